What follows belongs to an exercise in optimizing a design on an open flow for small area; a production flow would make more cautious choices.
In this exercise RTL edits were held to simulation tests only and were not proved equivalent to the original.
Order is by start time. A run may have started before the one above it ended, and the first run may already hold edits.
Not every run is shown, and edits may drop behaviour that the tests do not exercise. No driver is modelled on the clock port, so clocking that relies on it looks cheaper here than on a real chip.

==> design.v <==
module dsrd_gamma (
    input  wire [7:0] din,
    output reg  [7:0] dout
);
    always @(*) begin
        case (din)
            8'd0: dout = 8'd0;
            8'd1: dout = 8'd0;
            8'd2: dout = 8'd0;
            8'd3: dout = 8'd0;
            8'd4: dout = 8'd0;
            8'd5: dout = 8'd0;
            8'd6: dout = 8'd0;
            8'd7: dout = 8'd0;
            8'd8: dout = 8'd0;
            8'd9: dout = 8'd0;
            8'd10: dout = 8'd0;
            8'd11: dout = 8'd0;
            8'd12: dout = 8'd0;
            8'd13: dout = 8'd0;
            8'd14: dout = 8'd0;
            8'd15: dout = 8'd1;
            8'd16: dout = 8'd1;
            8'd17: dout = 8'd1;
            8'd18: dout = 8'd1;
            8'd19: dout = 8'd1;
            8'd20: dout = 8'd1;
            8'd21: dout = 8'd1;
            8'd22: dout = 8'd1;
            8'd23: dout = 8'd1;
            8'd24: dout = 8'd1;
            8'd25: dout = 8'd2;
            8'd26: dout = 8'd2;
            8'd27: dout = 8'd2;
            8'd28: dout = 8'd2;
            8'd29: dout = 8'd2;
            8'd30: dout = 8'd2;
            8'd31: dout = 8'd2;
            8'd32: dout = 8'd3;
            8'd33: dout = 8'd3;
            8'd34: dout = 8'd3;
            8'd35: dout = 8'd3;
            8'd36: dout = 8'd3;
            8'd37: dout = 8'd4;
            8'd38: dout = 8'd4;
            8'd39: dout = 8'd4;
            8'd40: dout = 8'd4;
            8'd41: dout = 8'd5;
            8'd42: dout = 8'd5;
            8'd43: dout = 8'd5;
            8'd44: dout = 8'd5;
            8'd45: dout = 8'd6;
            8'd46: dout = 8'd6;
            8'd47: dout = 8'd6;
            8'd48: dout = 8'd6;
            8'd49: dout = 8'd7;
            8'd50: dout = 8'd7;
            8'd51: dout = 8'd7;
            8'd52: dout = 8'd8;
            8'd53: dout = 8'd8;
            8'd54: dout = 8'd8;
            8'd55: dout = 8'd9;
            8'd56: dout = 8'd9;
            8'd57: dout = 8'd9;
            8'd58: dout = 8'd10;
            8'd59: dout = 8'd10;
            8'd60: dout = 8'd11;
            8'd61: dout = 8'd11;
            8'd62: dout = 8'd11;
            8'd63: dout = 8'd12;
            8'd64: dout = 8'd12;
            8'd65: dout = 8'd13;
            8'd66: dout = 8'd13;
            8'd67: dout = 8'd13;
            8'd68: dout = 8'd14;
            8'd69: dout = 8'd14;
            8'd70: dout = 8'd15;
            8'd71: dout = 8'd15;
            8'd72: dout = 8'd16;
            8'd73: dout = 8'd16;
            8'd74: dout = 8'd17;
            8'd75: dout = 8'd17;
            8'd76: dout = 8'd18;
            8'd77: dout = 8'd18;
            8'd78: dout = 8'd19;
            8'd79: dout = 8'd19;
            8'd80: dout = 8'd20;
            8'd81: dout = 8'd20;
            8'd82: dout = 8'd21;
            8'd83: dout = 8'd22;
            8'd84: dout = 8'd22;
            8'd85: dout = 8'd23;
            8'd86: dout = 8'd23;
            8'd87: dout = 8'd24;
            8'd88: dout = 8'd25;
            8'd89: dout = 8'd25;
            8'd90: dout = 8'd26;
            8'd91: dout = 8'd26;
            8'd92: dout = 8'd27;
            8'd93: dout = 8'd28;
            8'd94: dout = 8'd28;
            8'd95: dout = 8'd29;
            8'd96: dout = 8'd30;
            8'd97: dout = 8'd30;
            8'd98: dout = 8'd31;
            8'd99: dout = 8'd32;
            8'd100: dout = 8'd33;
            8'd101: dout = 8'd33;
            8'd102: dout = 8'd34;
            8'd103: dout = 8'd35;
            8'd104: dout = 8'd35;
            8'd105: dout = 8'd36;
            8'd106: dout = 8'd37;
            8'd107: dout = 8'd38;
            8'd108: dout = 8'd39;
            8'd109: dout = 8'd39;
            8'd110: dout = 8'd40;
            8'd111: dout = 8'd41;
            8'd112: dout = 8'd42;
            8'd113: dout = 8'd43;
            8'd114: dout = 8'd43;
            8'd115: dout = 8'd44;
            8'd116: dout = 8'd45;
            8'd117: dout = 8'd46;
            8'd118: dout = 8'd47;
            8'd119: dout = 8'd48;
            8'd120: dout = 8'd49;
            8'd121: dout = 8'd49;
            8'd122: dout = 8'd50;
            8'd123: dout = 8'd51;
            8'd124: dout = 8'd52;
            8'd125: dout = 8'd53;
            8'd126: dout = 8'd54;
            8'd127: dout = 8'd55;
            8'd128: dout = 8'd56;
            8'd129: dout = 8'd57;
            8'd130: dout = 8'd58;
            8'd131: dout = 8'd59;
            8'd132: dout = 8'd60;
            8'd133: dout = 8'd61;
            8'd134: dout = 8'd62;
            8'd135: dout = 8'd63;
            8'd136: dout = 8'd64;
            8'd137: dout = 8'd65;
            8'd138: dout = 8'd66;
            8'd139: dout = 8'd67;
            8'd140: dout = 8'd68;
            8'd141: dout = 8'd69;
            8'd142: dout = 8'd70;
            8'd143: dout = 8'd71;
            8'd144: dout = 8'd73;
            8'd145: dout = 8'd74;
            8'd146: dout = 8'd75;
            8'd147: dout = 8'd76;
            8'd148: dout = 8'd77;
            8'd149: dout = 8'd78;
            8'd150: dout = 8'd79;
            8'd151: dout = 8'd81;
            8'd152: dout = 8'd82;
            8'd153: dout = 8'd83;
            8'd154: dout = 8'd84;
            8'd155: dout = 8'd85;
            8'd156: dout = 8'd87;
            8'd157: dout = 8'd88;
            8'd158: dout = 8'd89;
            8'd159: dout = 8'd90;
            8'd160: dout = 8'd91;
            8'd161: dout = 8'd93;
            8'd162: dout = 8'd94;
            8'd163: dout = 8'd95;
            8'd164: dout = 8'd97;
            8'd165: dout = 8'd98;
            8'd166: dout = 8'd99;
            8'd167: dout = 8'd100;
            8'd168: dout = 8'd102;
            8'd169: dout = 8'd103;
            8'd170: dout = 8'd105;
            8'd171: dout = 8'd106;
            8'd172: dout = 8'd107;
            8'd173: dout = 8'd109;
            8'd174: dout = 8'd110;
            8'd175: dout = 8'd111;
            8'd176: dout = 8'd113;
            8'd177: dout = 8'd114;
            8'd178: dout = 8'd116;
            8'd179: dout = 8'd117;
            8'd180: dout = 8'd119;
            8'd181: dout = 8'd120;
            8'd182: dout = 8'd121;
            8'd183: dout = 8'd123;
            8'd184: dout = 8'd124;
            8'd185: dout = 8'd126;
            8'd186: dout = 8'd127;
            8'd187: dout = 8'd129;
            8'd188: dout = 8'd130;
            8'd189: dout = 8'd132;
            8'd190: dout = 8'd133;
            8'd191: dout = 8'd135;
            8'd192: dout = 8'd137;
            8'd193: dout = 8'd138;
            8'd194: dout = 8'd140;
            8'd195: dout = 8'd141;
            8'd196: dout = 8'd143;
            8'd197: dout = 8'd145;
            8'd198: dout = 8'd146;
            8'd199: dout = 8'd148;
            8'd200: dout = 8'd149;
            8'd201: dout = 8'd151;
            8'd202: dout = 8'd153;
            8'd203: dout = 8'd154;
            8'd204: dout = 8'd156;
            8'd205: dout = 8'd158;
            8'd206: dout = 8'd159;
            8'd207: dout = 8'd161;
            8'd208: dout = 8'd163;
            8'd209: dout = 8'd165;
            8'd210: dout = 8'd166;
            8'd211: dout = 8'd168;
            8'd212: dout = 8'd170;
            8'd213: dout = 8'd172;
            8'd214: dout = 8'd173;
            8'd215: dout = 8'd175;
            8'd216: dout = 8'd177;
            8'd217: dout = 8'd179;
            8'd218: dout = 8'd181;
            8'd219: dout = 8'd182;
            8'd220: dout = 8'd184;
            8'd221: dout = 8'd186;
            8'd222: dout = 8'd188;
            8'd223: dout = 8'd190;
            8'd224: dout = 8'd192;
            8'd225: dout = 8'd194;
            8'd226: dout = 8'd196;
            8'd227: dout = 8'd197;
            8'd228: dout = 8'd199;
            8'd229: dout = 8'd201;
            8'd230: dout = 8'd203;
            8'd231: dout = 8'd205;
            8'd232: dout = 8'd207;
            8'd233: dout = 8'd209;
            8'd234: dout = 8'd211;
            8'd235: dout = 8'd213;
            8'd236: dout = 8'd215;
            8'd237: dout = 8'd217;
            8'd238: dout = 8'd219;
            8'd239: dout = 8'd221;
            8'd240: dout = 8'd223;
            8'd241: dout = 8'd225;
            8'd242: dout = 8'd227;
            8'd243: dout = 8'd229;
            8'd244: dout = 8'd231;
            8'd245: dout = 8'd234;
            8'd246: dout = 8'd236;
            8'd247: dout = 8'd238;
            8'd248: dout = 8'd240;
            8'd249: dout = 8'd242;
            8'd250: dout = 8'd244;
            8'd251: dout = 8'd246;
            8'd252: dout = 8'd248;
            8'd253: dout = 8'd251;
            8'd254: dout = 8'd253;
            8'd255: dout = 8'd255;
            default: dout = 8'd0;
        endcase
    end
endmodule
module dsrd_framepool (
    input  wire       clk,
    input  wire       wr_en,
    input  wire [1:0] wr_slot,
    input  wire [7:0] wr_addr,
    input  wire [7:0] wr_data,
    input  wire [2:0] clr,
    input  wire [1:0] rd_slot,
    input  wire [7:0] rd_addr,
    output wire [7:0] rd_data
);
    localparam NBYTES = 192;
    wire [NBYTES*8-1:0] slot_bits [0:2];
    genvar s, a;
    generate
        for (s = 0; s < 3; s = s + 1) begin : g_slot
            for (a = 0; a < NBYTES; a = a + 1) begin : g_byte
                reg [7:0] mem_byte;
                always @(posedge clk) begin
                    if (clr[s])
                        mem_byte <= 8'h00;
                    else if (wr_en && wr_slot == s && wr_addr == a)
                        mem_byte <= wr_data;
                end
                assign slot_bits[s][a*8 +: 8] = mem_byte;
            end
        end
    endgenerate
    reg [NBYTES*8-1:0] rd_frame;
    always @(*) begin
        case (rd_slot)
            2'd0:    rd_frame = slot_bits[0];
            2'd1:    rd_frame = slot_bits[1];
            default: rd_frame = slot_bits[2];
        endcase
    end
    assign rd_data = rd_frame[rd_addr*8 +: 8];
endmodule
module dsrd_core (
    input  wire       clk,
    input  wire       rst,         
    input  wire       tick,        
    input  wire       rx_valid,    
    input  wire [7:0] rx_data,
    output reg        sck,         
    output reg        lat,         
    output reg        blank,       
    output reg        drv_rst,     
    output reg        sda,         
    output reg  [7:0] row          
);
    localparam [2:0]  RST_HOLD_TICKS  = 3'd1;
    localparam [2:0]  RST_PULSE_TICKS = 3'd1;
    localparam [2:0]  SETTLE_TICKS    = 3'd4;
    localparam [15:0] PERIOD_TICKS    = 16'd8;
    localparam [7:0]  INIT_BITS       = 8'd144;
    localparam [3:0] S_HOLD   = 4'd0,    
                     S_PULSE  = 4'd1,    
                     S_SETTLE = 4'd2,    
                     S_BDATA  = 4'd3,    
                     S_BCLK   = 4'd4,    
                     S_BLAT0  = 4'd5,    
                     S_BLAT1  = 4'd6,    
                     S_BEND   = 4'd7,    
                     S_IDLE   = 4'd8,    
                     S_DATA   = 4'd9,    
                     S_CLK    = 4'd10,   
                     S_OFF    = 4'd11,   
                     S_ON     = 4'd12,   
                     S_LAT0   = 4'd13,   
                     S_LAT1   = 4'd14;   
    reg  [3:0]  state;
    reg  [2:0]  tcnt;         
    reg  [7:0]  bitcnt;       
    reg  [2:0]  rowcnt;       
    reg  signed [15:0] lag;   
    reg         running;      
    reg  [1:0]  cur_h;        
    reg  [1:0]  rx_h;         
    reg  [1:0]  next_h;       
    reg         next_v;       
    reg         collecting;
    reg  [7:0]  pos;
    wire rx_go     = running && rx_valid;
    wire rx_sof    = rx_go && rx_data == 8'hFF;
    wire rx_store  = rx_go && rx_data != 8'hFF && collecting;
    wire publish   = rx_store && pos == 8'd191;
    wire row_end   = (state == S_LAT1);
    wire swap_req  = row_end && rowcnt == 3'd7;
    wire boot      = (state == S_BEND);
    wire [1:0] free_h  = 2'd3 - cur_h - rx_h;
    wire [1:0] pub_next_h = publish ? rx_h   : next_h;
    wire       pub_next_v = publish ? 1'b1   : next_v;
    wire [1:0] pub_rx_h   = publish ? free_h : rx_h;
    wire       do_swap  = swap_req && pub_next_v;
    reg  [2:0] clr;
    always @(*) begin
        clr = 3'b000;
        if (boot)
            clr = 3'b011;
        else if (publish)
            clr[free_h] = 1'b1;
    end
    always @(posedge clk) begin
        if (rst) begin
            running    <= 1'b0;
            collecting <= 1'b0;
            pos        <= 8'd0;
            cur_h      <= 2'd0;
            rx_h       <= 2'd1;
            next_h     <= 2'd0;
            next_v     <= 1'b0;
        end else if (boot) begin
            running    <= 1'b1;
            collecting <= 1'b0;
            pos        <= 8'd0;
            cur_h      <= 2'd0;
            rx_h       <= 2'd1;
            next_h     <= 2'd0;
            next_v     <= 1'b0;
        end else begin
            if (rx_sof) begin
                collecting <= 1'b1;
                pos        <= 8'd0;
            end else if (publish) begin
                collecting <= 1'b0;
                pos        <= 8'd0;
            end else if (rx_store) begin
                pos        <= pos + 8'd1;
            end
            rx_h <= pub_rx_h;
            if (do_swap) begin
                cur_h  <= pub_next_h;
                next_v <= 1'b0;
            end else begin
                next_h <= pub_next_h;
                next_v <= pub_next_v;
            end
        end
    end
    wire [4:0] byte_idx = bitcnt[7:3];
    wire [7:0] rd_addr  = {5'd0, rowcnt} * 8'd24 + 8'd23 - {3'd0, byte_idx};
    wire [7:0] rd_data;
    wire [7:0] gamma_data;
    dsrd_framepool u_pool (
        .clk     (clk),
        .wr_en   (rx_store),
        .wr_slot (rx_h),
        .wr_addr (pos),
        .wr_data (rx_data),
        .clr     (clr),
        .rd_slot (cur_h),
        .rd_addr (rd_addr),
        .rd_data (rd_data)
    );
    dsrd_gamma u_gamma (
        .din  (rd_data),
        .dout (gamma_data)
    );
    wire cur_bit = gamma_data[3'd7 - bitcnt[2:0]];
    always @(posedge clk) begin
        if (rst || boot)
            lag <= 16'sd0;
        else
            lag <= lag + (tick ? 16'sd1 : 16'sd0)
                       - (row_end ? PERIOD_TICKS : 16'sd0);
    end
    wire [2:0] prev_row = rowcnt - 3'd1;
    always @(posedge clk) begin
        if (rst) begin
            state   <= S_HOLD;
            tcnt    <= 3'd0;
            bitcnt  <= 8'd0;
            rowcnt  <= 3'd0;
            sck     <= 1'b0;
            lat     <= 1'b1;
            blank   <= 1'b1;
            drv_rst <= 1'b1;
            sda     <= 1'b0;
            row     <= 8'd0;
        end else begin
            case (state)
                S_HOLD: if (tick) begin
                    if (tcnt == RST_HOLD_TICKS - 3'd1) begin
                        tcnt    <= 3'd0;
                        drv_rst <= 1'b0;
                        state   <= S_PULSE;
                    end else
                        tcnt <= tcnt + 3'd1;
                end
                S_PULSE: if (tick) begin
                    if (tcnt == RST_PULSE_TICKS - 3'd1) begin
                        tcnt    <= 3'd0;
                        drv_rst <= 1'b1;
                        state   <= S_SETTLE;
                    end else
                        tcnt <= tcnt + 3'd1;
                end
                S_SETTLE: if (tick) begin
                    if (tcnt == SETTLE_TICKS - 3'd1) begin
                        tcnt   <= 3'd0;
                        blank  <= 1'b0;
                        bitcnt <= 8'd0;
                        state  <= S_BDATA;
                    end else
                        tcnt <= tcnt + 3'd1;
                end
                S_BDATA: begin
                    sda   <= 1'b1;
                    sck   <= 1'b0;
                    state <= S_BCLK;
                end
                S_BCLK: begin
                    sck <= 1'b1;
                    if (bitcnt == INIT_BITS - 8'd1)
                        state <= S_BLAT0;
                    else begin
                        bitcnt <= bitcnt + 8'd1;
                        state  <= S_BDATA;
                    end
                end
                S_BLAT0: begin
                    sck   <= 1'b0;
                    lat   <= 1'b0;
                    state <= S_BLAT1;
                end
                S_BLAT1: begin
                    lat   <= 1'b1;
                    state <= S_BEND;
                end
                S_BEND: begin
                    blank  <= 1'b1;
                    rowcnt <= 3'd0;
                    state  <= S_IDLE;
                end
                S_IDLE: if (!lag[15]) begin
                    bitcnt <= 8'd0;
                    state  <= S_DATA;
                end
                S_DATA: begin
                    sda   <= cur_bit;
                    sck   <= 1'b0;
                    state <= S_CLK;
                end
                S_CLK: begin
                    sck    <= 1'b1;
                    bitcnt <= bitcnt + 8'd1;
                    if (bitcnt == 8'd127)
                        state <= S_OFF;
                    else if (bitcnt == 8'd191)
                        state <= S_ON;
                    else
                        state <= S_DATA;
                end
                S_OFF: begin
                    sck           <= 1'b0;
                    row[prev_row] <= 1'b0;
                    state         <= S_DATA;
                end
                S_ON: begin
                    sck         <= 1'b0;
                    row[rowcnt] <= 1'b1;
                    state       <= S_LAT0;
                end
                S_LAT0: begin
                    lat   <= 1'b0;
                    state <= S_LAT1;
                end
                S_LAT1: begin
                    lat    <= 1'b1;
                    rowcnt <= rowcnt + 3'd1;
                    state  <= S_IDLE;
                end
                default: state <= S_HOLD;
            endcase
        end
    end
endmodule
==> run.sh <==
#!/bin/bash
# synth_recipe.tcl (not shown) runs the flow's synth.tcl, then flattens the netlist and writes it again
# the make line also repeats each setting of config.mk as NAME=value (left out here)
make -C /OpenROAD-flow-scripts/flow DESIGN_CONFIG=/design/flow/config.mk WORK_HOME=/design/flow/orfs CLKGATE_MAP_FILE= SYNTH_SCRIPT=/design/flow/synth_recipe.tcl finish
==> config.mk <==
export PLATFORM = sky130hd
export DESIGN_NAME = dsrd_core
export DESIGN_NICKNAME = dsrd_core
export VERILOG_FILES = /design/flow/design.v
export SDC_FILE = /design/flow/constraint.sdc
export NUM_CORES = 8
export LEC_CHECK = 0
export CAP_MARGIN = 20
export CORE_MARGIN = 2
export CORE_UTILIZATION = 45
export PLACE_DENSITY = 0.6
export SLEW_MARGIN = 20
==> constraint.sdc <==
create_clock -name core_clock -period 10.0 [get_ports {clk}]
set_input_delay 2.0000 -clock core_clock [delete_from_list [all_inputs] [get_ports {clk}]]
set_output_delay 2.0000 -clock core_clock [all_outputs]
set_load 0.01 [all_outputs]
==> results of run 1 <==
[metal layers]
layer  routed length (um)  global-route usage (%)  vias up
met4                60100                    22.1       44
met2               393000                    52.7    12700
met1               367000                    49.0   101000
met5                  300                       0        -
li1                     -                       -    90300
met3               108000                    9.77     2420
[registers in the layout, indices dropped and copies added (netlist names), 2 cells and up]
signal                         cells
bitcnt                             8
cur_h                              2
lag                               16
next_h                             2
pos                                8
row                                8
rowcnt                             3
rx_h                               2
state                              4
tcnt                               3
u_pool.g_slot.g_byte.mem_byte   4608
[kinds of logic after synthesis]
family	Yosys count	share of synthesized area (%)
mux	1920	12.6
fa+ha+maj	59	0.354
compound gates	9940	24.3
simple gates	7172	13.3
xor+xnor	40	0.170
buf+inv	2676	5.73
flops	4672	43.5
[cell usage after synthesis, types with 16 or more instances]
cell / instances / share of area, %
a32oi_1: 24 / 0.098
nand3_1: 632 / 1.5
xnor2_1: 26 / 0.11
mux2_1: 17 / 0.089
a221oi_1: 26 / 0.11
mux2_2: 478 / 2.5
buf_4: 119 / 0.42
and3_1: 18 / 0.052
o221ai_1: 41 / 0.17
clkbuf_1: 1788 / 3.1
a2111oi_0: 24 / 0.098
nand4_1: 22 / 0.064
o21ai_0: 4297 / 10
mux4_2: 579 / 6.1
nor2b_1: 75 / 0.22
nor2_1: 963 / 1.7
o211ai_1: 151 / 0.53
a22oi_1: 67 / 0.23
nand2b_1: 33 / 0.096
nor3_1: 101 / 0.24
o22ai_1: 134 / 0.39
a21oi_1: 4762 / 11
or2_2: 24 / 0.070
inv_1: 69 / 0.12
mux2i_1: 846 / 3.9
o32ai_1: 16 / 0.065
buf_6: 145 / 0.76
ha_1: 56 / 0.33
a211oi_1: 117 / 0.41
a31oi_1: 57 / 0.17
dfxtp_1: 4672 / 44
o31ai_1: 26 / 0.091
buf_2: 369 / 0.86
o2111ai_1: 20 / 0.082
buf_1: 155 / 0.27
nand2_1: 5196 / 9.1
a211o_1: 21 / 0.086
and2_1: 29 / 0.084
nor4_1: 19 / 0.055
or3_1: 21 / 0.061
[cell usage in the layout (no fill, tap or decap), drive strengths merged, types with 117 or more instances in the layout]
cell type	Yosys	routed
nand2	5197	5197
a21oi	4762	4762
dfxtp	4672	4672
o21ai	4312	4312
nor2	964	964
mux2i	846	846
clkbuf	1789	796
nand3	633	633
buf	809	609
mux4	579	579
mux2	495	495
o211ai	151	151
o22ai	135	135
a211oi	117	117
[path summary, 6_finish.rpt]
kind | to | slack (ns)
worst max register to register | sda$_SDFFE_PP0P_ | 0.42
worst max-delay path | sda$_SDFFE_PP0P_ | 0.42
worst min register to register | u_pool.g_slot[1].g_byte[189].mem_byte[5]$_SDFFE_PP0P_ | 0.45
worst min-delay path | u_pool.g_slot[1].g_byte[189].mem_byte[5]$_SDFFE_PP0P_ | 0.45
[worst register-to-register path: cells and delay by family (launching register included)]
family                   cells  cell delay (ns)
AO/OA/AOI/OAI                7             2.65
adder cells (fa/ha/maj)      4             2.32
flip-flops                   1             0.54
buffers and inverters        5             0.85
AND/OR/NAND/NOR              4             3.12
[layout make-up]
type	instances	area, um^2
multi-input combinational	19100	110000
sequential	4672	93500
tap	6375	7980
clock buffer	796	15600
antenna	111	278
clock inverter	136	1900
inverter	78	320
timing repair buffer	625	6230
fill	45500	240000
[through the flow]
stage               setup WS, ns  hold WS (ns)  cells
finish                     0.419         0.452  31900
global route               0.681         0.465  31800
CTS                         1.01         0.451  31800
floorplan                   4.51         0.431  26500
global placement           0.929         0.438  30900
detailed placement          1.03         0.443  30900
==> summary.md, run 1 <==
| Metric | Value |
|---|---|
| Setup CP Type | reg2reg |
| CP top delay family | simple AND/OR/NAND/NOR gates |
| Ys flop type | dfxtp_1 |
| Cell variety after synth | 97 |
| Clk buf depth | 4 |
| Io pins | 25 |
| Worst Setup SP | rowcnt[1]$_SDFFE_PP0P_ |
| CTS resizes | 0 |
| Hpwl dp | 561 mm |
| Core area | 475000 um^2 |
| 1st-iter DRT viols | 30700 |
| DIE AREA | 483000 um^2 |
| Wire per inst | 29.1 um |
| Slew headroom | 7.99% |
| CP max stage delay | 1.58 ns |
| Worst EP arrival | 10.56 ns |
| Setup tns final | 0 ns |
| Yosys warning total | 3 |
| # setup viols final | 0 |
| Slowest stage cell, crit path | fa_4 |
| Vias per inst | 6.47 |
| WHS Path Cells | 2 |
| Clock Skew | 0.0478 ns |
| #FFs+latches synth | 4672 |
| Fin area | 236000 um^2 |
| All-Layer GR Usage | 36.6% |
| Final Net Count | 25100 |
| FF-to-FF Start | rowcnt[1]$_SDFFE_PP0P_ |
| R2R cell count | 20 |
| Post-Synthesis Cell Area | 215000 um^2 |
| PortBufs | 24 |
| Hold Path Class | reg2reg |
| Placed Area | 218000 um^2 |
| Number of CTS-inserted buffers | 525 |
| Largest net degree at the start of global routing | 207 |
| Worst path cell trace | inv_1 > ha_1 > inv_1 > ha_1 > inv_1 > ha_4 > inv_1 > fa_4 > nand2_1 > nor3_1 > a211oi_1 > a221oi_2 > and2_1 > buf_4 > nand2_1 > o22ai_1 > a211oi_1 > a221oi_1 > o211ai_1 > o31a_1 |
| Post-Route WL | 929 mm |
| Clock Latency Late Sink | 1.12 ns |
| Vias in the first global route | 186000 |
| Post-layout minimum cycle time | 9.58 ns |
| Min-delay src | u_pool.g_slot[1].g_byte[189].mem_byte[5]$_SDFFE_PP0P_ |
| Syn_nets | 26600 |
| DR DRC count | 0 |
| CP Launch Type | flop |
| First-pass GRT wire length | 1340 mm |
| Average cell area after synthesis | 8.11 um^2 |
| Pre-Repair DR Iteration Count | 8 |
| Clock Tree Root | clkbuf_16 |
| Fraction of layout cells with a size suffix above 1 | 10.5% |
| CTS sink cnt | 4672 |
| Worst Setup End Kind | flop |
| Asr flop ratio synth | 0% |
| Hold-fix buffers at CTS | 0 |
| Via count of the routed design | 207000 |
| Post-synthesis sequential area ratio | 43.5% |
| CTS H-tree lvls | 6 |
| Total grt overflow | 0 |
| Status | complete, no violations |
| Slew @ Worst Pin | 1.37 ns |
| Critical Path Stages | 20 |
| Clock-pin slew on the worst setup and hold paths | 0.06 ns |
| Synth Instances | 26500 |
| Hold Violations, Final | 0 |
| Placer congestion estimate | 0.976 |
| RSZ-0062 raised after global routing | no |
| Worst Path Max Fanout | 35 |
| Cell seen most often among critical-path stages | inv_1 |
| Fin util | 49.6% |
| Cell Rows | 253 |
| CP bufs+invs | 5 |
| Fin. max-slew vios | 0 |
| Chip width | 695 um |
| Achievable frequency | 104 MHz |
| Part of the cycle the worst path needs | 95.8% |
| Initial antenna violation count | 80 |
| Required time of the critical path | 10.98 ns |
| Post-synth EDFFs | 0 |
| Area delta synth->final | 9.64% |
| CTS tree | built |
| Initial core utilization | 45.2% |
| Postcts setup bufs | 0 |
| Die H | 695 um |
| Max-cap violations | 0 |
| Routed Antenna Nets | 0 |
Power of run 1 is not shown: the default activity estimate is doubtful for this run.
==> run 2, diff against run 1 <==
--- a/design.v
+++ b/design.v
@@ -265,42 +265,35 @@
     end
 endmodule
 module dsrd_framepool (
-    input  wire       clk,
-    input  wire       wr_en,
-    input  wire [1:0] wr_slot,
-    input  wire [7:0] wr_addr,
-    input  wire [7:0] wr_data,
-    input  wire [2:0] clr,
-    input  wire [1:0] rd_slot,
-    input  wire [7:0] rd_addr,
-    output wire [7:0] rd_data
+    input  wire         clk,
+    input  wire [191:0] wr_data,    
+    input  wire [23:0]  wr_en,      
+    input  wire [4:0]   rd_col,
+    output wire [7:0]   rd_bits
 );
-    localparam NBYTES = 192;
-    wire [NBYTES*8-1:0] slot_bits [0:2];
-    genvar s, a;
+    localparam W = 192;
+    localparam N = 24;
+    reg  [N*W-1:0] ring;
+    wire [W-1:0]   last = ring[(N-1)*W +: W];
+    wire [W-1:0]   entry;
+    genvar c, b;
     generate
-        for (s = 0; s < 3; s = s + 1) begin : g_slot
-            for (a = 0; a < NBYTES; a = a + 1) begin : g_byte
-                reg [7:0] mem_byte;
-                always @(posedge clk) begin
-                    if (clr[s])
-                        mem_byte <= 8'h00;
-                    else if (wr_en && wr_slot == s && wr_addr == a)
-                        mem_byte <= wr_data;
-                end
-                assign slot_bits[s][a*8 +: 8] = mem_byte;
+        for (c = 0; c < 24; c = c + 1) begin : g_col
+            assign entry[c*8 +: 8] = wr_en[c] ? wr_data[c*8 +: 8] : last[c*8 +: 8];
+        end
+    endgenerate
+    always @(posedge clk)
+        ring <= {ring[(N-1)*W-1:0], entry};
+    generate
+        for (b = 0; b < 8; b = b + 1) begin : g_bit
+            wire [W-1:0] st = ring[(3*b)*W +: W];
+            wire [23:0]  lane;
+            for (c = 0; c < 24; c = c + 1) begin : g_lane
+                assign lane[c] = st[c*8 + 7 - b];
             end
+            assign rd_bits[b] = lane[rd_col];
         end
     endgenerate
-    reg [NBYTES*8-1:0] rd_frame;
-    always @(*) begin
-        case (rd_slot)
-            2'd0:    rd_frame = slot_bits[0];
-            2'd1:    rd_frame = slot_bits[1];
-            default: rd_frame = slot_bits[2];
-        endcase
-    end
-    assign rd_data = rd_frame[rd_addr*8 +: 8];
 endmodule
 module dsrd_core (
     input  wire       clk,
@@ -315,115 +308,127 @@
     output reg        sda,         
     output reg  [7:0] row          
 );
-    localparam [2:0]  RST_HOLD_TICKS  = 3'd1;
-    localparam [2:0]  RST_PULSE_TICKS = 3'd1;
-    localparam [2:0]  SETTLE_TICKS    = 3'd4;
-    localparam [15:0] PERIOD_TICKS    = 16'd8;
-    localparam [7:0]  INIT_BITS       = 8'd144;
-    localparam [3:0] S_HOLD   = 4'd0,    
-                     S_PULSE  = 4'd1,    
-                     S_SETTLE = 4'd2,    
-                     S_BDATA  = 4'd3,    
-                     S_BCLK   = 4'd4,    
-                     S_BLAT0  = 4'd5,    
-                     S_BLAT1  = 4'd6,    
-                     S_BEND   = 4'd7,    
-                     S_IDLE   = 4'd8,    
-                     S_DATA   = 4'd9,    
-                     S_CLK    = 4'd10,   
-                     S_OFF    = 4'd11,   
-                     S_ON     = 4'd12,   
-                     S_LAT0   = 4'd13,   
-                     S_LAT1   = 4'd14;   
-    reg  [3:0]  state;
-    reg  [2:0]  tcnt;         
-    reg  [7:0]  bitcnt;       
-    reg  [2:0]  rowcnt;       
+    localparam [15:0] PERIOD_TICKS = 16'd8;
+    localparam [2:0] S_HOLD   = 3'd0,    
+                     S_PULSE  = 3'd1,    
+                     S_SETTLE = 3'd2,    
+                     S_SHIFT  = 3'd3,    
+                     S_LAT0   = 3'd4,    
+                     S_LAT1   = 3'd5,    
+                     S_BEND   = 3'd6,    
+                     S_IDLE   = 3'd7;    
+    reg  [2:0]  state;
+    reg  [1:0]  tcnt;
+    reg  [4:0]  col;          
+    reg  [2:0]  bidx;         
+    reg  [1:0]  sub;          
+    reg  [2:0]  rowcnt;
     reg  signed [15:0] lag;   
-    reg         running;      
-    reg  [1:0]  cur_h;        
-    reg  [1:0]  rx_h;         
-    reg  [1:0]  next_h;       
-    reg         next_v;       
+    reg         running;
+    reg         bootf;        
+    reg  [1:0]  cur_h, rx_h, next_h;
+    reg         next_v;
     reg         collecting;
-    reg  [7:0]  pos;
+    reg  [2:0]  wr_row;       
+    reg  [4:0]  col_ptr;      
+    reg  [1:0]  prev_f;       
+    reg  [2:0]  prev_r;
+    reg  [4:0]  prev_lo;      
+    reg  [1:0]  ph_f;         
+    reg  [2:0]  ph_r;
     wire rx_go     = running && rx_valid;
     wire rx_sof    = rx_go && rx_data == 8'hFF;
     wire rx_store  = rx_go && rx_data != 8'hFF && collecting;
-    wire publish   = rx_store && pos == 8'd191;
-    wire row_end   = (state == S_LAT1);
+    wire row_done  = rx_store && col_ptr == 5'd23;
+    wire publish   = row_done && wr_row == 3'd7;
+    wire row_end   = (state == S_LAT1) && running;
     wire swap_req  = row_end && rowcnt == 3'd7;
     wire boot      = (state == S_BEND);
-    wire [1:0] free_h  = 2'd3 - cur_h - rx_h;
+    wire [1:0] free_h     = 2'd3 - cur_h - rx_h;
     wire [1:0] pub_next_h = publish ? rx_h   : next_h;
     wire       pub_next_v = publish ? 1'b1   : next_v;
     wire [1:0] pub_rx_h   = publish ? free_h : rx_h;
-    wire       do_swap  = swap_req && pub_next_v;
-    reg  [2:0] clr;
-    always @(*) begin
-        clr = 3'b000;
-        if (boot)
-            clr = 3'b011;
-        else if (publish)
-            clr[free_h] = 1'b1;
-    end
+    wire       do_swap    = swap_req && pub_next_v;
     always @(posedge clk) begin
-        if (rst) begin
-            running    <= 1'b0;
+        if (rst || boot) begin
+            running    <= boot;
             collecting <= 1'b0;
-            pos        <= 8'd0;
-            cur_h      <= 2'd0;
-            rx_h       <= 2'd1;
-            next_h     <= 2'd0;
-            next_v     <= 1'b0;
-        end else if (boot) begin
-            running    <= 1'b1;
-            collecting <= 1'b0;
-            pos        <= 8'd0;
+            wr_row     <= 3'd0;
+            col_ptr    <= 5'd0;
+            prev_f     <= 2'd0;
+            prev_r     <= 3'd0;
+            prev_lo    <= 5'd24;
             cur_h      <= 2'd0;
             rx_h       <= 2'd1;
             next_h     <= 2'd0;
             next_v     <= 1'b0;
+            bootf      <= 1'b1;
         end else begin
             if (rx_sof) begin
                 collecting <= 1'b1;
-                pos        <= 8'd0;
-            end else if (publish) begin
-                collecting <= 1'b0;
-                pos        <= 8'd0;
+                wr_row     <= 3'd0;
+                col_ptr    <= 5'd0;
+                if (col_ptr > prev_lo)
+                    prev_lo <= col_ptr;
             end else if (rx_store) begin
-                pos        <= pos + 8'd1;
+                if (col_ptr == 5'd23) begin
+                    col_ptr <= 5'd0;
+                    prev_f  <= rx_h;
+                    prev_r  <= wr_row;
+                    prev_lo <= 5'd0;
+                    wr_row  <= wr_row + 3'd1;
+                    if (wr_row == 3'd7)
+                        collecting <= 1'b0;
+                end else
+                    col_ptr <= col_ptr + 5'd1;
             end
             rx_h <= pub_rx_h;
             if (do_swap) begin
                 cur_h  <= pub_next_h;
                 next_v <= 1'b0;
+                bootf  <= 1'b0;
             end else begin
                 next_h <= pub_next_h;
                 next_v <= pub_next_v;
             end
         end
     end
-    wire [4:0] byte_idx = bitcnt[7:3];
-    wire [7:0] rd_addr  = {5'd0, rowcnt} * 8'd24 + 8'd23 - {3'd0, byte_idx};
-    wire [7:0] rd_data;
     wire [7:0] gamma_data;
-    dsrd_framepool u_pool (
-        .clk     (clk),
-        .wr_en   (rx_store),
-        .wr_slot (rx_h),
-        .wr_addr (pos),
-        .wr_data (rx_data),
-        .clr     (clr),
-        .rd_slot (cur_h),
-        .rd_addr (rd_addr),
-        .rd_data (rd_data)
-    );
     dsrd_gamma u_gamma (
-        .din  (rd_data),
+        .din  (rx_data),
         .dout (gamma_data)
     );
-    wire cur_bit = gamma_data[3'd7 - bitcnt[2:0]];
+    always @(posedge clk) begin
+        if (rst) begin
+            ph_f <= 2'd0;
+            ph_r <= 3'd0;
+        end else begin
+            ph_r <= ph_r + 3'd1;
+            if (ph_r == 3'd7)
+                ph_f <= (ph_f == 2'd2) ? 2'd0 : ph_f + 2'd1;
+        end
+    end
+    wire m_cur  = (ph_f == rx_h)   && (ph_r == wr_row);
+    wire m_prev = (ph_f == prev_f) && (ph_r == prev_r);
+    reg  [191:0] rowbuf;
+    wire [23:0]  xfer;
+    genvar c;
+    generate
+        for (c = 0; c < 24; c = c + 1) begin : g_rb
+            always @(posedge clk)
+                if (rx_store && col_ptr == c)
+                    rowbuf[c*8 +: 8] <= gamma_data;
+            assign xfer[c] = (c < col_ptr) ? m_cur : (c >= prev_lo && m_prev);
+        end
+    endgenerate
+    wire [7:0] rd_bits;
+    dsrd_framepool u_pool (
+        .clk     (clk),
+        .wr_data (rowbuf),
+        .wr_en   (xfer),
+        .rd_col  (col),
+        .rd_bits (rd_bits)
+    );
     always @(posedge clk) begin
         if (rst || boot)
             lag <= 16'sd0;
@@ -431,12 +436,15 @@
             lag <= lag + (tick ? 16'sd1 : 16'sd0)
                        - (row_end ? PERIOD_TICKS : 16'sd0);
     end
-    wire [2:0] prev_row = rowcnt - 3'd1;
+    wire at_slot = (ph_f == cur_h) && (ph_r == rowcnt);
+    wire byte_end = (sub == 2'd0) && (bidx == 3'd0);
     always @(posedge clk) begin
         if (rst) begin
             state   <= S_HOLD;
-            tcnt    <= 3'd0;
-            bitcnt  <= 8'd0;
+            tcnt    <= 2'd0;
+            col     <= 5'd0;
+            bidx    <= 3'd0;
+            sub     <= 2'd0;
             rowcnt  <= 3'd0;
             sck     <= 1'b0;
             lat     <= 1'b1;
@@ -447,97 +455,79 @@
         end else begin
             case (state)
                 S_HOLD: if (tick) begin
-                    if (tcnt == RST_HOLD_TICKS - 3'd1) begin
-                        tcnt    <= 3'd0;
-                        drv_rst <= 1'b0;
-                        state   <= S_PULSE;
-                    end else
-                        tcnt <= tcnt + 3'd1;
+                    drv_rst <= 1'b0;
+                    state   <= S_PULSE;
                 end
                 S_PULSE: if (tick) begin
-                    if (tcnt == RST_PULSE_TICKS - 3'd1) begin
-                        tcnt    <= 3'd0;
-                        drv_rst <= 1'b1;
-                        state   <= S_SETTLE;
-                    end else
-                        tcnt <= tcnt + 3'd1;
+                    drv_rst <= 1'b1;
+                    state   <= S_SETTLE;
                 end
                 S_SETTLE: if (tick) begin
-                    if (tcnt == SETTLE_TICKS - 3'd1) begin
-                        tcnt   <= 3'd0;
-                        blank  <= 1'b0;
-                        bitcnt <= 8'd0;
-                        state  <= S_BDATA;
+                    if (tcnt == 2'd3) begin
+                        tcnt  <= 2'd0;
+                        blank <= 1'b0;
+                        col   <= 5'd17;      
+                        bidx  <= 3'd0;
+                        sub   <= 2'd1;
+                        state <= S_SHIFT;
                     end else
-                        tcnt <= tcnt + 3'd1;
+                        tcnt <= tcnt + 2'd1;
                 end
-                S_BDATA: begin
-                    sda   <= 1'b1;
-                    sck   <= 1'b0;
-                    state <= S_BCLK;
+                S_SHIFT: begin
+                    case (sub)
+                        2'd0: begin
+                            sck <= 1'b0;
+                            sub <= 2'd1;
+                            if (byte_end) begin
+                                if (col == 5'd0) begin
+                                    if (running) begin
+                                        row   <= 8'd1 << rowcnt;
+                                        state <= S_LAT0;
+                                    end else begin
+                                        lat   <= 1'b0;
+                                        state <= S_LAT1;
+                                    end
+                                end else begin
+                                    col <= col - 5'd1;
+                                    if (col == 5'd8)
+                                        row <= 8'd0;
+                                end
+                            end
+                        end
+                        2'd1: begin
+                            sda <= running ? (rd_bits[bidx] & ~bootf) : 1'b1;
+                            sub <= 2'd2;
+                        end
+                        default: begin
+                            sck  <= 1'b1;
+                            sub  <= 2'd0;
+                            bidx <= bidx + 3'd1;
+                        end
+                    endcase
                 end
-                S_BCLK: begin
-                    sck <= 1'b1;
-                    if (bitcnt == INIT_BITS - 8'd1)
-                        state <= S_BLAT0;
-                    else begin
-                        bitcnt <= bitcnt + 8'd1;
-                        state  <= S_BDATA;
-                    end
-                end
-                S_BLAT0: begin
-                    sck   <= 1'b0;
+                S_LAT0: begin
                     lat   <= 1'b0;
-                    state <= S_BLAT1;
+                    state <= S_LAT1;
                 end
-                S_BLAT1: begin
-                    lat   <= 1'b1;
-                    state <= S_BEND;
+                S_LAT1: begin
+                    lat <= 1'b1;
+                    if (running) begin
+                        rowcnt <= rowcnt + 3'd1;
+                        state  <= S_IDLE;
+                    end else
+                        state  <= S_BEND;
                 end
                 S_BEND: begin
                     blank  <= 1'b1;
                     rowcnt <= 3'd0;
                     state  <= S_IDLE;
                 end
-                S_IDLE: if (!lag[15]) begin
-                    bitcnt <= 8'd0;
-                    state  <= S_DATA;
-                end
-                S_DATA: begin
-                    sda   <= cur_bit;
-                    sck   <= 1'b0;
-                    state <= S_CLK;
-                end
-                S_CLK: begin
-                    sck    <= 1'b1;
-                    bitcnt <= bitcnt + 8'd1;
-                    if (bitcnt == 8'd127)
-                        state <= S_OFF;
-                    else if (bitcnt == 8'd191)
-                        state <= S_ON;
-                    else
-                        state <= S_DATA;
-                end
-                S_OFF: begin
-                    sck           <= 1'b0;
-                    row[prev_row] <= 1'b0;
-                    state         <= S_DATA;
-                end
-                S_ON: begin
-                    sck         <= 1'b0;
-                    row[rowcnt] <= 1'b1;
-                    state       <= S_LAT0;
-                end
-                S_LAT0: begin
-                    lat   <= 1'b0;
-                    state <= S_LAT1;
-                end
-                S_LAT1: begin
-                    lat    <= 1'b1;
-                    rowcnt <= rowcnt + 3'd1;
-                    state  <= S_IDLE;
+                default: if (!lag[15] && at_slot) begin    
+                    col   <= 5'd23;
+                    bidx  <= 3'd0;
+                    sub   <= 2'd1;
+                    state <= S_SHIFT;
                 end
-                default: state <= S_HOLD;
             endcase
         end
     end
==> run 2 against run 1 <==
- hold slack got worse by 0.18 ns
- maximum frequency increased by 91%
- synthesized cell count shrank 77%
- synthesized area is 49% lower
- global-route usage down 23 points
==> summary.md, run 2 <==
| Metric | Value |
|---|---|
| DIE AREA | 245000 um^2 |
| Ranking of synthesized cells by area | dfxtp_1 86%, edfxtp_1 5.3%, mux2_2 1.9% |
| Cell Rows | 180 |
| M1 GR Usage | 19.6% |
| Most common library cells after synthesis | 4687 x dfxtp_1, 193 x edfxtp_1, 186 x mux2_2, 133 x nor2_1, 84 x nand2_1 |
| All-Layer GR Usage | 13.7% |
| Io pins | 25 |
| RSZ-0062 raised after global routing | no |
| Core area | 240000 um^2 |
| Slew headroom | 26.2% |
| Pre-Repair DR Iteration Count | 5 |
| Placer congestion estimate | 0.769 |
| Setup tns final | 0 ns |
| Post-synth top area share | 86.4% |
| Ys flop type | dfxtp_1 |
| Commonest non-fill, non-tap cells in the layout | 4683 x dfxtp_1, 441 x clkbuf_16, 193 x edfxtp_1, 186 x mux2_2, 133 x nor2_1 |
| Hpwl dp | 100 mm |
| Chip width | 495 um |
| Syn_nets | 6097 |
| Wire per inst | 16.8 um |
| Yosys warning total | 3 |
| Top reg by flops | u_pool.ring |
| Number of CTS-inserted buffers | 429 |
| Hold Violations, Final | 0 |
| Via count of the routed design | 41700 |
| First-pass GRT wire length | 252 mm |
| Required time of the critical path | 10.64 ns |
| Met2 Use GR | 20.7% |
| Hold Path Class | reg2reg |
| Vias per inst | 4.18 |
| Largest net degree at the start of global routing | 63 |
| Met3 Usage GRT | 2.63% |
| Status | complete, no violations |
| Post-Route WL | 167 mm |
| PortBufs | 24 |
| Fin util | 53.0% |
| Final Net Count | 6505 |
| CTS H-tree lvls | 5 |
| Top Registers | u_pool.ring: 4608 flops, rowbuf: 192 flops, lag: 16 flops |
| Synth Instances | 6032 |
| CTS resizes | 0 |
| Cell variety after synth | 84 |
| Area delta synth->final | 17.3% |
| CP Launch Type | primary input |
| Part of the cycle the worst path needs | 50.3% |
| Achievable frequency | 199 MHz |
| Cell taking the most area after synthesis | dfxtp_1 |
| Post-synthesis sequential area ratio | 91.7% |
| Max-cap violations | 0 |
| Setup CP Type | in2reg |
| Final WS setup | 4.97 ns |
| Postcts setup bufs | 0 |
| Fraction of layout cells with a size suffix above 1 | 15.0% |
| Initial core utilization | 45.2% |
| #FFs+latches synth | 4880 |
| Most frequent cell after synthesis | dfxtp_1 |
| Place WS | 3.85 ns |
| # setup viols final | 0 |
| CTS tree | built |
| Average cell area after synthesis | 18.0 um^2 |
| Clock-pin slew on the worst setup and hold paths | 0.07 ns |
| Clock Latency Late Sink | 0.95 ns |
| Post-layout minimum cycle time | 5.03 ns |
| Hold WS | 0.274 ns |
| Asr flop ratio synth | 0% |
| Worst Path Max Fanout | 25 |
| Routed Antenna Nets | 0 |
| Clock Skew | 0.0639 ns |
| Vias in the first global route | 42100 |
| Post-synth EDFFs | 193 |
| Worst Setup End Kind | flop |
| Die H | 495 um |
| Post-Synthesis Cell Area | 109000 um^2 |
| CTS sink cnt | 4880 |
| Hold-fix buffers at CTS | 0 |
| Clock Tree Root | clkbuf_16 |
| DR DRC count | 0 |
| Clk buf depth | 4 |
| GRT busiest layer | met2 |
| Slew @ Worst Pin | 1.11 ns |
| Total grt overflow | 0 |
| Commonest non-fill, non-tap cell in the layout | dfxtp_1 |
| 1st-iter DRT viols | 1979 |
| Max reg flops | 4608 |
| Fin. max-slew vios | 0 |
| Initial antenna violation count | 17 |
| Worst EP arrival | 5.67 ns |
## run 2: final cells by class
type	count	area [um^2]
antenna	13	32.5
inverter	51	191
clock inverter	152	1870
multi-input combinational	1021	8510
fill	18800	113000
sequential	4880	99600
tap	3185	3990
timing repair buffer	57	505
clock buffer	618	12600
## run 2: final timing paths
check	startpoint	endpoint	slack (ns)	cells past startpoint
min reg2reg	u_pool.ring[3804]$_DFF_P_	u_pool.ring[3996]$_DFF_P_	0.27	0
max reg2reg	col[0]$_SDFFE_PP0P_	sda$_SDFFE_PP0P_	5.96	9
max	rx_data[1]	rowbuf[153]$_DFFE_PP_	4.97	11
min	u_pool.ring[3804]$_DFF_P_	u_pool.ring[3996]$_DFF_P_	0.27	0
## run 2: worst max-delay path, stage by stage
cell             delay, ns
clkdlybuf4s50_1       0.85
inv_1                 0.42
ha_1                  0.60
nand2_1               0.26
o211ai_1              0.19
o31ai_1               0.09
mux4_2                0.47
nand2_1               0.08
o21ai_0               0.14
a21oi_2               0.17
buf_4                 0.39
## run 2: per-stage QoR
step                      std cells  cell area, um^2
after floorplan                6032           109000
after global placement         9192           113000
after detailed placement       9192           113000
after CTS                      9962           127000
after global routing           9965           127000
final                          9977           127000
## run 2: cells by family (layout without fill, tap and decap cells)
family	Yosys count	after routing	synth area share, %
AO/OA/AOI/OAI	281	281	1.77
adder cells (fa/ha/maj)	53	53	0.611
multiplexers	278	278	3.41
buffers and inverters	131	878	0.525
other	0	13	0
XOR/XNOR	34	34	0.274
AND/OR/NAND/NOR	375	375	1.67
flip-flops	4880	4880	91.7
## run 2: layer usage
layer,share of wire [%],up-vias
met5,0,-
met4,2.6,0
met3,3.9,368
met2,44,706
met1,50,20100
li1,-,20500
Power of run 2 is not shown: the default activity estimate is doubtful for this run.
==> run 3, diff against run 2 <==
--- a/config.mk
+++ b/config.mk
@@ -8,5 +8,7 @@
 export CAP_MARGIN = 20
 export CORE_MARGIN = 2
 export CORE_UTILIZATION = 45
+export CTS_BUF_LIST = sky130_fd_sc_hd__clkbuf_8
+export CTS_CLUSTER_SIZE = 30
 export PLACE_DENSITY = 0.6
 export SLEW_MARGIN = 20
==> run 3 against run 2 <==
- count of clock-buffer cells in the layout up 250
- setup slack better by 0.084 ns
- sequential share of layout area up 0.51 points
- still clean on timing, DRC and antenna
- via count up 3.5%
- core utilization down 0.34 points
- maximum frequency increased by 1.7%
- critical path depth unchanged
==> summary.md, run 3 <==
| Metric | Value |
|---|---|
| DIE AREA | 245000 um^2 |
| Chip width | 495 um |
| Placer congestion estimate | 0.769 |
| Vias per inst | 4.15 |
| Clock-pin slew on the worst setup and hold paths | 0.07 ns |
| Part of the cycle the worst path needs | 49.5% |
| CTS sink cnt | 4880 |
| Number of CTS-inserted buffers | 689 |
| Worst EP arrival | 5.74 ns |
| Synth Instances | 6032 |
| 1st-iter DRT viols | 2287 |
| Cell seen most often among critical-path stages | nand2_1 |
| Post-layout minimum cycle time | 4.95 ns |
| Routed Antenna Nets | 0 |
| Hold Violations, Final | 0 |
| Asr flop ratio synth | 0% |
| Ranking of synthesized cells by area | dfxtp_1 86%, edfxtp_1 5.3%, mux2_2 1.9% |
| First-pass GRT wire length | 258 mm |
| Slew headroom | 25.4% |
| Cell Rows | 180 |
| Cell taking the most area after synthesis | dfxtp_1 |
| Clock Tree Root | clkbuf_8 |
| Worst Path Max Fanout | 25 |
| Commonest non-fill, non-tap cells in the layout | 4683 x dfxtp_1, 868 x clkbuf_8, 286 x inv_1, 193 x edfxtp_1, 186 x mux2_2 |
| Worst path cell trace | clkdlybuf4s50_1 > inv_1 > ha_1 > nand2_1 > o211ai_1 > o31ai_1 > mux4_2 > nand2_1 > o21ai_0 > a21oi_2 > buf_4 |
| Most common library cells after synthesis | 4687 x dfxtp_1, 193 x edfxtp_1, 186 x mux2_2, 133 x nor2_1, 84 x nand2_1 |
| Postcts setup bufs | 0 |
| Core area | 240000 um^2 |
| XOR/XNOR Fraction of Synth Area | 0.274% |
| Via count of the routed design | 43200 |
| Io pins | 25 |
| Ys flop type | dfxtp_1 |
| Post-synthesis mux area share | 3.41% |
| CTS tree | built |
| Cell variety after synth | 84 |
| Largest net degree at the start of global routing | 63 |
| Post-synthesis sequential area ratio | 91.7% |
| Place WS | 3.85 ns |
| Fill cell count | 19000 |
| Achievable frequency | 202 MHz |
| Pre-Repair DR Iteration Count | 7 |
| #FFs+latches synth | 4880 |
| Simple-gate portion of the synthesized area | 1.67% |
| DR DRC count | 0 |
| Post-synth EDFFs | 193 |
| Hold Path Class | reg2reg |
| Compound-Gate Fraction of Synth Area | 1.77% |
| Yosys warning total | 3 |
| Setup CP Type | in2reg |
| RSZ-0062 raised after global routing | no |
| Top Registers | u_pool.ring: 4608 flops, rowbuf: 192 flops, lag: 16 flops |
| Slew @ Worst Pin | 1.12 ns |
| CTS resizes | 0 |
| Hpwl dp | 100 mm |
| CTS H-tree lvls | 6 |
| Initial core utilization | 45.2% |
| Post-synth top area share | 86.4% |
| Clock Latency Late Sink | 1.07 ns |
| CP Launch Type | primary input |
| Top reg by flops | u_pool.ring |
| Fin. max-slew vios | 0 |
| Multi-input gate area | 8510 um^2 |
| Max-cap violations | 0 |
| Worst Setup End Kind | flop |
| Die H | 495 um |
| Setup tns final | 0 ns |
| Post-Route WL | 169 mm |
| Commonest non-fill, non-tap cell in the layout | dfxtp_1 |
| Wire per inst | 16.3 um |
| Most frequent cell after synthesis | dfxtp_1 |
| Main combinational cell family by area after synthesis | multiplexers |
| Vias in the first global route | 44500 |
| Slowest stage cell, crit path | clkdlybuf4s50_1 |
| Area delta synth->final | 16.5% |
| CP max stage delay | 0.89 ns |
| Average cell area after synthesis | 18.0 um^2 |
| Post-Synthesis Cell Area | 109000 um^2 |
| Initial antenna violation count | 18 |
| Fraction of layout cells with a size suffix above 1 | 17.9% |
| Final Net Count | 6765 |
| # setup viols final | 0 |
| Adder-Cell Fraction of Synth Area | 0.611% |
| Hold-fix buffers at CTS | 0 |
| Status | complete, no violations |
| Storage element area | 99600 um^2 |
| PortBufs | 24 |
| Total grt overflow | 0 |
| Clock Skew | 0.0623 ns |
| Syn_nets | 6097 |
| Max reg flops | 4608 |
| All-Layer GR Usage | 13.9% |
| Final WS setup | 5.05 ns |
| Clk buf depth | 4 |
| Required time of the critical path | 10.79 ns |
run 3: worst max-delay path: cells and delay by family:
family | cells | cell delay (ns)
AOI/OAI and AO/OA | 4 | 0.58
adders and majority gates | 1 | 0.60
buffers and inverters | 3 | 1.70
muxes | 1 | 0.47
and+or+nand+nor | 2 | 0.33
run 3: final timing paths:
path,from,endpoint,slack (ns),cells past startpoint
worst max-delay path,rx_data[1],rowbuf[169]$_DFFE_PP_,5.05,11
worst min register to register,u_pool.ring[2658]$_DFF_P_,u_pool.ring[2850]$_DFF_P_,0.27,0
worst max register to register,col[0]$_SDFFE_PP0P_,sda$_SDFFE_PP0P_,5.84,9
worst min-delay path,u_pool.ring[2658]$_DFF_P_,u_pool.ring[2850]$_DFF_P_,0.27,0
run 3: per-stage QoR:
stage / instance area, um^2 / hold WS [ns] / util (%) / cells
floorplan: 109000 / 0.310 / - / 6032
global placement: 113000 / 0.310 / 46.9 / 9192
detailed placement: 113000 / 0.312 / 46.9 / 9192
CTS: 126000 / 0.264 / 52.6 / 10400
global route: 126000 / 0.259 / 52.6 / 10400
finish: 127000 / 0.273 / 52.6 / 10400
run 3: kinds of logic (layout without fill, tap and decap cells):
family,Yosys count,after routing
xor gates and xnor gates,34,34
buffers and inverters,131,1300
DFF,4880,4880
muxes,278,278
AOI/OAI and AO/OA,281,281
other,0,22
and+or+nand+nor,375,375
adders and majority gates,53,53
run 3: routing by layer:
layer / track usage (%) / up-vias / wire [um]
met5: 0 / - / 0
met4: 5.43 / 0 / 4140
met3: 3.61 / 327 / 7350
li1: - / 21200 / -
met2: 20.7 / 872 / 73900
met1: 19.5 / 20800 / 84000
run 3: cell type report:
class	instances	share of cell area, %
inverters	51	0.151
multi-input cells	1021	6.72
flip-flops and latches	4880	78.8
clock inverters	324	1.34
well taps	3185	3.15
repair buffers	57	0.400
diodes	22	0.0435
clock buffers	868	9.44
Power of run 3 is not shown: the default activity estimate is doubtful for this run.
==> run 4, diff against run 3 <==
--- a/config.mk
+++ b/config.mk
@@ -8,7 +8,7 @@
 export CAP_MARGIN = 20
 export CORE_MARGIN = 2
 export CORE_UTILIZATION = 45
-export CTS_BUF_LIST = sky130_fd_sc_hd__clkbuf_8
+export CTS_CLUSTER_DIAMETER = 120
 export CTS_CLUSTER_SIZE = 30
 export PLACE_DENSITY = 0.6
 export SLEW_MARGIN = 20
==> run 4 against run 3 <==
- maximum frequency down 3.1%
- hold slack improved by 0.025 ns
- global-route usage fell by 0.86 points
- first-iteration DRC count up 4.7%
- critical path depth did not move
- wire length shrank 5.4%
- design area fell by 6.9%
- register-to-register slack better by 0.08 ns
- setup slack got worse by 0.16 ns
- highest routed layer unchanged
==> summary.md, run 4 <==
| Metric | Value |
|---|---|
| Status | complete, no violations |
| Setup CP Type | in2reg |
| Hpwl dp | 100 mm |
| FF-to-FF Start | col[0]$_SDFFE_PP0P_ |
| Routed Antenna Nets | 0 |
| CTS H-tree lvls | 4 |
| PortBufs | 24 |
| Placer congestion estimate | 0.769 |
| Chip width | 495 um |
| Post-synth EDFFs | 193 |
| Met2 Use GR | 19.8% |
| Core area | 240000 um^2 |
| Worst path cell trace | clkdlybuf4s50_1 > inv_1 > ha_1 > nand2_1 > o211ai_1 > o31ai_1 > mux4_2 > nand2_1 > o21ai_0 > a21oi_2 > buf_4 |
| Vias in the first global route | 39100 |
| Flop2flop setup slack | 5.92 ns |
| GRT busiest layer | met2 |
| Synth Instances | 6032 |
| Max reg flops | 4608 |
| Number of CTS-inserted buffers | 181 |
| Clock Latency Late Sink | 0.84 ns |
| Syn_nets | 6097 |
| Ranking of synthesized cells by area | dfxtp_1 86%, edfxtp_1 5.3%, mux2_2 1.9% |
| Worst Setup SP | rx_data[1] |
| Post-synthesis sequential area ratio | 91.7% |
| Post-synth top area share | 86.4% |
| RSZ-0062 raised after global routing | no |
| Io pins | 25 |
| #FFs+latches synth | 4880 |
| Commonest non-fill, non-tap cells in the layout | 4683 x dfxtp_1, 193 x edfxtp_1, 186 x mux2_2, 184 x clkbuf_16, 133 x nor2_1 |
| All-Layer GR Usage | 13.1% |
| Asr flop ratio synth | 0% |
| Clock Tree Root | clkbuf_16 |
| Post-layout minimum cycle time | 5.11 ns |
| Post-Synthesis Cell Area | 109000 um^2 |
| Clk buf depth | 3 |
| First-pass GRT wire length | 240 mm |
| Cell taking the most area after synthesis | dfxtp_1 |
| Die H | 495 um |
| Ys flop type | dfxtp_1 |
| Achievable frequency | 196 MHz |
| Fraction of layout cells with a size suffix above 1 | 8.63% |
| Required time of the critical path | 10.59 ns |
| Average cell area after synthesis | 18.0 um^2 |
| Total grt overflow | 0 |
| DR DRC count | 0 |
| R2R cell count | 8 |
| Via count of the routed design | 39700 |
| Initial antenna violation count | 17 |
| Hold Path Class | reg2reg |
| Wire per inst | 17.0 um |
| Cell Rows | 180 |
| WHS Path Cells | 0 |
| Yosys warning total | 3 |
| M1 GR Usage | 19.4% |
| Met3 Usage GRT | 2.05% |
| Slowest stage cell, crit path | clkdlybuf4s50_1 |
| DIE AREA | 245000 um^2 |
| Initial core utilization | 45.2% |
| Fin. max-slew vios | 0 |
| Worst Path Max Fanout | 25 |
| Pre-Repair DR Iteration Count | 5 |
| Min-delay src | u_pool.ring[3161]$_DFF_P_ |
| Hold-fix buffers at CTS | 0 |
| Clock Skew | 0.0365 ns |
| CTS tree | built |
| Max-cap violations | 0 |
| Largest net degree at the start of global routing | 63 |
| Part of the cycle the worst path needs | 51.1% |
| Setup tns final | 0 ns |
| R2R Path End | sda$_SDFFE_PP0P_ |
| Top Registers | u_pool.ring: 4608 flops, rowbuf: 192 flops, lag: 16 flops |
| Worst EP arrival | 5.70 ns |
| CP Launch Type | primary input |
| Cell variety after synth | 84 |
| Slew headroom | 26.2% |
| Postcts setup bufs | 0 |
| Slew @ Worst Pin | 1.11 ns |
| Cell seen most often among critical-path stages | nand2_1 |
| Clock-pin slew on the worst setup and hold paths | 0.10 ns |
| CTS sink cnt | 4880 |
| Hold Violations, Final | 0 |
| 1st-iter DRT viols | 2395 |
| Commonest non-fill, non-tap cell in the layout | dfxtp_1 |
| # setup viols final | 0 |
| Worst Setup End Kind | flop |
| Post-Route WL | 160 mm |
| CP max stage delay | 0.87 ns |
| Most frequent cell after synthesis | dfxtp_1 |
| Most common library cells after synthesis | 4687 x dfxtp_1, 193 x edfxtp_1, 186 x mux2_2, 133 x nor2_1, 84 x nand2_1 |
| Hold worst-path end | u_pool.ring[3353]$_DFF_P_ |
| Final Net Count | 6257 |
| Area delta synth->final | 8.52% |
| CTS resizes | 0 |
| Top reg by flops | u_pool.ring |
| Vias per inst | 4.21 |
## run 4: changes by cell type in the layout (fill, tap and decap cells not counted), moves of 20 or more
cell        delta
clkbuf_1      +27
clkbuf_16    +184
clkbuf_8     -868
clkinv_2      -41
clkinvlp_4    -20
inv_1        -240
## run 4: per-layer routing
metal  share of wire, %  vias to the layer above
met4                2.3                        0
met3                3.2                      220
li1                   -                    19700
met5                  0                        -
met1                 51                    19300
met2                 43                      509
## run 4: cell type report
cell class,count,area (um^2)
Inverter,51,191
Multi-Input combinational cell,1021,8510
Antenna cell,13,32.5
Tap cell,3185,3990
Timing Repair Buffer,57,505
Clock buffer,211,4710
Fill cell,19700,122000
Sequential cell,4880,99600
Clock inverter,14,282
## run 4: worst max-delay path by stage
stage | endpoint | cells after the start
floorplan | rowbuf[105]$_DFFE_PP_ | 10
global placement | rowbuf[9]$_DFFE_PP_ | 11
detailed placement | rowbuf[65]$_DFFE_PP_ | 11
CTS | rowbuf[9]$_DFFE_PP_ | 11
global route | rowbuf[25]$_DFFE_PP_ | 11
finish | rowbuf[177]$_DFFE_PP_ | 11
## run 4: logic make-up after synthesis
group / Yosys count / share of synthesized area [%]
AO/OA/AOI/OAI: 281 / 1.77
multiplexers: 278 / 3.41
buffers and inverters: 131 / 0.525
AND/OR/NAND/NOR: 375 / 1.67
adder cells (fa/ha/maj): 53 / 0.611
XOR/XNOR: 34 / 0.274
flip-flops: 4880 / 91.7
## run 4: stage by stage
stage | hold slack (ns) | utilization [%] | cells | setup WS [ns] | area, um^2
finish | 0.298 | 49.0 | 9432 | 4.89 | 118000
global route | 0.305 | 49.0 | 9421 | 4.61 | 118000
CTS | 0.298 | 49.0 | 9417 | 4.79 | 118000
detailed placement | 0.312 | 46.9 | 9192 | 3.85 | 113000
global placement | 0.310 | 46.9 | 9192 | 3.76 | 113000
floorplan | 0.310 | - | 6032 | 5.23 | 109000
## run 4: worst max-delay path: cells and delay by family
kind,cells,cell delay [ns]
compound gates,4,0.58
mux,1,0.47
buf+inv,3,1.65
fa+ha+maj,1,0.60
simple gates,2,0.34
Power of run 4 is not shown: the default activity estimate is doubtful for this run.
==> run 5, diff against run 4 <==
--- a/config.mk
+++ b/config.mk
@@ -5,6 +5,7 @@
 export SDC_FILE = /design/flow/constraint.sdc
 export NUM_CORES = 8
 export LEC_CHECK = 0
+export ABC_AREA = 1
 export CAP_MARGIN = 20
 export CORE_MARGIN = 2
 export CORE_UTILIZATION = 45
==> run 5 against run 4 <==
- still clean on timing, DRC and antenna
- flip-flop and latch count did not move
- synthesized area increased by 0.60%
- first-iteration DRC count grew 26%
- final cell count is 8.3% higher
- via count increased by 8.2%
- critical path type unchanged
==> summary.md, run 5 <==
| Metric | Value |
|---|---|
| CP Launch Type | primary input |
| Io pins | 25 |
| #FFs+latches synth | 4880 |
| Final WS setup | 4.89 ns |
| Hold Path Class | reg2reg |
| Worst Setup End Kind | flop |
| Cell taking the most area after synthesis | dfxtp_1 |
| Wire per inst | 16.7 um |
| Max reg flops | 4608 |
| Final Net Count | 7039 |
| Post-Synthesis Cell Area | 109000 um^2 |
| Initial antenna violation count | 13 |
| CTS H-tree lvls | 4 |
| Average cell area after synthesis | 16.0 um^2 |
| Slew @ Worst Pin | 1.13 ns |
| Part of the cycle the worst path needs | 51.1% |
| Flop2flop setup slack | 6.28 ns |
| Required time of the critical path | 10.45 ns |
| Commonest non-fill, non-tap cell in the layout | dfxtp_1 |
| Cell variety after synth | 64 |
| Number of CTS-inserted buffers | 183 |
| Clock Skew | 0.0609 ns |
| RSZ-0062 raised after global routing | no |
| Clock-pin slew on the worst setup and hold paths | 0.11 ns |
| Top Registers | u_pool.ring: 4608 flops, rowbuf: 192 flops, lag: 16 flops |
| # setup viols final | 0 |
| Most frequent cell after synthesis | dfxtp_1 |
| Vias in the first global route | 41700 |
| Top reg by flops | u_pool.ring |
| Chip width | 497 um |
| Achievable frequency | 196 MHz |
| Fraction of layout cells with a size suffix above 1 | 4.80% |
| Fin. max-slew vios | 0 |
| Postcts setup bufs | 0 |
| Vias per inst | 4.21 |
| CP endpoint | rowbuf[114]$_DFFE_PP_ |
| All-Layer GR Usage | 13.7% |
| R2R Path End | lag[12]$_SDFF_PP0_ |
| Die H | 497 um |
| Yosys warning total | 3 |
| Asr flop ratio synth | 0% |
| 1st-iter DRT viols | 3023 |
| Post-synth EDFFs | 193 |
| DIE AREA | 247000 um^2 |
| Largest net degree at the start of global routing | 49 |
| Post-Route WL | 170 mm |
| Place WS | 4.09 ns |
| Worst EP arrival | 5.56 ns |
| Hold Violations, Final | 0 |
| Total grt overflow | 0 |
| Initial core utilization | 45.3% |
| Clk buf depth | 3 |
| First-pass GRT wire length | 254 mm |
| CTS sink cnt | 4880 |
| Routed Antenna Nets | 0 |
| Via count of the routed design | 43000 |
| Synth Instances | 6823 |
| Cell Rows | 180 |
| Setup tns final | 0 ns |
| Placer congestion estimate | 0.829 |
| Ranking of synthesized cells by area | dfxtp_1 86%, edfxtp_1 5.3%, nand2_1 2.1% |
| Pre-Repair DR Iteration Count | 7 |
| Worst Setup SP | rx_data[1] |
| Clock Tree Root | clkbuf_16 |
| Max-cap violations | 0 |
| Syn_nets | 6888 |
| Area delta synth->final | 8.41% |
| PortBufs | 24 |
| CTS tree | built |
| Worst Path Max Fanout | 11 |
| Hold-fix buffers at CTS | 0 |
| Post-synthesis sequential area ratio | 91.2% |
| Setup CP Type | in2reg |
| Core area | 241000 um^2 |
| Hpwl dp | 112 mm |
| Commonest non-fill, non-tap cells in the layout | 4686 x dfxtp_1, 597 x nand2_1, 318 x inv_1, 226 x o21ai_0, 193 x edfxtp_1 |
| FF-to-FF Start | state[2]$_SDFFE_PP0P_ |
| Slew headroom | 24.6% |
| Most common library cells after synthesis | 4687 x dfxtp_1, 597 x nand2_1, 319 x inv_1, 226 x o21ai_0, 193 x edfxtp_1 |
| Clock Latency Late Sink | 0.86 ns |
| Ys flop type | dfxtp_1 |
| Fill cell count | 20300 |
| Post-synth top area share | 85.9% |
| R2R cell count | 16 |
| Post-layout minimum cycle time | 5.11 ns |
| Status | complete, no violations |
| DR DRC count | 0 |
| CTS resizes | 0 |
## run 5: critical path: stages
cell and delay, ns:
clkdlybuf4s50_1 0.57, ha_1 0.39, nand2_1 0.21, nor2_1 0.10, nand3_1 0.14, nand3_1 0.61, inv_1 0.41, nand3_1 0.49
nor2_1 0.64
## run 5: worst min path at each step
stage                               from                         to  slack (ns)  cells after the start
2_1_floorplan   u_pool.ring[808]$_DFF_P_  u_pool.ring[1000]$_DFF_P_        0.31                      0
3_3_place_gp   u_pool.ring[3142]$_DFF_P_  u_pool.ring[3334]$_DFF_P_        0.31                      0
3_5_place_dp    u_pool.ring[996]$_DFF_P_  u_pool.ring[1188]$_DFF_P_        0.31                      0
4_1_cts        u_pool.ring[2376]$_DFF_P_  u_pool.ring[2568]$_DFF_P_        0.29                      0
5_1_grt         u_pool.ring[318]$_DFF_P_   u_pool.ring[510]$_DFF_P_        0.30                      0
6_report       u_pool.ring[4153]$_DFF_P_  u_pool.ring[4345]$_DFF_P_        0.30                      0
## run 5: layer usage
layer  wire length, um  share of wire, %  vias up  global-route usage [%]
met1             86200                51    20500                    20.1
met2             72100                42      629                    20.6
met5                13            0.0076        -                       0
li1                  -                 -    21600                       -
met4              6070               3.6        2                    5.15
met3              6060               3.6      267                    2.13
## run 5: kinds of logic (layout without fill, tap and decap cells)
group                      Yosys count  count (layout)  share of synthesized area (%)
AOI/OAI and AO/OA                  483             483                           2.66
DFF                               4880            4880                           91.2
and+or+nand+nor                    963             963                           3.68
buffers and inverters              419             616                           1.59
muxes                               16              16                          0.192
other                                0               8                              0
adders and majority gates           53              53                          0.607
xor gates and xnor gates             9               9                         0.0722
## run 5: through the flow
stage | hold WS, ns | instances | util (%) | instance area (um^2)
6_report | 0.297 | 10200 | 49.1 | 118000
5_1_grt | 0.300 | 10200 | 49.1 | 118000
4_1_cts | 0.292 | 10200 | 49.1 | 118000
3_5_place_dp | 0.312 | 9973 | 47.0 | 113000
3_3_place_gp | 0.309 | 9973 | 47.0 | 113000
2_1_floorplan | 0.310 | 6823 | - | 109000
## run 5: area by class of cell
class                   count  area (um^2)  share of cell area, %
diodes                      8         20.0                 0.0169
multi-input cells        1524         7980                   6.74
inverters                 332         1250                   1.05
clock buffers             217         4810                   4.06
clock inverters            14          292                  0.246
well taps                3185         3990                   3.36
repair buffers             53          462                  0.390
flip-flops and latches   4880        99600                   84.1
Power of run 5 is not shown: the default activity estimate is doubtful for this run.
==> run 6, diff against run 5 <==
--- a/design.v
+++ b/design.v
@@ -268,15 +268,16 @@
     input  wire         clk,
     input  wire [191:0] wr_data,    
     input  wire [23:0]  wr_en,      
-    input  wire [4:0]   rd_col,
-    output wire [7:0]   rd_bits
+    input  wire [3:0]   rd_m,       
+    input  wire [3:0]   rd_d,       
+    output wire         rd_bit
 );
     localparam W = 192;
     localparam N = 24;
     reg  [N*W-1:0] ring;
     wire [W-1:0]   last = ring[(N-1)*W +: W];
     wire [W-1:0]   entry;
-    genvar c, b;
+    genvar c, m, d;
     generate
         for (c = 0; c < 24; c = c + 1) begin : g_col
             assign entry[c*8 +: 8] = wr_en[c] ? wr_data[c*8 +: 8] : last[c*8 +: 8];
@@ -284,16 +285,18 @@
     endgenerate
     always @(posedge clk)
         ring <= {ring[(N-1)*W-1:0], entry};
+    wire [11:0] by_m;
     generate
-        for (b = 0; b < 8; b = b + 1) begin : g_bit
-            wire [W-1:0] st = ring[(3*b)*W +: W];
-            wire [23:0]  lane;
-            for (c = 0; c < 24; c = c + 1) begin : g_lane
-                assign lane[c] = st[c*8 + 7 - b];
+        for (m = 0; m < 12; m = m + 1) begin : g_m
+            wire [W-1:0] st = ring[((2*m + 23) % 24)*W +: W];
+            wire [15:0]  lane;
+            for (d = 0; d < 16; d = d + 1) begin : g_d
+                assign lane[d] = st[191 - 12*d - m];
             end
-            assign rd_bits[b] = lane[rd_col];
+            assign by_m[m] = lane[rd_d];
         end
     endgenerate
+    assign rd_bit = by_m[rd_m];
 endmodule
 module dsrd_core (
     input  wire       clk,
@@ -308,7 +311,6 @@
     output reg        sda,         
     output reg  [7:0] row          
 );
-    localparam [15:0] PERIOD_TICKS = 16'd8;
     localparam [2:0] S_HOLD   = 3'd0,    
                      S_PULSE  = 3'd1,    
                      S_SETTLE = 3'd2,    
@@ -319,11 +321,12 @@
                      S_IDLE   = 3'd7;    
     reg  [2:0]  state;
     reg  [1:0]  tcnt;
-    reg  [4:0]  col;          
-    reg  [2:0]  bidx;         
-    reg  [1:0]  sub;          
+    reg  [3:0]  bm;           
+    reg  [3:0]  bd;
+    reg         hi;           
     reg  [2:0]  rowcnt;
-    reg  signed [15:0] lag;   
+    reg  [2:0]  lag_lo;       
+    reg  [12:0] lag_hi;
     reg         running;
     reg         bootf;        
     reg  [1:0]  cur_h, rx_h, next_h;
@@ -339,8 +342,7 @@
     wire rx_go     = running && rx_valid;
     wire rx_sof    = rx_go && rx_data == 8'hFF;
     wire rx_store  = rx_go && rx_data != 8'hFF && collecting;
-    wire row_done  = rx_store && col_ptr == 5'd23;
-    wire publish   = row_done && wr_row == 3'd7;
+    wire publish   = rx_store && col_ptr == 5'd23 && wr_row == 3'd7;
     wire row_end   = (state == S_LAT1) && running;
     wire swap_req  = row_end && rowcnt == 3'd7;
     wire boot      = (state == S_BEND);
@@ -421,30 +423,39 @@
             assign xfer[c] = (c < col_ptr) ? m_cur : (c >= prev_lo && m_prev);
         end
     endgenerate
-    wire [7:0] rd_bits;
+    wire rd_bit;
     dsrd_framepool u_pool (
         .clk     (clk),
         .wr_data (rowbuf),
         .wr_en   (xfer),
-        .rd_col  (col),
-        .rd_bits (rd_bits)
+        .rd_m    (bm),
+        .rd_d    (bd),
+        .rd_bit  (rd_bit)
     );
+    wire lag_cy = tick && lag_lo == 3'd7;
     always @(posedge clk) begin
-        if (rst || boot)
-            lag <= 16'sd0;
-        else
-            lag <= lag + (tick ? 16'sd1 : 16'sd0)
-                       - (row_end ? PERIOD_TICKS : 16'sd0);
+        if (rst || boot) begin
+            lag_lo <= 3'd0;
+            lag_hi <= 13'd0;
+        end else begin
+            if (tick)
+                lag_lo <= lag_lo + 3'd1;
+            if (lag_cy && !row_end)
+                lag_hi <= lag_hi + 13'd1;
+            else if (row_end && !lag_cy)
+                lag_hi <= lag_hi - 13'd1;
+        end
     end
-    wire at_slot = (ph_f == cur_h) && (ph_r == rowcnt);
-    wire byte_end = (sub == 2'd0) && (bidx == 3'd0);
+    wire at_slot  = (ph_f == cur_h) && (ph_r == rowcnt);
+    wire bit_wrap = (bm == 4'd0) && (bd == 4'd0);    
+    wire data_bit = running ? (rd_bit & ~bootf) : 1'b1;
     always @(posedge clk) begin
         if (rst) begin
             state   <= S_HOLD;
             tcnt    <= 2'd0;
-            col     <= 5'd0;
-            bidx    <= 3'd0;
-            sub     <= 2'd0;
+            bm      <= 4'd0;
+            bd      <= 4'd0;
+            hi      <= 1'b0;
             rowcnt  <= 3'd0;
             sck     <= 1'b0;
             lat     <= 1'b1;
@@ -466,44 +477,39 @@
                     if (tcnt == 2'd3) begin
                         tcnt  <= 2'd0;
                         blank <= 1'b0;
-                        col   <= 5'd17;      
-                        bidx  <= 3'd0;
-                        sub   <= 2'd1;
+                        bd    <= 4'd4;       
+                        hi    <= 1'b0;
                         state <= S_SHIFT;
                     end else
                         tcnt <= tcnt + 2'd1;
                 end
                 S_SHIFT: begin
-                    case (sub)
-                        2'd0: begin
+                    if (!hi) begin
+                        if (bit_wrap) begin
                             sck <= 1'b0;
-                            sub <= 2'd1;
-                            if (byte_end) begin
-                                if (col == 5'd0) begin
-                                    if (running) begin
-                                        row   <= 8'd1 << rowcnt;
-                                        state <= S_LAT0;
-                                    end else begin
-                                        lat   <= 1'b0;
-                                        state <= S_LAT1;
-                                    end
-                                end else begin
-                                    col <= col - 5'd1;
-                                    if (col == 5'd8)
-                                        row <= 8'd0;
-                                end
+                            if (running) begin
+                                row   <= 8'd1 << rowcnt;
+                                state <= S_LAT0;
+                            end else begin
+                                lat   <= 1'b0;
+                                state <= S_LAT1;
                             end
+                        end else begin
+                            sck <= 1'b0;
+                            sda <= data_bit;
+                            hi  <= 1'b1;
+                            if (running && bm == 4'd8 && bd == 4'd10)    
+                                row <= 8'd0;
                         end
-                        2'd1: begin
-                            sda <= running ? (rd_bits[bidx] & ~bootf) : 1'b1;
-                            sub <= 2'd2;
-                        end
-                        default: begin
-                            sck  <= 1'b1;
-                            sub  <= 2'd0;
-                            bidx <= bidx + 3'd1;
-                        end
-                    endcase
+                    end else begin
+                        sck <= 1'b1;
+                        hi  <= 1'b0;
+                        if (bm == 4'd11) begin
+                            bm <= 4'd0;
+                            bd <= bd + 4'd1;
+                        end else
+                            bm <= bm + 4'd1;
+                    end
                 end
                 S_LAT0: begin
                     lat   <= 1'b0;
@@ -522,10 +528,9 @@
                     rowcnt <= 3'd0;
                     state  <= S_IDLE;
                 end
-                default: if (!lag[15] && at_slot) begin    
-                    col   <= 5'd23;
-                    bidx  <= 3'd0;
-                    sub   <= 2'd1;
+                default: if (!lag_hi[12] && at_slot) begin    
+                    sda   <= data_bit;                        
+                    hi    <= 1'b1;
                     state <= S_SHIFT;
                 end
             endcase
--- a/config.mk
+++ b/config.mk
@@ -5,7 +5,6 @@
 export SDC_FILE = /design/flow/constraint.sdc
 export NUM_CORES = 8
 export LEC_CHECK = 0
-export ABC_AREA = 1
 export CAP_MARGIN = 20
 export CORE_MARGIN = 2
 export CORE_UTILIZATION = 45
==> run 6 against run 5 <==
- setup slack worse by 0.16 ns
- critical path type unchanged
- count of clock-buffer cells in the layout down 8
- sequential share of layout area up 0.41 points
- non-clock buffer count unchanged
- highest routed layer unchanged
- still clean on timing, DRC and antenna
- synthesized cell count down 11%
- flip-flop and latch count down 1
==> summary.md, run 6 <==
| Metric | Value |
|---|---|
| Asr flop ratio synth | 0% |
| # setup viols final | 0 |
| WHS Path Cells | 0 |
| Slew headroom | 25.6% |
| R2R Path End | lag_hi[12]$_SDFFE_PP0P_ |
| Core area | 240000 um^2 |
| Postcts setup bufs | 0 |
| Fill cell count | 19700 |
| Hold worst-path end | u_pool.ring[2165]$_DFF_P_ |
| Status | complete, no violations |
| First-pass GRT wire length | 246 mm |
| Fin. max-slew vios | 0 |
| Vias per inst | 4.20 |
| Met3 Usage GRT | 2.29% |
| Pre-Repair DR Iteration Count | 5 |
| Initial antenna violation count | 22 |
| Clk buf depth | 3 |
| Synth Instances | 6045 |
| Max reg flops | 4608 |
| Top Registers | u_pool.ring: 4608 flops, rowbuf: 192 flops, lag_hi: 13 flops |
| Placed Area | 113000 um^2 |
| Storage element area | 99600 um^2 |
| Number of CTS-inserted buffers | 182 |
| Achievable frequency | 190 MHz |
| Fin area | 118000 um^2 |
| Commonest non-fill, non-tap cell in the layout | dfxtp_1 |
| Post-synthesis mux area share | 3.42% |
| Chip width | 495 um |
| Area delta synth->final | 8.49% |
| M1 GR Usage | 20.1% |
| Clock Tree Root | clkbuf_16 |
| Most frequent cell after synthesis | dfxtp_1 |
| Post-layout minimum cycle time | 5.27 ns |
| Worst Path Max Fanout | 24 |
| Placer congestion estimate | 0.770 |
| Hpwl dp | 108 mm |
| All-Layer GR Usage | 13.6% |
| CTS resizes | 0 |
| CP max stage delay | 0.88 ns |
| Non-filler cells, final | 9438 |
| Yosys warning total | 3 |
| GRT busiest layer | met2 |
| Multi-input gate area | 8510 um^2 |
| Cells after DPL | 9198 |
| Post-Route WL | 167 mm |
| CTS tree | built |
| R2R cell count | 14 |
| Post-synth top area share | 86.4% |
| Max-cap violations | 0 |
| CP Launch Type | primary input |
| Compound-Gate Fraction of Synth Area | 1.65% |
| Commonest non-fill, non-tap cells in the layout | 4684 x dfxtp_1, 195 x mux2_2, 193 x edfxtp_1, 183 x clkbuf_16, 137 x nor2_1 |
| Min-delay src | u_pool.ring[1973]$_DFF_P_ |
| Average cell area after synthesis | 18.0 um^2 |
| Cell Rows | 180 |
| Adder-Cell Fraction of Synth Area | 0.606% |
| DIE AREA | 245000 um^2 |
| Most common library cells after synthesis | 4686 x dfxtp_1, 195 x mux2_2, 193 x edfxtp_1, 137 x nor2_1, 97 x nand2_1 |
| Cell taking the most area after synthesis | dfxtp_1 |
| Part of the cycle the worst path needs | 52.7% |
| Post-synth EDFFs | 193 |
| Flop2flop setup slack | 5.90 ns |
| Total grt overflow | 0 |
| CTS sink cnt | 4879 |
| Fin util | 49.0% |
| Setup tns final | 0 ns |
| #FFs+latches synth | 4879 |
| Syn_nets | 6109 |
| Cell seen most often among critical-path stages | o21ai_0 |
| Hold Path Class | reg2reg |
| Die H | 495 um |
| XOR/XNOR Fraction of Synth Area | 0.274% |
| RSZ-0062 raised after global routing | no |
| Worst path cell trace | clkdlybuf4s50_1 > inv_1 > ha_1 > nor2b_1 > nor3_1 > o21ai_0 > o21ai_0 > a21oi_1 > o21ai_0 > a21oi_4 |
| Ranking of synthesized cells by area | dfxtp_1 86%, edfxtp_1 5.3%, mux2_2 2.0% |
| Ys flop type | dfxtp_1 |
| Top reg by flops | u_pool.ring |
| Routed Antenna Nets | 0 |
| Met2 Use GR | 20.6% |
| Hold Violations, Final | 0 |
| Wire per inst | 17.7 um |
| Fraction of layout cells with a size suffix above 1 | 8.24% |
| Hold-fix buffers at CTS | 0 |
| Simple-gate portion of the synthesized area | 1.76% |
| Io pins | 25 |
| Required time of the critical path | 10.51 ns |
| Post-Synthesis Cell Area | 109000 um^2 |
| CP top delay family | compound AO/OA/AOI/OAI gates |
| Initial core utilization | 45.2% |
| Largest net degree at the start of global routing | 57 |
| Worst Setup End Kind | flop |
| Clock-pin slew on the worst setup and hold paths | 0.11 ns |
| FF-to-FF Start | state[2]$_SDFFE_PP0P_ |
| Main combinational cell family by area after synthesis | multiplexers |
| Post-synthesis sequential area ratio | 91.7% |
| CTS H-tree lvls | 4 |
| Slowest stage cell, crit path | a21oi_4 |
| Worst EP arrival | 5.78 ns |
| Via count of the routed design | 39600 |
| Vias in the first global route | 38300 |
| 1st-iter DRT viols | 2564 |
| Clock Latency Late Sink | 0.85 ns |
| Final Net Count | 6261 |
| Cell variety after synth | 79 |
| DR DRC count | 0 |
| PortBufs | 24 |
| Clock Skew | 0.0584 ns |
| CP bufs+invs | 2 |
| Setup CP Type | in2reg |
| Slew @ Worst Pin | 1.12 ns |
## run 6: cell count changes in the layout (fill, tap and decap cells not counted), sizes merged, moves of 53 or more
cell | previous run | this run
nand2 | 602 | 97
inv | 336 | 43
o21ai | 269 | 72
mux2 | 16 | 195
nand3 | 154 | 35
mux4 | 0 | 53
## run 6: stage by stage
step	hold slack, ns	worst slack [ns]
global placement	0.310	3.71
floorplan	0.310	5.25
global route	0.285	4.29
finish	0.284	4.73
CTS	0.278	4.70
detailed placement	0.312	3.78
## run 6: cells by family (layout without fill, tap and decap cells)
family                     Yosys count  in the layout
DFF                               4879           4879
muxes                              273            273
adders and majority gates           52             52
and+or+nand+nor                    404            404
AOI/OAI and AO/OA                  279            279
buffers and inverters              124            320
other                                0             12
xor gates and xnor gates            34             34
## run 6: routing by layer
layer / wire length (um) / vias to the layer above
met5: 13 / -
met4: 4680 / 2
met3: 6020 / 246
met2: 71400 / 519
met1: 85300 / 19200
li1: - / 19700
## run 6: cell type report
class / count / area share [%]
clock buffers: 209 / 3.97
inverters: 39 / 0.124
clock inverters: 19 / 0.371
flip-flops and latches: 4879 / 84.5
repair buffers: 53 / 0.376
well taps: 3185 / 3.38
diodes: 12 / 0.0255
multi-input cells: 1042 / 7.22
## run 6: worst max path at each step
stage / startpoint / slack, ns / endpoint / depth (start not counted)
2_1_floorplan: rx_data[3] / 5.25 / rowbuf[103]$_DFFE_PP_ / 6
3_3_place_gp: rx_data[0] / 3.71 / rowbuf[58]$_DFFE_PP_ / 10
3_5_place_dp: rx_data[0] / 3.78 / rowbuf[82]$_DFFE_PP_ / 10
6_report: rx_data[0] / 4.73 / rowbuf[114]$_DFFE_PP_ / 10
4_1_cts: rx_data[0] / 4.70 / rowbuf[114]$_DFFE_PP_ / 10
5_1_grt: rx_data[0] / 4.29 / rowbuf[114]$_DFFE_PP_ / 10
Power of run 6 is not shown: the default activity estimate is doubtful for this run.
==> run 7, diff against run 6 <==
--- a/design.v
+++ b/design.v
@@ -370,8 +370,6 @@
                 collecting <= 1'b1;
                 wr_row     <= 3'd0;
                 col_ptr    <= 5'd0;
-                if (col_ptr > prev_lo)
-                    prev_lo <= col_ptr;
             end else if (rx_store) begin
                 if (col_ptr == 5'd23) begin
                     col_ptr <= 5'd0;
@@ -381,8 +379,11 @@
                     wr_row  <= wr_row + 3'd1;
                     if (wr_row == 3'd7)
                         collecting <= 1'b0;
-                end else
+                end else begin
                     col_ptr <= col_ptr + 5'd1;
+                    if (col_ptr == prev_lo)
+                        prev_lo <= prev_lo + 5'd1;
+                end
             end
             rx_h <= pub_rx_h;
             if (do_swap) begin
@@ -420,7 +421,7 @@
             always @(posedge clk)
                 if (rx_store && col_ptr == c)
                     rowbuf[c*8 +: 8] <= gamma_data;
-            assign xfer[c] = (c < col_ptr) ? m_cur : (c >= prev_lo && m_prev);
+            assign xfer[c] = m_cur || (c >= prev_lo && m_prev);
         end
     endgenerate
     wire rd_bit;
==> run 7 against run 6 <==
- synthesized area fell by 0.13%
- count of clock-buffer cells in the layout is 7 higher
- critical endpoint is now rowbuf[64]$_DFFE_PP_
- synthesized cell count shrank 0.66%
- critical path type unchanged
- first-iteration DRC count decreased by 3.0%
- final cell count fell by 0.58%
- design area shrank 0.29%
- sequential share of layout area up 0.24 points
==> summary.md, run 7 <==
| Metric | Value |
|---|---|
| Status | complete, no violations |
| CP Launch Type | primary input |
| Chip width | 495 um |
| CP max stage delay | 0.91 ns |
| Average cell area after synthesis | 18.1 um^2 |
| Final WS setup | 4.53 ns |
| Commonest non-fill, non-tap cell in the layout | dfxtp_1 |
| Hold Violations, Final | 0 |
| First-pass GRT wire length | 235 mm |
| Vias in the first global route | 37800 |
| Hold WS | 0.290 ns |
| Commonest non-fill, non-tap cells in the layout | 4682 x dfxtp_1, 200 x mux2_2, 193 x edfxtp_1, 182 x clkbuf_16, 94 x nor2_1 |
| Asr flop ratio synth | 0% |
| All-Layer GR Usage | 12.8% |
| Total grt overflow | 0 |
| Ys flop type | dfxtp_1 |
| Met3 Usage GRT | 2.25% |
| RSZ-0062 raised after global routing | no |
| DR DRC count | 0 |
| Postcts setup bufs | 0 |
| Synth Instances | 6005 |
| Clock Latency Late Sink | 0.85 ns |
| Wire per inst | 16.8 um |
| Met2 Use GR | 18.7% |
| Clock Skew | 0.0563 ns |
| Slew headroom | 22.3% |
| Cells after DPL | 9139 |
| PortBufs | 24 |
| CTS H-tree lvls | 4 |
| Fraction of layout cells with a size suffix above 1 | 8.30% |
| Worst Path Max Fanout | 24 |
| Setup tns final | 0 ns |
| DIE AREA | 245000 um^2 |
| Initial core utilization | 45.2% |
| Worst path cell trace | clkdlybuf4s50_1 > inv_1 > ha_1 > nor2b_1 > o31ai_1 > mux4_2 > o21ai_0 > a211o_2 |
| 1st-iter DRT viols | 2487 |
| Place WS | 3.72 ns |
| CTS sink cnt | 4879 |
| Cell Rows | 180 |
| Clock Tree Root | clkbuf_16 |
| Fill cell count | 19900 |
| Worst Setup End Kind | flop |
| Cell variety after synth | 84 |
| Post-Route WL | 158 mm |
| Via count of the routed design | 39400 |
| Slew @ Worst Pin | 1.16 ns |
| Post-synth top area share | 86.5% |
| Largest net degree at the start of global routing | 61 |
| Clk buf depth | 3 |
| Achievable frequency | 183 MHz |
| Part of the cycle the worst path needs | 54.7% |
| GRT busiest layer | met1 |
| Top reg by flops | u_pool.ring |
| Core area | 240000 um^2 |
| Fin. max-slew vios | 0 |
| CTS tree | built |
| Post-synth EDFFs | 193 |
| Syn_nets | 6071 |
| #FFs+latches synth | 4879 |
| Final Net Count | 6203 |
| Most frequent cell after synthesis | dfxtp_1 |
| Yosys warning total | 3 |
| Pre-Repair DR Iteration Count | 5 |
| Hpwl dp | 99.3 mm |
| Non-filler cells, final | 9383 |
| Die H | 495 um |
| Hold Path Class | reg2reg |
| Required time of the critical path | 10.52 ns |
| Post-layout minimum cycle time | 5.47 ns |
| Max reg flops | 4608 |
| Hold-fix buffers at CTS | 0 |
| Most common library cells after synthesis | 4686 x dfxtp_1, 200 x mux2_2, 193 x edfxtp_1, 94 x nor2_1, 84 x nand2_1 |
| Top Registers | u_pool.ring: 4608 flops, rowbuf: 192 flops, lag_hi: 13 flops |
| # setup viols final | 0 |
| Slowest stage cell, crit path | clkdlybuf4s50_1 |
| Initial antenna violation count | 26 |
| Placer congestion estimate | 0.814 |
| Clock-pin slew on the worst setup and hold paths | 0.10 ns |
| Io pins | 25 |
| Post-synthesis sequential area ratio | 91.8% |
| Cell taking the most area after synthesis | dfxtp_1 |
| CTS resizes | 0 |
| Number of CTS-inserted buffers | 181 |
| Setup CP Type | in2reg |
| M1 GR Usage | 19.6% |
| Post-Synthesis Cell Area | 108000 um^2 |
| Vias per inst | 4.20 |
| Ranking of synthesized cells by area | dfxtp_1 86%, edfxtp_1 5.3%, mux2_2 2.1% |
| Worst EP arrival | 5.99 ns |
| Max-cap violations | 0 |
| Routed Antenna Nets | 0 |
| Area delta synth->final | 8.31% |
[run 7: changes by cell type in the layout (fill, tap and decap cells not counted), moves of 13 or more]
| cell | before | now |
|---|---|---|
| nor2_1 | 137 | 94 |
| mux2i_1 | 23 | 38 |
| a21oi_1 | 89 | 61 |
| mux4_1 | 18 | 3 |
| nand2_1 | 97 | 84 |
| o21ai_0 | 65 | 49 |
[run 7: cell type report]
class / count / area (um^2) / share of cell area, %
repair buffers: 48 / 415 / 0.354
clock buffers: 216 / 4690 / 3.99
well taps: 3185 / 3990 / 3.39
clock inverters: 14 / 268 / 0.228
inverters: 35 / 134 / 0.114
diodes: 14 / 35.0 / 0.0298
flip-flops and latches: 4879 / 99600 / 84.8
multi-input cells: 992 / 8360 / 7.12
[run 7: kinds of logic (layout without fill, tap and decap cells)]
logic type               Yosys count  in the layout  share of synthesized area, %
flip-flops                      4879           4879                          91.8
AND/OR/NAND/NOR                  346            346                          1.58
multiplexers                     284            284                          3.39
AO/OA/AOI/OAI                    267            267                          1.68
buffers and inverters            134            313                         0.572
adder cells (fa/ha/maj)           54             54                         0.630
XOR/XNOR                          41             41                         0.331
other                              0             14                             0
[run 7: routing by layer]
metal  share of wire (%)  vias to the layer above
met1                  52                    19100
met3                 3.8                      214
li1                    -                    19500
met4                 2.2                        0
met5                   0                        -
met2                  42                      562
[run 7: worst paths after layout]
kind / from / end / slack [ns] / depth (start not counted)
max: rx_data[1] / rowbuf[64]$_DFFE_PP_ / 4.53 / 8
min reg2reg: u_pool.ring[2666]$_DFF_P_ / u_pool.ring[2858]$_DFF_P_ / 0.29 / 0
min: u_pool.ring[2666]$_DFF_P_ / u_pool.ring[2858]$_DFF_P_ / 0.29 / 0
max reg2reg: state[2]$_SDFFE_PP0P_ / lag_hi[12]$_SDFFE_PP0P_ / 6.05 / 12
[run 7: per-stage QoR]
stage                     util, %  instance area, um^2
after floorplan                 -               108000
final                        48.9               118000
after detailed placement     46.9               112000
after global placement       46.9               112000
after CTS                    48.9               117000
after global routing         48.9               117000
[run 7: critical path: cells and delay by family]
family	cells	cell delay, ns
AOI/OAI and AO/OA	3	1.15
muxes	1	0.47
adders and majority gates	1	0.63
buffers and inverters	2	1.30
and+or+nand+nor	1	0.40
Power of run 7 is not shown: the default activity estimate is doubtful for this run.
==> run 8, diff against run 7 <==
==> flow/run.sh (new file) <==
#!/bin/bash
set -e
export CTS_ARGS="-sink_clustering_enable -repair_clock_nets -sink_clustering_size 30 -sink_clustering_max_diameter 120 -dont_use_dummy_load"
bash standard.sh > standard.log 2>&1
==> standard.sh (new file) <==
#!/bin/bash
# synth_recipe.tcl (not shown) runs the flow's synth.tcl, then flattens the netlist and writes it again
# the make line also repeats each setting of config.mk as NAME=value (left out here)
make -C /OpenROAD-flow-scripts/flow DESIGN_CONFIG=/design/flow/config.mk WORK_HOME=/design/flow/orfs CLKGATE_MAP_FILE= SYNTH_SCRIPT=/design/flow/synth_recipe.tcl "${@:-finish}"
removed: run.sh
==> run 8 against run 7 <==
- first-iteration DRC count fell by 0.44%
- wire length barely moved
- core utilization fell by 0.18 points
- setup slack improved by 0.039 ns
- via count fell by 0.11%
- die area did not move
- hold slack got worse by 0.062 ns
- sequential share of layout area rose by 0.31 points
- clock skew rose by 0.064 ns
- synthesized cell count did not move
- highest routed layer unchanged
==> summary.md, run 8 <==
| Metric | Value |
|---|---|
| Asr flop ratio synth | 0% |
| Post-Route WL | 158 mm |
| Compound-Gate Fraction of Synth Area | 1.68% |
| Area delta synth->final | 7.92% |
| Post-synthesis mux area share | 3.39% |
| Cell Rows | 180 |
| Hold Path Class | reg2reg |
| Pre-Repair DR Iteration Count | 5 |
| Commonest non-fill, non-tap cell in the layout | dfxtp_1 |
| Simple-gate portion of the synthesized area | 1.58% |
| Main combinational cell family by area after synthesis | multiplexers |
| XOR/XNOR Fraction of Synth Area | 0.331% |
| Commonest non-fill, non-tap cells in the layout | 4682 x dfxtp_1, 200 x mux2_2, 193 x edfxtp_1, 181 x clkbuf_16, 94 x nor2_1 |
| # setup viols final | 0 |
| Worst EP arrival | 5.93 ns |
| Die H | 495 um |
| Fin util | 48.8% |
| Clock-pin slew on the worst setup and hold paths | 0.10 ns |
| Max reg flops | 4608 |
| Non-filler cells, final | 9335 |
| Hold Violations, Final | 0 |
| Io pins | 25 |
| DIE AREA | 245000 um^2 |
| Part of the cycle the worst path needs | 54.3% |
| Chip width | 495 um |
| Top Registers | u_pool.ring: 4608 flops, rowbuf: 192 flops, lag_hi: 13 flops |
| CP Launch Type | primary input |
| Initial antenna violation count | 25 |
| Cell taking the most area after synthesis | dfxtp_1 |
| Post-Synthesis Cell Area | 108000 um^2 |
| Hold-fix buffers at CTS | 0 |
| All-Layer GR Usage | 12.8% |
| Post-synth EDFFs | 193 |
| Achievable frequency | 184 MHz |
| Hold worst-path end | u_pool.ring[2858]$_DFF_P_ |
| Ys flop type | dfxtp_1 |
| Fin. max-slew vios | 0 |
| Status | complete, no violations |
| Most common library cells after synthesis | 4686 x dfxtp_1, 200 x mux2_2, 193 x edfxtp_1, 94 x nor2_1, 84 x nand2_1 |
| First-pass GRT wire length | 235 mm |
| Worst Setup End Kind | flop |
| Setup CP Type | in2reg |
| Synth Instances | 6005 |
| Post-synth top area share | 86.5% |
| Cell variety after synth | 84 |
| CTS H-tree lvls | 4 |
| Setup tns final | 0 ns |
| Wire per inst | 16.9 um |
| Syn_nets | 6071 |
| Flop2flop setup slack | 6.00 ns |
| Initial core utilization | 45.2% |
| Most frequent cell after synthesis | dfxtp_1 |
| Worst Path Max Fanout | 24 |
| Largest net degree at the start of global routing | 61 |
| Clk buf depth | 3 |
| Clock Tree Root | clkbuf_16 |
| Cells after DPL | 9139 |
| Ranking of synthesized cells by area | dfxtp_1 86%, edfxtp_1 5.3%, mux2_2 2.1% |
| Slew headroom | 27.7% |
| Average cell area after synthesis | 18.1 um^2 |
| Yosys warning total | 3 |
| Adder-Cell Fraction of Synth Area | 0.630% |
| Routed Antenna Nets | 0 |
| Clock Latency Late Sink | 0.85 ns |
| Clock Skew | 0.120 ns |
| R2R Path End | lag_hi[12]$_SDFFE_PP0P_ |
| CTS resizes | 0 |
| CTS tree | built |
| Number of CTS-inserted buffers | 181 |
| Vias in the first global route | 37700 |
| 1st-iter DRT viols | 2476 |
| PortBufs | 24 |
| Max-cap violations | 0 |
| CTS sink cnt | 4879 |
| #FFs+latches synth | 4879 |
| RSZ-0062 raised after global routing | no |
| Postcts setup bufs | 0 |
| Vias per inst | 4.22 |
| Slew @ Worst Pin | 1.08 ns |
| Post-synthesis sequential area ratio | 91.8% |
| Fraction of layout cells with a size suffix above 1 | 8.10% |
| Total grt overflow | 0 |
| DR DRC count | 0 |
| Placer congestion estimate | 0.814 |
| Top reg by flops | u_pool.ring |
| WHS Path Cells | 0 |
| Post-layout minimum cycle time | 5.43 ns |
| Final Net Count | 6204 |
| Hpwl dp | 99.3 mm |
| Min-delay src | u_pool.ring[2666]$_DFF_P_ |
| R2R cell count | 12 |
| Core area | 240000 um^2 |
| Required time of the critical path | 10.50 ns |
| FF-to-FF Start | state[2]$_SDFFE_PP0P_ |
| Via count of the routed design | 39400 |
run 8: cell types whose count changed in the layout (fill, tap and decap cells not counted), sizes merged:
| cell | delta |
|---|---|
| buf | +1 |
| clkbuf | -35 |
| clkinv | -7 |
| inv | -7 |
run 8: metal layers:
layer  vias to the layer above  share of wire [%]  GRT usage [%]
met5                         -                  0              0
met4                         0                2.3           3.39
met3                       233                4.0           2.25
met2                       582                 42           18.7
met1                     19100                 52           19.6
li1                      19500                  -              -
run 8: layout make-up:
| cell class | count | area (um^2) |
|---|---|---|
| inverter | 35 | 134 |
| tap | 3185 | 3990 |
| clock buffer | 181 | 4530 |
| timing repair buffer | 49 | 420 |
| sequential | 4879 | 99600 |
| multi-input combinational | 992 | 8360 |
| fill | 19900 | 123000 |
| antenna | 14 | 35.0 |
run 8: critical path, stage by stage:
cell and delay, ns:
clkdlybuf4s50_1 0.89, inv_1 0.39, ha_1 0.63, nor2b_1 0.38, o31ai_1 0.14, mux4_2 0.47, o21ai_0 0.25, a211o_2 0.74
run 8: kinds of logic (layout without fill, tap and decap cells):
group / after synthesis / count (layout)
flops: 4879 / 4879
xor+xnor: 41 / 41
compound gates: 267 / 267
fa+ha+maj: 54 / 54
other cells: 0 / 14
simple gates: 346 / 346
mux: 284 / 284
buf+inv: 134 / 265
run 8: per-stage QoR:
stage	hold WS, ns	instance area [um^2]	worst slack [ns]
final	0.228	117000	4.57
after global routing	0.228	117000	4.35
after CTS	0.236	117000	4.61
after global placement	0.310	112000	3.70
after detailed placement	0.312	112000	3.72
after floorplan	0.310	108000	5.27
run 8: worst max path at each step:
stage,from,end,cells past startpoint
after floorplan,rx_data[4],rowbuf[100]$_DFFE_PP_,8
after global placement,rx_data[1],rowbuf[72]$_DFFE_PP_,8
after detailed placement,rx_data[1],rowbuf[72]$_DFFE_PP_,8
after CTS,rx_data[1],rowbuf[72]$_DFFE_PP_,8
after global routing,rx_data[1],rowbuf[72]$_DFFE_PP_,8
final,rx_data[1],rowbuf[72]$_DFFE_PP_,8
Power of run 8 is not shown: the default activity estimate is doubtful for this run.
==> run 9, diff against run 8 <==
--- a/design.v
+++ b/design.v
@@ -320,7 +320,6 @@
                      S_BEND   = 3'd6,    
                      S_IDLE   = 3'd7;    
     reg  [2:0]  state;
-    reg  [1:0]  tcnt;
     reg  [3:0]  bm;           
     reg  [3:0]  bd;
     reg         hi;           
@@ -453,7 +452,6 @@
     always @(posedge clk) begin
         if (rst) begin
             state   <= S_HOLD;
-            tcnt    <= 2'd0;
             bm      <= 4'd0;
             bd      <= 4'd0;
             hi      <= 1'b0;
@@ -474,15 +472,15 @@
                     drv_rst <= 1'b1;
                     state   <= S_SETTLE;
                 end
-                S_SETTLE: if (tick) begin
-                    if (tcnt == 2'd3) begin
-                        tcnt  <= 2'd0;
+                S_SETTLE: if (tick) begin           
+                    if (bm == 4'd3) begin
+                        bm    <= 4'd0;
                         blank <= 1'b0;
                         bd    <= 4'd4;       
                         hi    <= 1'b0;
                         state <= S_SHIFT;
                     end else
-                        tcnt <= tcnt + 2'd1;
+                        bm <= bm + 4'd1;
                 end
                 S_SHIFT: begin
                     if (!hi) begin
==> run.sh (new file) <==
#!/bin/bash
# synth_recipe.tcl (not shown) runs the flow's synth.tcl, then flattens the netlist and writes it again
# the make line also repeats each setting of config.mk as NAME=value (left out here)
make -C /OpenROAD-flow-scripts/flow DESIGN_CONFIG=/design/flow/config.mk WORK_HOME=/design/flow/orfs CLKGATE_MAP_FILE= SYNTH_SCRIPT=/design/flow/synth_recipe.tcl finish
removed: flow/run.sh
removed: standard.sh
==> run 9 against run 8 <==
- die area shrank 0.38%
- maximum frequency grew 2.8%
- via count shrank 1.3%
- still clean on timing, DRC and antenna
- critical path depth grew 1
- hold slack gained 0.075 ns
- design area is essentially flat
- synthesized cell count shrank 0.80%
- count of clock-buffer cells in the layout grew 21
- non-clock buffer count shrank 4
- first-iteration DRC count shrank 12%
- sequential share of layout area shrank 0.078 points
==> summary.md, run 9 <==
| Metric | Value |
|---|---|
| Status | complete, no violations |
| Wire per inst | 17.8 um |
| Post-synth EDFFs | 193 |
| Clock Latency Late Sink | 0.88 ns |
| Most frequent cell after synthesis | dfxtp_1 |
| Commonest non-fill, non-tap cell in the layout | dfxtp_1 |
| Ys flop type | dfxtp_1 |
| Initial core utilization | 45.4% |
| Setup CP Type | in2reg |
| Number of CTS-inserted buffers | 181 |
| Top reg by flops | u_pool.ring |
| Max reg flops | 4608 |
| CP Launch Type | primary input |
| DIE AREA | 244000 um^2 |
| CTS H-tree lvls | 4 |
| Place WS | 3.66 ns |
| Fraction of layout cells with a size suffix above 1 | 8.23% |
| Slew headroom | 28.1% |
| Achievable frequency | 189 MHz |
| All-Layer GR Usage | 13.5% |
| Hold Path Class | reg2reg |
| Slew @ Worst Pin | 1.07 ns |
| Fin. max-slew vios | 0 |
| Simple-gate portion of the synthesized area | 1.64% |
| Most common library cells after synthesis | 4684 x dfxtp_1, 194 x mux2_2, 193 x edfxtp_1, 115 x nor2_1, 75 x nand2_1 |
| Post-synthesis mux area share | 3.29% |
| Vias per inst | 4.17 |
| Cell Rows | 179 |
| Clock Skew | 0.0539 ns |
| Hpwl dp | 108 mm |
| Worst Setup End Kind | flop |
| DR DRC count | 0 |
| Hold Violations, Final | 0 |
| Via count of the routed design | 38900 |
| Total grt overflow | 0 |
| RSZ-0062 raised after global routing | no |
| Postcts setup bufs | 0 |
| Cell taking the most area after synthesis | dfxtp_1 |
| Largest net degree at the start of global routing | 55 |
| Final Net Count | 6163 |
| Synth Instances | 5957 |
| Initial antenna violation count | 24 |
| Hold-fix buffers at CTS | 0 |
| Vias in the first global route | 37900 |
| Part of the cycle the worst path needs | 52.8% |
| Yosys warning total | 3 |
| CTS sink cnt | 4877 |
| Main combinational cell family by area after synthesis | multiplexers |
| #FFs+latches synth | 4877 |
| Core area | 238000 um^2 |
| Top Registers | u_pool.ring: 4608 flops, rowbuf: 192 flops, lag_hi: 13 flops |
| Post-synth top area share | 86.8% |
| Area delta synth->final | 8.38% |
| PortBufs | 24 |
| Required time of the critical path | 10.49 ns |
| Worst EP arrival | 5.77 ns |
| Commonest non-fill, non-tap cells in the layout | 4682 x dfxtp_1, 194 x mux2_2, 193 x edfxtp_1, 182 x clkbuf_16, 115 x nor2_1 |
| Chip width | 494 um |
| Post-synthesis sequential area ratio | 92.1% |
| Cell variety after synth | 80 |
| Die H | 494 um |
| Routed Antenna Nets | 0 |
| Post-Synthesis Cell Area | 108000 um^2 |
| Placer congestion estimate | 0.804 |
| Clock Tree Root | clkbuf_16 |
| Pre-Repair DR Iteration Count | 5 |
| CTS tree | built |
| Fin area | 117000 um^2 |
| Setup tns final | 0 ns |
| Max-cap violations | 0 |
| Average cell area after synthesis | 18.1 um^2 |
| XOR/XNOR Fraction of Synth Area | 0.357% |
| Worst Path Max Fanout | 24 |
| Syn_nets | 6021 |
| Storage element area | 99600 um^2 |
| Io pins | 25 |
| CTS resizes | 0 |
| Final WS setup | 4.72 ns |
| Asr flop ratio synth | 0% |
| Post-layout minimum cycle time | 5.28 ns |
| Multi-input gate area | 8070 um^2 |
| Clock-pin slew on the worst setup and hold paths | 0.11 ns |
| Fill cell count | 19700 |
| Adder-Cell Fraction of Synth Area | 0.609% |
| Placed Area | 112000 um^2 |
| Ranking of synthesized cells by area | dfxtp_1 87%, edfxtp_1 5.4%, mux2_2 2.0% |
| Clk buf depth | 3 |
| Post-Route WL | 166 mm |
| Compound-Gate Fraction of Synth Area | 1.51% |
| # setup viols final | 0 |
| First-pass GRT wire length | 242 mm |
| 1st-iter DRT viols | 2174 |
-- run 9: layer usage --
metal	GRT usage (%)	wire length [um]	up-vias
met5	0	0	-
met4	3.55	3450	0
met3	2.19	5580	220
met2	21.8	76400	480
met1	18.9	80300	18800
li1	-	-	19300
-- run 9: area by class of cell --
type,instances,share of cell area (%)
antenna,11,0.0235
clock buffer,202,3.95
clock inverter,18,0.294
inverter,29,0.0929
multi-input combinational,965,6.89
sequential,4877,85.0
tap,3167,3.38
timing repair buffer,45,0.357
-- run 9: path summary, 6_finish.rpt --
| path | cells past startpoint | startpoint | slack, ns | to |
|---|---|---|---|---|
| max | 9 | rx_data[0] | 4.72 | rowbuf[33]$_DFFE_PP_ |
| min reg2reg | 0 | u_pool.ring[3058]$_DFF_P_ | 0.30 | u_pool.ring[3250]$_DFF_P_ |
| max reg2reg | 12 | state[2]$_SDFFE_PP0P_ | 6.00 | lag_hi[12]$_SDFFE_PP0P_ |
| min | 0 | u_pool.ring[3058]$_DFF_P_ | 0.30 | u_pool.ring[3250]$_DFF_P_ |
-- run 9: kinds of logic after synthesis --
| logic type | after synthesis |
|---|---|
| fa+ha+maj | 52 |
| mux | 270 |
| xor+xnor | 44 |
| flops | 4877 |
| compound gates | 240 |
| buf+inv | 115 |
| simple gates | 359 |
-- run 9: critical path: stages --
cell,delay [ns]
clkdlybuf4s50_1,0.89
inv_1,0.29
ha_1,0.68
nand2b_1,0.20
a21oi_1,0.08
a2111oi_0,0.39
nor3_1,0.11
a21oi_1,0.23
a21o_1,0.85
-- run 9: per-stage QoR --
step | hold slack, ns | std cells | utilization [%]
after floorplan | 0.310 | 5957 | -
after CTS | 0.287 | 9303 | 49.1
after global routing | 0.307 | 9304 | 49.1
after global placement | 0.310 | 9082 | 47.0
final | 0.303 | 9314 | 49.2
after detailed placement | 0.312 | 9083 | 47.1
Power of run 9 is not shown: the default activity estimate is doubtful for this run.
==> run 10, diff against run 9 <==
==> flow/run.sh (new file) <==
#!/bin/bash
# The standard layout (standard.sh, standard synthesis), with two changes:
# the clock tree is built without dummy loads and with its own clustering, and
# the port buffers are buf_1 cells. The ORFS output goes to standard.log.
set -e
export CTS_ARGS="-sink_clustering_enable -repair_clock_nets -sink_clustering_size 32 -sink_clustering_max_diameter 100 -dont_use_dummy_load"
export BUFFER_PORTS_ARGS="-buffer_cell sky130_fd_sc_hd__buf_1"
bash standard.sh > standard.log 2>&1
==> standard.sh (new file) <==
#!/bin/bash
# synth_recipe.tcl (not shown) runs the flow's synth.tcl, then flattens the netlist and writes it again
# the make line also repeats each setting of config.mk as NAME=value (left out here)
make -C /OpenROAD-flow-scripts/flow DESIGN_CONFIG=/design/flow/config.mk WORK_HOME=/design/flow/orfs CLKGATE_MAP_FILE= SYNTH_SCRIPT=/design/flow/synth_recipe.tcl "${@:-finish}"
removed: run.sh
==> run 10 against run 9 <==
- global-route usage decreased by 0.44 points
- hold slack worse by 0.074 ns
- still clean
- die area unchanged
- maximum frequency rose by 3.6%
- clock skew rose by 0.070 ns
- critical path type unchanged
- count of clock-buffer cells in the layout decreased by 28
- synthesized area stayed put
- highest routed layer is now met5
- wire length decreased by 2.9%
- synthesized cell count is the same
- final cell count shrank 0.55%
- flip-flop and latch count unchanged
==> summary.md, run 10 <==
| Metric | Value |
|---|---|
| Status | complete, no violations |
| Placer congestion estimate | 0.805 |
| 1st-iter DRT viols | 2250 |
| CTS H-tree lvls | 4 |
| Clock Latency Late Sink | 0.85 ns |
| Slew headroom | 27.0% |
| CTS resizes | 0 |
| Worst Path Max Fanout | 24 |
| Post-Route WL | 161 mm |
| Fill cell count | 19700 |
| Cell variety after synth | 80 |
| Worst path cell trace | buf_1 > inv_1 > ha_1 > nand2b_1 > a21oi_1 > a2111oi_0 > nor3_1 > a21oi_1 > a21o_1 |
| Post-synth EDFFs | 193 |
| Top Registers | u_pool.ring: 4608 flops, rowbuf: 192 flops, lag_hi: 13 flops |
| Total grt overflow | 0 |
| First-pass GRT wire length | 235 mm |
| Setup CP Type | in2reg |
| #FFs+latches synth | 4877 |
| Area delta synth->final | 7.64% |
| Yosys warning total | 3 |
| Hold Path Class | reg2reg |
| Worst Setup End Kind | flop |
| Average cell area after synthesis | 18.1 um^2 |
| Clk buf depth | 3 |
| Cell Rows | 179 |
| Initial core utilization | 45.4% |
| Non-filler cells, final | 9263 |
| Syn_nets | 6021 |
| DR DRC count | 0 |
| DIE AREA | 244000 um^2 |
| Part of the cycle the worst path needs | 51.0% |
| Wire per inst | 17.4 um |
| CTS tree | built |
| RSZ-0062 raised after global routing | no |
| Slew @ Worst Pin | 1.10 ns |
| Post-synth top area share | 86.8% |
| Number of CTS-inserted buffers | 174 |
| Slowest stage cell, crit path | a21o_1 |
| Commonest non-fill, non-tap cells in the layout | 4682 x dfxtp_1, 194 x mux2_2, 193 x edfxtp_1, 174 x clkbuf_16, 115 x nor2_1 |
| Chip width | 494 um |
| Cell taking the most area after synthesis | dfxtp_1 |
| Clock Tree Root | clkbuf_16 |
| Max reg flops | 4608 |
| Top reg by flops | u_pool.ring |
| Initial antenna violation count | 18 |
| Achievable frequency | 196 MHz |
| Worst EP arrival | 5.52 ns |
| Fraction of layout cells with a size suffix above 1 | 7.84% |
| Cell seen most often among critical-path stages | a21oi_1 |
| Largest net degree at the start of global routing | 55 |
| Final Net Count | 6152 |
| Pre-Repair DR Iteration Count | 5 |
| Hold-fix buffers at CTS | 0 |
| Clock Skew | 0.124 ns |
| Cells after DPL | 9079 |
| Die H | 494 um |
| Hold Violations, Final | 0 |
| Via count of the routed design | 38800 |
| CTS sink cnt | 4877 |
| Core area | 238000 um^2 |
| Post-Synthesis Cell Area | 108000 um^2 |
| Required time of the critical path | 10.42 ns |
| Max-cap violations | 0 |
| Postcts setup bufs | 0 |
| Post-layout minimum cycle time | 5.10 ns |
| Clock-pin slew on the worst setup and hold paths | 0.11 ns |
| Post-synthesis sequential area ratio | 92.1% |
| CP Launch Type | primary input |
| Ranking of synthesized cells by area | dfxtp_1 87%, edfxtp_1 5.4%, mux2_2 2.0% |
| Multi-input gate area | 8070 um^2 |
| CP max stage delay | 0.86 ns |
| PortBufs | 24 |
| Synth Instances | 5957 |
| Most common library cells after synthesis | 4684 x dfxtp_1, 194 x mux2_2, 193 x edfxtp_1, 115 x nor2_1, 75 x nand2_1 |
| Vias per inst | 4.19 |
| Commonest non-fill, non-tap cell in the layout | dfxtp_1 |
| Routed Antenna Nets | 0 |
| # setup viols final | 0 |
| All-Layer GR Usage | 13.1% |
| Io pins | 25 |
| Fin. max-slew vios | 0 |
| Setup tns final | 0 ns |
| Most frequent cell after synthesis | dfxtp_1 |
| Ys flop type | dfxtp_1 |
| Storage element area | 99600 um^2 |
| Vias in the first global route | 37400 |
| Hpwl dp | 105 mm |
| Asr flop ratio synth | 0% |
-- run 10: cell counts after synthesis --
Identical to the previous run, type by type.
-- run 10: path summary, 6_finish.rpt --
path	end	slack (ns)	start	cells after the start
min reg2reg	u_pool.ring[1553]$_DFF_P_	0.23	u_pool.ring[1361]$_DFF_P_	0
min	u_pool.ring[1553]$_DFF_P_	0.23	u_pool.ring[1361]$_DFF_P_	0
max reg2reg	lag_hi[12]$_SDFFE_PP0P_	5.92	state[2]$_SDFFE_PP0P_	12
max	rowbuf[185]$_DFFE_PP_	4.90	rx_data[1]	9
-- run 10: final cells by class --
type                    count  area share [%]
diodes                     10          0.0215
clock buffers             174            3.74
inverters                  29          0.0936
multi-input cells         965            6.94
flip-flops and latches   4877            85.6
well taps                3167            3.41
repair buffers             41           0.197
-- run 10: cells by family (layout without fill, tap and decap cells) --
group	after synthesis	after routing	share of synthesized area [%]
other	0	10	0
AOI/OAI and AO/OA	240	240	1.51
adders and majority gates	52	52	0.609
muxes	270	270	3.29
buffers and inverters	115	244	0.471
and+or+nand+nor	359	359	1.64
DFF	4877	4877	92.1
xor gates and xnor gates	44	44	0.357
-- run 10: routing by layer --
metal | up-vias | GRT usage [%] | wire (um)
met2 | 521 | 20.4 | 71200
li1 | 19300 | - | -
met3 | 256 | 2.35 | 6570
met5 | - | 0 | 30
met1 | 18800 | 18.4 | 77600
met4 | 6 | 4.58 | 5420
-- run 10: critical path, delay by kind of cell --
family          cells  cell delay [ns]
compound gates      4             1.64
fa+ha+maj           1             0.63
buf+inv             2             0.89
simple gates        2             0.31
-- run 10: metrics by stage --
step,hold WS (ns),worst slack (ns),area (um^2),util [%]
2_1_floorplan,0.310,5.23,108000,-
3_3_place_gp,0.309,4.00,112000,47.0
3_5_place_dp,0.312,4.07,112000,47.0
4_1_cts,0.230,4.90,116000,48.8
5_1_grt,0.240,4.56,116000,48.8
6_report,0.229,4.90,116000,48.8
Power of run 10 is not shown: the default activity estimate is doubtful for this run.
==> run 11, diff against run 10 <==
--- a/design.v
+++ b/design.v
@@ -328,13 +328,13 @@
     reg  [12:0] lag_hi;
     reg         running;
     reg         bootf;        
-    reg  [1:0]  cur_h, rx_h, next_h;
+    reg  [1:0]  cur_h, rx_h;    
     reg         next_v;
     reg         collecting;
     reg  [2:0]  wr_row;       
     reg  [4:0]  col_ptr;      
-    reg  [1:0]  prev_f;       
-    reg  [2:0]  prev_r;
+    reg         prev_rx;      
+    reg         prev_pub;     
     reg  [4:0]  prev_lo;      
     reg  [1:0]  ph_f;         
     reg  [2:0]  ph_r;
@@ -345,23 +345,23 @@
     wire row_end   = (state == S_LAT1) && running;
     wire swap_req  = row_end && rowcnt == 3'd7;
     wire boot      = (state == S_BEND);
-    wire [1:0] free_h     = 2'd3 - cur_h - rx_h;
-    wire [1:0] pub_next_h = publish ? rx_h   : next_h;
+    wire [1:0] free_h     = 2'd3 - cur_h - rx_h;    
+    wire [1:0] pub_next_h = publish ? rx_h   : free_h;
     wire       pub_next_v = publish ? 1'b1   : next_v;
     wire [1:0] pub_rx_h   = publish ? free_h : rx_h;
     wire       do_swap    = swap_req && pub_next_v;
+    wire [1:0] pub_h      = next_v ? free_h : cur_h;   
     always @(posedge clk) begin
         if (rst || boot) begin
             running    <= boot;
             collecting <= 1'b0;
             wr_row     <= 3'd0;
             col_ptr    <= 5'd0;
-            prev_f     <= 2'd0;
-            prev_r     <= 3'd0;
+            prev_rx    <= 1'b0;
+            prev_pub   <= 1'b0;
             prev_lo    <= 5'd24;
             cur_h      <= 2'd0;
             rx_h       <= 2'd1;
-            next_h     <= 2'd0;
             next_v     <= 1'b0;
             bootf      <= 1'b1;
         end else begin
@@ -369,12 +369,13 @@
                 collecting <= 1'b1;
                 wr_row     <= 3'd0;
                 col_ptr    <= 5'd0;
+                prev_rx    <= 1'b0;
             end else if (rx_store) begin
                 if (col_ptr == 5'd23) begin
-                    col_ptr <= 5'd0;
-                    prev_f  <= rx_h;
-                    prev_r  <= wr_row;
-                    prev_lo <= 5'd0;
+                    col_ptr  <= 5'd0;
+                    prev_rx  <= (wr_row != 3'd7);
+                    prev_pub <= (wr_row == 3'd7);
+                    prev_lo  <= 5'd0;
                     wr_row  <= wr_row + 3'd1;
                     if (wr_row == 3'd7)
                         collecting <= 1'b0;
@@ -389,10 +390,8 @@
                 cur_h  <= pub_next_h;
                 next_v <= 1'b0;
                 bootf  <= 1'b0;
-            end else begin
-                next_h <= pub_next_h;
+            end else
                 next_v <= pub_next_v;
-            end
         end
     end
     wire [7:0] gamma_data;
@@ -411,7 +410,8 @@
         end
     end
     wire m_cur  = (ph_f == rx_h)   && (ph_r == wr_row);
-    wire m_prev = (ph_f == prev_f) && (ph_r == prev_r);
+    wire m_prev = prev_rx  ? (ph_f == rx_h)  && (ph_r == wr_row - 3'd1)
+                : prev_pub && (ph_f == pub_h) && (ph_r == 3'd7);
     reg  [191:0] rowbuf;
     wire [23:0]  xfer;
     genvar c;
==> flow/run.sh (replaced) <==
#!/bin/bash
# The standard layout (standard.sh, standard synthesis), with two changes:
# the clock tree is built without dummy loads and with its own clustering, and
# the port buffers are buf_1 cells. The ORFS output goes to standard.log.
set -e
export CTS_ARGS="-sink_clustering_enable -repair_clock_nets -sink_clustering_size 32 -sink_clustering_max_diameter 100 -dont_use_dummy_load -tree_buf sky130_fd_sc_hd__clkbuf_8"
export BUFFER_PORTS_ARGS="-buffer_cell sky130_fd_sc_hd__buf_1"
bash standard.sh > standard.log 2>&1
==> run 11 against run 10 <==
- flip-flop and latch count down 5
- still clean
- via count down 0.15%
- critical path depth up 1
- setup slack better by 0.23 ns
- synthesized area about the same
==> summary.md, run 11 <==
| Metric | Value |
|---|---|
| Worst path cell trace | buf_1 > inv_1 > ha_1 > nor2b_1 > a221o_1 > nand2_1 > o21ai_0 > nand2_1 > o31ai_1 > mux4_2 |
| Fraction of layout cells with a size suffix above 1 | 8.00% |
| Storage element area | 99500 um^2 |
| Initial antenna violation count | 17 |
| CTS sink cnt | 4872 |
| Most frequent cell after synthesis | dfxtp_1 |
| #FFs+latches synth | 4872 |
| Cell seen most often among critical-path stages | nand2_1 |
| Non-filler cells, final | 9280 |
| Average cell area after synthesis | 18.1 um^2 |
| Io pins | 25 |
| Cell taking the most area after synthesis | dfxtp_1 |
| Final Net Count | 6169 |
| Fill cell count | 19800 |
| Hold Path Class | reg2reg |
| Cell Rows | 179 |
| Max reg flops | 4608 |
| CTS resizes | 0 |
| Area delta synth->final | 7.61% |
| Achievable frequency | 206 MHz |
| Chip width | 494 um |
| Hold-fix buffers at CTS | 0 |
| Total grt overflow | 0 |
| Initial core utilization | 45.3% |
| Worst Path Max Fanout | 24 |
| Commonest non-fill, non-tap cell in the layout | dfxtp_1 |
| Clk buf depth | 3 |
| Vias per inst | 4.17 |
| Hpwl dp | 100 mm |
| Vias in the first global route | 37200 |
| Post-synthesis sequential area ratio | 92.1% |
| Die H | 494 um |
| Slew headroom | 26.0% |
| Clock Skew | 0.137 ns |
| Worst EP arrival | 5.26 ns |
| Routed Antenna Nets | 0 |
| Status | complete, no violations |
| CTS H-tree lvls | 4 |
| Clock Tree Root | clkbuf_16 |
| Required time of the critical path | 10.39 ns |
| Synth Instances | 5962 |
| Post-Route WL | 157 mm |
| Cells after DPL | 9095 |
| Hold Violations, Final | 0 |
| Pre-Repair DR Iteration Count | 5 |
| RSZ-0062 raised after global routing | no |
| Most common library cells after synthesis | 4679 x dfxtp_1, 194 x mux2_2, 193 x edfxtp_1, 113 x nor2_1, 91 x nand2_1 |
| Largest net degree at the start of global routing | 62 |
| Setup tns final | 0 ns |
| Post-synth top area share | 86.8% |
| Top Registers | u_pool.ring: 4608 flops, rowbuf: 192 flops, lag_hi: 13 flops |
| Multi-input gate area | 8140 um^2 |
| Setup CP Type | in2reg |
| Placer congestion estimate | 0.797 |
| DR DRC count | 0 |
| Post-Synthesis Cell Area | 108000 um^2 |
| Asr flop ratio synth | 0% |
| Clock-pin slew on the worst setup and hold paths | 0.11 ns |
| Commonest non-fill, non-tap cells in the layout | 4676 x dfxtp_1, 194 x mux2_2, 193 x edfxtp_1, 156 x clkbuf_16, 112 x nor2_1 |
| # setup viols final | 0 |
| Syn_nets | 6027 |
| Fin. max-slew vios | 0 |
| Slowest stage cell, crit path | mux4_2 |
| Top reg by flops | u_pool.ring |
| Postcts setup bufs | 0 |
| Max-cap violations | 0 |
| Fin util | 48.8% |
| DIE AREA | 244000 um^2 |
| Yosys warning total | 3 |
| All-Layer GR Usage | 12.7% |
| PortBufs | 24 |
| First-pass GRT wire length | 230 mm |
| Number of CTS-inserted buffers | 172 |
| Post-synth EDFFs | 193 |
| Post-layout minimum cycle time | 4.86 ns |
| CP max stage delay | 0.84 ns |
| Via count of the routed design | 38700 |
| Part of the cycle the worst path needs | 48.6% |
| Slew @ Worst Pin | 1.11 ns |
| Ranking of synthesized cells by area | dfxtp_1 87%, edfxtp_1 5.4%, mux2_2 2.0% |
| 1st-iter DRT viols | 2292 |
| Wire per inst | 16.9 um |
| CTS tree | built |
| Clock Latency Late Sink | 0.92 ns |
| CP Launch Type | primary input |
| Worst Setup End Kind | flop |
| Cell variety after synth | 70 |
| Core area | 238000 um^2 |
| Ys flop type | dfxtp_1 |
[run 11: cell count changes after synthesis, moves of 8 or more]
cell      change
clkbuf_1      +8
nand2b_1      -8
o21ai_0      +17
nor3_1        -8
a211oi_1     -12
nand2_1      +16
nor4_1        +8
and2_1        +9
[run 11: critical path, delay by kind of cell]
| family | cells | cell delay (ns) |
|---|---|---|
| AO/OA/AOI/OAI | 3 | 0.49 |
| buffers and inverters | 2 | 0.93 |
| multiplexers | 1 | 0.84 |
| AND/OR/NAND/NOR | 3 | 0.42 |
| adder cells (fa/ha/maj) | 1 | 0.55 |
[run 11: cell families (layout without fill, tap and decap cells)]
kind of cell / after synthesis / in the layout / synth area share [%]
DFF: 4872 / 4872 / 92.1
other: 0 / 11 / 0
xor gates and xnor gates: 44 / 44 / 0.357
and+or+nand+nor: 354 / 354 / 1.55
adders and majority gates: 53 / 53 / 0.621
muxes: 271 / 271 / 3.34
AOI/OAI and AO/OA: 249 / 249 / 1.57
buffers and inverters: 119 / 259 / 0.440
[run 11: per-layer routing]
metal,global-route usage [%],up-vias,wire length [um]
li1,-,19300,-
met1,19.2,18800,82100
met2,18.7,448,65600
met3,1.94,210,4900
met4,3.81,0,4100
met5,0,-,0
[run 11: worst paths after layout]
path,from,cells after the start,end,slack [ns]
max,rx_data[1],10,rowbuf[97]$_DFFE_PP_,5.14
min,u_pool.ring[672]$_DFF_P_,0,u_pool.ring[864]$_DFF_P_,0.21
max reg2reg,state[2]$_SDFFE_PP0P_,13,lag_hi[12]$_SDFFE_PP0P_,6.04
min reg2reg,u_pool.ring[672]$_DFF_P_,0,u_pool.ring[864]$_DFF_P_,0.21
[run 11: area by class of cell]
class                      instances  share of cell area [%]
tap                             3167                    3.41
sequential                      4872                    85.6
timing repair buffer              52                   0.279
clock buffer                     172                    3.55
antenna                           11                  0.0237
multi-input combinational        971                    7.01
inverter                          35                   0.113
[run 11: metrics by stage]
stage          cell area, um^2  hold slack (ns)  worst slack [ns]
3_3_place_gp            112000            0.310              4.17
5_1_grt                 116000            0.202              4.93
4_1_cts                 116000            0.205              5.11
6_report                116000            0.205              5.14
3_5_place_dp            112000            0.312              4.17
2_1_floorplan           108000            0.310              5.38
Power of run 11 is not shown: the default activity estimate is doubtful for this run.
==> run 12, diff against run 11 <==
==> flow/run.sh (replaced) <==
#!/bin/bash
# The standard layout (standard.sh, standard synthesis), with two changes:
# the clock tree is built without dummy loads and with its own clustering, and
# the port buffers are buf_1 cells. The ORFS output goes to standard.log.
set -e
export CTS_ARGS="-sink_clustering_enable -repair_clock_nets -sink_clustering_size 34 -sink_clustering_max_diameter 100 -dont_use_dummy_load -tree_buf sky130_fd_sc_hd__clkbuf_8"
export BUFFER_PORTS_ARGS="-buffer_cell sky130_fd_sc_hd__buf_1"
bash standard.sh > standard.log 2>&1
==> run 12 against run 11 <==
- setup slack better by 0.0027 ns
- hold slack got worse by 0.0047 ns
- clock skew grew 0.0034 ns
- sequential share of layout area rose by 0.16 points
- design area fell by 0.19%
- global-route usage about the same
- critical endpoint is now rowbuf[185]$_DFFE_PN_
==> summary.md, run 12 <==
| Metric | Value |
|---|---|
| Status | complete, no violations |
| Post-Route WL | 156 mm |
| Io pins | 25 |
| Cell Rows | 179 |
| Met3 routed WL | 4.62 mm |
| CP Launch Type | primary input |
| PortBufs | 24 |
| DIE AREA | 244000 um^2 |
| Hold-fix buffers at CTS | 0 |
| Cell variety after synth | 70 |
| Wire per inst | 16.9 um |
| FF-to-FF Start | state[2]$_SDFFE_PP0P_ |
| Worst Path Max Fanout | 24 |
| Slew @ Worst Pin | 1.14 ns |
| Hold worst-path end | u_pool.ring[1444]$_DFF_P_ |
| Met2 routed WL | 65.4 mm |
| Worst path cell trace | buf_1 > inv_1 > ha_1 > nor2b_1 > a221o_1 > nand2_1 > o21ai_0 > nand2_1 > o31ai_1 > mux4_2 |
| Required time of the critical path | 10.40 ns |
| Fraction of layout cells with a size suffix above 1 | 7.86% |
| Multi-input gate area | 8140 um^2 |
| Top Registers | u_pool.ring: 4608 flops, rowbuf: 192 flops, lag_hi: 13 flops |
| Post-synth top area share | 86.8% |
| All-Layer GR Usage | 12.7% |
| Largest net degree at the start of global routing | 62 |
| Achievable frequency | 206 MHz |
| Cell seen most often among critical-path stages | nand2_1 |
| # setup viols final | 0 |
| Part of the cycle the worst path needs | 48.6% |
| Area delta synth->final | 7.41% |
| Yosys warning total | 3 |
| Hold Path Class | reg2reg |
| Setup tns final | 0 ns |
| Core area | 238000 um^2 |
| Syn_nets | 6027 |
| R2R Path End | lag_hi[12]$_SDFFE_PP0P_ |
| Clock Skew | 0.140 ns |
| R2R cell count | 13 |
| Storage element area | 99500 um^2 |
| Fill cell count | 19800 |
| Average cell area after synthesis | 18.1 um^2 |
| Vias in the first global route | 37100 |
| Pre-Repair DR Iteration Count | 6 |
| Worst Setup End Kind | flop |
| Hpwl dp | 100 mm |
| Hold WS | 0.200 ns |
| Commonest non-fill, non-tap cell in the layout | dfxtp_1 |
| Post-Synthesis Cell Area | 108000 um^2 |
| Initial core utilization | 45.3% |
| Wl on met1 | 82.2 mm |
| Post-layout minimum cycle time | 4.86 ns |
| Slowest stage cell, crit path | mux4_2 |
| Non-filler cells, final | 9275 |
| CTS sink cnt | 4872 |
| Asr flop ratio synth | 0% |
| Place WS | 4.17 ns |
| Routed Antenna Nets | 0 |
| Vias per inst | 4.17 |
| RSZ-0062 raised after global routing | no |
| Clock Latency Late Sink | 0.94 ns |
| CTS H-tree lvls | 4 |
| 1st-iter DRT viols | 2234 |
| Via count of the routed design | 38700 |
| Most frequent cell after synthesis | dfxtp_1 |
| Max reg flops | 4608 |
| Flop2flop setup slack | 6.04 ns |
| DR top layer | met4 |
| Placer congestion estimate | 0.797 |
| Total grt overflow | 0 |
| DR DRC count | 0 |
| Cells after DPL | 9095 |
| Die H | 494 um |
| CP max stage delay | 0.84 ns |
| Fin. max-slew vios | 0 |
| Final WS setup | 5.14 ns |
| Top reg by flops | u_pool.ring |
| Ys flop type | dfxtp_1 |
| Post-synth EDFFs | 193 |
| Post-synthesis sequential area ratio | 92.1% |
| Cell taking the most area after synthesis | dfxtp_1 |
| Worst EP arrival | 5.27 ns |
| Hold Violations, Final | 0 |
| Ranking of synthesized cells by area | dfxtp_1 87%, edfxtp_1 5.4%, mux2_2 2.0% |
| Most common library cells after synthesis | 4679 x dfxtp_1, 194 x mux2_2, 193 x edfxtp_1, 113 x nor2_1, 91 x nand2_1 |
| Postcts setup bufs | 0 |
| Setup CP Type | in2reg |
| Clk buf depth | 3 |
| Synth Instances | 5962 |
| Final Net Count | 6161 |
| Number of CTS-inserted buffers | 163 |
| First-pass GRT wire length | 230 mm |
| Commonest non-fill, non-tap cells in the layout | 4676 x dfxtp_1, 194 x mux2_2, 193 x edfxtp_1, 147 x clkbuf_16, 112 x nor2_1 |
| Clock-pin slew on the worst setup and hold paths | 0.11 ns |
| CTS tree | built |
| CTS resizes | 0 |
| Chip width | 494 um |
| Max-cap violations | 0 |
| #FFs+latches synth | 4872 |
| WHS Path Cells | 0 |
| Slew headroom | 23.4% |
| Initial antenna violation count | 15 |
| Min-delay src | u_pool.ring[1252]$_DFF_P_ |
| Clock Tree Root | clkbuf_16 |
run 12: cell types whose count changed in the layout (fill, tap and decap cells not counted):
| cell | delta |
|---|---|
| nor3_1 | +1 |
| diode_2 | +3 |
| clkbuf_2 | +1 |
| clkbuf_16 | -9 |
| nor3_2 | -1 |
run 12: area by class of cell:
cell class	count	share of cell area (%)
Tap cell	3167	3.42
Clock buffer	163	3.36
Inverter	35	0.113
Sequential cell	4872	85.8
Timing Repair Buffer	53	0.284
Antenna cell	14	0.0302
Multi-Input combinational cell	971	7.02
run 12: logic make-up after synthesis:
kind of cell    Yosys count  synth area share (%)
buf+inv                 119                 0.440
fa+ha+maj                53                 0.621
compound gates          249                  1.57
xor+xnor                 44                 0.357
flops                  4872                  92.1
mux                     271                  3.34
simple gates            354                  1.55
run 12: through the flow:
stage / util (%) / area (um^2)
4_1_cts: 48.6 / 116000
3_5_place_dp: 47.0 / 112000
3_3_place_gp: 47.0 / 112000
2_1_floorplan: - / 108000
6_report: 48.7 / 116000
5_1_grt: 48.7 / 116000
run 12: per-layer routing:
layer	up-vias	GRT usage, %
met5	-	0
met4	0	3.94
met1	18700	19.2
met2	444	18.7
li1	19300	-
met3	216	1.87
run 12: critical path, delay by kind of cell:
family | cells | cell delay, ns
AOI/OAI and AO/OA | 3 | 0.49
adders and majority gates | 1 | 0.55
buffers and inverters | 2 | 0.93
muxes | 1 | 0.84
and+or+nand+nor | 3 | 0.42
run 12: how the worst max path moves through the flow:
stage,endpoint,depth (start not counted),start
finish,rowbuf[185]$_DFFE_PN_,10,rx_data[1]
CTS,rowbuf[162]$_DFFE_PP_,10,rx_data[1]
floorplan,rowbuf[107]$_DFFE_PP_,7,rx_data[3]
detailed placement,rowbuf[90]$_DFFE_PP_,10,rx_data[1]
global placement,rowbuf[73]$_DFFE_PP_,10,rx_data[1]
global route,rowbuf[185]$_DFFE_PN_,10,rx_data[1]
Power of run 12 is not shown: the default activity estimate is doubtful for this run.
==> run 13, diff against run 12 <==
--- a/design.v
+++ b/design.v
@@ -326,7 +326,7 @@
     reg  [2:0]  rowcnt;
     reg  [2:0]  lag_lo;       
     reg  [12:0] lag_hi;
-    reg         running;
+    wire        running;      
     reg         bootf;        
     reg  [1:0]  cur_h, rx_h;    
     reg         next_v;
@@ -338,6 +338,7 @@
     reg  [4:0]  prev_lo;      
     reg  [1:0]  ph_f;         
     reg  [2:0]  ph_r;
+    assign running = blank && (state[2] || state[1:0] == 2'b11);
     wire rx_go     = running && rx_valid;
     wire rx_sof    = rx_go && rx_data == 8'hFF;
     wire rx_store  = rx_go && rx_data != 8'hFF && collecting;
@@ -353,7 +354,6 @@
     wire [1:0] pub_h      = next_v ? free_h : cur_h;   
     always @(posedge clk) begin
         if (rst || boot) begin
-            running    <= boot;
             collecting <= 1'b0;
             wr_row     <= 3'd0;
             col_ptr    <= 5'd0;
@@ -433,6 +433,15 @@
         .rd_bit  (rd_bit)
     );
     wire lag_cy = tick && lag_lo == 3'd7;
+    wire [12:0] lag_x = lag_hi ^ {13{row_end}};
+    wire [12:0] lag_t;
+    assign lag_t[0] = 1'b1;
+    genvar k;
+    generate
+        for (k = 1; k < 13; k = k + 1) begin : g_lag
+            assign lag_t[k] = lag_t[k-1] & lag_x[k-1];
+        end
+    endgenerate
     always @(posedge clk) begin
         if (rst || boot) begin
             lag_lo <= 3'd0;
@@ -440,10 +449,8 @@
         end else begin
             if (tick)
                 lag_lo <= lag_lo + 3'd1;
-            if (lag_cy && !row_end)
-                lag_hi <= lag_hi + 13'd1;
-            else if (row_end && !lag_cy)
-                lag_hi <= lag_hi - 13'd1;
+            if (lag_cy != row_end)
+                lag_hi <= lag_hi ^ lag_t;
         end
     end
     wire at_slot  = (ph_f == cur_h) && (ph_r == rowcnt);
==> flow/run.sh (replaced) <==
#!/bin/bash
# The standard layout (standard.sh, standard synthesis), with two changes:
# the clock tree is built without dummy loads and with its own clustering, and
# the port buffers are buf_1 cells. The ORFS output goes to standard.log.
set -e
export CTS_ARGS="-sink_clustering_enable -repair_clock_nets -sink_clustering_size 32 -sink_clustering_max_diameter 100 -dont_use_dummy_load -tree_buf sky130_fd_sc_hd__clkbuf_8"
export BUFFER_PORTS_ARGS="-buffer_cell sky130_fd_sc_hd__buf_1"
bash standard.sh > standard.log 2>&1
==> run 13 against run 12 <==
- maximum frequency grew 0.87%
- hold slack improved by 0.035 ns
- via count down 0.49%
- wire length grew 1.9%
- register-to-register slack better by 0.30 ns
- non-clock buffer count is 1 lower
- die area fell by 0.31%
- synthesized cell count shrank 0.18%
- synthesized area is 0.31% lower
- flip-flop and latch count is 1 lower
==> summary.md, run 13 <==
| Metric | Value |
|---|---|
| Ranking of synthesized cells by area | dfxtp_1 87%, edfxtp_1 5.4%, mux2_2 2.0% |
| Setup tns final | 0 ns |
| Post-synth top area share | 87.0% |
| Wire per inst | 17.2 um |
| CP bufs+invs | 2 |
| Clock Skew | 0.128 ns |
| PortBufs | 24 |
| Pre-Repair DR Iteration Count | 5 |
| Asr flop ratio synth | 0% |
| Syn_nets | 6002 |
| Post-synth EDFFs | 192 |
| Setup CP Type | in2reg |
| All-Layer GR Usage | 13.0% |
| Clock Tree Root | clkbuf_16 |
| DR DRC count | 0 |
| Max-cap violations | 0 |
| Worst Setup SP | rx_data[0] |
| CP top delay family | multiplexers |
| Hold-fix buffers at CTS | 0 |
| Slew @ Worst Pin | 1.02 ns |
| Initial core utilization | 45.2% |
| Commonest non-fill, non-tap cells in the layout | 4677 x dfxtp_1, 193 x mux2_2, 192 x edfxtp_1, 157 x clkbuf_16, 110 x nor2_1 |
| Worst path cell trace | buf_1 > inv_1 > ha_1 > nand2b_1 > nand2_1 > nor2_1 > o21ai_0 > o21ai_0 > mux2i_1 > mux4_2 |
| Part of the cycle the worst path needs | 48.2% |
| Area delta synth->final | 7.64% |
| Fraction of layout cells with a size suffix above 1 | 7.88% |
| Hold Path Class | reg2reg |
| CTS resizes | 0 |
| Most common library cells after synthesis | 4679 x dfxtp_1, 193 x mux2_2, 192 x edfxtp_1, 113 x nor2_1, 104 x nand2_1 |
| Placer congestion estimate | 0.796 |
| Worst Path Max Fanout | 24 |
| Vias per inst | 4.15 |
| Achievable frequency | 207 MHz |
| Multi-input gate area | 7800 um^2 |
| Fin. max-slew vios | 0 |
| CTS H-tree lvls | 4 |
| Worst EP arrival | 5.28 ns |
| Storage element area | 99400 um^2 |
| Commonest non-fill, non-tap cell in the layout | dfxtp_1 |
| Total grt overflow | 0 |
| Post-layout minimum cycle time | 4.82 ns |
| Hpwl dp | 103 mm |
| Cell Rows | 179 |
| Min-delay src | u_pool.ring[2885]$_DFF_P_ |
| Average cell area after synthesis | 18.1 um^2 |
| Slowest stage cell, crit path | mux4_2 |
| Postcts setup bufs | 0 |
| Required time of the critical path | 10.46 ns |
| 1st-iter DRT viols | 2297 |
| Cell taking the most area after synthesis | dfxtp_1 |
| DIE AREA | 243000 um^2 |
| Via count of the routed design | 38500 |
| FF-to-FF Start | bd[0]$_SDFFE_PP0P_ |
| Hold Violations, Final | 0 |
| Status | complete, no violations |
| Max reg flops | 4608 |
| Top Registers | u_pool.ring: 4608 flops, rowbuf: 192 flops, lag_hi: 13 flops |
| Slew headroom | 31.6% |
| Cell variety after synth | 70 |
| Vias in the first global route | 37000 |
| Clock Latency Late Sink | 0.90 ns |
| Top reg by flops | u_pool.ring |
| Post-Synthesis Cell Area | 108000 um^2 |
| Yosys warning total | 3 |
| Core area | 238000 um^2 |
| Synth Instances | 5951 |
| Post-synthesis sequential area ratio | 92.4% |
| CP Launch Type | primary input |
| Initial antenna violation count | 22 |
| Final Net Count | 6144 |
| Chip width | 493 um |
| Worst Setup End Kind | flop |
| # setup viols final | 0 |
| Die H | 493 um |
| Largest net degree at the start of global routing | 42 |
| CTS sink cnt | 4871 |
| Fill cell count | 19700 |
| First-pass GRT wire length | 234 mm |
| CTS tree | built |
| Clk buf depth | 3 |
| Cell seen most often among critical-path stages | o21ai_0 |
| Io pins | 25 |
| Most frequent cell after synthesis | dfxtp_1 |
| #FFs+latches synth | 4871 |
| Post-Route WL | 159 mm |
| Ys flop type | dfxtp_1 |
| Routed Antenna Nets | 0 |
| CP max stage delay | 0.93 ns |
| Clock-pin slew on the worst setup and hold paths | 0.11 ns |
| RSZ-0062 raised after global routing | no |
| Number of CTS-inserted buffers | 173 |
[run 13: cell count changes in the layout (fill, tap and decap cells not counted), moves of 9 or more]
cell and change:
clkbuf_16 +10, xnor2_1 +10, nand2_1 +13, a22oi_1 -9
nand3_1 +15, ha_1 -13, o21ai_0 -12
[run 13: layer usage]
layer | part of all wire (%) | GRT usage, %
met5 | 0 | 0
met4 | 2.4 | 3.64
met3 | 2.9 | 1.93
met2 | 42 | 19.3
met1 | 52 | 19.7
[run 13: final timing paths]
| check | to | slack, ns | cells past startpoint |
|---|---|---|---|
| hold / removal | u_pool.ring[3077]$_DFF_P_ | 0.24 | 0 |
| hold reg to reg | u_pool.ring[3077]$_DFF_P_ | 0.24 | 0 |
| setup reg to reg | sda$_SDFFE_PP0P_ | 6.34 | 7 |
| setup / recovery | rowbuf[26]$_DFFE_PP_ | 5.18 | 10 |
[run 13: worst reg2reg max path, stage by stage, from the launching register on]
cell and delay (ns):
dfxtp_4 0.76, buf_4 0.68, mux4_2 0.68, mux2i_1 0.64
nor3_1 0.11, o211ai_1 0.20, nor4bb_1 0.36, a221oi_1 0.12
[run 13: cells by family (layout without fill, tap and decap cells)]
logic type | after synthesis | in the layout | synth area share, %
muxes | 264 | 264 | 3.25
buffers and inverters | 120 | 260 | 0.441
and+or+nand+nor | 382 | 382 | 1.68
adders and majority gates | 39 | 39 | 0.453
other | 0 | 18 | 0
xor gates and xnor gates | 51 | 51 | 0.415
AOI/OAI and AO/OA | 224 | 224 | 1.38
DFF | 4871 | 4871 | 92.4
[run 13: cell type report]
class / count / area share [%]
sequential: 4871 / 85.8
tap: 3167 / 3.42
timing repair buffer: 52 / 0.279
antenna: 18 / 0.0389
inverter: 35 / 0.113
clock buffer: 173 / 3.58
multi-input combinational: 960 / 6.73
[run 13: through the flow]
stage	worst slack, ns	instance area (um^2)	util, %	cells	hold WS, ns
4_1_cts	5.11	116000	48.7	9258	0.224
3_5_place_dp	4.22	112000	46.9	9085	0.312
6_report	5.18	116000	48.7	9276	0.235
5_1_grt	4.90	116000	48.7	9259	0.232
3_3_place_gp	4.19	112000	46.9	9084	0.310
2_1_floorplan	4.76	108000	-	5951	0.310
Power of run 13 is not shown: the default activity estimate is doubtful for this run.
==> run 14, diff against run 13 <==
--- a/config.mk
+++ b/config.mk
@@ -7,8 +7,8 @@
 export LEC_CHECK = 0
 export CAP_MARGIN = 20
 export CORE_MARGIN = 2
-export CORE_UTILIZATION = 45
+export CORE_UTILIZATION = 50
 export CTS_CLUSTER_DIAMETER = 120
 export CTS_CLUSTER_SIZE = 30
-export PLACE_DENSITY = 0.6
+export PLACE_DENSITY = 0.7
 export SLEW_MARGIN = 20
==> run 14 against run 13 <==
- still clean
- sequential share of layout area increased by 0.36 points
- design area fell by 0.42%
- count of clock-buffer cells in the layout shrank 2
- synthesized area unchanged
- die area down 9.9%
- final cell count decreased by 3.7%
- maximum frequency fell by 0.72%
- register-to-register slack better by 0.03 ns
- global-route usage is 1.3 points higher
- wire length down 1.8%
- clock skew is 0.013 ns lower
- non-clock buffer count stayed put
==> summary.md, run 14 <==
| Metric | Value |
|---|---|
| Status | complete, no violations |
| Top Registers | u_pool.ring: 4608 flops, rowbuf: 192 flops, lag_hi: 13 flops |
| Hpwl dp | 99.6 mm |
| CP Launch Type | primary input |
| DR DRC count | 0 |
| CTS sink cnt | 4871 |
| Max reg flops | 4608 |
| Die H | 468 um |
| Worst Setup SP | rx_data[0] |
| Post-Route WL | 156 mm |
| Required time of the critical path | 10.64 ns |
| Most frequent cell after synthesis | dfxtp_1 |
| Cell taking the most area after synthesis | dfxtp_1 |
| Post-synthesis sequential area ratio | 92.4% |
| Synth Instances | 5951 |
| Postcts setup bufs | 0 |
| Hold-fix buffers at CTS | 0 |
| CTS H-tree lvls | 4 |
| Clk buf depth | 3 |
| FF-to-FF Start | rx_h[0]$_SDFFE_PP1P_ |
| Cell variety after synth | 70 |
| Clock Tree Root | clkbuf_16 |
| Fill cell count | 16300 |
| Hold Violations, Final | 0 |
| Top reg by flops | u_pool.ring |
| CP max stage delay | 0.63 ns |
| #FFs+latches synth | 4871 |
| Core area | 214000 um^2 |
| Fin. max-slew vios | 0 |
| Vias per inst | 4.33 |
| All-Layer GR Usage | 14.2% |
| RSZ-0062 raised after global routing | no |
| Via count of the routed design | 38700 |
| Asr flop ratio synth | 0% |
| CTS tree | built |
| CP bufs+invs | 3 |
| Post-synth EDFFs | 192 |
| Placer congestion estimate | 0.836 |
| 1st-iter DRT viols | 2364 |
| Commonest non-fill, non-tap cell in the layout | dfxtp_1 |
| Most common library cells after synthesis | 4679 x dfxtp_1, 193 x mux2_2, 192 x edfxtp_1, 113 x nor2_1, 104 x nand2_1 |
| Chip width | 468 um |
| Initial antenna violation count | 23 |
| Average cell area after synthesis | 18.1 um^2 |
| Vias in the first global route | 37700 |
| Slowest stage cell, crit path | ha_1 |
| Post-layout minimum cycle time | 4.85 ns |
| Wire per inst | 17.5 um |
| Post-Synthesis Cell Area | 108000 um^2 |
| Multi-input gate area | 7790 um^2 |
| Critical Path Stages | 11 |
| Hold Path Class | reg2reg |
| DIE AREA | 219000 um^2 |
| Syn_nets | 6002 |
| Ranking of synthesized cells by area | dfxtp_1 87%, edfxtp_1 5.4%, mux2_2 2.0% |
| Final Net Count | 6142 |
| First-pass GRT wire length | 231 mm |
| PortBufs | 24 |
| Fraction of layout cells with a size suffix above 1 | 7.85% |
| Commonest non-fill, non-tap cells in the layout | 4677 x dfxtp_1, 193 x mux2_2, 192 x edfxtp_1, 155 x clkbuf_16, 110 x nor2_1 |
| Worst Setup End Kind | flop |
| Number of CTS-inserted buffers | 171 |
| Storage element area | 99400 um^2 |
| Slew headroom | 34.3% |
| R2R cell count | 8 |
| Total grt overflow | 0 |
| Area delta synth->final | 7.19% |
| # setup viols final | 0 |
| Worst Path Max Fanout | 14 |
| Clock Skew | 0.115 ns |
| Yosys warning total | 3 |
| Post-synth top area share | 87.0% |
| Clock Latency Late Sink | 0.90 ns |
| R2R Path End | u_pool.ring[86]$_DFF_P_ |
| Pre-Repair DR Iteration Count | 5 |
| Max-cap violations | 0 |
| Setup CP Type | in2reg |
| Achievable frequency | 206 MHz |
| Io pins | 25 |
| Part of the cycle the worst path needs | 48.5% |
| Largest net degree at the start of global routing | 53 |
| Ys flop type | dfxtp_1 |
| Worst EP arrival | 5.49 ns |
| Routed Antenna Nets | 0 |
| Cell Rows | 170 |
| Flop2flop setup slack | 6.37 ns |
| CTS resizes | 0 |
| CP top delay family | compound AO/OA/AOI/OAI gates |
| Setup tns final | 0 ns |
| Clock-pin slew on the worst setup and hold paths | 0.11 ns |
| Slew @ Worst Pin | 0.984 ns |
| Worst path cell trace | buf_1 > inv_1 > ha_1 > nand2b_1 > a21oi_1 > a2111oi_0 > a221oi_1 > nand2_1 > o31ai_1 > a21oi_4 > buf_16 |
| CP endpoint | rowbuf[185]$_DFFE_PP_ |
| Initial core utilization | 50.2% |
run 14: kinds of logic (layout without fill, tap and decap cells):
| group | count (synthesis) | count (layout) | synth area share, % |
|---|---|---|---|
| AOI/OAI and AO/OA | 224 | 224 | 1.38 |
| xor gates and xnor gates | 51 | 51 | 0.415 |
| adders and majority gates | 39 | 39 | 0.453 |
| buffers and inverters | 120 | 258 | 0.441 |
| DFF | 4871 | 4871 | 92.4 |
| muxes | 264 | 264 | 3.25 |
| other | 0 | 10 | 0 |
| and+or+nand+nor | 382 | 382 | 1.68 |
run 14: through the flow:
stage / std cells / cell area [um^2] / hold WS, ns / worst slack (ns) / utilization, %
after CTS: 8927 / 115000 / 0.215 / 5.18 / 53.8
after floorplan: 5951 / 108000 / 0.310 / 4.76 / -
after global placement: 8755 / 111000 / 0.309 / 4.03 / 51.9
final: 8937 / 115000 / 0.223 / 5.15 / 53.9
after global routing: 8928 / 115000 / 0.238 / 4.89 / 53.8
after detailed placement: 8756 / 111000 / 0.312 / 4.31 / 51.9
run 14: worst min path at each step:
stage / slack, ns / end / depth (start not counted) / start
2_1_floorplan: 0.31 / u_pool.ring[1000]$_DFF_P_ / 0 / u_pool.ring[808]$_DFF_P_
3_3_place_gp: 0.31 / u_pool.ring[3299]$_DFF_P_ / 0 / u_pool.ring[3107]$_DFF_P_
3_5_place_dp: 0.31 / u_pool.ring[192]$_DFF_P_ / 0 / u_pool.ring[0]$_DFF_P_
4_1_cts: 0.22 / u_pool.ring[951]$_DFF_P_ / 0 / u_pool.ring[759]$_DFF_P_
5_1_grt: 0.24 / u_pool.ring[951]$_DFF_P_ / 0 / u_pool.ring[759]$_DFF_P_
6_report: 0.22 / u_pool.ring[951]$_DFF_P_ / 0 / u_pool.ring[759]$_DFF_P_
run 14: worst register-to-register path: stages (launching register included):
cell and delay (ns):
dfxtp_1 0.42, ha_1 0.30, xnor2_1 0.14, nand2_1 0.08, xnor2_1 0.27, o31ai_4 0.17, a31oi_2 0.81, o41a_1 0.84
mux2_2 0.43
run 14: cell type report:
class	count	area share [%]
Clock buffer	171	3.55
Tap cell	2838	3.08
Antenna cell	10	0.0217
Sequential cell	4871	86.2
Multi-Input combinational cell	960	6.75
Timing Repair Buffer	52	0.280
Inverter	35	0.114
run 14: per-layer routing:
| layer | track usage [%] | share of wire [%] | vias to the layer above |
|---|---|---|---|
| met5 | 0 | 0 | - |
| met4 | 4.62 | 2.9 | 0 |
| met3 | 2.19 | 3.1 | 237 |
| met2 | 21.6 | 43 | 480 |
| met1 | 21.0 | 51 | 18800 |
| li1 | - | - | 19200 |
Power of run 14 is not shown: the default activity estimate is doubtful for this run.
==> run 15, diff against run 14 <==
--- a/config.mk
+++ b/config.mk
@@ -7,8 +7,9 @@
 export LEC_CHECK = 0
 export CAP_MARGIN = 20
 export CORE_MARGIN = 2
-export CORE_UTILIZATION = 50
+export CORE_UTILIZATION = 45
 export CTS_CLUSTER_DIAMETER = 120
 export CTS_CLUSTER_SIZE = 30
-export PLACE_DENSITY = 0.7
+export GPL_TIMING_DRIVEN = 0
+export PLACE_DENSITY = 0.6
 export SLEW_MARGIN = 20
==> run 15 against run 14 <==
- still clean on timing, DRC and antenna
- critical path depth increased by 3
- first-iteration DRC count decreased by 5.4%
- register-to-register slack got worse by 0.79 ns
- non-clock buffer count grew 94
- synthesized area unchanged
- sequential share of layout area decreased by 0.86 points
- setup slack worse by 0.72 ns
- flip-flop and latch count unchanged
- final cell count increased by 4.7%
- synthesized cell count unchanged
- die area increased by 11%
- highest routed layer unchanged
==> summary.md, run 15 <==
| Metric | Value |
|---|---|
| Status | complete, no violations |
| R2R Path End | sda$_SDFFE_PP0P_ |
| Total grt overflow | 0 |
| WHS Path Cells | 0 |
| Slew @ Worst Pin | 1.08 ns |
| Ys flop type | dfxtp_1 |
| All-Layer GR Usage | 13.1% |
| Number of CTS-inserted buffers | 172 |
| Placed Area | 112000 um^2 |
| Hold Violations, Final | 0 |
| Pre-Repair DR Iteration Count | 5 |
| Post-synthesis sequential area ratio | 92.4% |
| Final Net Count | 6237 |
| Post-layout minimum cycle time | 5.57 ns |
| Yosys warning total | 3 |
| Max reg flops | 4608 |
| Part of the cycle the worst path needs | 55.7% |
| Wire per inst | 17.1 um |
| Cell taking the most area after synthesis | dfxtp_1 |
| Post-synth EDFFs | 192 |
| R2R cell count | 9 |
| Post-Synthesis Cell Area | 108000 um^2 |
| Ranking of synthesized cells by area | dfxtp_1 87%, edfxtp_1 5.4%, mux2_2 2.0% |
| DR DRC count | 0 |
| # setup viols final | 0 |
| Worst Setup End Kind | flop |
| RSZ-0062 raised after global routing | no |
| CP Launch Type | primary input |
| 1st-iter DRT viols | 2237 |
| Asr flop ratio synth | 0% |
| CTS tree | built |
| Die H | 493 um |
| Clk buf depth | 3 |
| Commonest non-fill, non-tap cell in the layout | dfxtp_1 |
| Flop2flop setup slack | 5.58 ns |
| Initial antenna violation count | 14 |
| Min-delay src | u_pool.ring[3066]$_DFF_P_ |
| Most frequent cell after synthesis | dfxtp_1 |
| Cell variety after synth | 70 |
| Top Registers | u_pool.ring: 4608 flops, rowbuf: 192 flops, lag_hi: 13 flops |
| Average cell area after synthesis | 18.1 um^2 |
| Hpwl dp | 100 mm |
| CTS H-tree lvls | 4 |
| Commonest non-fill, non-tap cells in the layout | 4679 x dfxtp_1, 193 x mux2_2, 192 x edfxtp_1, 156 x clkbuf_16, 104 x nand2_1 |
| Cell Rows | 179 |
| Initial core utilization | 45.2% |
| Clock Tree Root | clkbuf_16 |
| Synth Instances | 5951 |
| Slew headroom | 27.8% |
| Routed Antenna Nets | 0 |
| Post-Route WL | 160 mm |
| Fraction of layout cells with a size suffix above 1 | 8.44% |
| #FFs+latches synth | 4871 |
| Largest net degree at the start of global routing | 33 |
| Most common library cells after synthesis | 4679 x dfxtp_1, 193 x mux2_2, 192 x edfxtp_1, 113 x nor2_1, 104 x nand2_1 |
| Setup CP Type | in2reg |
| CTS resizes | 0 |
| Core area | 238000 um^2 |
| Worst EP arrival | 6.26 ns |
| FF-to-FF Start | bd[1]$_SDFFE_PP0P_ |
| Via count of the routed design | 39200 |
| PortBufs | 21 |
| Required time of the critical path | 10.69 ns |
| Post-synth top area share | 87.0% |
| Hold Path Class | reg2reg |
| First-pass GRT wire length | 237 mm |
| Placer congestion estimate | 0.810 |
| Chip width | 493 um |
| Hold WS | 0.252 ns |
| Hold-fix buffers at CTS | 0 |
| Clock Latency Late Sink | 0.90 ns |
| Clock-pin slew on the worst setup and hold paths | 0.11 ns |
| Postcts setup bufs | 0 |
| Syn_nets | 6002 |
| Vias per inst | 4.19 |
| Fin. max-slew vios | 0 |
| Clock Skew | 0.0884 ns |
| Area delta synth->final | 8.26% |
| Top reg by flops | u_pool.ring |
| CTS sink cnt | 4871 |
| Vias in the first global route | 38200 |
| Hold worst-path end | u_pool.ring[3258]$_DFF_P_ |
| Achievable frequency | 180 MHz |
| Worst Path Max Fanout | 10 |
| DIE AREA | 243000 um^2 |
| Fin area | 117000 um^2 |
| Max-cap violations | 0 |
| Io pins | 25 |
## run 15: cell type report
type	count	area (um^2)
Fill cell	19600	121000
Inverter	35	131
Multi-Input combinational cell	960	7880
Tap cell	3167	3960
Antenna cell	7	17.5
Timing Repair Buffer	61	621
Clock buffer	172	4120
Buffer	85	347
Sequential cell	4871	99400
## run 15: worst max-delay path by stage
stage	start	to	slack, ns	depth (start not counted)
after floorplan	rx_data[2]	rowbuf[0]$_DFFE_PP_	4.76	9
after global placement	rx_data[3]	rowbuf[77]$_DFFE_PP_	-3.77	7
after detailed placement	rx_data[1]	rowbuf[105]$_DFFE_PP_	3.53	14
after CTS	rx_data[1]	rowbuf[145]$_DFFE_PP_	4.49	14
after global routing	rx_data[1]	rowbuf[145]$_DFFE_PP_	4.26	14
final	rx_data[1]	rowbuf[145]$_DFFE_PP_	4.43	14
## run 15: logic make-up (layout without fill, tap and decap cells)
| kind of cell | count (synthesis) | in the layout | share of synthesized area (%) |
|---|---|---|---|
| AO/OA/AOI/OAI | 224 | 224 | 1.38 |
| XOR/XNOR | 51 | 51 | 0.415 |
| adder cells (fa/ha/maj) | 39 | 39 | 0.453 |
| buffers and inverters | 120 | 353 | 0.441 |
| flip-flops | 4871 | 4871 | 92.4 |
| multiplexers | 264 | 264 | 3.25 |
| other | 0 | 7 | 0 |
| AND/OR/NAND/NOR | 382 | 382 | 1.68 |
## run 15: stage by stage
step | setup TNS (ns) | setup WS, ns | std cells | utilization (%)
6_report | 0 | 4.43 | 9358 | 49.0
5_1_grt | 0 | 4.26 | 9352 | 49.0
4_1_cts | 0 | 4.49 | 9351 | 49.0
3_5_place_dp | 0 | 3.53 | 9179 | 47.2
3_3_place_gp | -211.06 | -3.77 | 9139 | 46.9
2_1_floorplan | 0 | 4.76 | 5951 | -
## run 15: routing by layer
metal | wire length [um] | track usage [%] | vias to the layer above | share of wire (%)
met1 | 83100 | 19.6 | 19100 | 52
met2 | 66500 | 19.1 | 454 | 42
met5 | 0 | 0 | - | 0
met4 | 4990 | 4.73 | 0 | 3.1
met3 | 5040 | 2.09 | 244 | 3.2
li1 | - | - | 19400 | -
## run 15: worst max-delay path, cell delays in order
cell and delay (ns):
buf_1 0.34, clkbuf_1 0.50, inv_1 0.38, ha_1 0.40
clkbuf_1 0.49, nand2b_1 0.22, a21oi_1 0.08, a2111oi_0 0.54
a221oi_1 0.12, nand2_1 0.10, o31ai_1 0.12, a21oi_4 0.53
buf_16 0.24, buf_16 0.17
Power of run 15 is not shown: the default activity estimate is doubtful for this run.
==> run 16, diff against run 15 <==
==> run.sh (new file) <==
#!/bin/bash
# synth_recipe.tcl (not shown) runs the flow's synth.tcl, then flattens the netlist and writes it again
# the make line also repeats each setting of config.mk as NAME=value (left out here)
make -C /OpenROAD-flow-scripts/flow DESIGN_CONFIG=/design/flow/config.mk WORK_HOME=/design/flow/orfs CLKGATE_MAP_FILE= SYNTH_SCRIPT=/design/flow/synth_recipe.tcl finish
--- a/config.mk
+++ b/config.mk
@@ -10,6 +10,5 @@
 export CORE_UTILIZATION = 45
 export CTS_CLUSTER_DIAMETER = 120
 export CTS_CLUSTER_SIZE = 30
-export GPL_TIMING_DRIVEN = 0
 export PLACE_DENSITY = 0.6
 export SLEW_MARGIN = 20
removed: flow/run.sh
removed: standard.sh
==> run 16 against run 15 <==
- flip-flop and latch count is the same
- count of clock-buffer cells in the layout grew 36
- clock skew shrank 0.055 ns
- critical path depth shrank 3
- design area grew 0.27%
- non-clock buffer count shrank 90
- maximum frequency grew 9.2%
- critical path type unchanged
- die area is the same
- register-to-register slack gained 0.57 ns
- first-iteration DRC count grew 2.4%
==> summary.md, run 16 <==
| Metric | Value |
|---|---|
| Status | complete, no violations |
| Hold Violations, Final | 0 |
| Required time of the critical path | 10.69 ns |
| Setup CP Type | in2reg |
| Total grt overflow | 0 |
| Yosys warning total | 3 |
| Hold worst-path end | u_pool.ring[3334]$_DFF_P_ |
| Cell Rows | 179 |
| Max-cap violations | 0 |
| Clock Tree Root | clkbuf_16 |
| # setup viols final | 0 |
| Core area | 238000 um^2 |
| Fin area | 117000 um^2 |
| Ranking of synthesized cells by area | dfxtp_1 87%, edfxtp_1 5.4%, mux2_2 2.0% |
| 1st-iter DRT viols | 2291 |
| Largest net degree at the start of global routing | 56 |
| Commonest non-fill, non-tap cells in the layout | 4677 x dfxtp_1, 193 x mux2_2, 192 x edfxtp_1, 183 x clkbuf_16, 110 x nor2_1 |
| CTS H-tree lvls | 4 |
| All-Layer GR Usage | 13.1% |
| Wire per inst | 17.2 um |
| Fraction of layout cells with a size suffix above 1 | 8.28% |
| Most common library cells after synthesis | 4679 x dfxtp_1, 193 x mux2_2, 192 x edfxtp_1, 113 x nor2_1, 104 x nand2_1 |
| WHS Path Cells | 0 |
| Clk buf depth | 3 |
| RSZ-0062 raised after global routing | no |
| Worst Path Max Fanout | 13 |
| Area delta synth->final | 8.55% |
| Commonest non-fill, non-tap cell in the layout | dfxtp_1 |
| R2R cell count | 8 |
| CTS resizes | 0 |
| Routed Antenna Nets | 0 |
| Die H | 493 um |
| Initial core utilization | 45.2% |
| DR DRC count | 0 |
| Post-Route WL | 161 mm |
| Io pins | 25 |
| Setup tns final | 0 ns |
| Worst Setup End Kind | flop |
| Initial antenna violation count | 21 |
| Via count of the routed design | 39000 |
| Number of CTS-inserted buffers | 181 |
| Asr flop ratio synth | 0% |
| M1 GR Usage | 19.8% |
| Placed Area | 112000 um^2 |
| Synth Instances | 5951 |
| Hpwl dp | 103 mm |
| Part of the cycle the worst path needs | 51.0% |
| Post-Synthesis Cell Area | 108000 um^2 |
| Non-filler cells, final | 9324 |
| Placer congestion estimate | 0.773 |
| Top Registers | u_pool.ring: 4608 flops, rowbuf: 192 flops, lag_hi: 13 flops |
| Cell variety after synth | 70 |
| Cell taking the most area after synthesis | dfxtp_1 |
| Fin. max-slew vios | 0 |
| Worst EP arrival | 5.80 ns |
| Postcts setup bufs | 0 |
| CTS tree | built |
| Max reg flops | 4608 |
| Post-synth top area share | 87.0% |
| CTS sink cnt | 4871 |
| Final Net Count | 6156 |
| R2R Path End | sda$_SDFFE_PP0P_ |
| Slew headroom | 30.8% |
| Min-delay src | u_pool.ring[3142]$_DFF_P_ |
| Hold Path Class | reg2reg |
| Syn_nets | 6002 |
| Fin util | 49.1% |
| Achievable frequency | 196 MHz |
| Chip width | 493 um |
| Ys flop type | dfxtp_1 |
| Post-layout minimum cycle time | 5.10 ns |
| DIE AREA | 243000 um^2 |
| Vias in the first global route | 37400 |
| Post-synthesis sequential area ratio | 92.4% |
| Met3 Usage GRT | 2.10% |
| PortBufs | 24 |
| Clock Latency Late Sink | 0.86 ns |
| Met2 Use GR | 19.4% |
| Flop2flop setup slack | 6.15 ns |
| Cells after DPL | 9089 |
| FF-to-FF Start | bd[0]$_SDFFE_PP0P_ |
| Slew @ Worst Pin | 1.04 ns |
| Pre-Repair DR Iteration Count | 5 |
| Average cell area after synthesis | 18.1 um^2 |
| CP Launch Type | primary input |
| Top reg by flops | u_pool.ring |
| Most frequent cell after synthesis | dfxtp_1 |
| GRT busiest layer | met1 |
| Hold-fix buffers at CTS | 0 |
| #FFs+latches synth | 4871 |
| Vias per inst | 4.18 |
| Post-synth EDFFs | 192 |
| Clock Skew | 0.0333 ns |
| Clock-pin slew on the worst setup and hold paths | 0.10 ns |
| First-pass GRT wire length | 237 mm |
## run 16: layout make-up
type / count / area, um^2
flip-flops and latches: 4871 / 99400
multi-input cells: 960 / 7800
fillers: 19700 / 121000
diodes: 11 / 27.5
repair buffers: 56 / 500
clock buffers: 208 / 4680
clock inverters: 16 / 282
well taps: 3167 / 3960
inverters: 35 / 131
## run 16: through the flow
step / hold WS, ns / worst slack (ns)
after floorplan: 0.310 / 4.76
after global placement: 0.309 / 3.59
after detailed placement: 0.312 / 3.98
after CTS: 0.303 / 4.90
after global routing: 0.298 / 4.64
final: 0.308 / 4.90
## run 16: worst max path at each step
stage,end,startpoint,slack (ns),depth (start not counted)
after detailed placement,rowbuf[185]$_DFFE_PP_,rx_data[0],3.98,11
after floorplan,rowbuf[0]$_DFFE_PP_,rx_data[2],4.76,9
final,rowbuf[17]$_DFFE_PP_,rx_data[0],4.90,11
after CTS,rowbuf[17]$_DFFE_PP_,rx_data[0],4.90,11
after global routing,rowbuf[17]$_DFFE_PP_,rx_data[0],4.64,11
after global placement,rowbuf[185]$_DFFE_PP_,rx_data[0],3.59,10
## run 16: metal layers
| layer | up-vias | wire [um] |
|---|---|---|
| met5 | - | 13 |
| met4 | 2 | 4030 |
| met3 | 214 | 5600 |
| met2 | 519 | 67700 |
| met1 | 19000 | 83300 |
| li1 | 19300 | - |
## run 16: cells by family after synthesis
logic type                 Yosys count  synth area share [%]
xor gates and xnor gates            51                 0.415
and+or+nand+nor                    382                  1.68
DFF                               4871                  92.4
buffers and inverters              120                 0.441
AOI/OAI and AO/OA                  224                  1.38
muxes                              264                  3.25
adders and majority gates           39                 0.453
## run 16: worst max-delay path: stages
cell	delay, ns
clkdlybuf4s50_1	0.81
inv_1	0.27
ha_1	0.65
nand2b_1	0.20
a21oi_1	0.08
a2111oi_0	0.60
a221oi_1	0.10
nand2_1	0.11
o31ai_1	0.12
a21oi_4	0.59
buf_16	0.23
Power of run 16 is not shown: the default activity estimate is doubtful for this run.

-- what the ideal ports hide --
No port has a modelled driver above. Below, the same layouts with a new extraction and two added sets of constraints.
Step 1, drivers: a clkbuf_16 drives clk and a buf_2 each remaining input, both assumed.
Step 2 also shifts input and output timing later by t, the mid clock arrival at the registers, as if the neighbouring blocks saw the same clock.
Slacks: ideal ports / drivers / drivers and shift; pairs: ideal ports / drivers.
| run | t, ns | slack for setup (ns) | pins driven straight from the clock port |
|---|---|---|---|
| run 1 | 1.231 | 0.419 / 0.419 / 0.419 | 1 |
| run 2 | 1.006 | 4.971 / 5.025 / 4.019 | 1 |
| run 3 | 1.122 | 5.055 / 5.104 / 3.982 | 1 |
| run 4 | 0.915 | 4.894 / 4.950 / 4.036 | 1 |
| run 5 | 0.904 | 4.888 / 4.946 / 4.042 | 1 |
| run 6 | 0.925 | 4.730 / 4.791 / 3.866 | 1 |
| run 7 | 0.914 | 4.530 / 4.601 / 3.686 | 1 |
| run 8 | 0.886 | 4.569 / 4.640 / 3.753 | 1 |
| run 9 | 0.936 | 4.720 / 4.781 / 3.845 | 1 |
| run 10 | 0.874 | 4.904 / 4.956 / 4.082 | 1 |
| run 11 | 0.913 | 5.136 / 5.191 / 4.278 | 1 |
| run 12 | 0.924 | 5.138 / 5.191 / 4.267 | 1 |
| run 13 | 0.901 | 5.180 / 5.244 / 4.343 | 1 |
| run 14 | 0.926 | 5.145 / 5.208 / 4.282 | 1 |
| run 15 | 0.921 | 4.429 / 4.492 / 3.571 | 1 |
| run 16 | 0.928 | 4.899 / 4.960 / 4.032 | 1 |
After both steps setup and hold are still met in every run listed. The setup slack of run 3, which loses most, moves by +0.049 ns with the drivers and by -1.073 ns with both steps.
